This is an optimization exercise on Yosys and OpenROAD, whose aim is small area, a short achievable clock period and few clock cycles, not a production implementation. At most, simulation tests tie the RTL to the original design; equivalence was not proved. The runs stand in the order in which they began. Some may have run side by side, so a run need not build on the results above it, and the first need not be the original design. Not every run is shown, and edits may drop behaviour that the tests do not exercise. Function not checked in runs 1, 4, 5, 7, 8, 11 to 13, 17 and 18: the RTL went through the layout flow alone. No activity file was given, so power comes from the tool's default toggle rates.

<file path="flow/design.v">
module fcb_bin (
    input  wire        clk,
    input  wire        rst,
    input  wire [31:0] cfg_pre,
    input  wire [1:0]  cfg_pre_len,
    input  wire [1:0]  cfg_hdr_n,
    input  wire        cfg_hdr_be,
    input  wire [1:0]  cfg_len_idx,
    input  wire        cfg_ck_crc,
    input  wire [2:0]  cfg_ck_size,
    input  wire        cfg_ck_be,
    input  wire [15:0] cfg_qmax,
    input  wire        in_valid,
    input  wire [7:0]  in_data,
    output wire        in_ready,
    output reg         ev_valid,
    output reg  [1:0]  ev_type,
    output wire [31:0] ev_val,
    output wire [15:0] ev_calc,
    output wire [16:0] ev_len
);
    localparam [1:0] EV_MSG = 2'd0, EV_CKMIS = 2'd1, EV_LENERR = 2'd2, EV_OVF = 2'd3;
    localparam [1:0] S_SEARCH = 2'd0, S_HDR = 2'd1, S_PAY = 2'd2, S_TRL = 2'd3;
    reg [1:0]  q_k1;        
    reg [1:0]  q_n1;        
    reg [4:0]  q_kh1;       
    reg [1:0]  q_m;         
    reg        q_hbe;
    always @(posedge clk) begin
        q_m    <= cfg_hdr_n - cfg_len_idx;
        q_hbe  <= cfg_hdr_be;
        q_k1   <= cfg_pre_len;
        q_n1   <= cfg_hdr_n;
        q_kh1  <= {3'd0, cfg_pre_len} + {1'b0, cfg_hdr_n, 2'b00} + 5'd4;
    end
    reg        rdy;            
    wire       take = in_valid & rdy;
    assign in_ready = rdy;
    reg  [7:0] sr [0:11];      
    reg        acc;            
    reg  [3:0] eq;             
    integer i;
    always @(posedge clk) begin
        acc <= take & ~rst;
        for (i = 0; i < 4; i = i + 1)
            eq[i] <= (in_data == cfg_pre[8*i +: 8]);
        if (take) begin
            sr[0] <= in_data;
            for (i = 1; i < 12; i = i + 1)
                sr[i] <= sr[i-1];
        end
    end
    wire [7:0] cur = sr[0];
    reg  [1:0]  st;
    reg  [16:0] len;           
    reg         emp;           
    reg  [2:0]  pm;            
    reg  [15:0] mf;            
    reg  [15:0] crc;
    reg  [31:0] w;
    reg         trl_mis;       
    assign ev_val  = w;
    assign ev_calc = crc;
    assign ev_len  = len;
    function [15:0] crc_byte(input [15:0] c, input [7:0] d);
        integer b;
        reg [15:0] t;
        begin
            t = c ^ {d, 8'h00};
            for (b = 0; b < 8; b = b + 1)
                t = t[15] ? ((t << 1) ^ 16'h1021) : (t << 1);
            crc_byte = t;
        end
    endfunction
    wire [16:0] len_n = emp ? 17'd1 : len + 17'd1;
    wire        ovf   = !emp && (len[15:0] == cfg_qmax);
    reg mt;
    always @(*) begin
        case (q_k1)
            2'd0: mt = eq[0];
            2'd1: mt = pm[0] & eq[1];
            2'd2: mt = pm[1] & eq[2];
            default: mt = pm[2] & eq[3];
        endcase
    end
    wire [31:0] ps = w;
    wire        ps_zero = ~|ps[30:0];
    wire        rem_one = (w[15:0] == 16'd1) && ~|w[30:16];
    wire        trl_one = (w[18:16] == 3'd1);
    wire        trl_hi  = cfg_ck_be ^ w[16];           
    wire        trl_neq = cur != (trl_hi ? crc[15:8] : crc[7:0]);
    reg hdr_done;
    always @(*) begin
        case (q_n1)
            2'd0: hdr_done = mf[3];
            2'd1: hdr_done = mf[7];
            2'd2: hdr_done = mf[11];
            default: hdr_done = mf[15];
        endcase
    end
    reg fany;
    always @(*) begin
        case (q_n1)
            2'd0: fany = mt | (|mf[2:0]);
            2'd1: fany = mt | (|mf[6:0]);
            2'd2: fany = mt | (|mf[10:0]);
            default: fany = mt | (|mf[14:0]);
        endcase
    end
    reg  [1:0]  st_n;
    reg  [16:0] len_d;
    reg         emp_d;
    reg  [2:0]  pm_d;
    reg  [15:0] mf_d;
    reg         ev_d;
    reg  [1:0]  evt_d;
    reg         hold_w;        
    always @(*) begin
        st_n   = st;
        len_d  = len;
        emp_d  = emp;
        pm_d   = pm;
        mf_d   = mf;
        ev_d   = 1'b0;
        evt_d  = ev_type;
        hold_w = (st == S_PAY) || (st == S_TRL);
        if (acc) begin
            mf_d  = {mf[14:0], mt};
            pm_d  = {pm[1:0] & eq[2:1], eq[0]};
            len_d = len_n;
            emp_d = 1'b0;
            if (ovf) begin
                ev_d  = 1'b1;
                evt_d = EV_OVF;
                emp_d = 1'b1;
                pm_d  = 3'd0;
                mf_d  = 16'd0;
                st_n  = S_SEARCH;
                if (st == S_HDR && hdr_done)
                    hold_w = 1'b1;
            end else begin
                case (st)
                    S_SEARCH: if (mt) begin
                        len_d = {15'd0, q_k1} + 17'd1;
                        st_n  = S_HDR;
                    end
                    S_HDR: if (hdr_done) begin
                        hold_w = 1'b1;
                        if (ps[31]) begin
                            ev_d  = 1'b1;
                            evt_d = EV_LENERR;
                            if (fany) begin
                                len_d = 17'd0;
                                st_n  = S_HDR;
                            end else begin
                                len_d = {12'd0, q_kh1};
                                st_n  = S_SEARCH;
                            end
                        end else begin
                            len_d = {12'd0, q_kh1} + 17'd1;
                            if (!ps_zero)
                                st_n = S_PAY;
                            else if (cfg_ck_size != 3'd0)
                                st_n = S_TRL;
                            else begin
                                ev_d  = 1'b1;
                                evt_d = EV_MSG;
                                emp_d = 1'b1;
                                pm_d  = 3'd0;
                                mf_d  = 16'd0;
                                st_n  = S_SEARCH;
                            end
                        end
                    end
                    S_PAY: if (rem_one) begin
                        if (cfg_ck_size != 3'd0)
                            st_n = S_TRL;
                        else begin
                            ev_d  = 1'b1;
                            evt_d = EV_MSG;
                            emp_d = 1'b1;
                            pm_d  = 3'd0;
                            mf_d  = 16'd0;
                            st_n  = S_SEARCH;
                        end
                    end
                    default: if (trl_one) begin  
                        ev_d  = 1'b1;
                        evt_d = (cfg_ck_crc && (trl_mis || trl_neq)) ? EV_CKMIS : EV_MSG;
                        emp_d = 1'b1;
                        pm_d  = 3'd0;
                        mf_d  = 16'd0;
                        st_n  = S_SEARCH;
                    end
                endcase
            end
        end
    end
    reg stall_d;
    always @(*) begin
        case (q_n1)
            2'd0: stall_d = mf_d[3]  & ((|mf_d[2:0]) | (in_data == cfg_pre[8*q_k1 +: 8]));
            2'd1: stall_d = mf_d[7]  & (|mf_d[6:0]);
            2'd2: stall_d = mf_d[11] & (|mf_d[10:0]);
            default: stall_d = mf_d[15] & (|mf_d[14:0]);
        endcase
        stall_d = stall_d & take & (st_n == S_HDR);
    end
    always @(posedge clk) begin
        if (acc && st == S_PAY && !ovf)
            crc <= crc_byte(crc, cur);
        else if (st == S_SEARCH || st == S_HDR)
            crc <= 16'h0000;
        if (st == S_TRL && acc)
            trl_mis <= trl_neq;
        if (acc && st == S_PAY) begin
            w[15:0] <= w[15:0] - 16'd1;
            if (rem_one)
                w[31:16] <= {13'd0, cfg_ck_size};
        end else if (acc && st == S_TRL) begin
            w[18:16] <= w[18:16] - 3'd1;
            if (trl_hi) w[15:8] <= cur;
            else        w[7:0]  <= cur;
        end else if (acc && st == S_HDR && hdr_done && !ovf && !ps[31] && ps_zero)
            w[31:16] <= {13'd0, cfg_ck_size};
        else if (take && !hold_w) begin
            case (q_m)
                2'd0: w <= q_hbe ? {w[23:0], in_data} : {in_data, w[31:8]};
                2'd1: w <= q_hbe ? {w[23:0], sr[3]}   : {sr[3], w[31:8]};
                2'd2: w <= q_hbe ? {w[23:0], sr[7]}   : {sr[7], w[31:8]};
                default: w <= q_hbe ? {w[23:0], sr[11]} : {sr[11], w[31:8]};
            endcase
        end
        if (rst) begin
            st       <= S_SEARCH;
            len      <= 17'd0;
            emp      <= 1'b1;
            pm       <= 3'd0;
            mf       <= 16'd0;
            ev_valid <= 1'b0;
            rdy      <= 1'b1;
        end else begin
            st       <= st_n;
            len      <= len_d;
            emp      <= emp_d;
            pm       <= pm_d;
            mf       <= mf_d;
            ev_valid <= ev_d;
            ev_type  <= evt_d;
            rdy      <= ~stall_d;
        end
    end
endmodule
</file>
<file path="flow/standard.sh">
#!/bin/bash
# synth_recipe.tcl (not shown) runs the flow's synth.tcl, then flattens the netlist and writes it again
# the make line also repeats each setting of config.mk as NAME=value (left out here)
make -C /OpenROAD-flow-scripts/flow DESIGN_CONFIG=/design/flow/config.mk WORK_HOME=/design/flow/orfs CLKGATE_MAP_FILE= SYNTH_SCRIPT=/design/flow/synth_recipe.tcl "${@:-finish}"
</file>
<file path="flow/config.mk">
export PLATFORM = sky130hd
export DESIGN_NAME = fcb_bin
export DESIGN_NICKNAME = fcb_bin
export VERILOG_FILES = /design/flow/design.v
export SDC_FILE = /design/flow/constraint.sdc
export NUM_CORES = 4
export LEC_CHECK = 0
export CAP_MARGIN = 20
export CORE_MARGIN = 2
export CORE_UTILIZATION = 60
export CTS_BUF_LIST = sky130_fd_sc_hd__clkbuf_8
export CTS_CLUSTER_DIAMETER = 60
export CTS_CLUSTER_SIZE = 16
export SETUP_SLACK_MARGIN = 5
export SLEW_MARGIN = 20
</file>
<file path="flow/flow/run.sh">
#!/bin/bash
export BUFFER_PORTS_ARGS="-buffer_cell sky130_fd_sc_hd__buf_1"
bash standard.sh > standard.log 2>&1
</file>
<file path="flow/constraint.sdc">
create_clock -name core_clock -period 8.0 [get_ports {clk}]
set_input_delay 1.6000 -clock core_clock [delete_from_list [all_inputs] [get_ports {clk}]]
set_output_delay 1.6000 -clock core_clock [all_outputs]
set_load 0.01 [all_outputs]
</file>
==> impl_metrics.ini, run 1 <==
[power_and_ir_drop]
comb_power_share_pct = 14.8
seqPwrFrac_pct = 57.3
p_sw_w = 0.000622
p_int_w = 0.00160
swShare_pct = 28.0
p_leak_nw = 4.05
ir_drop_mv = 0.147
p_clk_share_pct = 27.9
power_density_nw_per_um2 = 191

[min_path]
hold_path_class = flip-flop to flip-flop

[timing]
setup_violations = 0
fin_skew_ns = 0.0413
fin_crit_sh_pct = 38.3
worstMarginPinSlew_ns = 0.830
rsz0062_at_grt = yes
maxSlewViolCount = 0
fmax_mhz = 326
relSlewSlack_pct = 44.7
hold_violations = 0
fin_crit_ns = 3.06
fin_tns_setup_ns = 0

[cells_and_area]
mostFrequentLayoutCell = edfxtp_1
fin_nets = 1110
layout-drive-gt1-share_pct = 13.7
fill_cells = 1242
diodes = 0
layout_common_cells = 147 x edfxtp_1, 133 x buf_1, 73 x nor2_1
layout-area-overhead-vs-synth_pct = 16.2
fin_area_um2 = 11600

[run_status]
status = complete, no violations

[floorplanning]
die_w_um = 133
fp.dieH_um = 133
num_rows = 47
dieArea_um2 = 17700
initial_core_util_pct = 60.8
num_io_pins = 140
core_area_um2 = 16500

[synthesis]
postSynthNetCount = 962
async_reset_ff_share_pct = 0
syn_area_um2 = 10000
avgSynthCellArea_um2 = 11.5
synth_edf_count = 147
synth_ff_type = edfxtp_1
yosys.cell_types.count = 67
syn_inst = 874
yosys_warnings = 2
ys_seq_area_share_pct = 55.3
synth_seq_cells = 203

[critical_path]
cpPeakStageDelay_ns = 0.51
cp.required_ns = 8.39
crit_slowest_cell = mux4_2
crit_type = input pin to flip-flop
arrival_ns = 3.45
start_kind = input pin
cp-end-kind = flip-flop
crit_fanout = 5
crit_path_cell_trace = buf_12 -> xor2_1 -> nor4_2 -> nand3_1 -> mux4_2 -> o22a_2 -> a211oi_2 -> o211ai_1

[global_routing]
grt_overflow = 0
grt.total_usage_pct = 30.4
antenna_found_initial = 0
grt_pass1_vias = 7575
grt_max_degree = 97
grt_pass1_wl_um = 41900

[routing]
drt_iter0_markers = 787
ant_nets = 0
post_drt_wl_per_cell_um = 21.7
via_count = 7828
firstDrtPassIters = 5
vias_per_cell = 6.24
routed_wirelength_um = 27300
drc = 0

[placed_design]
io_buffers = 139
place_congestion = 0.959
hpwl_um = 19100
place_area_um2 = 10800

[clocking]
clk_pin_slew_ns = 0.10
root_buffer = clkbuf_8
clk_path_buf_depth = 3
tritoncts = built
clock-sinks = 203
hold_buffers = 0
cts_buffers = 18
h-tree-depth = 1
clk_latency_ns = 0.55

[run]
drv_cap = 0
worst max-delay path, delay by kind of cell:
kind	cells	cell delay (ns)
simple gates	2	0.48
compound gates	3	0.58
buf+inv	1	0.11
xor+xnor	1	0.17
mux	1	0.51
Yosys cell counts, types with 7 or more instances:
master    count  area share [%]
a21oi_1      44             2.2
a22oi_1       9            0.67
a31oi_1      13            0.81
and3_1       13            0.81
clkbuf_1     33             1.2
dfxtp_1      56              11
edfxtp_1    147              44
ha_1         17             2.1
inv_1        20            0.75
mux2i_1      28             2.8
mux4_2       12             2.7
nand2_1      76             2.8
nand3_1      28             1.4
nand4_1       9            0.56
nor2_1       76             2.8
nor2b_1       7            0.44
nor3_1       22             1.1
nor4_1       21             1.3
o211ai_1      7            0.52
o21ai_0      26             1.3
o221ai_1      7            0.61
o22ai_1       8            0.50
xnor2_1      62             5.4
xor2_1       49             4.3
registers in the layout, indices dropped and copies added (netlist names), 2 cells and up:
register  cells
q_m           2
q_n1          2
mf           16
pm            3
w            32
sr           96
crc          16
len          17
q_kh1         5
ev_type       2
eq            4
st            2
layout make-up:
class                   instances  area (um^2)  area share [%]
multi-input cells             608         4500            38.7
clock buffers                  19          262            2.25
repair buffers                171          878            7.55
flip-flops and latches        203         5540            47.6
clock inverters                13          104           0.892
inverters                      20         78.8           0.677
well taps                     220          275            2.37
metal layers:
layer	global-route usage [%]	wire, um	vias to the layer above	part of all wire [%]
met5	0	0	-	0
met4	13.1	1180	0	4.3
met3	4.60	2150	78	7.9
met2	47.9	12700	410	46
met1	42.7	11300	3819	41
li1	-	-	3521	-
kinds of logic after synthesis:
group           Yosys count  share of synthesized area, %
simple gates            285                          14.0
flops                   203                          55.3
fa+ha+maj                17                          2.12
mux                      45                          6.06
buf+inv                  63                          2.91
compound gates          150                          9.92
xor+xnor                111                          9.71
worst paths after layout:
check | cells past startpoint | end | from | slack (ns)
max reg2reg | 7 | rdy | w[9] | 5.01
min | 0 | sr[6][6] | sr[5][6] | 0.42
max | 8 | rdy | in_data[6] | 4.94
min reg2reg | 0 | sr[6][6] | sr[5][6] | 0.42
timing repair:
action                     4_1_cts  5_1_grt
resized for setup               44       20
setup buffers                   17        8
cloned                           0        1
pin swaps                       21       12
setup endpoints to repair       86       80
stage by stage:
stage | std cells | total power [W] | worst slack (ns) | utilization (%) | hold WS (ns)
4_1_cts | 1245 | 0.00223 | 4.98 | 69.7 | 0.421
5_1_grt | 1254 | 0.00231 | 4.92 | 70.7 | 0.425
2_1_floorplan | 874 | 0.00148 | 4.56 | - | 0.400
6_report | 1254 | 0.00223 | 4.94 | 70.7 | 0.421
3_5_place_dp | 1196 | 0.00160 | 4.00 | 65.4 | 0.405
3_3_place_gp | 1196 | 0.00159 | 4.20 | 65.4 | 0.401
power groups by stage:
stage | registers, W | logic (W) | clock network (W)
final | 0.00128 | 0.000329 | 0.000621
after global routing | 0.00128 | 0.000356 | 0.000673
after CTS | 0.00128 | 0.000317 | 0.000635
after detailed placement | 0.00130 | 0.000295 | 0
after global placement | 0.00130 | 0.000290 | 0
after floorplan | 0.00128 | 0.000204 | 0
==> run 2: changes to the inputs <==
--- a/flow/design.v
+++ b/flow/design.v
@@ -196,16 +196,28 @@
             end
         end
     end
-    reg stall_d;
+    reg c_done, c_other;
     always @(*) begin
         case (q_n1)
-            2'd0: stall_d = mf_d[3]  & ((|mf_d[2:0]) | (in_data == cfg_pre[8*q_k1 +: 8]));
-            2'd1: stall_d = mf_d[7]  & (|mf_d[6:0]);
-            2'd2: stall_d = mf_d[11] & (|mf_d[10:0]);
-            default: stall_d = mf_d[15] & (|mf_d[14:0]);
-        endcase
-        stall_d = stall_d & take & (st_n == S_HDR);
-    end
+            2'd0: begin
+                c_done  = mf[2] | mf[3];
+                c_other = mt | mf[0] | mf[1] | (~acc & mf[2]) | (in_data == cfg_pre[8*q_k1 +: 8]);
+            end
+            2'd1: begin
+                c_done  = mf[6] | mf[7];
+                c_other = mt | (|mf[5:0]) | (~acc & mf[6]);
+            end
+            2'd2: begin
+                c_done  = mf[10] | mf[11];
+                c_other = mt | (|mf[9:0]) | (~acc & mf[10]);
+            end
+            default: begin
+                c_done  = mf[14] | mf[15];
+                c_other = mt | (|mf[13:0]) | (~acc & mf[14]);
+            end
+        endcase
+    end
+    wire stall_d = take & (st == S_HDR) & c_done & c_other;
     always @(posedge clk) begin
         if (acc && st == S_PAY && !ovf)
             crc <= crc_byte(crc, cur);
==> impl_metrics.ini, run 2 <==
[floorplanning]
initial_core_util_pct = 61.8
die_w_um = 132
num_io_pins = 140
core_area_um2 = 16000
num_rows = 46
dieArea_um2 = 17500
fp.dieH_um = 132

[synthesis]
synthMuxAreaShare_pct = 6.23
async_reset_ff_share_pct = 0
yosys-top-cells-count = 147 x edfxtp_1, 66 x nor2_1, 59 x xnor2_1, 56 x dfxtp_1, 48 x xor2_1
synth_top_cell_by_area = edfxtp_1
synthSimpleGateAreaFrac_pct = 12.8
synthXorXnorAreaFrac_pct = 9.47
avgSynthCellArea_um2 = 11.9
synthAdderAreaFrac_pct = 2.15
synthTopCellsByArea = edfxtp_1 45%, dfxtp_1 11%, xnor2_1 5.2%
synth_edf_count = 147
synth_compound_area_share_pct = 10.4
postSynthNetCount = 920
ys_seq_area_share_pct = 55.9
syn_inst = 832
yosys_warnings = 2
synth_ff_type = edfxtp_1
syn_area_um2 = 9900
yosysMostFrequentCell = edfxtp_1
synth.top_cell.area_share_pct = 44.6
synth_seq_cells = 203
yosys.cell_types.count = 69
synth_comb_area_leader = simple AND/OR/NAND/NOR gates

[timing]
fin_crit_sh_pct = 36.9
fmax_mhz = 339
rsz0062_at_grt = yes
fin_tns_setup_ns = 0
maxSlewViolCount = 0
setup_violations = 0
hold_violations = 0
fin_skew_ns = 0.0202
relSlewSlack_pct = 33.8
worstMarginPinSlew_ns = 0.993
fin_crit_ns = 2.95

[placed_design]
place_area_um2 = 10700
hpwl_um = 17400
place_congestion = 0.912
io_buffers = 139

[critical_path]
cpPeakStageDelay_ns = 0.39
crit_path_cell_trace = buf_1 -> xnor2_2 -> nand4_1 -> nor3_4 -> and2_4 -> o21ai_4 -> o221a_4
arrival_ns = 3.20
crit_slowest_cell = o221a_4
crit_type = input pin to flip-flop
critPathTopFamily = simple AND/OR/NAND/NOR gates
cp-end-kind = flip-flop
cp.required_ns = 8.25
start_kind = input pin
crit_fanout = 13
critPathBufInv = 1

[global_routing]
grt_pass1_wl_um = 38100
antenna_found_initial = 0
grt_overflow = 0
grt_pass1_vias = 7120
grt.total_usage_pct = 27.5
grt_max_degree = 97

[routing]
vias_per_cell = 6.13
drc = 0
ant_nets = 0
post_drt_wl_per_cell_um = 20.7
routed_wirelength_um = 24500
firstDrtPassIters = 5
drt_iter0_markers = 553
via_count = 7260

[min_path]
hold_path_class = flip-flop to flip-flop

[clocking]
clk_pin_slew_ns = 0.10
root_buffer = clkbuf_8
cts_buffers = 18
clk_latency_ns = 0.51
clk_path_buf_depth = 3
hold_buffers = 0
tritoncts = built
clock-sinks = 203
h-tree-depth = 1

[power_and_ir_drop]
p_leak_nw = 4.00
power_density_nw_per_um2 = 187
ir_drop_mv = 0.154

[run_status]
status = complete, no violations

[cells_and_area]
fin_nets = 1046
largest_register = sr
diodes = 0
fin_area_um2 = 11100
top_regs = sr x96, w x32, len x17
layout-area-overhead-vs-synth_pct = 12.4
layout_common_cells = 147 x edfxtp_1, 135 x buf_1, 65 x nor2_1
mostFrequentLayoutCell = edfxtp_1
layout-drive-gt1-share_pct = 9.71
largest_register_ffs = 96

[run]
drv_cap = 0
## run 2: cell count changes after synthesis, sizes merged, moves of 7 or more
cell	delta
nand2	-29
a22o	+21
a21oi	-30
o221ai	-7
a31oi	-7
nor4	-7
nor2	-9
## run 2: layer usage
layer	vias up	global-route usage (%)	wire length [um]
met3	53	4.71	1800
met1	3551	37.3	10200
met4	0	8.60	743
met5	-	0	0
li1	3342	-	-
met2	314	45.9	11700
## run 2: worst paths after layout
| kind | start | endpoint | slack [ns] | depth (start not counted) |
|---|---|---|---|---|
| max | cfg_qmax[6] | w[31] | 5.05 | 7 |
| min | sr[9][2] | sr[10][2] | 0.42 | 0 |
| max reg2reg | w[17] | w[31] | 5.10 | 8 |
| min reg2reg | sr[9][2] | sr[10][2] | 0.42 | 0 |
## run 2: logic make-up (layout without fill, tap and decap cells)
group / Yosys count / after routing
AO/OA/AOI/OAI: 145 / 145
adder cells (fa/ha/maj): 17 / 17
buffers and inverters: 69 / 205
AND/OR/NAND/NOR: 244 / 244
XOR/XNOR: 107 / 107
flip-flops: 203 / 203
multiplexers: 47 / 47
## run 2: report_power, final
| group | switching [W] | internal, W | total [W] |
|---|---|---|---|
| Clock | 0.000344 | 0.000269 | 0.000614 |
| Sequential | 0.0000647 | 0.00118 | 0.00125 |
| Combinational | 0.000121 | 0.0000943 | 0.000216 |
| Total | 0.000530 | 0.00155 | 0.00208 |
## run 2: what timing repair did
action	in CTS	in global routing
setup buffers	2	4
endpoints found under the setup margin	33	68
pin swaps	1	0
resized for setup	1	9
cloned	0	0
## run 2: area by class of cell
class                   instances  area, um^2
clock buffers                  20         275
well taps                     216         270
clock inverters                10        81.3
flip-flops and latches        203        5540
repair buffers                149         618
inverters                      26         101
fillers                      1239        4880
multi-input cells             560        4240
## run 2: per-stage QoR
step / hold slack (ns) / util, % / worst slack [ns] / cells / power [W]
global placement: 0.400 / 66.7 / 4.37 / 1148 / 0.00147
global route: 0.436 / 69.5 / 4.97 / 1184 / 0.00215
CTS: 0.424 / 69.1 / 5.04 / 1180 / 0.00209
detailed placement: 0.405 / 66.7 / 4.25 / 1148 / 0.00148
floorplan: 0.400 / - / 4.56 / 832 / 0.00139
finish: 0.423 / 69.5 / 5.05 / 1184 / 0.00208
Testbench counts for the RTL of run 2, summed over its fixed seeds: cycles 20,746.
==> run 3: changes to the inputs <==
--- a/flow/design.v
+++ b/flow/design.v
@@ -33,30 +33,13 @@
         q_n1   <= cfg_hdr_n;
         q_kh1  <= {3'd0, cfg_pre_len} + {1'b0, cfg_hdr_n, 2'b00} + 5'd4;
     end
-    reg        rdy;            
-    wire       take = in_valid & rdy;
-    assign in_ready = rdy;
-    reg  [7:0] sr [0:11];      
-    reg        acc;            
-    reg  [3:0] eq;             
-    integer i;
-    always @(posedge clk) begin
-        acc <= take & ~rst;
-        for (i = 0; i < 4; i = i + 1)
-            eq[i] <= (in_data == cfg_pre[8*i +: 8]);
-        if (take) begin
-            sr[0] <= in_data;
-            for (i = 1; i < 12; i = i + 1)
-                sr[i] <= sr[i-1];
-        end
-    end
-    wire [7:0] cur = sr[0];
+    reg  [7:0]  sr [0:11];     
     reg  [1:0]  st;
     reg  [16:0] len;           
     reg         emp;           
     reg  [2:0]  pm;            
     reg  [15:0] mf;            
-    reg  [15:0] crc;
+    wire [15:0] crc = {sr[9], sr[8]};
     reg  [31:0] w;
     reg         trl_mis;       
     assign ev_val  = w;
@@ -74,6 +57,12 @@
     endfunction
     wire [16:0] len_n = emp ? 17'd1 : len + 17'd1;
     wire        ovf   = !emp && (len[15:0] == cfg_qmax);
+    reg        rdy;            
+    wire       take = in_valid & rdy;
+    assign in_ready = rdy;
+    reg        acc;            
+    reg  [3:0] eq;             
+    wire [7:0] cur = sr[0];
     reg mt;
     always @(*) begin
         case (q_k1)
@@ -219,10 +208,6 @@
     end
     wire stall_d = take & (st == S_HDR) & c_done & c_other;
     always @(posedge clk) begin
-        if (acc && st == S_PAY && !ovf)
-            crc <= crc_byte(crc, cur);
-        else if (st == S_SEARCH || st == S_HDR)
-            crc <= 16'h0000;
         if (st == S_TRL && acc)
             trl_mis <= trl_neq;
         if (acc && st == S_PAY) begin
@@ -262,4 +247,25 @@
             rdy      <= ~stall_d;
         end
     end
+    integer i;
+    always @(posedge clk) begin
+        acc <= take & ~rst;
+        for (i = 0; i < 4; i = i + 1)
+            eq[i] <= (in_data == cfg_pre[8*i +: 8]);
+        if (take) begin
+            sr[0] <= in_data;
+            for (i = 1; i < 12; i = i + 1)
+                if (i != 8 && i != 9)
+                    sr[i] <= sr[i-1];
+        end
+        if (st == S_PAY || st == S_TRL) begin
+            if (acc && st == S_PAY)
+                {sr[9], sr[8]} <= crc_byte(crc, cur);
+        end else if (acc && st == S_HDR && hdr_done && !ps[31])
+            {sr[9], sr[8]} <= 16'h0000;
+        else if (take) begin
+            sr[8] <= sr[7];
+            sr[9] <= sr[8];
+        end
+    end
 endmodule
--- a/flow/config.mk
+++ b/flow/config.mk
@@ -8,8 +8,8 @@
 export CAP_MARGIN = 20
 export CORE_MARGIN = 2
 export CORE_UTILIZATION = 60
-export CTS_BUF_LIST = sky130_fd_sc_hd__clkbuf_8
-export CTS_CLUSTER_DIAMETER = 60
-export CTS_CLUSTER_SIZE = 16
+export CTS_BUF_LIST = sky130_fd_sc_hd__clkbuf_16
+export CTS_CLUSTER_DIAMETER = 80
+export CTS_CLUSTER_SIZE = 32
 export SETUP_SLACK_MARGIN = 5
 export SLEW_MARGIN = 20
==> impl_metrics.ini, run 3 <==
[synthesis]
synth_edf_count = 131
syn_area_um2 = 9590
yosys-top-cells-count = 131 x edfxtp_1, 67 x nor2_1, 58 x nand2_1, 56 x dfxtp_1, 52 x xor2_1
synthTopCellsByArea = edfxtp_1 41%, dfxtp_1 12%, xor2_1 4.7%
async_reset_ff_share_pct = 0
syn_inst = 854
synth_top_cell_by_area = edfxtp_1
postSynthNetCount = 943
ys_seq_area_share_pct = 52.7
yosys.cell_types.count = 66
synth.top_cell.area_share_pct = 41.0
avgSynthCellArea_um2 = 11.2
synth_seq_cells = 187
yosysMostFrequentCell = edfxtp_1
synth_ff_type = edfxtp_1
yosys_warnings = 2

[critical_path]
cp-endpoint = pm[1]
startpoint = cfg_ck_size[2]
crit_slowest_cell = or3b_1
crit_fanout = 10
reg2reg_to = pm[1]
rrSetupSlack_ns = 5.04
critPathTopFamily = simple AND/OR/NAND/NOR gates
crit_type = input pin to flip-flop
critPathBufInv = 1
start_kind = input pin
reg2reg_depth = 6
cpPeakStageDelay_ns = 0.45
arrival_ns = 3.38
crit_path_cell_trace = buf_1 -> or3_4 -> a21oi_2 -> or3b_1 -> o2111a_2 -> a32o_1
cp-end-kind = flip-flop
cp_num_cells = 6
cp.required_ns = 8.33
rr_startpoint = w[2]

[power_and_ir_drop]
p_leak_nw = 3.93
ir_drop_mv = 0.173
power_density_nw_per_um2 = 202

[clocking]
root_buffer = clkbuf_16
cts_buffers = 17
tritoncts = built
h-tree-depth = 4
clk_latency_ns = 0.44
clock-sinks = 187
clk_path_buf_depth = 2
hold_buffers = 0
clk_pin_slew_ns = 0.07

[run]
drv_cap = 0

[placed_design]
io_buffers = 139
place_area_um2 = 10400
hpwl_um = 18000
place_congestion = 0.951
pre_cts_slack_ns = 4.28

[floorplanning]
core_area_um2 = 15800
initial_core_util_pct = 60.8
num_io_pins = 140
die_w_um = 130
dieArea_um2 = 17000
num_rows = 46
fp.dieH_um = 130

[timing]
fmax_mhz = 328
hold_violations = 0
fin_crit_sh_pct = 38.1
fin_skew_ns = 0.0132
relSlewSlack_pct = 47.2
whs_ns = 0.421
fin_tns_setup_ns = 0
maxSlewViolCount = 0
setup_violations = 0
fin_crit_ns = 3.05
layout_setup_ws_ns = 4.95
worstMarginPinSlew_ns = 0.792
rsz0062_at_grt = yes

[routing]
vias_per_cell = 6.28
firstDrtPassIters = 5
drt_iter0_markers = 740
ant_nets = 0
drc = 0
routed_wirelength_um = 25500
post_drt_wl_per_cell_um = 21.1
via_count = 7574

[cells_and_area]
layout-area-overhead-vs-synth_pct = 15.8
fill_cells = 1210
fin_area_um2 = 11100
fin_nets = 1065
largest_register = sr
top_regs = sr x96, w x32, len x17
largest_register_ffs = 96
layout-drive-gt1-share_pct = 9.91
mostFrequentLayoutCell = buf_1
utilization_pct = 70.4
layout_common_cells = 136 x buf_1, 131 x edfxtp_1, 63 x nor2_1

[global_routing]
grt_pass1_vias = 7122
grt_pass1_wl_um = 38200
antenna_found_initial = 1
grt.total_usage_pct = 29.7
grt_max_degree = 82
grt_overflow = 0

[run_status]
status = complete, no violations

[min_path]
hold_path_class = flip-flop to flip-flop
## run 3: cell count changes in the layout (fill, tap and decap cells not counted), moves of 5 or more
cell / previous run / this run
a21o_1: 2 / 7
a21oi_1: 13 / 31
clkbuf_16: 0 / 17
clkbuf_8: 20 / 0
edfxtp_1: 147 / 131
mux2_2: 6 / 1
mux2i_1: 29 / 35
nand2_1: 44 / 55
nand3_1: 24 / 29
nand4_1: 11 / 20
o211ai_1: 14 / 8
o221ai_1: 0 / 9
o22ai_1: 6 / 1
xnor2_1: 54 / 42
## run 3: how the worst min path moves through the flow
stage | from | depth (start not counted) | to
final | sr[6][6] | 0 | sr[7][6]
after global routing | sr[10][7] | 0 | sr[11][7]
after CTS | sr[4][0] | 0 | sr[5][0]
after detailed placement | sr[6][6] | 0 | sr[7][6]
after global placement | sr[2][2] | 0 | sr[3][2]
after floorplan | sr[10][0] | 0 | sr[11][0]
## run 3: report_power, final
part / leakage [nW] / total (W) / internal, W / switching, W
clock network: 0.292 / 0.000838 / 0.000421 / 0.000417
logic: 1.91 / 0.000239 / 0.000101 / 0.000138
registers: 1.73 / 0.00116 / 0.00110 / 0.0000661
total: 3.93 / 0.00224 / 0.00162 / 0.000621
## run 3: worst register-to-register path, cell delays in order (launching register included)
cell and delay [ns]:
edfxtp_1 0.52, or4_4 0.61, nor3_4 0.36, a41oi_4 0.24, or3b_1 0.49, o2111a_2 0.39, a32o_1 0.24
## run 3: kinds of logic (layout without fill, tap and decap cells)
logic type	count (synthesis)	after routing	share of synthesized area, %
AO/OA/AOI/OAI	173	174	13.1
XOR/XNOR	100	100	9.13
buffers and inverters	71	205	2.97
adder cells (fa/ha/maj)	18	18	2.35
other	0	1	0
multiplexers	47	47	6.35
flip-flops	187	187	52.7
AND/OR/NAND/NOR	258	258	13.4
## run 3: layer usage
metal | track usage (%) | vias up | share of wire [%]
met3 | 6.60 | 66 | 6.0
met5 | 0 | - | 0
li1 | - | 3474 | -
met1 | 37.2 | 3711 | 40
met4 | 14.1 | 0 | 4.2
met2 | 49.5 | 323 | 50
## run 3: final cells by class
type	count	area (um^2)	share of cell area [%]
Sequential cell	187	5060	45.5
Tap cell	216	270	2.43
Inverter	24	93.8	0.845
Clock buffer	17	425	3.83
Clock inverter	15	161	1.45
Antenna cell	1	2.50	0.0225
Multi-Input combinational cell	597	4480	40.3
Timing Repair Buffer	149	621	5.59
## run 3: through the flow
stage,power (W),std cells
floorplan,0.00132,854
global placement,0.00141,1167
detailed placement,0.00141,1167
CTS,0.00224,1202
global route,0.00231,1205
finish,0.00224,1206
## run 3: repair_timing
action / 4_1_cts / 5_1_grt
resized for setup: 10 / 13
gates cloned: 1 / 0
pin swaps: 3 / 2
setup buffers: 2 / 3
setup endpoints to repair: 85 / 66
Testbench counts for the RTL of run 3, summed over its fixed seeds: cycles 20,746.
==> run 4: changes to the inputs <==
--- a/flow/design.v
+++ b/flow/design.v
@@ -23,16 +23,13 @@
     localparam [1:0] S_SEARCH = 2'd0, S_HDR = 2'd1, S_PAY = 2'd2, S_TRL = 2'd3;
     reg [1:0]  q_k1;        
     reg [1:0]  q_n1;        
-    reg [4:0]  q_kh1;       
-    reg [1:0]  q_m;         
-    reg        q_hbe;
     always @(posedge clk) begin
-        q_m    <= cfg_hdr_n - cfg_len_idx;
-        q_hbe  <= cfg_hdr_be;
         q_k1   <= cfg_pre_len;
         q_n1   <= cfg_hdr_n;
-        q_kh1  <= {3'd0, cfg_pre_len} + {1'b0, cfg_hdr_n, 2'b00} + 5'd4;
-    end
+    end
+    wire [4:0] q_kh1 = {{1'b0, q_n1} + 3'd1, q_k1};    
+    wire [1:0] q_m   = cfg_hdr_n - cfg_len_idx;       
+    wire       q_hbe = cfg_hdr_be;
     reg  [7:0]  sr [0:11];     
     reg  [1:0]  st;
     reg  [16:0] len;           
@@ -139,7 +136,7 @@
                             ev_d  = 1'b1;
                             evt_d = EV_LENERR;
                             if (fany) begin
-                                len_d = 17'd0;
+                                len_d = {15'd0, q_k1} + 17'd1;
                                 st_n  = S_HDR;
                             end else begin
                                 len_d = {12'd0, q_kh1};
--- a/flow/config.mk
+++ b/flow/config.mk
@@ -8,8 +8,8 @@
 export CAP_MARGIN = 20
 export CORE_MARGIN = 2
 export CORE_UTILIZATION = 60
-export CTS_BUF_LIST = sky130_fd_sc_hd__clkbuf_16
-export CTS_CLUSTER_DIAMETER = 80
-export CTS_CLUSTER_SIZE = 32
+export CTS_BUF_LIST = sky130_fd_sc_hd__clkbuf_8
+export CTS_CLUSTER_DIAMETER = 60
+export CTS_CLUSTER_SIZE = 16
 export SETUP_SLACK_MARGIN = 5
 export SLEW_MARGIN = 20
==> impl_metrics.ini, run 4 <==
[run_status]
status = complete, no violations

[clocking]
clk_pin_slew_ns = 0.12
hold_buffers = 0
cts_buffers = 17
clk_latency_ns = 0.47
h-tree-depth = 4
clock-sinks = 181
root_buffer = clkbuf_8
clk_path_buf_depth = 2
tritoncts = built

[routing]
routed_wirelength_um = 25900
post_drt_wl_per_cell_um = 21.3
vias_per_cell = 6.39
ant_nets = 0
via_count = 7773
drc = 0
firstDrtPassIters = 6
drt_iter0_markers = 943

[timing]
fmax_mhz = 310
worstMarginPinSlew_ns = 0.897
hold_violations = 0
fin_crit_ns = 3.23
relSlewSlack_pct = 40.2
maxSlewViolCount = 0
fin_crit_sh_pct = 40.3
fin_skew_ns = 0.0196
rsz0062_at_grt = yes
fin_tns_setup_ns = 0
setup_violations = 0

[power_and_ir_drop]
ir_drop_mv = 0.125
p_leak_nw = 4.04
finalPower_w = 0.00202
power_density_nw_per_um2 = 179

[synthesis]
postSynthNetCount = 931
yosys.cell_types.count = 69
yosysMostFrequentCell = edfxtp_1
syn_area_um2 = 9400
yosys_warnings = 2
avgSynthCellArea_um2 = 11.2
synth_ff_type = edfxtp_1
yosys-top-cells-count = 131 x edfxtp_1, 67 x nand2_1, 66 x nor2_1, 62 x xor2_1, 50 x dfxtp_1
synth_top_cell_by_area = edfxtp_1
synth.top_cell.area_share_pct = 41.8
synth_seq_cells = 181
ys_seq_area_share_pct = 52.5
synthTopCellsByArea = edfxtp_1 42%, dfxtp_1 11%, xor2_1 5.8%
synth_edf_count = 131
syn_inst = 838
async_reset_ff_share_pct = 0

[placed_design]
place_area_um2 = 10200
hpwl_um = 17700
place_congestion = 0.944
io_buffers = 139
place_inst = 1152

[floorplanning]
initial_core_util_pct = 61.6
num_io_pins = 140
dieArea_um2 = 16700
die_w_um = 129
fp.dieH_um = 129
core_area_um2 = 15300
num_rows = 45

[min_path]
hold_path_class = flip-flop to flip-flop

[cells_and_area]
layout_common_cells = 131 x edfxtp_1, 131 x buf_1, 62 x nand2_1
diodes = 0
utilization_pct = 74.2
layout-area-overhead-vs-synth_pct = 20.5
instances_no_fill = 1217
largest_register_ffs = 96
top_regs = sr x96, w x32, len x17
layout-drive-gt1-share_pct = 16.5
fin_nets = 1086
largest_register = sr
fin_area_um2 = 11300

[global_routing]
grt_max_degree = 82
grt_overflow = 0
grt.total_usage_pct = 30.5
grt_pass1_vias = 7157
antenna_found_initial = 0
grt_pass1_wl_um = 39000

[critical_path]
arrival_ns = 3.58
crit_fanout = 6
crit_type = input pin to flip-flop
start_kind = input pin
cp-end-kind = flip-flop
cp.required_ns = 8.35

[run]
drv_cap = 0
## run 4: cell count changes after synthesis, moves of 6 or more
cell / before / now
nor3_1: 18 / 26
xnor2_1: 48 / 35
xor2_1: 52 / 62
nand3_1: 31 / 20
nand2_1: 58 / 67
dfxtp_1: 56 / 50
clkbuf_1: 41 / 33
nand4_1: 20 / 5
## run 4: metrics by stage
| stage | hold slack (ns) | worst slack, ns |
|---|---|---|
| floorplan | 0.400 | 4.56 |
| global placement | 0.401 | 4.04 |
| detailed placement | 0.405 | 3.94 |
| CTS | 0.417 | 4.80 |
| global route | 0.422 | 4.70 |
| finish | 0.407 | 4.77 |
## run 4: repair_timing
| item | 4_1_cts | 5_1_grt |
|---|---|---|
| pin swaps | 17 | 32 |
| cloned | 3 | 1 |
| setup buffers | 16 | 13 |
| setup endpoints to repair | 114 | 115 |
| endpoints found under the hold margin | 0 | 0 |
| resized for setup | 42 | 54 |
## run 4: area by class of cell
type	instances	area [um^2]
Sequential cell	181	4930
Multi-Input combinational cell	594	4720
Fill cell	1085	3930
Timing Repair Buffer	173	891
Tap cell	211	264
Clock buffer	17	234
Clock inverter	15	173
Inverter	26	109
## run 4: per-layer routing
layer	track usage [%]	share of wire, %	up-vias
met5	0	0	-
met3	4.79	9.4	57
met2	45.6	45	489
li1	-	-	3458
met4	9.65	2.2	0
met1	46.1	43	3769
## run 4: path summary, 6_finish.rpt
path / startpoint / end / slack (ns) / cells after the start
max reg2reg: st[1] / w[17] / 4.84 / 7
min: sr[2][3] / sr[3][3] / 0.41 / 0
max: in_data[2] / rdy / 4.77 / 8
min reg2reg: sr[2][3] / sr[3][3] / 0.41 / 0
## run 4: kinds of logic (layout without fill, tap and decap cells)
kind of cell / after synthesis / in the layout / share of synthesized area, %
XOR/XNOR: 97 / 97 / 9.04
multiplexers: 48 / 48 / 6.60
AND/OR/NAND/NOR: 250 / 253 / 13.0
AO/OA/AOI/OAI: 173 / 174 / 13.2
adder cells (fa/ha/maj): 22 / 22 / 2.93
flip-flops: 181 / 181 / 52.5
buffers and inverters: 67 / 231 / 2.81
## run 4: report_power, final
| part | leakage (nW) | internal (W) | switching [W] |
|---|---|---|---|
| clock | 0.208 | 0.000242 | 0.000391 |
| sequential | 1.69 | 0.00106 | 0.0000488 |
| combinational | 2.15 | 0.000118 | 0.000163 |
## run 4: worst max-delay path, stage by stage
cell and delay [ns]:
clkbuf_4 0.17, xor2_1 0.18, nor4_2 0.34, nand3_1 0.16, mux4_2 0.51, o31ai_4 0.23, a21oi_2 0.07, or3_1 0.32
==> run 5: changes to the inputs <==
==> flow/flow/run.sh (replaced) <==
#!/bin/bash
export BUFFER_PORTS_ARGS="-buffer_cell sky130_fd_sc_hd__buf_1"
export CTS_ARGS="-sink_clustering_enable -repair_clock_nets -sink_clustering_size 16 -sink_clustering_max_diameter 60 -buf_list sky130_fd_sc_hd__clkbuf_8 -dont_use_dummy_load"
bash standard.sh > standard.log 2>&1
==> impl_metrics.ini, run 5 <==
[run_status]
status = complete, no violations

[synthesis]
syn_area_um2 = 9400
yosys.cell_types.count = 69
synth_seq_cells = 181
ys_seq_area_share_pct = 52.5
avgSynthCellArea_um2 = 11.2
synth_edf_count = 131
async_reset_ff_share_pct = 0
synthTopCellsByArea = edfxtp_1 42%, dfxtp_1 11%, xor2_1 5.8%
synth_top_cell_by_area = edfxtp_1
syn_inst = 838
synth_ff_type = edfxtp_1
synth.top_cell.area_share_pct = 41.8
yosysMostFrequentCell = edfxtp_1
yosys-top-cells-count = 131 x edfxtp_1, 67 x nand2_1, 66 x nor2_1, 62 x xor2_1, 50 x dfxtp_1
yosys_warnings = 2
postSynthNetCount = 931

[routing]
routed_wirelength_um = 25800
vias_per_cell = 6.39
drt_iter0_markers = 1111
ant_nets = 0
firstDrtPassIters = 8
drc = 0
via_count = 7734
post_drt_wl_per_cell_um = 21.3

[timing]
setup_violations = 0
relSlewSlack_pct = 34.2
fin_crit_ns = 3.21
rsz0062_at_grt = yes
fmax_mhz = 312
fin_crit_sh_pct = 40.1
hold_violations = 0
fin_tns_setup_ns = 0
fin_skew_ns = 0.0406
maxSlewViolCount = 0
worstMarginPinSlew_ns = 0.987

[global_routing]
antenna_found_initial = 0
grt_pass1_vias = 7097
grt_pass1_wl_um = 38800
grt.total_usage_pct = 30.5
grt_overflow = 0
grt_use_met3_pct = 4.95
met1_usage_pct = 45.6
grtUsageMet2_pct = 46.2
busiest_layer = met2
grt_max_degree = 82

[clocking]
hold_buffers = 0
clock-sinks = 181
clk_pin_slew_ns = 0.10
cts_buffers = 17
clk_latency_ns = 0.46
clk_path_buf_depth = 2
root_buffer = clkbuf_8
h-tree-depth = 4
tritoncts = built

[critical_path]
rrSetupSlack_ns = 4.95
crit_fanout = 6
start_kind = input pin
arrival_ns = 3.53
cp-end-kind = flip-flop
crit_type = input pin to flip-flop
cp.required_ns = 8.32

[placed_design]
io_buffers = 139
place_congestion = 0.944
hpwl_um = 17700
place_inst = 1152

[floorplanning]
initial_core_util_pct = 61.6
core_area_um2 = 15300
num_io_pins = 140
num_rows = 45
fp.dieH_um = 129
die_w_um = 129
dieArea_um2 = 16700

[run]
drv_cap = 0

[power_and_ir_drop]
p_leak_nw = 4.03
power_density_nw_per_um2 = 165
ir_drop_mv = 0.143

[cells_and_area]
multi_input_comb_area_um2 = 4700
fill_cells = 1105
fin_nets = 1095
seqCellArea_um2 = 4930
layout_common_cells = 131 x edfxtp_1, 130 x buf_1, 63 x nand2_1
layout-drive-gt1-share_pct = 15.9
instances_no_fill = 1211
diodes = 0
largest_register_ffs = 96
mostFrequentLayoutCell = edfxtp_1
utilization_pct = 73.8
layout-area-overhead-vs-synth_pct = 19.7
largest_register = sr
top_regs = sr x96, w x32, len x17

[min_path]
hold_path_class = flip-flop to flip-flop
## run 5: cell counts after synthesis
Identical to the previous run, type by type.
## run 5: area by class of cell
type,instances,share of cell area [%]
tap,211,2.35
sequential,181,43.9
multi-input combinational,593,41.8
timing repair buffer,183,8.95
inverter,26,0.967
clock buffer,17,2.08
## run 5: power breakdown
part / internal [W] / switching, W / total (W)
clock network: 0.000188 / 0.000280 / 0.000468
registers: 0.00106 / 0.0000491 / 0.00111
logic: 0.000120 / 0.000161 / 0.000281
total: 0.00137 / 0.000490 / 0.00186
## run 5: what timing repair did
| action | in CTS | in global routing |
|---|---|---|
| pin swaps | 20 | 27 |
| setup buffers | 21 | 17 |
| gates resized for setup | 58 | 43 |
| endpoints found under the hold margin | 0 | 0 |
| cloned | 3 | 1 |
| endpoints found under the setup margin | 113 | 101 |
## run 5: metrics by stage
| step | power [W] | instance area [um^2] | setup slack, ns | hold WS [ns] |
|---|---|---|---|---|
| final | 0.00186 | 11300 | 4.79 | 0.398 |
| after global routing | 0.00192 | 11300 | 4.71 | 0.388 |
| after CTS | 0.00185 | 10900 | 4.82 | 0.392 |
| after detailed placement | 0.00137 | 10200 | 3.94 | 0.405 |
| after global placement | 0.00136 | 10200 | 4.04 | 0.401 |
| after floorplan | 0.00128 | 9630 | 4.56 | 0.400 |
## run 5: logic make-up after synthesis
| family | synth area share, % |
|---|---|
| flops | 52.5 |
| simple gates | 13.0 |
| mux | 6.60 |
| buf+inv | 2.81 |
| xor+xnor | 9.04 |
| fa+ha+maj | 2.93 |
| compound gates | 13.2 |
## run 5: routing by layer
layer | wire length (um) | vias to the layer above
met5 | 0 | -
met4 | 540 | 0
met3 | 2240 | 47
met2 | 11600 | 478
met1 | 11400 | 3765
li1 | - | 3444
## run 5: worst paths after layout
kind / start / to / cells after the start
max: in_data[2] / rdy / 8
max reg2reg: st[0] / w[17] / 8
min: sr[2][2] / sr[3][2] / 0
min reg2reg: sr[2][2] / sr[3][2] / 0
## run 5: worst max-delay path: stages
cell and delay [ns]:
buf_4 0.16, xor2_1 0.17, nor4_1 0.28, nand3_1 0.18
mux4_2 0.51, o31ai_4 0.23, a21oi_2 0.07, or3_1 0.32
==> run 6: changes to the inputs <==
--- a/flow/design.v
+++ b/flow/design.v
@@ -23,13 +23,16 @@
     localparam [1:0] S_SEARCH = 2'd0, S_HDR = 2'd1, S_PAY = 2'd2, S_TRL = 2'd3;
     reg [1:0]  q_k1;        
     reg [1:0]  q_n1;        
+    reg [4:0]  q_kh1;       
+    reg [1:0]  q_m;         
+    reg        q_hbe;
     always @(posedge clk) begin
+        q_m    <= cfg_hdr_n - cfg_len_idx;
+        q_hbe  <= cfg_hdr_be;
         q_k1   <= cfg_pre_len;
         q_n1   <= cfg_hdr_n;
-    end
-    wire [4:0] q_kh1 = {{1'b0, q_n1} + 3'd1, q_k1};    
-    wire [1:0] q_m   = cfg_hdr_n - cfg_len_idx;       
-    wire       q_hbe = cfg_hdr_be;
+        q_kh1  <= {3'd0, cfg_pre_len} + {1'b0, cfg_hdr_n, 2'b00} + 5'd4;
+    end
     reg  [7:0]  sr [0:11];     
     reg  [1:0]  st;
     reg  [16:0] len;           
@@ -136,7 +139,7 @@
                             ev_d  = 1'b1;
                             evt_d = EV_LENERR;
                             if (fany) begin
-                                len_d = {15'd0, q_k1} + 17'd1;
+                                len_d = 17'd0;
                                 st_n  = S_HDR;
                             end else begin
                                 len_d = {12'd0, q_kh1};
==> flow/flow/run.sh (replaced) <==
#!/bin/bash
export BUFFER_PORTS_ARGS="-buffer_cell sky130_fd_sc_hd__buf_1"
bash standard.sh > standard.log 2>&1
==> impl_metrics.ini, run 6 <==
[clocking]
clock-sinks = 187
clk_path_buf_depth = 2
clk_latency_ns = 0.46
tritoncts = built
h-tree-depth = 4
hold_buffers = 0
clk_pin_slew_ns = 0.10
cts_buffers = 17
root_buffer = clkbuf_8

[power_and_ir_drop]
power_density_nw_per_um2 = 185
p_leak_nw = 3.83
ir_drop_mv = 0.241

[routing]
firstDrtPassIters = 7
via_count = 7521
drt_iter0_markers = 776
post_drt_wl_per_cell_um = 21.0
ant_nets = 0
drc = 0
routed_wirelength_um = 25300
vias_per_cell = 6.23

[synthesis]
synth_top_cell_by_area = edfxtp_1
yosysMostFrequentCell = edfxtp_1
synth_seq_cells = 187
syn_area_um2 = 9590
synthTopCellsByArea = edfxtp_1 41%, dfxtp_1 12%, xor2_1 4.7%
synth_ff_type = edfxtp_1
avgSynthCellArea_um2 = 11.2
yosys-top-cells-count = 131 x edfxtp_1, 67 x nor2_1, 58 x nand2_1, 56 x dfxtp_1, 52 x xor2_1
synth_edf_count = 131
syn_inst = 854
async_reset_ff_share_pct = 0
postSynthNetCount = 943
ys_seq_area_share_pct = 52.7
yosys.cell_types.count = 66
yosys_warnings = 2
synth.top_cell.area_share_pct = 41.0

[timing]
fin_skew_ns = 0.0186
relSlewSlack_pct = 47.5
worstMarginPinSlew_ns = 0.787
fmax_mhz = 337
fin_crit_ns = 2.97
fin_crit_sh_pct = 37.1
rsz0062_at_grt = yes
setup_violations = 0
hold_violations = 0
fin_tns_setup_ns = 0
maxSlewViolCount = 0

[run]
drv_cap = 0

[floorplanning]
dieArea_um2 = 17000
num_rows = 46
core_area_um2 = 15800
fp.dieH_um = 130
die_w_um = 130
initial_core_util_pct = 60.8
num_io_pins = 140

[run_status]
status = complete, no violations

[critical_path]
rr_startpoint = st[0]
rrSetupSlack_ns = 5.16
arrival_ns = 3.19
reg2reg_to = w[6]
crit_type = input pin to flip-flop
cp.required_ns = 8.22
cp-end-kind = flip-flop
start_kind = input pin
crit_fanout = 14
reg2reg_depth = 7

[cells_and_area]
layout-drive-gt1-share_pct = 9.70
instances_no_fill = 1207
largest_register = sr
top_regs = sr x96, w x32, len x17
multi_input_comb_area_um2 = 4480
largest_register_ffs = 96
utilization_pct = 69.3
fin_nets = 1066
layout_common_cells = 137 x buf_1, 131 x edfxtp_1, 63 x nor2_1
layout-area-overhead-vs-synth_pct = 13.9
mostFrequentLayoutCell = buf_1
seqCellArea_um2 = 5060
fill_cells = 1249

[global_routing]
grt.total_usage_pct = 29.6
grt_pass1_wl_um = 38200
antenna_found_initial = 0
grt_pass1_vias = 7075
grt_max_degree = 82
grt_overflow = 0

[placed_design]
io_buffers = 139
hpwl_um = 18000
place_congestion = 0.951
place_inst = 1167

[min_path]
min-delay-start = sr[6][0]
holdPathEnd = sr[7][0]
hold_path_class = flip-flop to flip-flop
hold_depth = 0
-- run 6: changes by cell type in the layout (fill, tap and decap cells not counted), moves of 8 or more --
cell / delta
nand3_1: +10
nand2_1: -8
buf_6: -12
buf_4: -25
nand4_1: +15
xnor2_1: +8
xor2_1: -8
-- run 6: how the worst max path moves through the flow --
| stage | slack (ns) | start | endpoint | cells after the start |
|---|---|---|---|---|
| 3_3_place_gp | 4.34 | rst | pm[1] | 4 |
| 6_report | 5.03 | cfg_qmax[10] | w[18] | 8 |
| 4_1_cts | 5.00 | cfg_qmax[10] | w[18] | 8 |
| 2_1_floorplan | 4.45 | in_valid | sr[8][0] | 4 |
| 5_1_grt | 4.95 | cfg_qmax[10] | w[26] | 9 |
| 3_5_place_dp | 4.28 | rst | pm[1] | 4 |
-- run 6: kinds of logic (layout without fill, tap and decap cells) --
logic type	count (synthesis)	after routing	share of synthesized area, %
flops	187	187	52.7
mux	47	47	6.35
fa+ha+maj	18	18	2.35
xor+xnor	100	100	9.13
simple gates	258	258	13.4
other cells	0	1	0
compound gates	173	176	13.1
buf+inv	71	204	2.97
-- run 6: critical path: stages --
cell	delay, ns
buf_1	0.12
xnor2_2	0.12
nand4_1	0.18
nor4_4	0.28
buf_4	0.19
a211oi_2	0.11
a21o_2	0.33
o221a_2	0.25
-- run 6: area by class of cell --
| cell class | instances | share of cell area [%] |
|---|---|---|
| flip-flops and latches | 187 | 46.3 |
| multi-input cells | 599 | 41.1 |
| repair buffers | 148 | 5.68 |
| well taps | 216 | 2.47 |
| clock buffers | 17 | 2.14 |
| clock inverters | 15 | 1.48 |
| inverters | 24 | 0.859 |
| diodes | 1 | 0.0229 |
-- run 6: stage by stage --
stage	total power [W]	area, um^2	worst slack (ns)	hold WS (ns)
floorplan	0.00132	9770	4.45	0.400
global placement	0.00141	10400	4.34	0.401
detailed placement	0.00141	10400	4.28	0.405
CTS	0.00203	10800	5.00	0.429
global route	0.00210	10900	4.95	0.436
finish	0.00202	10900	5.03	0.427
-- run 6: routing by layer --
| metal | wire [um] | track usage, % | share of wire [%] |
|---|---|---|---|
| met5 | 0 | 0 | 0 |
| met1 | 10200 | 37.4 | 40 |
| met2 | 12800 | 51.3 | 51 |
| met4 | 790 | 11.2 | 3.1 |
| met3 | 1510 | 5.33 | 6.0 |
-- run 6: where the power goes --
group          leakage, nW  internal [W]  switching, W
Combinational         1.90      0.000102      0.000137
Clock                0.205      0.000238      0.000383
Sequential            1.73       0.00109     0.0000653
Total                 3.83       0.00143      0.000585
-- run 6: timing repair --
item | in CTS | in global routing
hold endpoints to repair | 0 | 0
pin swaps | 2 | 1
setup endpoints to repair | 64 | 85
gates resized for setup | 7 | 12
setup buffers | 2 | 2
cloned | 1 | 2
Testbench counts for the RTL of run 6, summed over its fixed seeds: cycles 20,746.
==> run 7: changes to the inputs <==
--- a/flow/design.v
+++ b/flow/design.v
@@ -103,7 +103,7 @@
     reg  [15:0] mf_d;
     reg         ev_d;
     reg  [1:0]  evt_d;
-    reg         hold_w;        
+    wire        hold_w = (st == S_PAY) || (st == S_TRL) || (acc && st == S_HDR && hdr_done);
     always @(*) begin
         st_n   = st;
         len_d  = len;
@@ -112,7 +112,6 @@
         mf_d   = mf;
         ev_d   = 1'b0;
         evt_d  = ev_type;
-        hold_w = (st == S_PAY) || (st == S_TRL);
         if (acc) begin
             mf_d  = {mf[14:0], mt};
             pm_d  = {pm[1:0] & eq[2:1], eq[0]};
@@ -125,8 +124,6 @@
                 pm_d  = 3'd0;
                 mf_d  = 16'd0;
                 st_n  = S_SEARCH;
-                if (st == S_HDR && hdr_done)
-                    hold_w = 1'b1;
             end else begin
                 case (st)
                     S_SEARCH: if (mt) begin
@@ -134,12 +131,11 @@
                         st_n  = S_HDR;
                     end
                     S_HDR: if (hdr_done) begin
-                        hold_w = 1'b1;
                         if (ps[31]) begin
                             ev_d  = 1'b1;
                             evt_d = EV_LENERR;
                             if (fany) begin
-                                len_d = 17'd0;
+                                len_d = {15'd0, q_k1} + 17'd1;
                                 st_n  = S_HDR;
                             end else begin
                                 len_d = {12'd0, q_kh1};
@@ -218,7 +214,7 @@
             w[18:16] <= w[18:16] - 3'd1;
             if (trl_hi) w[15:8] <= cur;
             else        w[7:0]  <= cur;
-        end else if (acc && st == S_HDR && hdr_done && !ovf && !ps[31] && ps_zero)
+        end else if (acc && st == S_HDR && hdr_done && !ps[31] && ps_zero)
             w[31:16] <= {13'd0, cfg_ck_size};
         else if (take && !hold_w) begin
             case (q_m)
==> flow/flow/run.sh (replaced) <==
#!/bin/bash
export BUFFER_PORTS_ARGS="-buffer_cell sky130_fd_sc_hd__buf_1"
export CTS_ARGS="-sink_clustering_enable -repair_clock_nets -sink_clustering_size 16 -sink_clustering_max_diameter 60 -buf_list sky130_fd_sc_hd__clkbuf_8 -dont_use_dummy_load"
bash standard.sh > standard.log 2>&1
==> impl_metrics.ini, run 7 <==
[clocking]
h-tree-depth = 4
root_buffer = clkbuf_8
clk_path_buf_depth = 2
clk_pin_slew_ns = 0.12
clk_latency_ns = 0.49
clock-sinks = 187
tritoncts = built
cts_buffers = 17

[critical_path]
crit_type = input pin to flip-flop
crit_fanout = 11
cp-end-kind = flip-flop
cp.required_ns = 8.35
start_kind = input pin
arrival_ns = 3.39

[floorplanning]
num_rows = 46
die_w_um = 131
core_area_um2 = 15800
initial_core_util_pct = 61.0
num_io_pins = 140
fp.dieH_um = 131
dieArea_um2 = 17100

[power_and_ir_drop]
power_density_nw_per_um2 = 173
ir_drop_mv = 0.189
p_sw_w = 0.000484
comb_power_share_pct = 12.6
p_clk_share_pct = 25.4
finalPower_w = 0.00187
swShare_pct = 25.9
p_int_w = 0.00138
seqPwrFrac_pct = 62.0
p_leak_nw = 3.74

[synthesis]
postSynthNetCount = 939
synthAdderAreaFrac_pct = 2.34
synthXorXnorAreaFrac_pct = 8.92
synthTopCellsByArea = edfxtp_1 41%, dfxtp_1 12%, xor2_1 5.6%
yosysMostFrequentCell = edfxtp_1
syn_area_um2 = 9620
synth_comb_area_leader = compound AO/OA/AOI/OAI gates
syn_inst = 850
avgSynthCellArea_um2 = 11.3
synth_compound_area_share_pct = 13.9
synthSimpleGateAreaFrac_pct = 12.6
yosys.cell_types.count = 66
yosys_warnings = 2
synth_edf_count = 131
yosys-top-cells-count = 131 x edfxtp_1, 61 x xor2_1, 60 x nor2_1, 56 x dfxtp_1, 48 x nand2_1
synth_ff_type = edfxtp_1
synthMuxAreaShare_pct = 6.66
synth_top_cell_by_area = edfxtp_1
ys_seq_area_share_pct = 52.5
async_reset_ff_share_pct = 0
synth.top_cell.area_share_pct = 40.9
synth_seq_cells = 187

[global_routing]
grt_overflow = 0
grt_pass1_wl_um = 37600
grt_pass1_vias = 7117
grt_max_degree = 83
antenna_found_initial = 0
grt.total_usage_pct = 29.2

[cells_and_area]
fin_area_um2 = 10800
mostFrequentLayoutCell = buf_1
layout_common_cells = 137 x buf_1, 131 x edfxtp_1, 61 x xor2_1
fin_nets = 1063
layout-area-overhead-vs-synth_pct = 12.0
largest_register_ffs = 96
utilization_pct = 68.3
largest_register = sr
diodes = 0
top_regs = sr x96, w x32, len x17
layout-drive-gt1-share_pct = 8.74

[placed_design]
io_buffers = 139
hpwl_um = 17500
place_congestion = 0.884
place_area_um2 = 10300

[routing]
ant_nets = 0
firstDrtPassIters = 5
drt_iter0_markers = 642
vias_per_cell = 6.26
post_drt_wl_per_cell_um = 20.9
via_count = 7432
routed_wirelength_um = 24900
drc = 0

[timing]
relSlewSlack_pct = 33.1
fin_crit_sh_pct = 37.9
maxSlewViolCount = 0
setup_violations = 0
fin_skew_ns = 0.0494
hold_violations = 0
rsz0062_at_grt = yes
fmax_mhz = 329
whs_ns = 0.414
worstMarginPinSlew_ns = 1.00
fin_tns_setup_ns = 0
fin_crit_ns = 3.04

[run]
drv_cap = 0

[min_path]
hold_path_class = flip-flop to flip-flop

[run_status]
status = complete, no violations
-- run 7: changes by cell type in the layout (fill, tap and decap cells not counted), moves of 9 or more --
cell and change:
xor2_1 +9, nand4_1 -10, a31oi_1 +17, nand2_1 -9, nand2b_1 +11, nor4_1 -9
-- run 7: metal layers --
layer / wire, um / vias up / share of wire [%] / track usage, %
li1: - / 3433 / - / -
met1: 10400 / 3628 / 42 / 38.2
met3: 1510 / 48 / 6.1 / 6.27
met2: 12400 / 323 / 50 / 48.4
met5: 0 / - / 0 / 0
met4: 605 / 0 / 2.4 / 10.6
-- run 7: metrics by stage --
stage	instances	setup slack [ns]
floorplan	850	4.74
global placement	1160	4.03
detailed placement	1160	3.89
CTS	1179	5.01
global route	1188	4.89
finish	1188	4.96
-- run 7: what timing repair did --
action / CTS / global route
setup buffers: 2 / 9
hold buffers: 0 / 0
resized for setup: 15 / 15
pin swaps: 1 / 6
setup endpoints to repair: 76 / 70
gates cloned: 0 / 0
-- run 7: area by class of cell --
class | instances | area [um^2]
inverter | 27 | 101
tap | 216 | 270
sequential | 187 | 5060
fill | 1228 | 5000
clock buffer | 17 | 234
multi-input combinational | 587 | 4430
timing repair buffer | 154 | 677
-- run 7: power groups by stage --
stage          logic, W  clock network [W]  registers [W]
2_1_floorplan  0.000157                  0        0.00116
3_3_place_gp   0.000222                  0        0.00118
3_5_place_dp   0.000227                  0        0.00118
4_1_cts        0.000232           0.000481        0.00116
5_1_grt        0.000258           0.000513        0.00116
6_report       0.000235           0.000474        0.00116
-- run 7: cell families (layout without fill, tap and decap cells) --
kind of cell               count (synthesis)  count (layout)
DFF                                      187             187
adders and majority gates                 18              18
xor gates and xnor gates                  98              98
muxes                                     50              50
AOI/OAI and AO/OA                        189             189
buffers and inverters                     76             198
and+or+nand+nor                          232             232
-- run 7: worst max-delay path, stage by stage --
cell and delay, ns:
buf_1 0.08, xor2_1 0.15, nor4_2 0.39, nand3_2 0.22, buf_4 0.20, o21ai_4 0.30, o21ai_0 0.18, a31oi_1 0.27
-- run 7: worst paths after layout --
path / from / to / slack [ns] / cells after the start
hold reg to reg: sr[1][3] / sr[2][3] / 0.41 / 0
hold / removal: sr[1][3] / sr[2][3] / 0.41 / 0
setup reg to reg: q_n1[0] / w[7] / 5.06 / 5
setup / recovery: cfg_qmax[11] / len[6] / 4.96 / 8
==> run 8: changes to the inputs <==
--- a/flow/design.v
+++ b/flow/design.v
@@ -23,16 +23,17 @@
     localparam [1:0] S_SEARCH = 2'd0, S_HDR = 2'd1, S_PAY = 2'd2, S_TRL = 2'd3;
     reg [1:0]  q_k1;        
     reg [1:0]  q_n1;        
-    reg [4:0]  q_kh1;       
     reg [1:0]  q_m;         
     reg        q_hbe;
+    reg [15:0] q_qmax;
     always @(posedge clk) begin
         q_m    <= cfg_hdr_n - cfg_len_idx;
         q_hbe  <= cfg_hdr_be;
         q_k1   <= cfg_pre_len;
         q_n1   <= cfg_hdr_n;
-        q_kh1  <= {3'd0, cfg_pre_len} + {1'b0, cfg_hdr_n, 2'b00} + 5'd4;
-    end
+        q_qmax <= cfg_qmax;
+    end
+    wire [4:0] q_kh1 = {{1'b0, q_n1} + 3'd1, q_k1};    
     reg  [7:0]  sr [0:11];     
     reg  [1:0]  st;
     reg  [16:0] len;           
@@ -56,7 +57,7 @@
         end
     endfunction
     wire [16:0] len_n = emp ? 17'd1 : len + 17'd1;
-    wire        ovf   = !emp && (len[15:0] == cfg_qmax);
+    wire        ovf   = !emp && (len[15:0] == q_qmax);
     reg        rdy;            
     wire       take = in_valid & rdy;
     assign in_ready = rdy;
@@ -103,7 +104,7 @@
     reg  [15:0] mf_d;
     reg         ev_d;
     reg  [1:0]  evt_d;
-    wire        hold_w = (st == S_PAY) || (st == S_TRL) || (acc && st == S_HDR && hdr_done);
+    reg         hold_w;        
     always @(*) begin
         st_n   = st;
         len_d  = len;
@@ -112,6 +113,7 @@
         mf_d   = mf;
         ev_d   = 1'b0;
         evt_d  = ev_type;
+        hold_w = (st == S_PAY) || (st == S_TRL);
         if (acc) begin
             mf_d  = {mf[14:0], mt};
             pm_d  = {pm[1:0] & eq[2:1], eq[0]};
@@ -124,6 +126,8 @@
                 pm_d  = 3'd0;
                 mf_d  = 16'd0;
                 st_n  = S_SEARCH;
+                if (st == S_HDR && hdr_done)
+                    hold_w = 1'b1;
             end else begin
                 case (st)
                     S_SEARCH: if (mt) begin
@@ -131,11 +135,12 @@
                         st_n  = S_HDR;
                     end
                     S_HDR: if (hdr_done) begin
+                        hold_w = 1'b1;
                         if (ps[31]) begin
                             ev_d  = 1'b1;
                             evt_d = EV_LENERR;
                             if (fany) begin
-                                len_d = {15'd0, q_k1} + 17'd1;
+                                len_d = 17'd0;
                                 st_n  = S_HDR;
                             end else begin
                                 len_d = {12'd0, q_kh1};
@@ -214,7 +219,7 @@
             w[18:16] <= w[18:16] - 3'd1;
             if (trl_hi) w[15:8] <= cur;
             else        w[7:0]  <= cur;
-        end else if (acc && st == S_HDR && hdr_done && !ps[31] && ps_zero)
+        end else if (acc && st == S_HDR && hdr_done && !ovf && !ps[31] && ps_zero)
             w[31:16] <= {13'd0, cfg_ck_size};
         else if (take && !hold_w) begin
             case (q_m)
==> impl_metrics.ini, run 8 <==
[timing]
rsz0062_at_grt = yes
fmax_mhz = 335
setup_violations = 0
worstMarginPinSlew_ns = 1.01
fin_tns_setup_ns = 0
maxSlewViolCount = 0
fin_skew_ns = 0.0420
relSlewSlack_pct = 32.7
fin_crit_ns = 2.99
hold_violations = 0
fin_crit_sh_pct = 37.3

[power_and_ir_drop]
p_leak_nw = 3.86
comb_power_share_pct = 13.0
ir_drop_mv = 0.177
power_density_nw_per_um2 = 182
swShare_pct = 26.3
p_int_w = 0.00146
seqPwrFrac_pct = 62.3
p_clk_share_pct = 24.8
p_sw_w = 0.000522

[clocking]
tritoncts = built
clk_latency_ns = 0.48
cts_buffers = 17
clk_path_buf_depth = 2
h-tree-depth = 4
hold_buffers = 0
clk_pin_slew_ns = 0.11
root_buffer = clkbuf_8
clock-sinks = 200

[routing]
dr_wl_met2_um = 11600
vias_per_cell = 6.33
wl_met3_um = 2410
maxUsedRoutingLayer = met4
drt_iter0_markers = 875
routed_wirelength_um = 25800
wl_met1_um = 11300
drc = 0
via_count = 7540
firstDrtPassIters = 6
post_drt_wl_per_cell_um = 21.7
ant_nets = 0

[critical_path]
crit_fanout = 6
cp.required_ns = 8.31
critPathTopFamily = simple AND/OR/NAND/NOR gates
crit_slowest_cell = mux4_2
arrival_ns = 3.30
start_kind = input pin
crit_type = input pin to flip-flop
cpPeakStageDelay_ns = 0.50
rrSetupSlack_ns = 5.16
critPathBufInv = 1
cp-end-kind = flip-flop
crit_path_cell_trace = buf_12 -> xor2_2 -> nor4_4 -> nand3_1 -> mux4_2 -> o311ai_2 -> nand2_1

[global_routing]
grt_overflow = 0
grt.total_usage_pct = 29.6
grt_max_degree = 82
grt_pass1_vias = 6987
antenna_found_initial = 0
grt_pass1_wl_um = 39600

[cells_and_area]
diodes = 0
layout-area-overhead-vs-synth_pct = 10.9
layout_common_cells = 135 x buf_1, 131 x edfxtp_1, 68 x dfxtp_1
utilization_pct = 68.5
top_regs = sr x96, w x32, len x17
largest_register = sr
largest_register_ffs = 96
mostFrequentLayoutCell = buf_1
fin_nets = 1070
fill_cells = 1242
layout-drive-gt1-share_pct = 8.82

[run]
drv_cap = 0

[synthesis]
synth_ff_type = edfxtp_1
postSynthNetCount = 946
yosys.cell_types.count = 76
yosys-top-cells-count = 131 x edfxtp_1, 69 x dfxtp_1, 63 x xor2_1, 60 x nand2_1, 57 x nor2_1
avgSynthCellArea_um2 = 11.5
yosys_warnings = 2
syn_area_um2 = 9850
syn_inst = 853
synthTopCellsByArea = edfxtp_1 40%, dfxtp_1 14%, xor2_1 5.6%
async_reset_ff_share_pct = 0
synth_top_cell_by_area = edfxtp_1
synth_edf_count = 131
ys_seq_area_share_pct = 54.0
synth_seq_cells = 200
yosysMostFrequentCell = edfxtp_1
synth.top_cell.area_share_pct = 39.9

[placed_design]
place_congestion = 0.970
io_buffers = 139
hpwl_um = 18700

[floorplanning]
num_io_pins = 140
die_w_um = 132
fp.dieH_um = 132
num_rows = 46
dieArea_um2 = 17500
initial_core_util_pct = 61.8
core_area_um2 = 15900

[run_status]
status = complete, no violations

[min_path]
hold_path_class = flip-flop to flip-flop
==> run 8: changes by cell type in the layout (fill, tap and decap cells not counted), sizes merged, moves of 7 or more <==
cell and change:
nand4 +7, nand2b -7, a21oi -10, nor3 +10, dfxtp +13, nand2 +14
a211oi +9, a31oi -16
==> run 8: timing repair <==
action / in CTS / in global routing
setup endpoints to repair: 49 / 53
setup buffers: 1 / 2
pin swaps: 2 / 10
gates resized for setup: 16 / 22
==> run 8: logic make-up after synthesis <==
logic type / after synthesis / share of synthesized area [%]
AND/OR/NAND/NOR: 242 / 12.3
buffers and inverters: 69 / 3.27
multiplexers: 43 / 5.77
AO/OA/AOI/OAI: 175 / 12.9
flip-flops: 200 / 54.0
adder cells (fa/ha/maj): 22 / 2.80
XOR/XNOR: 102 / 9.07
==> run 8: power groups by stage <==
stage	combinational, W	sequential [W]	clock, W
final	0.000257	0.00123	0.000491
after global routing	0.000280	0.00124	0.000536
after CTS	0.000247	0.00123	0.000500
after detailed placement	0.000242	0.00126	0
after global placement	0.000238	0.00125	0
after floorplan	0.000164	0.00123	0
==> run 8: layout make-up <==
class | count | area (um^2) | share of cell area [%]
clock buffers | 17 | 234 | 2.14
inverters | 25 | 97.6 | 0.894
multi-input cells | 584 | 4360 | 39.9
flip-flops and latches | 200 | 5320 | 48.7
well taps | 216 | 270 | 2.48
repair buffers | 149 | 642 | 5.88
==> run 8: final timing paths <==
kind	start	endpoint	depth (start not counted)
max	in_data[7]	rdy	7
max reg2reg	w[16]	w[20]	8
min	sr[1][5]	sr[2][5]	0
min reg2reg	sr[1][5]	sr[2][5]	0
==> run 8: routing by layer <==
metal / global-route usage (%) / vias up
met5: 0 / -
met4: 7.49 / 0
met3: 7.46 / 39
met2: 44.0 / 403
met1: 43.8 / 3677
li1: - / 3421
==> run 8: stage by stage <==
stage          total power [W]  instances  area, um^2  worst slack, ns  hold WS (ns)
6_report               0.00198       1191       10900             5.01         0.408
5_1_grt                0.00206       1191       10900             4.96         0.414
4_1_cts                0.00198       1189       10800             5.00         0.409
3_5_place_dp           0.00150       1171       10500             4.26         0.405
3_3_place_gp           0.00149       1171       10500             4.30         0.401
2_1_floorplan          0.00140        853        9910             4.46         0.400
==> run 9: changes to the inputs <==
--- a/flow/design.v
+++ b/flow/design.v
@@ -23,17 +23,16 @@
     localparam [1:0] S_SEARCH = 2'd0, S_HDR = 2'd1, S_PAY = 2'd2, S_TRL = 2'd3;
     reg [1:0]  q_k1;        
     reg [1:0]  q_n1;        
+    reg [4:0]  q_kh1;       
     reg [1:0]  q_m;         
     reg        q_hbe;
-    reg [15:0] q_qmax;
     always @(posedge clk) begin
         q_m    <= cfg_hdr_n - cfg_len_idx;
         q_hbe  <= cfg_hdr_be;
         q_k1   <= cfg_pre_len;
         q_n1   <= cfg_hdr_n;
-        q_qmax <= cfg_qmax;
-    end
-    wire [4:0] q_kh1 = {{1'b0, q_n1} + 3'd1, q_k1};    
+        q_kh1  <= {3'd0, cfg_pre_len} + {1'b0, cfg_hdr_n, 2'b00} + 5'd4;
+    end
     reg  [7:0]  sr [0:11];     
     reg  [1:0]  st;
     reg  [16:0] len;           
@@ -57,7 +56,7 @@
         end
     endfunction
     wire [16:0] len_n = emp ? 17'd1 : len + 17'd1;
-    wire        ovf   = !emp && (len[15:0] == q_qmax);
+    wire        ovf   = !emp && (len[15:0] == cfg_qmax);
     reg        rdy;            
     wire       take = in_valid & rdy;
     assign in_ready = rdy;
==> impl_metrics.ini, run 9 <==
[critical_path]
cp-endpoint = pm[1]
reg2reg_to = pm[1]
cp.required_ns = 8.32
arrival_ns = 3.33
cp_num_cells = 6
rr_startpoint = w[2]
rrSetupSlack_ns = 5.08
crit_slowest_cell = or3_4
startpoint = cfg_ck_size[2]
start_kind = input pin
critPathBufInv = 1
crit_fanout = 19
crit_type = input pin to flip-flop
cpPeakStageDelay_ns = 0.44
critPathTopFamily = simple AND/OR/NAND/NOR gates
crit_path_cell_trace = buf_1 -> or3_4 -> a21oi_2 -> or3b_1 -> o2111a_2 -> a32o_1
cp-end-kind = flip-flop
reg2reg_depth = 6

[synthesis]
synth_compound_area_share_pct = 13.1
synthSimpleGateAreaFrac_pct = 13.4
yosys.cell_types.count = 66
synth_top_cell_by_area = edfxtp_1
yosysMostFrequentCell = edfxtp_1
postSynthNetCount = 943
synth.top_cell.area_share_pct = 41.0
yosys-top-cells-count = 131 x edfxtp_1, 67 x nor2_1, 58 x nand2_1, 56 x dfxtp_1, 52 x xor2_1
ys_seq_area_share_pct = 52.7
synthAdderAreaFrac_pct = 2.35
yosys_warnings = 2
synthTopCellsByArea = edfxtp_1 41%, dfxtp_1 12%, xor2_1 4.7%
synth_seq_cells = 187
syn_inst = 854
synth_ff_type = edfxtp_1
synthXorXnorAreaFrac_pct = 9.13
async_reset_ff_share_pct = 0
avgSynthCellArea_um2 = 11.2
synth_comb_area_leader = simple AND/OR/NAND/NOR gates
syn_area_um2 = 9590
synthMuxAreaShare_pct = 6.35
synth_edf_count = 131

[floorplanning]
die_w_um = 130
num_rows = 46
fp.dieH_um = 130
initial_core_util_pct = 60.8
num_io_pins = 140
dieArea_um2 = 17000
core_area_um2 = 15800

[global_routing]
antenna_found_initial = 0
grt_max_degree = 82
grt.total_usage_pct = 29.1
grt_pass1_vias = 7063
grt_pass1_wl_um = 37600
grt_overflow = 0

[timing]
relSlewSlack_pct = 44.6
rsz0062_at_grt = yes
maxSlewViolCount = 0
fin_tns_setup_ns = 0
fin_skew_ns = 0.0410
setup_violations = 0
worstMarginPinSlew_ns = 0.831
fmax_mhz = 333
fin_crit_sh_pct = 37.6
hold_violations = 0
fin_crit_ns = 3.01

[clocking]
clock-sinks = 187
clk_pin_slew_ns = 0.07
cts_buffers = 17
tritoncts = built
hold_buffers = 0
h-tree-depth = 4
root_buffer = clkbuf_8
clk_path_buf_depth = 2
clk_latency_ns = 0.45

[routing]
drt_iter0_markers = 665
vias_per_cell = 6.27
via_count = 7441
post_drt_wl_per_cell_um = 20.8
routed_wirelength_um = 24700
ant_nets = 0
firstDrtPassIters = 5
drc = 0

[cells_and_area]
fin_nets = 1061
largest_register = sr
largest_register_ffs = 96
layout_common_cells = 137 x buf_1, 131 x edfxtp_1, 63 x nor2_1
instances_no_fill = 1187
mostFrequentLayoutCell = buf_1
layout-area-overhead-vs-synth_pct = 11.4
layout-drive-gt1-share_pct = 8.04
utilization_pct = 67.8
top_regs = sr x96, w x32, len x17

[power_and_ir_drop]
p_leak_nw = 3.71
ir_drop_mv = 0.216
power_density_nw_per_um2 = 175

[placed_design]
place_congestion = 0.951
io_buffers = 139
place_inst = 1167
hpwl_um = 18000

[run]
drv_cap = 0

[run_status]
status = complete, no violations

[min_path]
hold_path_class = flip-flop to flip-flop
==> run 9: cell types whose count changed after synthesis, sizes merged, moves of 8 or more <==
cell,previous run,this run
xnor2,39,48
dfxtp,69,56
o21ai,40,29
nor2,57,67
xor2,63,52
clkbuf,28,41
buf,14,6
a21oi,23,33
==> run 9: layer usage <==
layer | share of wire, % | vias up | track usage (%)
met5 | 0 | - | 0
met4 | 2.3 | 0 | 9.32
met3 | 5.9 | 44 | 4.85
met2 | 51 | 327 | 50.4
met1 | 41 | 3624 | 37.7
li1 | - | 3446 | -
==> run 9: power breakdown <==
group | switching (W) | leakage, nW | internal, W
Clock | 0.000283 | 0.122 | 0.000189
Sequential | 0.0000655 | 1.73 | 0.00110
Combinational | 0.000136 | 1.85 | 0.000101
==> run 9: layout make-up <==
type | instances | area, um^2
inverters | 24 | 93.8
clock buffers | 17 | 234
multi-input cells | 596 | 4440
fillers | 1291 | 5080
repair buffers | 146 | 593
flip-flops and latches | 187 | 5060
diodes | 1 | 2.50
well taps | 216 | 270
==> run 9: per-stage QoR <==
step | hold slack (ns) | area [um^2] | worst slack, ns | power (W)
floorplan | 0.400 | 9770 | 4.45 | 0.00132
global placement | 0.401 | 10400 | 4.34 | 0.00141
detailed placement | 0.405 | 10400 | 4.28 | 0.00141
CTS | 0.422 | 10600 | 5.00 | 0.00188
global route | 0.435 | 10700 | 4.95 | 0.00195
finish | 0.421 | 10700 | 4.99 | 0.00187
==> run 9: worst min-delay path by stage <==
stage | from | endpoint | slack (ns) | cells past startpoint
2_1_floorplan | sr[10][0] | sr[11][0] | 0.40 | 0
3_3_place_gp | sr[2][2] | sr[3][2] | 0.40 | 0
3_5_place_dp | sr[6][6] | sr[7][6] | 0.40 | 0
4_1_cts | sr[6][0] | sr[7][0] | 0.42 | 0
5_1_grt | sr[6][4] | sr[7][4] | 0.43 | 0
6_report | sr[6][0] | sr[7][0] | 0.42 | 0
==> run 9: what timing repair did <==
| item | 4_1_cts | 5_1_grt |
|---|---|---|
| setup buffers | 2 | 0 |
| endpoints found under the setup margin | 67 | 62 |
| resized for setup | 9 | 7 |
| pin swaps | 3 | 1 |
==> run 9: cell families after synthesis <==
logic type | after synthesis
muxes | 47
adders and majority gates | 18
buffers and inverters | 71
and+or+nand+nor | 258
AOI/OAI and AO/OA | 173
xor gates and xnor gates | 100
DFF | 187
==> run 9: worst register-to-register path: cells and delay by family, from the launching register on <==
family	cells	cell delay, ns
AND/OR/NAND/NOR	3	1.37
AO/OA/AOI/OAI	3	0.91
flip-flops	1	0.53
Testbench counts for the RTL of run 9, summed over its fixed seeds: cycles 20,746.
==> run 10: changes to the inputs <==
==> flow/flow/run.sh (replaced) <==
#!/bin/bash
export BUFFER_PORTS_ARGS="-buffer_cell sky130_fd_sc_hd__buf_1"
export CTS_ARGS="-sink_clustering_enable -repair_clock_nets -sink_clustering_size 16 -sink_clustering_max_diameter 60 -buf_list sky130_fd_sc_hd__clkbuf_8 -dont_use_dummy_load"
export SETUP_SLACK_MARGIN=5.15
bash standard.sh > standard.log 2>&1
--- a/flow/config.mk
+++ b/flow/config.mk
@@ -11,5 +11,4 @@
 export CTS_BUF_LIST = sky130_fd_sc_hd__clkbuf_8
 export CTS_CLUSTER_DIAMETER = 60
 export CTS_CLUSTER_SIZE = 16
-export SETUP_SLACK_MARGIN = 5
 export SLEW_MARGIN = 20
==> impl_metrics.ini, run 10 <==
[synthesis]
synth_top_cell_by_area = edfxtp_1
avgSynthCellArea_um2 = 11.2
async_reset_ff_share_pct = 0
synth_edf_count = 131
yosys_warnings = 2
synth_ff_type = edfxtp_1
yosysMostFrequentCell = edfxtp_1
yosys.cell_types.count = 66
syn_area_um2 = 9590
synth.top_cell.area_share_pct = 41.0
synthTopCellsByArea = edfxtp_1 41%, dfxtp_1 12%, xor2_1 4.7%
postSynthNetCount = 943
yosys-top-cells-count = 131 x edfxtp_1, 67 x nor2_1, 58 x nand2_1, 56 x dfxtp_1, 52 x xor2_1
synth_seq_cells = 187
ys_seq_area_share_pct = 52.7
syn_inst = 854

[critical_path]
startpoint = cfg_qmax[1]
reg2reg_depth = 8
arrival_ns = 3.15
rrSetupSlack_ns = 5.15
start_kind = input pin
cp-endpoint = w[31]
cp.required_ns = 8.19
reg2reg_to = mf[10]
cp-end-kind = flip-flop
crit_fanout = 13
crit_type = input pin to flip-flop
rr_startpoint = w[16]

[floorplanning]
num_rows = 46
core_area_um2 = 15800
die_w_um = 130
initial_core_util_pct = 60.8
fp.dieH_um = 130
dieArea_um2 = 17000
num_io_pins = 140

[timing]
relSlewSlack_pct = 30.7
fin_crit_sh_pct = 36.9
fin_crit_ns = 2.95
rsz0062_at_grt = yes
fin_tns_setup_ns = 0
worstMarginPinSlew_ns = 1.04
setup_violations = 0
hold_violations = 0
maxSlewViolCount = 0
fmax_mhz = 339
fin_skew_ns = 0.0442

[power_and_ir_drop]
ir_drop_mv = 0.147
power_density_nw_per_um2 = 171
p_leak_nw = 3.88

[global_routing]
grt_overflow = 0
grt_max_degree = 82
grt_pass1_wl_um = 38600
antenna_found_initial = 0
grt.total_usage_pct = 29.8
grt_pass1_vias = 7295

[cells_and_area]
layout_common_cells = 131 x edfxtp_1, 131 x buf_1, 56 x nor2_1
instances_no_fill = 1209
fin_nets = 1084
layout-area-overhead-vs-synth_pct = 15.6
layout-drive-gt1-share_pct = 12.8
fin_area_um2 = 11100
fill_cells = 1201
multi_input_comb_area_um2 = 4640
top_regs = sr x96, w x32, len x17
largest_register = sr
largest_register_ffs = 96
diodes = 0
seqCellArea_um2 = 5060

[min_path]
min-delay-start = sr[6][4]
hold_path_class = flip-flop to flip-flop

[placed_design]
place_inst = 1166
hpwl_um = 18000
place_area_um2 = 10400
place_congestion = 0.974
io_buffers = 139

[routing]
via_count = 7706
vias_per_cell = 6.37
ant_nets = 0
routed_wirelength_um = 25800
post_drt_wl_per_cell_um = 21.3
firstDrtPassIters = 5
drt_iter0_markers = 700
drc = 0

[clocking]
clk_path_buf_depth = 2
clk_pin_slew_ns = 0.10
root_buffer = clkbuf_8
h-tree-depth = 4
hold_buffers = 0
cts_buffers = 17
clk_latency_ns = 0.47
tritoncts = built
clock-sinks = 187

[run_status]
status = complete, no violations

[run]
drv_cap = 0
## run 10: worst max-delay path: stages
cell	delay, ns
buf_1	0.08
xnor2_1	0.16
nand4_1	0.16
nor4_4	0.38
buf_4	0.22
nand2_8	0.09
a31oi_4	0.23
nor3_4	0.07
buf_12	0.15
## run 10: report_power, final
group          leakage, nW  switching, W  internal, W
registers             1.73     0.0000695      0.00110
clock network        0.122      0.000288     0.000188
logic                 2.02      0.000141     0.000110
total                 3.88      0.000499      0.00139
## run 10: worst min path at each step
stage | end | cells after the start | slack, ns
after CTS | sr[7][4] | 0 | 0.40
after global placement | sr[3][1] | 0 | 0.40
final | sr[7][4] | 0 | 0.41
after detailed placement | sr[11][2] | 0 | 0.40
after global routing | sr[7][4] | 0 | 0.40
after floorplan | sr[11][0] | 0 | 0.40
## run 10: per-stage QoR
step	util, %	setup slack (ns)	total power [W]	hold slack [ns]
6_report	70.3	5.05	0.00189	0.408
5_1_grt	70.3	4.96	0.00196	0.404
4_1_cts	68.2	5.06	0.00188	0.404
3_5_place_dp	65.7	4.27	0.00142	0.405
3_3_place_gp	65.7	4.35	0.00141	0.401
2_1_floorplan	-	4.45	0.00132	0.400
## run 10: kinds of logic after synthesis
| group | after synthesis | share of synthesized area [%] |
|---|---|---|
| AOI/OAI and AO/OA | 173 | 13.1 |
| xor gates and xnor gates | 100 | 9.13 |
| adders and majority gates | 18 | 2.35 |
| buffers and inverters | 71 | 2.97 |
| DFF | 187 | 52.7 |
| muxes | 47 | 6.35 |
| and+or+nand+nor | 258 | 13.4 |
## run 10: area by class of cell
cell class / instances / share of cell area [%]
clock buffers: 17 / 2.11
inverters: 24 / 0.846
multi-input cells: 600 / 41.9
flip-flops and latches: 187 / 45.6
well taps: 216 / 2.44
repair buffers: 165 / 7.16
## run 10: layer usage
layer  up-vias  GRT usage (%)  wire [um]
met2       373           51.6      13200
met4         0           10.4        792
li1       3490              -          -
met5         -              0          0
met3        70           5.46       1810
met1      3773           38.0       9970
## run 10: what timing repair did
item | CTS | global route
endpoints found under the setup margin | 104 | 104
resized for setup | 27 | 48
pin swaps | 7 | 18
cloned | 0 | 4
setup buffers | 5 | 17
==> run 11: changes to the inputs <==
--- a/flow/design.v
+++ b/flow/design.v
@@ -23,7 +23,6 @@
     localparam [1:0] S_SEARCH = 2'd0, S_HDR = 2'd1, S_PAY = 2'd2, S_TRL = 2'd3;
     reg [1:0]  q_k1;        
     reg [1:0]  q_n1;        
-    reg [4:0]  q_kh1;       
     reg [1:0]  q_m;         
     reg        q_hbe;
     always @(posedge clk) begin
@@ -31,8 +30,8 @@
         q_hbe  <= cfg_hdr_be;
         q_k1   <= cfg_pre_len;
         q_n1   <= cfg_hdr_n;
-        q_kh1  <= {3'd0, cfg_pre_len} + {1'b0, cfg_hdr_n, 2'b00} + 5'd4;
-    end
+    end
+    wire [4:0] q_kh1 = {{1'b0, q_n1} + 3'd1, q_k1};    
     reg  [7:0]  sr [0:11];     
     reg  [1:0]  st;
     reg  [16:0] len;           
==> flow/flow/run.sh (replaced) <==
#!/bin/bash
export BUFFER_PORTS_ARGS="-buffer_cell sky130_fd_sc_hd__buf_1"
export CTS_ARGS="-sink_clustering_enable -repair_clock_nets -sink_clustering_size 16 -sink_clustering_max_diameter 60 -buf_list sky130_fd_sc_hd__clkbuf_8 -dont_use_dummy_load"
bash standard.sh > standard.log 2>&1
--- a/flow/config.mk
+++ b/flow/config.mk
@@ -11,4 +11,5 @@
 export CTS_BUF_LIST = sky130_fd_sc_hd__clkbuf_8
 export CTS_CLUSTER_DIAMETER = 60
 export CTS_CLUSTER_SIZE = 16
+export SETUP_SLACK_MARGIN = 5
 export SLEW_MARGIN = 20
==> impl_metrics.ini, run 11 <==
[run_status]
status = complete, no violations

[synthesis]
synth_ff_type = edfxtp_1
ys_seq_area_share_pct = 53.8
syn_area_um2 = 9280
synth_seq_cells = 184
avgSynthCellArea_um2 = 11.5
yosys_warnings = 2
synth_edf_count = 131
synth.top_cell.area_share_pct = 42.4
yosys.cell_types.count = 66
postSynthNetCount = 901
syn_inst = 808
yosys-top-cells-count = 131 x edfxtp_1, 68 x nor2_1, 64 x nand2_1, 59 x xor2_1, 53 x dfxtp_1
async_reset_ff_share_pct = 0
synth_top_cell_by_area = edfxtp_1
synthTopCellsByArea = edfxtp_1 42%, dfxtp_1 11%, xor2_1 5.6%
yosysMostFrequentCell = edfxtp_1

[floorplanning]
initial_core_util_pct = 61.2
die_w_um = 128
num_rows = 45
dieArea_um2 = 16500
core_area_um2 = 15100
num_io_pins = 140
fp.dieH_um = 128

[power_and_ir_drop]
p_sw_w = 0.000476
swShare_pct = 25.7
p_leak_nw = 3.84
seqPwrFrac_pct = 61.8
comb_power_share_pct = 13.1
power_density_nw_per_um2 = 173
p_clk_share_pct = 25.2
p_int_w = 0.00137
ir_drop_mv = 0.151

[cells_and_area]
layout-area-overhead-vs-synth_pct = 15.0
diodes = 0
seqCellArea_um2 = 5000
utilization_pct = 70.4
fin_nets = 1051
fin_area_um2 = 10700
largest_register_ffs = 96
layout-drive-gt1-share_pct = 11.5
fill_cells = 1137
top_regs = sr x96, w x32, len x17
largest_register = sr
layout_common_cells = 133 x buf_1, 131 x edfxtp_1, 63 x nor2_1
mostFrequentLayoutCell = buf_1
multi_input_comb_area_um2 = 4270

[critical_path]
reg2reg_to = w[24]
cp.required_ns = 8.31
crit_type = input pin to flip-flop
start_kind = input pin
cpPeakStageDelay_ns = 0.50
critPathTopFamily = simple AND/OR/NAND/NOR gates
crit_path_cell_trace = buf_12 -> xor2_1 -> nor4_2 -> nand3_1 -> mux4_2 -> or3_4 -> a21oi_2 -> o21ai_1
reg2reg_depth = 12
arrival_ns = 3.41
rrSetupSlack_ns = 4.96
crit_slowest_cell = mux4_2
critPathBufInv = 1
cp-end-kind = flip-flop
rr_startpoint = q_n1[0]
crit_fanout = 5

[clocking]
tritoncts = built
clk_path_buf_depth = 2
clock-sinks = 184
h-tree-depth = 4
clk_latency_ns = 0.45
cts_buffers = 17
root_buffer = clkbuf_8
clk_pin_slew_ns = 0.07

[run]
drv_cap = 0

[routing]
drc = 0
routed_wirelength_um = 23900
ant_nets = 0
via_count = 7225
firstDrtPassIters = 6
vias_per_cell = 6.32
drt_iter0_markers = 745
post_drt_wl_per_cell_um = 20.9

[placed_design]
hpwl_um = 17100
place_area_um2 = 9980
place_congestion = 0.944
io_buffers = 139

[min_path]
hold_depth = 0
hold_path_class = flip-flop to flip-flop
min-delay-start = sr[5][3]
holdPathEnd = sr[6][3]

[global_routing]
grt_overflow = 0
grt.total_usage_pct = 29.0
antenna_found_initial = 0
grt_max_degree = 82
grt_pass1_vias = 6682
grt_pass1_wl_um = 36300

[timing]
fin_tns_setup_ns = 0
worstMarginPinSlew_ns = 1.00
fmax_mhz = 323
relSlewSlack_pct = 33.1
rsz0062_at_grt = yes
hold_violations = 0
fin_crit_sh_pct = 38.7
fin_crit_ns = 3.10
whs_ns = 0.421
setup_violations = 0
fin_skew_ns = 0.0351
maxSlewViolCount = 0
==> run 11: changes by cell type after synthesis, sizes merged, moves of 6 or more <==
| cell | before | now |
|---|---|---|
| nand3 | 31 | 21 |
| a21oi | 33 | 24 |
| nand4 | 20 | 9 |
| o21ai | 29 | 42 |
| nand2 | 58 | 64 |
| clkbuf | 41 | 28 |
| xor2 | 52 | 59 |
| and2 | 6 | 0 |
==> run 11: cells by family after synthesis <==
kind of cell / synth area share [%]
mux: 6.49
buf+inv: 2.64
flops: 53.8
compound gates: 11.4
fa+ha+maj: 2.97
xor+xnor: 10.0
simple gates: 12.7
==> run 11: routing by layer <==
layer / part of all wire, % / vias to the layer above / wire, um / GRT usage, %
met5: 0 / - / 0 / 0
met3: 8.5 / 34 / 2040 / 6.82
met4: 1.5 / 0 / 369 / 7.82
met1: 44 / 3536 / 10500 / 42.7
li1: - / 3263 / - / -
met2: 46 / 392 / 11000 / 43.5
==> run 11: how the worst max path moves through the flow <==
stage	start	to	slack, ns	cells after the start
global route	in_data[7]	rdy	4.83	8
global placement	cfg_qmax[8]	w[20]	3.97	8
finish	in_data[7]	rdy	4.90	8
floorplan	in_valid	sr[8][0]	4.54	4
CTS	in_data[7]	rdy	4.84	8
detailed placement	cfg_qmax[9]	w[28]	3.90	8
==> run 11: repair_timing <==
| action | in CTS | in global routing |
|---|---|---|
| endpoints found under the hold margin | 0 | 0 |
| resized for setup | 31 | 20 |
| hold buffers | 0 | 0 |
| pin swaps | 13 | 17 |
| setup buffers | 7 | 19 |
| cloned | 0 | 2 |
| endpoints found under the setup margin | 105 | 87 |
==> run 11: final cells by class <==
class                   instances  area share [%]
multi-input cells             563            40.0
clock buffers                  17            2.19
repair buffers                168            7.87
flip-flops and latches        184            46.8
inverters                      24           0.880
well taps                     188            2.21
==> run 11: per-stage QoR <==
step | total power, W | setup WS [ns] | instances
5_1_grt | 0.00192 | 4.83 | 1144
2_1_floorplan | 0.00130 | 4.54 | 808
4_1_cts | 0.00185 | 4.84 | 1123
3_5_place_dp | 0.00138 | 3.90 | 1099
6_report | 0.00185 | 4.90 | 1144
3_3_place_gp | 0.00138 | 3.97 | 1099
==> run 11: power by group through the flow <==
stage          sequential [W]  combinational, W  clock, W
2_1_floorplan         0.00114          0.000153         0
3_3_place_gp          0.00116          0.000216         0
3_5_place_dp          0.00116          0.000220         0
4_1_cts               0.00114          0.000232  0.000475
5_1_grt               0.00115          0.000262  0.000509
6_report              0.00114          0.000241  0.000465
==> run 11: worst register-to-register path, cell delays in order (launching register included) <==
cell	delay [ns]
dfxtp_1	0.38
inv_1	0.15
ha_1	0.28
a222oi_1	0.18
mux2i_4	0.40
nand2_1	0.19
nor3_2	0.38
nand3b_1	0.25
buf_6	0.19
buf_4	0.13
nand2_2	0.10
buf_4	0.14
nor2_1	0.03
==> run 12: changes to the inputs <==
--- a/flow/design.v
+++ b/flow/design.v
@@ -23,6 +23,7 @@
     localparam [1:0] S_SEARCH = 2'd0, S_HDR = 2'd1, S_PAY = 2'd2, S_TRL = 2'd3;
     reg [1:0]  q_k1;        
     reg [1:0]  q_n1;        
+    reg [4:0]  q_kh1;       
     reg [1:0]  q_m;         
     reg        q_hbe;
     always @(posedge clk) begin
@@ -30,8 +31,8 @@
         q_hbe  <= cfg_hdr_be;
         q_k1   <= cfg_pre_len;
         q_n1   <= cfg_hdr_n;
-    end
-    wire [4:0] q_kh1 = {{1'b0, q_n1} + 3'd1, q_k1};    
+        q_kh1  <= {3'd0, cfg_pre_len} + {1'b0, cfg_hdr_n, 2'b00} + 5'd4;
+    end
     reg  [7:0]  sr [0:11];     
     reg  [1:0]  st;
     reg  [16:0] len;           
@@ -61,6 +62,8 @@
     assign in_ready = rdy;
     reg        acc;            
     reg  [3:0] eq;             
+    wire [3:0] eq_in = {in_data == cfg_pre[31:24], in_data == cfg_pre[23:16],
+                        in_data == cfg_pre[15:8],  in_data == cfg_pre[7:0]};
     wire [7:0] cur = sr[0];
     reg mt;
     always @(*) begin
@@ -189,7 +192,7 @@
         case (q_n1)
             2'd0: begin
                 c_done  = mf[2] | mf[3];
-                c_other = mt | mf[0] | mf[1] | (~acc & mf[2]) | (in_data == cfg_pre[8*q_k1 +: 8]);
+                c_other = mt | mf[0] | mf[1] | (~acc & mf[2]) | eq_in[q_k1];
             end
             2'd1: begin
                 c_done  = mf[6] | mf[7];
@@ -250,7 +253,7 @@
     always @(posedge clk) begin
         acc <= take & ~rst;
         for (i = 0; i < 4; i = i + 1)
-            eq[i] <= (in_data == cfg_pre[8*i +: 8]);
+            eq[i] <= eq_in[i];
         if (take) begin
             sr[0] <= in_data;
             for (i = 1; i < 12; i = i + 1)
==> impl_metrics.ini, run 12 <==
[min_path]
hold_path_class = flip-flop to flip-flop

[floorplanning]
dieArea_um2 = 16600
core_area_um2 = 15200
die_w_um = 129
num_io_pins = 140
initial_core_util_pct = 61.6
num_rows = 45
fp.dieH_um = 129

[critical_path]
cp.required_ns = 8.33
cp-end-kind = flip-flop
start_kind = flip-flop
arrival_ns = 3.36
crit_type = flip-flop to flip-flop
crit_fanout = 5

[synthesis]
synth.top_cell.area_share_pct = 42.0
async_reset_ff_share_pct = 0
yosys_warnings = 2
synth_seq_cells = 187
postSynthNetCount = 920
synth_edf_count = 131
yosys-top-cells-count = 131 x edfxtp_1, 77 x xnor2_1, 65 x nor2_1, 56 x dfxtp_1, 55 x nand2_1
yosysMostFrequentCell = edfxtp_1
syn_area_um2 = 9360
synth_top_cell_by_area = edfxtp_1
synth_ff_type = edfxtp_1
syn_inst = 831
synthTopCellsByArea = edfxtp_1 42%, dfxtp_1 12%, xnor2_1 7.2%
ys_seq_area_share_pct = 54.0
yosys.cell_types.count = 64
avgSynthCellArea_um2 = 11.3

[clocking]
h-tree-depth = 4
hold_buffers = 0
tritoncts = built
root_buffer = clkbuf_8
clk_latency_ns = 0.48
clock-sinks = 187
clk_pin_slew_ns = 0.10
clk_path_buf_depth = 2
cts_buffers = 17

[placed_design]
place_congestion = 0.911
hpwl_um = 17100
place_area_um2 = 10100
place_inst = 1113
io_buffers = 139

[routing]
via_count = 7370
ant_nets = 0
drc = 0
vias_per_cell = 6.39
post_drt_wl_per_cell_um = 21.7
firstDrtPassIters = 5
drt_iter0_markers = 765
routed_wirelength_um = 25100

[cells_and_area]
layout_common_cells = 133 x buf_1, 131 x edfxtp_1, 71 x xnor2_1
layout-area-overhead-vs-synth_pct = 13.6
fin_nets = 1056
largest_register_ffs = 96
diodes = 0
mostFrequentLayoutCell = buf_1
fin_area_um2 = 10600
largest_register = sr
instances_no_fill = 1153
top_regs = sr x96, w x32, len x17
fill_cells = 1134
layout-drive-gt1-share_pct = 10.6

[timing]
setup_violations = 0
rsz0062_at_grt = yes
fin_crit_sh_pct = 37.9
relSlewSlack_pct = 24.3
fin_skew_ns = 0.0405
fin_tns_setup_ns = 0
fin_crit_ns = 3.03
maxSlewViolCount = 0
hold_violations = 0
fmax_mhz = 330
worstMarginPinSlew_ns = 1.14

[global_routing]
grt_overflow = 0
antenna_found_initial = 0
grt_pass1_vias = 7230
grt_pass1_wl_um = 38900
grt.total_usage_pct = 30.9
grt_max_degree = 85

[power_and_ir_drop]
power_density_nw_per_um2 = 180
ir_drop_mv = 0.138
p_leak_nw = 3.62

[run_status]
status = complete, no violations

[run]
drv_cap = 0
==> run 12: layout make-up <==
| type | instances | area, um^2 | area share, % |
|---|---|---|---|
| inverters | 26 | 97.6 | 0.918 |
| clock buffers | 17 | 234 | 2.20 |
| well taps | 188 | 235 | 2.21 |
| flip-flops and latches | 187 | 5060 | 47.6 |
| multi-input cells | 575 | 4300 | 40.4 |
| repair buffers | 160 | 709 | 6.67 |
==> run 12: worst paths after layout <==
kind                                start   endpoint  slack, ns  cells past startpoint
worst min register to register  sr[10][6]  sr[11][6]       0.41                      0
worst max register to register      w[20]      mf[6]       4.97                      6
worst min-delay path            sr[10][6]  sr[11][6]       0.41                      0
worst max-delay path                w[20]      mf[6]       4.97                      6
==> run 12: kinds of logic (layout without fill, tap and decap cells) <==
family | after synthesis | count (layout) | share of synthesized area [%]
xor gates and xnor gates | 93 | 93 | 8.70
buffers and inverters | 73 | 203 | 3.14
and+or+nand+nor | 245 | 245 | 13.0
DFF | 187 | 187 | 54.0
muxes | 44 | 44 | 6.06
adders and majority gates | 18 | 18 | 2.41
AOI/OAI and AO/OA | 171 | 175 | 12.7
==> run 12: power breakdown <==
group          switching, W  total [W]  internal [W]
combinational      0.000158   0.000277      0.000119
clock              0.000290   0.000478      0.000188
sequential        0.0000605    0.00116       0.00110
total              0.000509    0.00192       0.00141
==> run 12: critical path: stages, from the launching register on <==
cell,delay (ns)
edfxtp_1,0.40
or4_1,0.55
or4_4,0.50
o41a_1,0.47
or3_4,0.43
o2111a_2,0.32
a22o_1,0.22
==> run 12: layer usage <==
metal / routed length [um] / vias to the layer above / global-route usage (%)
li1: - / 3389 / -
met5: 0 / - / 0
met4: 678 / 0 / 11.9
met2: 12800 / 329 / 52.6
met3: 1650 / 61 / 7.28
met1: 9950 / 3591 / 38.6
==> run 12: through the flow <==
| stage | util [%] | hold WS (ns) | worst slack [ns] | power, W |
|---|---|---|---|---|
| global placement | 66.2 | 0.401 | 4.15 | 0.00143 |
| finish | 69.9 | 0.408 | 4.97 | 0.00192 |
| global route | 69.9 | 0.414 | 4.91 | 0.00199 |
| floorplan | - | 0.400 | 4.83 | 0.00134 |
| CTS | 69.5 | 0.407 | 4.99 | 0.00192 |
| detailed placement | 66.3 | 0.405 | 4.06 | 0.00144 |
==> run 12: repair_timing <==
item	4_1_cts	5_1_grt
gates cloned	4	0
setup buffers	17	2
pin swaps	6	4
resized for setup	18	16
setup endpoints to repair	104	81
==> run 13: changes to the inputs <==
--- a/flow/design.v
+++ b/flow/design.v
@@ -23,7 +23,6 @@
     localparam [1:0] S_SEARCH = 2'd0, S_HDR = 2'd1, S_PAY = 2'd2, S_TRL = 2'd3;
     reg [1:0]  q_k1;        
     reg [1:0]  q_n1;        
-    reg [4:0]  q_kh1;       
     reg [1:0]  q_m;         
     reg        q_hbe;
     always @(posedge clk) begin
@@ -31,8 +30,8 @@
         q_hbe  <= cfg_hdr_be;
         q_k1   <= cfg_pre_len;
         q_n1   <= cfg_hdr_n;
-        q_kh1  <= {3'd0, cfg_pre_len} + {1'b0, cfg_hdr_n, 2'b00} + 5'd4;
-    end
+    end
+    wire [4:0] q_kh1 = {{1'b0, q_n1} + 3'd1, q_k1};    
     reg  [7:0]  sr [0:11];     
     reg  [1:0]  st;
     reg  [16:0] len;           
==> impl_metrics.ini, run 13 <==
[clocking]
clk_pin_slew_ns = 0.10
root_buffer = clkbuf_8
clk_path_buf_depth = 2
clk_latency_ns = 0.47
hold_buffers = 0
h-tree-depth = 4
tritoncts = built
clock-sinks = 184
cts_buffers = 17

[power_and_ir_drop]
p_sw_w = 0.000485
swShare_pct = 26.1
ir_drop_mv = 0.151
comb_power_share_pct = 13.3
seqPwrFrac_pct = 61.1
power_density_nw_per_um2 = 174
p_int_w = 0.00138
p_clk_share_pct = 25.6
finalPower_w = 0.00186
p_leak_nw = 3.72

[floorplanning]
num_io_pins = 140
num_rows = 45
fp.dieH_um = 128
initial_core_util_pct = 61.3
dieArea_um2 = 16500
die_w_um = 128
core_area_um2 = 15100

[timing]
fin_skew_ns = 0.0313
fmax_mhz = 317
whs_ns = 0.413
relSlewSlack_pct = 35.5
fin_tns_setup_ns = 0
setup_violations = 0
fin_crit_sh_pct = 39.4
hold_violations = 0
worstMarginPinSlew_ns = 0.968
rsz0062_at_grt = yes
maxSlewViolCount = 0
fin_crit_ns = 3.15

[routing]
drc = 0
vias_per_cell = 6.37
ant_nets = 0
via_count = 7375
routed_wirelength_um = 24600
drt_iter0_markers = 654
firstDrtPassIters = 5
post_drt_wl_per_cell_um = 21.2

[global_routing]
grt_overflow = 0
grt_max_degree = 82
grt_pass1_vias = 7060
grt.total_usage_pct = 30.1
antenna_found_initial = 0
grt_pass1_wl_um = 37700

[cells_and_area]
layout_common_cells = 136 x buf_1, 131 x edfxtp_1, 69 x nor2_1
fill_cells = 1106
largest_register = sr
top_regs = sr x96, w x32, len x17
fin_area_um2 = 10700
layout-drive-gt1-share_pct = 11.3
largest_register_ffs = 96
multi_input_comb_area_um2 = 4260
seqCellArea_um2 = 5000
diodes = 0
mostFrequentLayoutCell = buf_1
layout-area-overhead-vs-synth_pct = 15.1
fin_nets = 1065
instances_no_fill = 1158

[critical_path]
reg2reg_to = mf[15]
cp.required_ns = 8.33
cp-endpoint = mf[15]
rrSetupSlack_ns = 4.88
crit_fanout = 5
start_kind = input pin
arrival_ns = 3.49
crit_type = input pin to flip-flop
rr_startpoint = w[11]
reg2reg_depth = 8
cp-end-kind = flip-flop
startpoint = cfg_ck_size[1]

[synthesis]
synth_edf_count = 131
syn_area_um2 = 9280
ys_seq_area_share_pct = 53.8
yosys.cell_types.count = 63
postSynthNetCount = 910
synth_seq_cells = 184
yosysMostFrequentCell = edfxtp_1
async_reset_ff_share_pct = 0
yosys_warnings = 2
synthTopCellsByArea = edfxtp_1 42%, dfxtp_1 11%, xnor2_1 6.1%
synth_top_cell_by_area = edfxtp_1
syn_inst = 817
yosys-top-cells-count = 131 x edfxtp_1, 73 x nor2_1, 65 x xnor2_1, 53 x dfxtp_1, 52 x nand2_1
synth.top_cell.area_share_pct = 42.4
synth_ff_type = edfxtp_1
avgSynthCellArea_um2 = 11.4

[min_path]
hold_path_class = flip-flop to flip-flop
hold_depth = 0

[run]
drv_cap = 0

[run_status]
status = complete, no violations

[placed_design]
place_inst = 1109
io_buffers = 139
place_area_um2 = 10000
hpwl_um = 16900
place_congestion = 0.926
==> run 13: logic make-up after synthesis <==
group	synth area share (%)
AOI/OAI and AO/OA	12.2
xor gates and xnor gates	8.97
DFF	53.8
buffers and inverters	2.68
and+or+nand+nor	13.3
adders and majority gates	2.97
muxes	6.11
==> run 13: power by group through the flow <==
stage	combinational, W	sequential (W)	clock (W)
2_1_floorplan	0.000156	0.00114	0
3_3_place_gp	0.000218	0.00116	0
3_5_place_dp	0.000223	0.00116	0
4_1_cts	0.000240	0.00114	0.000482
5_1_grt	0.000268	0.00114	0.000515
6_report	0.000247	0.00114	0.000477
==> run 13: critical path, cell delays in order <==
cell and delay (ns):
buf_8 0.10, or3_4 0.42, or4_4 0.54, a2111oi_4 0.32, buf_6 0.19, nor3b_4 0.07, a22o_1 0.24
==> run 13: through the flow <==
step,util (%),worst slack (ns)
2_1_floorplan,-,4.63
3_3_place_gp,66.2,3.91
3_5_place_dp,66.2,3.85
4_1_cts,69.4,4.83
5_1_grt,70.5,4.81
6_report,70.5,4.85
==> run 13: how the worst min path moves through the flow <==
stage	end	slack, ns	startpoint
2_1_floorplan	sr[11][0]	0.40	sr[10][0]
6_report	sr[11][3]	0.41	sr[10][3]
3_3_place_gp	sr[7][3]	0.40	sr[6][3]
5_1_grt	sr[3][5]	0.41	sr[2][5]
3_5_place_dp	sr[11][4]	0.40	sr[10][4]
4_1_cts	sr[11][3]	0.41	sr[10][3]
==> run 13: final cells by class <==
cell class / count / share of cell area [%]
Sequential cell: 184 / 46.8
Multi-Input combinational cell: 572 / 39.9
Timing Repair Buffer: 173 / 8.04
Tap cell: 188 / 2.20
Clock buffer: 17 / 2.19
Inverter: 24 / 0.891
==> run 13: what timing repair did <==
| item | 4_1_cts | 5_1_grt |
|---|---|---|
| pin swaps | 35 | 17 |
| endpoints found under the setup margin | 82 | 85 |
| cloned | 3 | 1 |
| resized for setup | 18 | 16 |
| setup buffers | 20 | 8 |
| hold endpoints to repair | 0 | 0 |
==> run 13: metal layers <==
layer  share of wire, %  up-vias  track usage [%]
met4                2.5        0             12.2
li1                   -     3361                -
met5                  0        -                0
met1                 41     3659             38.4
met2                 51      308             51.6
met3                6.0       47             5.03
==> run 14: changes to the inputs <==
--- a/flow/design.v
+++ b/flow/design.v
@@ -23,15 +23,18 @@
     localparam [1:0] S_SEARCH = 2'd0, S_HDR = 2'd1, S_PAY = 2'd2, S_TRL = 2'd3;
     reg [1:0]  q_k1;        
     reg [1:0]  q_n1;        
+    reg [4:0]  q_kh1;       
     reg [1:0]  q_m;         
     reg        q_hbe;
+    reg        q_cnz;       
     always @(posedge clk) begin
+        q_cnz  <= cfg_ck_size != 3'd0;
         q_m    <= cfg_hdr_n - cfg_len_idx;
         q_hbe  <= cfg_hdr_be;
         q_k1   <= cfg_pre_len;
         q_n1   <= cfg_hdr_n;
-    end
-    wire [4:0] q_kh1 = {{1'b0, q_n1} + 3'd1, q_k1};    
+        q_kh1  <= {3'd0, cfg_pre_len} + {1'b0, cfg_hdr_n, 2'b00} + 5'd4;
+    end
     reg  [7:0]  sr [0:11];     
     reg  [1:0]  st;
     reg  [16:0] len;           
@@ -61,8 +64,6 @@
     assign in_ready = rdy;
     reg        acc;            
     reg  [3:0] eq;             
-    wire [3:0] eq_in = {in_data == cfg_pre[31:24], in_data == cfg_pre[23:16],
-                        in_data == cfg_pre[15:8],  in_data == cfg_pre[7:0]};
     wire [7:0] cur = sr[0];
     reg mt;
     always @(*) begin
@@ -150,7 +151,7 @@
                             len_d = {12'd0, q_kh1} + 17'd1;
                             if (!ps_zero)
                                 st_n = S_PAY;
-                            else if (cfg_ck_size != 3'd0)
+                            else if (q_cnz)
                                 st_n = S_TRL;
                             else begin
                                 ev_d  = 1'b1;
@@ -163,7 +164,7 @@
                         end
                     end
                     S_PAY: if (rem_one) begin
-                        if (cfg_ck_size != 3'd0)
+                        if (q_cnz)
                             st_n = S_TRL;
                         else begin
                             ev_d  = 1'b1;
@@ -191,7 +192,7 @@
         case (q_n1)
             2'd0: begin
                 c_done  = mf[2] | mf[3];
-                c_other = mt | mf[0] | mf[1] | (~acc & mf[2]) | eq_in[q_k1];
+                c_other = mt | mf[0] | mf[1] | (~acc & mf[2]) | (in_data == cfg_pre[8*q_k1 +: 8]);
             end
             2'd1: begin
                 c_done  = mf[6] | mf[7];
@@ -252,7 +253,7 @@
     always @(posedge clk) begin
         acc <= take & ~rst;
         for (i = 0; i < 4; i = i + 1)
-            eq[i] <= eq_in[i];
+            eq[i] <= (in_data == cfg_pre[8*i +: 8]);
         if (take) begin
             sr[0] <= in_data;
             for (i = 1; i < 12; i = i + 1)
==> impl_metrics.ini, run 14 <==
[global_routing]
grt_pass1_wl_um = 38200
grt_overflow = 0
grt_pass1_vias = 7035
grt_max_degree = 45
antenna_found_initial = 0
grt.total_usage_pct = 29.7

[timing]
fin_tns_setup_ns = 0
relSlewSlack_pct = 33.5
fmax_mhz = 342
setup_violations = 0
fin_skew_ns = 0.0392
layout_setup_ws_ns = 5.08
rsz0062_at_grt = no
hold_violations = 0
fin_crit_sh_pct = 36.5
worstMarginPinSlew_ns = 0.998
maxSlewViolCount = 0
fin_crit_ns = 2.92

[floorplanning]
num_rows = 46
die_w_um = 130
num_io_pins = 140
initial_core_util_pct = 60.8
fp.dieH_um = 130
core_area_um2 = 15800
dieArea_um2 = 17000

[critical_path]
cpPeakStageDelay_ns = 0.49
critPathTopFamily = simple AND/OR/NAND/NOR gates
start_kind = flip-flop
critPathBufInv = 2
crit_fanout = 13
cp.required_ns = 8.15
crit_slowest_cell = edfxtp_1
crit_path_cell_trace = inv_1 -> ha_1 -> nor4b_1 -> and4_2 -> and3_2 -> nand2_1 -> or3_4 -> a31oi_4 -> buf_12
crit_type = flip-flop to flip-flop
arrival_ns = 3.08
cp-end-kind = flip-flop

[synthesis]
async_reset_ff_share_pct = 0
postSynthNetCount = 926
synth_seq_cells = 188
synthTopCellsByArea = edfxtp_1 41%, dfxtp_1 12%, xnor2_1 5.2%
synth_edf_count = 131
synth_top_cell_by_area = edfxtp_1
synth.top_cell.area_share_pct = 41.1
yosysMostFrequentCell = edfxtp_1
ys_seq_area_share_pct = 53.0
yosys-top-cells-count = 131 x edfxtp_1, 62 x nor2_1, 57 x dfxtp_1, 57 x xnor2_1, 44 x nand2_1
avgSynthCellArea_um2 = 11.4
syn_area_um2 = 9580
yosys_warnings = 2
synth_ff_type = edfxtp_1
yosys.cell_types.count = 77
syn_inst = 837

[placed_design]
io_buffers = 139
place_inst = 1150
place_congestion = 0.918
hpwl_um = 17600
pre_cts_slack_ns = 4.09

[clocking]
tritoncts = built
cts_buffers = 17
clock-sinks = 188
clk_latency_ns = 0.47
clk_path_buf_depth = 2
clk_pin_slew_ns = 0.11
hold_buffers = 0
h-tree-depth = 4
root_buffer = clkbuf_8

[routing]
drt_iter0_markers = 794
firstDrtPassIters = 5
routed_wirelength_um = 25100
via_count = 7482
ant_nets = 0
vias_per_cell = 6.35
drc = 0
post_drt_wl_per_cell_um = 21.3

[cells_and_area]
largest_register = sr
diodes = 0
mostFrequentLayoutCell = buf_1
layout_common_cells = 139 x buf_1, 131 x edfxtp_1, 58 x nor2_1
layout-drive-gt1-share_pct = 9.03
instances_no_fill = 1179
layout-area-overhead-vs-synth_pct = 11.8
largest_register_ffs = 96
fin_nets = 1054
top_regs = sr x96, w x32, len x17

[power_and_ir_drop]
power_density_nw_per_um2 = 178
ir_drop_mv = 0.129
p_leak_nw = 3.68

[run_status]
status = complete, no violations

[run]
drv_cap = 0

[min_path]
hold_path_class = flip-flop to flip-flop
-- run 14: cell count changes after synthesis, moves of 5 or more --
cell | before | now
a22o_2 | 0 | 6
mux2i_1 | 33 | 38
nand2_1 | 52 | 44
nand3_1 | 26 | 33
nor2_1 | 73 | 62
o211ai_1 | 5 | 11
or4_1 | 0 | 5
xnor2_1 | 65 | 57
xor2_1 | 30 | 39
-- run 14: repair_timing --
action	CTS	global route
cloned	2	0
setup buffers	3	7
resized for setup	11	9
pin swaps	3	1
endpoints found under the hold margin	0	0
setup endpoints to repair	83	70
-- run 14: cell type report --
| type | count | area [um^2] |
|---|---|---|
| sequential | 188 | 5080 |
| fill | 1237 | 5060 |
| multi-input combinational | 582 | 4360 |
| timing repair buffer | 152 | 682 |
| tap | 216 | 270 |
| clock buffer | 17 | 234 |
| inverter | 24 | 90.1 |
-- run 14: final timing paths --
check	startpoint	to	slack [ns]	depth (start not counted)
max	w[16]	w[23]	5.08	9
min	sr[6][6]	sr[7][6]	0.42	0
max reg2reg	w[16]	w[23]	5.08	9
min reg2reg	sr[6][6]	sr[7][6]	0.42	0
-- run 14: through the flow --
| stage | hold slack, ns | total power [W] | area (um^2) | util (%) |
|---|---|---|---|---|
| final | 0.417 | 0.00190 | 10700 | 67.9 |
| after global placement | 0.403 | 0.00142 | 10300 | 65.1 |
| after CTS | 0.412 | 0.00190 | 10600 | 67.3 |
| after global routing | 0.416 | 0.00197 | 10700 | 67.9 |
| after detailed placement | 0.405 | 0.00142 | 10300 | 65.1 |
| after floorplan | 0.400 | 0.00133 | 9670 | - |
-- run 14: logic make-up after synthesis --
logic type | share of synthesized area [%]
buf+inv | 2.89
mux | 6.67
simple gates | 13.6
fa+ha+maj | 2.35
compound gates | 12.7
xor+xnor | 8.78
flops | 53.0
-- run 14: routing by layer --
metal | routed length, um | track usage (%) | up-vias | share of wire (%)
li1 | - | - | 3393 | -
met1 | 10600 | 41.2 | 3663 | 42
met2 | 12000 | 46.4 | 368 | 48
met3 | 1710 | 5.90 | 58 | 6.8
met4 | 755 | 12.0 | 0 | 3.0
met5 | 0 | 0 | - | 0
-- run 14: power by group --
part,switching [W],leakage [nW],internal [W]
clock,0.000294,0.122,0.000188
combinational,0.000144,1.82,0.000112
sequential,0.0000639,1.74,0.00110
total,0.000502,3.68,0.00140
Testbench counts for the RTL of run 14, summed over its fixed seeds: cycles 20,746.
==> run 15: changes to the inputs <==
--- a/flow/design.v
+++ b/flow/design.v
@@ -27,7 +27,9 @@
     reg [1:0]  q_m;         
     reg        q_hbe;
     reg        q_cnz;       
+    reg        q_cbe;
     always @(posedge clk) begin
+        q_cbe  <= cfg_ck_be;
         q_cnz  <= cfg_ck_size != 3'd0;
         q_m    <= cfg_hdr_n - cfg_len_idx;
         q_hbe  <= cfg_hdr_be;
@@ -78,7 +80,7 @@
     wire        ps_zero = ~|ps[30:0];
     wire        rem_one = (w[15:0] == 16'd1) && ~|w[30:16];
     wire        trl_one = (w[18:16] == 3'd1);
-    wire        trl_hi  = cfg_ck_be ^ w[16];           
+    wire        trl_hi  = q_cbe ^ w[16];           
     wire        trl_neq = cur != (trl_hi ? crc[15:8] : crc[7:0]);
     reg hdr_done;
     always @(*) begin
@@ -141,7 +143,7 @@
                             ev_d  = 1'b1;
                             evt_d = EV_LENERR;
                             if (fany) begin
-                                len_d = 17'd0;
+                                len_d = {15'd0, q_k1} + 17'd1;
                                 st_n  = S_HDR;
                             end else begin
                                 len_d = {12'd0, q_kh1};
==> impl_metrics.ini, run 15 <==
[synthesis]
synthXorXnorAreaFrac_pct = 9.61
synthSimpleGateAreaFrac_pct = 12.7
synth_top_cell_by_area = edfxtp_1
synth_ff_type = edfxtp_1
yosys.cell_types.count = 83
synth.top_cell.area_share_pct = 41.1
synthTopCellsByArea = edfxtp_1 41%, dfxtp_1 12%, xor2_1 5.1%
synthAdderAreaFrac_pct = 2.35
synth_compound_area_share_pct = 13.0
synthMuxAreaShare_pct = 6.15
yosysMostFrequentCell = edfxtp_1
synth_comb_area_leader = compound AO/OA/AOI/OAI gates
ys_seq_area_share_pct = 53.2
avgSynthCellArea_um2 = 11.6
synth_edf_count = 131
synth_seq_cells = 189
async_reset_ff_share_pct = 0
yosys_warnings = 2
syn_inst = 825
yosys-top-cells-count = 131 x edfxtp_1, 77 x nor2_1, 58 x dfxtp_1, 56 x xor2_1, 49 x xnor2_1
postSynthNetCount = 914
syn_area_um2 = 9570

[clocking]
clk_pin_slew_ns = 0.12
cts_buffers = 17
root_buffer = clkbuf_8
clk_latency_ns = 0.47
clk_path_buf_depth = 2
clock-sinks = 189
tritoncts = built
h-tree-depth = 4

[cells_and_area]
multi_input_comb_area_um2 = 4300
layout-drive-gt1-share_pct = 9.34
mostFrequentLayoutCell = buf_1
fin_nets = 1044
largest_register = sr
largest_register_ffs = 96
fill_cells = 1248
layout-area-overhead-vs-synth_pct = 11.4
top_regs = sr x96, w x32, len x17
seqCellArea_um2 = 5100
layout_common_cells = 137 x buf_1, 131 x edfxtp_1, 76 x nor2_1
diodes = 0

[timing]
fin_crit_ns = 2.96
hold_violations = 0
fin_tns_setup_ns = 0
rsz0062_at_grt = no
maxSlewViolCount = 0
fin_crit_sh_pct = 37.0
setup_violations = 0
relSlewSlack_pct = 32.3
fmax_mhz = 338
whs_ns = 0.407
fin_skew_ns = 0.0566
worstMarginPinSlew_ns = 1.02

[global_routing]
grt_pass1_vias = 6895
grt.total_usage_pct = 28.2
antenna_found_initial = 0
grt_overflow = 0
grt_pass1_wl_um = 36400
grt_max_degree = 82

[run]
drv_cap = 0

[routing]
vias_per_cell = 6.12
firstDrtPassIters = 6
routed_wirelength_um = 23800
drt_iter0_markers = 645
post_drt_wl_per_cell_um = 20.4
drc = 0
ant_nets = 0
via_count = 7153

[placed_design]
hpwl_um = 17400
place_congestion = 0.904
io_buffers = 139

[run_status]
status = complete, no violations

[critical_path]
cp.required_ns = 8.31
cp-end-kind = flip-flop
start_kind = input pin
crit_fanout = 11
arrival_ns = 3.27
crit_type = input pin to flip-flop

[floorplanning]
num_io_pins = 140
core_area_um2 = 15700
num_rows = 46
die_w_um = 130
initial_core_util_pct = 60.9
dieArea_um2 = 17000
fp.dieH_um = 130

[min_path]
hold_path_class = flip-flop to flip-flop

[power_and_ir_drop]
p_leak_nw = 3.78
power_density_nw_per_um2 = 177
ir_drop_mv = 0.145
-- run 15: changes by cell type after synthesis, sizes merged, moves of 6 or more --
cell	before	now
a31oi	19	8
and3	1	7
nand3	33	27
nor2	63	78
nor3	20	14
nor3b	7	0
nor4	12	18
xnor2	57	49
xor2	39	56
-- run 15: final timing paths --
| kind | from | endpoint | slack (ns) | cells past startpoint |
|---|---|---|---|---|
| max | cfg_qmax[0] | len[0] | 5.04 | 8 |
| min reg2reg | sr[5][3] | sr[6][3] | 0.41 | 0 |
| max reg2reg | w[16] | w[16] | 5.20 | 8 |
| min | sr[5][3] | sr[6][3] | 0.41 | 0 |
-- run 15: final cells by class --
type                            instances  area share (%)
Sequential cell                       189            47.8
Multi-Input combinational cell        569            40.3
Timing Repair Buffer                  154            6.25
Tap cell                              216            2.54
Clock buffer                           17            2.20
Inverter                               24           0.880
-- run 15: cells by family after synthesis --
family	Yosys count
DFF	189
muxes	45
and+or+nand+nor	235
xor gates and xnor gates	105
adders and majority gates	18
AOI/OAI and AO/OA	166
buffers and inverters	67
-- run 15: per-stage QoR --
step | cells | area [um^2] | worst slack, ns | utilization [%] | total power [W]
4_1_cts | 1165 | 10600 | 5.02 | 67.4 | 0.00189
5_1_grt | 1169 | 10700 | 4.99 | 67.8 | 0.00195
3_5_place_dp | 1144 | 10300 | 4.35 | 65.5 | 0.00142
3_3_place_gp | 1144 | 10300 | 4.43 | 65.5 | 0.00141
2_1_floorplan | 825 | 9650 | 4.45 | - | 0.00133
6_report | 1169 | 10700 | 5.04 | 67.8 | 0.00188
-- run 15: routing by layer --
metal / GRT usage (%) / part of all wire (%)
met5: 0 / 0
met4: 10.4 / 2.7
met3: 4.84 / 5.6
met2: 47.4 / 50
met1: 37.0 / 41
-- run 15: what timing repair did --
action / CTS / global route
hold buffers: 0 / 0
setup buffers: 4 / 4
gates resized for setup: 5 / 5
endpoints found under the setup margin: 63 / 24
pin swaps: 4 / 2
-- run 15: power by group --
group | switching, W | internal, W
combinational | 0.000133 | 0.000104
clock | 0.000289 | 0.000188
sequential | 0.0000646 | 0.00110
-- run 15: worst max-delay path: stages --
cell and delay (ns):
buf_1 0.08, xor2_1 0.13, nor4_1 0.36, nand3_2 0.20
buf_4 0.20, or2_4 0.32, a41oi_1 0.25, a311oi_2 0.12
Testbench counts for the RTL of run 15, summed over its fixed seeds: cycles 20,746.
==> run 16: changes to the inputs <==
==> flow/flow/run.sh (replaced) <==
#!/bin/bash
export BUFFER_PORTS_ARGS="-buffer_cell sky130_fd_sc_hd__buf_1"
export CTS_ARGS="-sink_clustering_enable -repair_clock_nets -sink_clustering_size 20 -sink_clustering_max_diameter 50 -buf_list sky130_fd_sc_hd__clkbuf_8 -dont_use_dummy_load"
bash standard.sh > standard.log 2>&1
--- a/flow/config.mk
+++ b/flow/config.mk
@@ -9,7 +9,7 @@
 export CORE_MARGIN = 2
 export CORE_UTILIZATION = 60
 export CTS_BUF_LIST = sky130_fd_sc_hd__clkbuf_8
-export CTS_CLUSTER_DIAMETER = 60
-export CTS_CLUSTER_SIZE = 16
+export CTS_CLUSTER_DIAMETER = 50
+export CTS_CLUSTER_SIZE = 20
 export SETUP_SLACK_MARGIN = 5
 export SLEW_MARGIN = 20
==> impl_metrics.ini, run 16 <==
[cells_and_area]
diodes = 0
fin_nets = 1044
layout_common_cells = 137 x buf_1, 131 x edfxtp_1, 76 x nor2_1
layout-drive-gt1-share_pct = 9.34
largest_register_ffs = 96
largest_register = sr
layout-area-overhead-vs-synth_pct = 11.4
top_regs = sr x96, w x32, len x17
fin_area_um2 = 10700
mostFrequentLayoutCell = buf_1
utilization_pct = 67.8

[placed_design]
place_area_um2 = 10300
io_buffers = 139
place_congestion = 0.904
hpwl_um = 17400

[clocking]
clk_latency_ns = 0.47
clk_pin_slew_ns = 0.12
tritoncts = built
clock-sinks = 189
root_buffer = clkbuf_8
h-tree-depth = 4
hold_buffers = 0
cts_buffers = 17
clk_path_buf_depth = 2

[synthesis]
synthTopCellsByArea = edfxtp_1 41%, dfxtp_1 12%, xor2_1 5.1%
synth_edf_count = 131
syn_inst = 825
syn_area_um2 = 9570
yosys-top-cells-count = 131 x edfxtp_1, 77 x nor2_1, 58 x dfxtp_1, 56 x xor2_1, 49 x xnor2_1
synth_ff_type = edfxtp_1
yosys_warnings = 2
yosysMostFrequentCell = edfxtp_1
synth_seq_cells = 189
async_reset_ff_share_pct = 0
postSynthNetCount = 914
yosys.cell_types.count = 83
avgSynthCellArea_um2 = 11.6
synth.top_cell.area_share_pct = 41.1
synth_top_cell_by_area = edfxtp_1
ys_seq_area_share_pct = 53.2

[critical_path]
critPathBufInv = 2
cp-end-kind = flip-flop
crit_slowest_cell = nor4_1
crit_path_cell_trace = buf_1 -> xor2_1 -> nor4_1 -> nand3_2 -> buf_4 -> or2_4 -> a41oi_1 -> a311oi_2
crit_type = input pin to flip-flop
crit_fanout = 11
arrival_ns = 3.27
critPathTopFamily = simple AND/OR/NAND/NOR gates
cp.required_ns = 8.31
cpPeakStageDelay_ns = 0.36
start_kind = input pin

[global_routing]
grt_max_degree = 82
antenna_found_initial = 0
grt_pass1_vias = 6895
grt.total_usage_pct = 28.2
grt_pass1_wl_um = 36400
grt_overflow = 0

[timing]
fin_crit_sh_pct = 37.0
worstMarginPinSlew_ns = 1.02
fin_crit_ns = 2.96
fin_skew_ns = 0.0566
fmax_mhz = 338
relSlewSlack_pct = 32.3
setup_violations = 0
maxSlewViolCount = 0
hold_violations = 0
rsz0062_at_grt = no
fin_tns_setup_ns = 0

[routing]
drc = 0
vias_per_cell = 6.12
routed_wirelength_um = 23800
firstDrtPassIters = 6
post_drt_wl_per_cell_um = 20.4
ant_nets = 0
via_count = 7153
drt_iter0_markers = 645

[min_path]
hold_path_class = flip-flop to flip-flop

[floorplanning]
dieArea_um2 = 17000
num_io_pins = 140
num_rows = 46
die_w_um = 130
initial_core_util_pct = 60.9
core_area_um2 = 15700
fp.dieH_um = 130

[run]
drv_cap = 0

[power_and_ir_drop]
ir_drop_mv = 0.145
power_density_nw_per_um2 = 177
p_leak_nw = 3.78

[run_status]
status = complete, no violations
## run 16: cell counts in the layout (fill, tap and decap cells not counted)
Identical to the previous run, type by type.
## run 16: worst paths after layout
| check | from | end | slack [ns] | cells after the start |
|---|---|---|---|---|
| hold reg to reg | sr[5][3] | sr[6][3] | 0.41 | 0 |
| setup / recovery | cfg_qmax[0] | len[0] | 5.04 | 8 |
| setup reg to reg | w[16] | w[16] | 5.20 | 8 |
| hold / removal | sr[5][3] | sr[6][3] | 0.41 | 0 |
## run 16: layer usage
layer	GRT usage (%)	vias to the layer above	routed length (um)
li1	-	3310	-
met1	37.0	3530	9830
met4	10.4	0	637
met3	4.84	46	1340
met5	0	-	0
met2	47.4	267	12000
## run 16: what timing repair did
item                                    CTS  global route
pin swaps                                 4             2
gates resized for setup                   5             5
endpoints found under the setup margin   63            24
setup buffers                             4             4
## run 16: per-stage QoR
stage / setup slack [ns] / hold WS [ns] / power, W / std cells
after floorplan: 4.45 / 0.400 / 0.00133 / 825
after global placement: 4.43 / 0.402 / 0.00141 / 1144
after detailed placement: 4.35 / 0.405 / 0.00142 / 1144
after CTS: 5.02 / 0.407 / 0.00189 / 1165
after global routing: 4.99 / 0.409 / 0.00195 / 1169
final: 5.04 / 0.407 / 0.00188 / 1169
## run 16: cells by family after synthesis
group | count (synthesis) | synth area share (%)
adders and majority gates | 18 | 2.35
DFF | 189 | 53.2
AOI/OAI and AO/OA | 166 | 13.0
muxes | 45 | 6.15
and+or+nand+nor | 235 | 12.7
xor gates and xnor gates | 105 | 9.61
buffers and inverters | 67 | 2.98
## run 16: cell type report
cell class / instances / area [um^2]
multi-input combinational: 569 / 4300
timing repair buffer: 154 / 666
tap: 216 / 270
clock buffer: 17 / 234
sequential: 189 / 5100
inverter: 24 / 93.8
fill: 1248 / 5050
## run 16: worst register-to-register path, delay by kind of cell, from the launching register on
family,cells,cell delay (ns)
simple gates,3,0.86
compound gates,3,0.74
flops,1,0.53
buf+inv,1,0.17
fa+ha+maj,1,0.17
## run 16: where the power goes
group | switching, W | internal [W] | leakage, nW
combinational | 0.000133 | 0.000104 | 1.90
clock | 0.000289 | 0.000188 | 0.122
sequential | 0.0000646 | 0.00110 | 1.76
total | 0.000486 | 0.00140 | 3.78
==> run 17: changes to the inputs <==
--- a/flow/design.v
+++ b/flow/design.v
@@ -23,7 +23,6 @@
     localparam [1:0] S_SEARCH = 2'd0, S_HDR = 2'd1, S_PAY = 2'd2, S_TRL = 2'd3;
     reg [1:0]  q_k1;        
     reg [1:0]  q_n1;        
-    reg [4:0]  q_kh1;       
     reg [1:0]  q_m;         
     reg        q_hbe;
     reg        q_cnz;       
@@ -35,8 +34,8 @@
         q_hbe  <= cfg_hdr_be;
         q_k1   <= cfg_pre_len;
         q_n1   <= cfg_hdr_n;
-        q_kh1  <= {3'd0, cfg_pre_len} + {1'b0, cfg_hdr_n, 2'b00} + 5'd4;
-    end
+    end
+    wire [4:0] q_kh1 = {{1'b0, q_n1} + 3'd1, q_k1};    
     reg  [7:0]  sr [0:11];     
     reg  [1:0]  st;
     reg  [16:0] len;           
==> flow/flow/run.sh (replaced) <==
#!/bin/bash
export BUFFER_PORTS_ARGS="-buffer_cell sky130_fd_sc_hd__buf_1"
export CTS_ARGS="-sink_clustering_enable -repair_clock_nets -sink_clustering_size 16 -sink_clustering_max_diameter 60 -buf_list sky130_fd_sc_hd__clkbuf_8 -dont_use_dummy_load"
bash standard.sh > standard.log 2>&1
--- a/flow/config.mk
+++ b/flow/config.mk
@@ -9,7 +9,7 @@
 export CORE_MARGIN = 2
 export CORE_UTILIZATION = 60
 export CTS_BUF_LIST = sky130_fd_sc_hd__clkbuf_8
-export CTS_CLUSTER_DIAMETER = 50
-export CTS_CLUSTER_SIZE = 20
+export CTS_CLUSTER_DIAMETER = 60
+export CTS_CLUSTER_SIZE = 16
 export SETUP_SLACK_MARGIN = 5
 export SLEW_MARGIN = 20
==> impl_metrics.ini, run 17 <==
[run_status]
status = complete, no violations

[global_routing]
grt_pass1_wl_um = 36900
antenna_found_initial = 0
grt.total_usage_pct = 28.9
grt_use_met3_pct = 5.41
busiest_layer = met2
grt_pass1_vias = 6812
grtUsageMet2_pct = 48.5
met1_usage_pct = 37.3
grt_overflow = 0
grt_max_degree = 82

[clocking]
clock-sinks = 186
h-tree-depth = 4
clk_path_buf_depth = 2
tritoncts = built
clk_latency_ns = 0.47
root_buffer = clkbuf_8
hold_buffers = 0
clk_pin_slew_ns = 0.11
cts_buffers = 17

[cells_and_area]
mostFrequentLayoutCell = buf_1
top_regs = sr x96, w x32, len x17
layout-drive-gt1-share_pct = 14.5
layout_common_cells = 132 x buf_1, 131 x edfxtp_1, 60 x xor2_1
largest_register_ffs = 96
fill_cells = 1094
diodes = 0
layout-area-overhead-vs-synth_pct = 17.3
utilization_pct = 72.2
fin_nets = 1074
largest_register = sr

[timing]
fmax_mhz = 316
rsz0062_at_grt = yes
hold_violations = 0
worstMarginPinSlew_ns = 1.00
fin_tns_setup_ns = 0
relSlewSlack_pct = 33.0
fin_skew_ns = 0.0416
maxSlewViolCount = 0
fin_crit_sh_pct = 39.5
setup_violations = 0
fin_crit_ns = 3.16

[synthesis]
postSynthNetCount = 919
synth_ff_type = edfxtp_1
yosys_warnings = 2
async_reset_ff_share_pct = 0
yosysMostFrequentCell = edfxtp_1
yosys-top-cells-count = 131 x edfxtp_1, 64 x nor2_1, 61 x xor2_1, 59 x nand2_1, 55 x dfxtp_1
syn_area_um2 = 9400
synth_edf_count = 131
synth_top_cell_by_area = edfxtp_1
synth_seq_cells = 186
avgSynthCellArea_um2 = 11.4
synth.top_cell.area_share_pct = 41.9
ys_seq_area_share_pct = 53.6
synthTopCellsByArea = edfxtp_1 42%, dfxtp_1 12%, xor2_1 5.7%
yosys.cell_types.count = 71
syn_inst = 826

[floorplanning]
die_w_um = 129
core_area_um2 = 15300
fp.dieH_um = 129
num_rows = 45
dieArea_um2 = 16700
num_io_pins = 140
initial_core_util_pct = 61.6

[routing]
ant_nets = 0
via_count = 7313
firstDrtPassIters = 7
vias_per_cell = 6.15
drc = 0
post_drt_wl_per_cell_um = 20.8
drt_iter0_markers = 609
routed_wirelength_um = 24700

[run]
drv_cap = 0

[power_and_ir_drop]
power_density_nw_per_um2 = 169
p_leak_nw = 3.94
ir_drop_mv = 0.140

[min_path]
hold_depth = 0
min-delay-start = sr[10][2]
holdPathEnd = sr[11][2]
hold_path_class = flip-flop to flip-flop

[critical_path]
rr_startpoint = q_n1[0]
crit_fanout = 6
cp.required_ns = 8.32
crit_type = input pin to flip-flop
reg2reg_depth = 11
reg2reg_to = w[31]
cp-end-kind = flip-flop
rrSetupSlack_ns = 5.00
arrival_ns = 3.48
start_kind = input pin

[placed_design]
hpwl_um = 16500
place_congestion = 0.892
io_buffers = 139
[run 17: layout make-up]
class	count	area, um^2	share of cell area [%]
timing repair buffer	177	922	8.37
clock buffer	17	234	2.12
tap	211	264	2.39
sequential	186	5040	45.7
inverter	21	82.6	0.749
multi-input combinational	578	4480	40.6
[run 17: cell families (layout without fill, tap and decap cells)]
| family | count (synthesis) | after routing | synth area share (%) |
|---|---|---|---|
| compound gates | 159 | 160 | 11.7 |
| fa+ha+maj | 22 | 22 | 2.93 |
| mux | 43 | 43 | 6.07 |
| xor+xnor | 106 | 106 | 9.88 |
| buf+inv | 66 | 215 | 2.73 |
| simple gates | 244 | 247 | 13.2 |
| flops | 186 | 186 | 53.6 |
[run 17: repair_timing]
item / 4_1_cts / 5_1_grt
resized for setup: 37 / 33
setup buffers: 15 / 19
pin swaps: 23 / 21
gates cloned: 2 / 3
endpoints found under the setup margin: 87 / 92
[run 17: worst max path at each step]
stage	from	endpoint	slack (ns)
after global placement	in_data[1]	rdy	4.31
after detailed placement	in_data[1]	rdy	4.23
final	cfg_qmax[10]	st[0]	4.84
after global routing	cfg_qmax[10]	w[16]	4.78
after floorplan	in_valid	sr[8][0]	4.46
after CTS	cfg_qmax[5]	w[16]	4.79
[run 17: power by group]
group	switching (W)	total [W]	internal, W	leakage (nW)
Clock	0.000280	0.000468	0.000188	0.122
Combinational	0.000138	0.000249	0.000111	2.09
Sequential	0.0000568	0.00114	0.00109	1.72
[run 17: critical path: stages]
cell	delay [ns]
buf_1	0.08
xor2_1	0.13
nor4_1	0.28
nand3_1	0.14
or4_4	0.50
buf_4	0.17
buf_6	0.13
nor3b_1	0.15
a32o_1	0.29
[run 17: metrics by stage]
| stage | std cells | hold slack, ns | worst slack, ns | cell area (um^2) | total power [W] |
|---|---|---|---|---|---|
| global placement | 1134 | 0.401 | 4.31 | 10200 | 0.00138 |
| finish | 1190 | 0.419 | 4.84 | 11000 | 0.00186 |
| global route | 1190 | 0.426 | 4.78 | 11000 | 0.00193 |
| detailed placement | 1134 | 0.405 | 4.23 | 10200 | 0.00138 |
| CTS | 1168 | 0.407 | 4.79 | 10700 | 0.00185 |
| floorplan | 826 | 0.400 | 4.46 | 9620 | 0.00130 |
[run 17: per-layer routing]
metal | routed length [um] | vias up | share of wire, %
li1 | - | 3369 | -
met1 | 10100 | 3581 | 41
met4 | 756 | 0 | 3.1
met5 | 0 | - | 0
met3 | 1440 | 58 | 5.8
met2 | 12400 | 305 | 50
==> run 18: changes to the inputs <==
--- a/flow/design.v
+++ b/flow/design.v
@@ -23,6 +23,7 @@
     localparam [1:0] S_SEARCH = 2'd0, S_HDR = 2'd1, S_PAY = 2'd2, S_TRL = 2'd3;
     reg [1:0]  q_k1;        
     reg [1:0]  q_n1;        
+    reg [4:0]  q_kh1;       
     reg [1:0]  q_m;         
     reg        q_hbe;
     reg        q_cnz;       
@@ -34,8 +35,8 @@
         q_hbe  <= cfg_hdr_be;
         q_k1   <= cfg_pre_len;
         q_n1   <= cfg_hdr_n;
-    end
-    wire [4:0] q_kh1 = {{1'b0, q_n1} + 3'd1, q_k1};    
+        q_kh1  <= {3'd0, cfg_pre_len} + {1'b0, cfg_hdr_n, 2'b00} + 5'd4;
+    end
     reg  [7:0]  sr [0:11];     
     reg  [1:0]  st;
     reg  [16:0] len;           
@@ -106,7 +107,7 @@
     reg  [15:0] mf_d;
     reg         ev_d;
     reg  [1:0]  evt_d;
-    reg         hold_w;        
+    wire        hold_w = (st == S_PAY) || (st == S_TRL) || (acc && st == S_HDR && hdr_done);
     always @(*) begin
         st_n   = st;
         len_d  = len;
@@ -115,7 +116,6 @@
         mf_d   = mf;
         ev_d   = 1'b0;
         evt_d  = ev_type;
-        hold_w = (st == S_PAY) || (st == S_TRL);
         if (acc) begin
             mf_d  = {mf[14:0], mt};
             pm_d  = {pm[1:0] & eq[2:1], eq[0]};
@@ -128,8 +128,6 @@
                 pm_d  = 3'd0;
                 mf_d  = 16'd0;
                 st_n  = S_SEARCH;
-                if (st == S_HDR && hdr_done)
-                    hold_w = 1'b1;
             end else begin
                 case (st)
                     S_SEARCH: if (mt) begin
@@ -137,7 +135,6 @@
                         st_n  = S_HDR;
                     end
                     S_HDR: if (hdr_done) begin
-                        hold_w = 1'b1;
                         if (ps[31]) begin
                             ev_d  = 1'b1;
                             evt_d = EV_LENERR;
@@ -221,7 +218,7 @@
             w[18:16] <= w[18:16] - 3'd1;
             if (trl_hi) w[15:8] <= cur;
             else        w[7:0]  <= cur;
-        end else if (acc && st == S_HDR && hdr_done && !ovf && !ps[31] && ps_zero)
+        end else if (acc && st == S_HDR && hdr_done && !ps[31] && ps_zero)
             w[31:16] <= {13'd0, cfg_ck_size};
         else if (take && !hold_w) begin
             case (q_m)
==> impl_metrics.ini, run 18 <==
[run_status]
status = complete, no violations

[floorplanning]
core_area_um2 = 15300
initial_core_util_pct = 61.5
num_rows = 45
dieArea_um2 = 16700
die_w_um = 129
num_io_pins = 140
fp.dieH_um = 129

[routing]
wl_met1_um = 10700
firstDrtPassIters = 6
wl_met3_um = 2040
via_count = 7241
ant_nets = 0
routed_wirelength_um = 24500
drc = 0
dr_wl_met2_um = 11200
vias_per_cell = 6.18
maxUsedRoutingLayer = met4
post_drt_wl_per_cell_um = 20.9
drt_iter0_markers = 686

[synthesis]
synth_edf_count = 131
synth.top_cell.area_share_pct = 41.9
synth_seq_cells = 189
async_reset_ff_share_pct = 0
syn_inst = 814
postSynthNetCount = 903
ys_seq_area_share_pct = 54.3
yosysMostFrequentCell = edfxtp_1
synthTopCellsByArea = edfxtp_1 42%, dfxtp_1 12%, xnor2_1 5.1%
syn_area_um2 = 9390
yosys.cell_types.count = 70
yosys-top-cells-count = 131 x edfxtp_1, 79 x nor2_1, 58 x dfxtp_1, 55 x xnor2_1, 52 x nand2_1
yosys_warnings = 2
avgSynthCellArea_um2 = 11.5
synth_ff_type = edfxtp_1
synth_top_cell_by_area = edfxtp_1

[timing]
fin_crit_sh_pct = 41.0
worstMarginPinSlew_ns = 1.02
rsz0062_at_grt = yes
hold_violations = 0
setup_violations = 0
fin_skew_ns = 0.0461
fin_tns_setup_ns = 0
maxSlewViolCount = 0
fin_crit_ns = 3.28
relSlewSlack_pct = 31.4
fmax_mhz = 305

[critical_path]
arrival_ns = 3.61
start_kind = input pin
crit_type = input pin to flip-flop
cp-end-kind = flip-flop
crit_fanout = 6
cpPeakStageDelay_ns = 0.47
crit_path_cell_trace = buf_12 -> xor2_2 -> nor4_2 -> nand3_1 -> mux4_2 -> or3_4 -> a32oi_2 -> o2111ai_1
crit_slowest_cell = mux4_2
cp.required_ns = 8.33

[cells_and_area]
top_regs = sr x96, w x32, len x17
largest_register_ffs = 96
multi_input_comb_area_um2 = 4240
fin_nets = 1052
layout_common_cells = 131 x edfxtp_1, 131 x buf_1, 76 x nor2_1
largest_register = sr
seqCellArea_um2 = 5100
layout-area-overhead-vs-synth_pct = 14.7
fill_cells = 1144
diodes = 0
layout-drive-gt1-share_pct = 11.6
instances_no_fill = 1172

[placed_design]
hpwl_um = 17600
place_inst = 1130
place_congestion = 0.934
io_buffers = 139

[clocking]
clock-sinks = 189
root_buffer = clkbuf_8
tritoncts = built
cts_buffers = 17
clk_pin_slew_ns = 0.09
clk_latency_ns = 0.48
h-tree-depth = 4
clk_path_buf_depth = 2

[min_path]
hold_path_class = flip-flop to flip-flop

[power_and_ir_drop]
p_clk_share_pct = 25.0
swShare_pct = 26.4
p_sw_w = 0.000506
p_int_w = 0.00141
comb_power_share_pct = 14.1
power_density_nw_per_um2 = 178
p_leak_nw = 3.75
seqPwrFrac_pct = 60.9
ir_drop_mv = 0.212

[global_routing]
grt.total_usage_pct = 29.9
antenna_found_initial = 0
grt_overflow = 0
grt_max_degree = 82
grt_pass1_wl_um = 37500
grt_pass1_vias = 6807

[run]
drv_cap = 0
run 18: per-stage QoR:
| stage | power (W) | hold WS, ns | instance area [um^2] | util, % | setup WS, ns |
|---|---|---|---|---|---|
| final | 0.00192 | 0.405 | 10800 | 70.6 | 4.72 |
| after global routing | 0.00199 | 0.412 | 10800 | 70.6 | 4.73 |
| after CTS | 0.00191 | 0.405 | 10600 | 69.3 | 4.83 |
| after detailed placement | 0.00144 | 0.405 | 10100 | 66.1 | 4.00 |
| after global placement | 0.00143 | 0.401 | 10100 | 66.1 | 4.15 |
| after floorplan | 0.00134 | 0.400 | 9450 | - | 4.51 |
run 18: power groups by stage:
stage	sequential [W]	clock (W)	combinational, W
after floorplan	0.00117	0	0.000165
after global placement	0.00119	0	0.000239
after detailed placement	0.00119	0	0.000243
after CTS	0.00117	0.000487	0.000258
after global routing	0.00117	0.000523	0.000295
final	0.00117	0.000479	0.000271
run 18: final timing paths:
kind                                 end  depth (start not counted)  startpoint  slack, ns
worst max-delay path                 rdy                          8  in_data[2]       4.72
worst min-delay path            sr[5][0]                          0    sr[4][0]       0.41
worst max register to register    len[2]                          9    q_kh1[0]       5.08
worst min register to register  sr[5][0]                          0    sr[4][0]       0.41
run 18: repair_timing:
action / in CTS / in global routing
gates resized for setup: 31 / 27
hold buffers: 0 / 0
setup buffers: 15 / 10
endpoints found under the hold margin: 0 / 0
endpoints found under the setup margin: 31 / 67
pin swaps: 13 / 10
run 18: final cells by class:
class / count / share of cell area [%]
clock buffers: 17 / 2.17
repair buffers: 168 / 7.94
inverters: 20 / 0.732
multi-input cells: 567 / 39.4
well taps: 211 / 2.45
flip-flops and latches: 189 / 47.3
run 18: cells by family (layout without fill, tap and decap cells):
kind of cell	after synthesis	after routing	synth area share (%)
XOR/XNOR	104	104	9.71
buffers and inverters	58	205	2.43
adder cells (fa/ha/maj)	18	18	2.40
AO/OA/AOI/OAI	160	160	11.9
AND/OR/NAND/NOR	236	236	12.4
flip-flops	189	189	54.3
multiplexers	49	49	6.87
run 18: critical path, delay by kind of cell:
kind | cells | cell delay, ns
XOR/XNOR | 1 | 0.18
AND/OR/NAND/NOR | 3 | 0.87
multiplexers | 1 | 0.47
buffers and inverters | 1 | 0.12
AO/OA/AOI/OAI | 2 | 0.37
run 18: layer usage:
layer	GRT usage, %	vias up
met1	43.0	3507
met4	9.91	0
met2	45.3	376
met5	0	-
li1	-	3312
met3	7.06	46
==> run 19: changes to the inputs <==
--- a/flow/design.v
+++ b/flow/design.v
@@ -107,7 +107,7 @@
     reg  [15:0] mf_d;
     reg         ev_d;
     reg  [1:0]  evt_d;
-    wire        hold_w = (st == S_PAY) || (st == S_TRL) || (acc && st == S_HDR && hdr_done);
+    reg         hold_w;        
     always @(*) begin
         st_n   = st;
         len_d  = len;
@@ -116,6 +116,7 @@
         mf_d   = mf;
         ev_d   = 1'b0;
         evt_d  = ev_type;
+        hold_w = (st == S_PAY) || (st == S_TRL);
         if (acc) begin
             mf_d  = {mf[14:0], mt};
             pm_d  = {pm[1:0] & eq[2:1], eq[0]};
@@ -128,6 +129,8 @@
                 pm_d  = 3'd0;
                 mf_d  = 16'd0;
                 st_n  = S_SEARCH;
+                if (st == S_HDR && hdr_done)
+                    hold_w = 1'b1;
             end else begin
                 case (st)
                     S_SEARCH: if (mt) begin
@@ -135,6 +138,7 @@
                         st_n  = S_HDR;
                     end
                     S_HDR: if (hdr_done) begin
+                        hold_w = 1'b1;
                         if (ps[31]) begin
                             ev_d  = 1'b1;
                             evt_d = EV_LENERR;
@@ -218,7 +222,7 @@
             w[18:16] <= w[18:16] - 3'd1;
             if (trl_hi) w[15:8] <= cur;
             else        w[7:0]  <= cur;
-        end else if (acc && st == S_HDR && hdr_done && !ps[31] && ps_zero)
+        end else if (acc && st == S_HDR && hdr_done && !ovf && !ps[31] && ps_zero)
             w[31:16] <= {13'd0, cfg_ck_size};
         else if (take && !hold_w) begin
             case (q_m)
==> flow/run.sh (new file) <==
#!/bin/bash
# synth_recipe.tcl (not shown) runs the flow's synth.tcl, then flattens the netlist and writes it again
# the make line also repeats each setting of config.mk as NAME=value (left out here)
make -C /OpenROAD-flow-scripts/flow DESIGN_CONFIG=/design/flow/config.mk WORK_HOME=/design/flow/orfs CLKGATE_MAP_FILE= SYNTH_SCRIPT=/design/flow/synth_recipe.tcl finish
removed: flow/flow/run.sh
removed: flow/standard.sh
==> impl_metrics.ini, run 19 <==
[critical_path]
start_kind = input pin
crit_type = input pin to flip-flop
cp-end-kind = flip-flop
cp.required_ns = 8.44
arrival_ns = 3.46
crit_fanout = 9
rrSetupSlack_ns = 5.18

[global_routing]
antenna_found_initial = 2
grt_pass1_wl_um = 39500
grt_overflow = 0
grt_max_degree = 52
grt_pass1_vias = 7304
grt.total_usage_pct = 31.2

[min_path]
hold_path_class = flip-flop to flip-flop

[floorplanning]
num_io_pins = 140
core_area_um2 = 15700
die_w_um = 130
initial_core_util_pct = 60.9
fp.dieH_um = 130
num_rows = 46
dieArea_um2 = 17000

[timing]
hold_violations = 0
relSlewSlack_pct = 32.6
fin_skew_ns = 0.0213
rsz0062_at_grt = no
worstMarginPinSlew_ns = 1.01
fin_crit_ns = 3.02
fmax_mhz = 331
setup_violations = 0
fin_tns_setup_ns = 0
fin_crit_sh_pct = 37.8
whs_ns = 0.429
maxSlewViolCount = 0

[run]
drv_cap = 0

[routing]
ant_nets = 0
routed_wirelength_um = 26300
via_count = 7598
firstDrtPassIters = 5
drt_iter0_markers = 690
vias_per_cell = 6.11
post_drt_wl_per_cell_um = 21.2
drc = 0

[run_status]
status = complete, no violations

[power_and_ir_drop]
ir_drop_mv = 0.160
power_density_nw_per_um2 = 177
p_leak_nw = 4.73

[synthesis]
synthTopCellsByArea = edfxtp_1 41%, dfxtp_1 12%, xor2_1 5.1%
ys_seq_area_share_pct = 53.2
syn_inst = 825
synth_edf_count = 131
syn_area_um2 = 9570
yosys-top-cells-count = 131 x edfxtp_1, 77 x nor2_1, 58 x dfxtp_1, 56 x xor2_1, 49 x xnor2_1
yosysMostFrequentCell = edfxtp_1
avgSynthCellArea_um2 = 11.6
async_reset_ff_share_pct = 0
yosys_warnings = 2
synth_ff_type = edfxtp_1
postSynthNetCount = 914
synth_top_cell_by_area = edfxtp_1
yosys.cell_types.count = 83
synth_seq_cells = 189
synth.top_cell.area_share_pct = 41.1

[cells_and_area]
fill_cells = 1039
fin_nets = 1103
layout_common_cells = 131 x edfxtp_1, 77 x dlygate4sd2_1, 74 x nor2_1
largest_register_ffs = 96
largest_register = sr
top_regs = sr x96, w x32, len x17
layout-drive-gt1-share_pct = 18.7
mostFrequentLayoutCell = edfxtp_1
seqCellArea_um2 = 5130
multi_input_comb_area_um2 = 4350
layout-area-overhead-vs-synth_pct = 27.4

[clocking]
root_buffer = clkbuf_8
cts_buffers = 17
hold_buffers = 0
clk_path_buf_depth = 2
h-tree-depth = 4
clk_latency_ns = 0.49
tritoncts = built
clk_pin_slew_ns = 0.12
clock-sinks = 189

[placed_design]
place_congestion = 0.927
hpwl_um = 17700
io_buffers = 139
## run 19: cell types whose count changed in the layout (fill, tap and decap cells not counted), moves of 11 or more
cell	before	now
buf_1	131	0
buf_4	21	65
clkdlybuf4s50_1	0	50
dfxtp_1	57	40
dfxtp_2	1	12
dlygate4sd2_1	0	77
o21ai_0	32	21
xor2_1	45	56
## run 19: worst paths after layout
path,from,end,depth (start not counted)
max,rst,mf[10],7
min,sr[6][1],sr[7][1],0
max reg2reg,w[19],w[16],7
min reg2reg,sr[6][1],sr[7][1],0
## run 19: cell families after synthesis
group / count (synthesis) / share of synthesized area [%]
AOI/OAI and AO/OA: 166 / 13.0
xor gates and xnor gates: 105 / 9.61
adders and majority gates: 18 / 2.35
buffers and inverters: 67 / 2.98
DFF: 189 / 53.2
muxes: 45 / 6.15
and+or+nand+nor: 235 / 12.7
## run 19: metal layers
metal | up-vias | wire length [um] | global-route usage (%) | share of wire, %
met2 | 377 | 13200 | 52.0 | 50
met5 | - | 20 | 0 | 0.076
met1 | 3690 | 10400 | 40.0 | 39
li1 | 3463 | - | - | -
met3 | 66 | 1980 | 6.81 | 7.5
met4 | 2 | 748 | 12.1 | 2.8
## run 19: report_power, final
| group | total (W) | internal, W | switching, W |
|---|---|---|---|
| registers | 0.00115 | 0.00110 | 0.0000458 |
| clock network | 0.000682 | 0.000275 | 0.000407 |
| logic | 0.000327 | 0.000160 | 0.000167 |
## run 19: cell type report
type / instances / share of cell area [%]
sequential: 189 / 42.1
multi-input combinational: 569 / 35.7
timing repair buffer: 212 / 15.6
tap: 216 / 2.22
clock buffer: 17 / 1.92
clock inverter: 15 / 1.62
inverter: 24 / 0.770
timing repair inverter: 1 / 0.0411
antenna: 1 / 0.0205
## run 19: per-stage QoR
stage	utilization, %	power (W)	cells	worst slack [ns]	area (um^2)
after floorplan	-	0.00133	825	4.45	9650
after global placement	71.0	0.00146	1144	4.05	11200
after detailed placement	71.0	0.00147	1144	3.93	11200
after CTS	76.5	0.00215	1232	5.00	12000
after global routing	77.6	0.00222	1243	4.98	12200
final	77.6	0.00216	1244	4.98	12200
## run 19: critical path, cell delays in order
cell	delay, ns
clkdlybuf4s50_1	0.59
nor2_2	0.34
nand2_1	0.16
a311oi_4	0.29
buf_6	0.18
clkbuf_16	0.16
a22o_1	0.15
## run 19: timing repair
| action | CTS | global route |
|---|---|---|
| endpoints found under the setup margin | 210 | 99 |
| pin swaps | 11 | 15 |
| gates cloned | 1 | 2 |
| resized for setup | 124 | 26 |
| setup buffers | 55 | 9 |
Testbench counts for the RTL of run 19, summed over its fixed seeds: cycles 20,746.

==> re-timing with driven ports <==
In the flow no input, the clock included, has a driving cell. The finished layouts below were timed again as built, in two steps. Step 1 sets driving cells, clkbuf_16 on the clock port and buf_2 on the other inputs (assumed; they add their load-dependent delay and slew). Step 2 times the ports against the registers' clock, not the clock port: input delays grow and output delays shrink by t, the midpoint of the rising clock arrivals with the driver on. Three values: no drivers, after step 1, after step 2; two values: the first two.
run | t, ns | slack for setup (ns) | hold WS [ns] | cell pins on the clock port's net
run 1 | 0.572 | 4.936 / 4.933 / 4.361 | 0.421 / 0.421 / 0.421 | 1
run 2 | 0.539 | 5.047 / 5.055 / 4.519 | 0.423 / 0.423 / 0.423 | 1
run 3 | 0.475 | 4.951 / 4.975 / 4.500 | 0.421 / 0.421 / 0.421 | 1
run 4 | 0.504 | 4.773 / 4.788 / 4.284 | 0.407 / 0.407 / 0.407 | 1
run 5 | 0.483 | 4.791 / 4.789 / 4.306 | 0.398 / 0.398 / 0.398 | 1
run 6 | 0.491 | 5.031 / 5.044 / 4.553 | 0.427 / 0.427 / 0.427 | 1
run 7 | 0.502 | 4.965 / 4.982 / 4.479 | 0.414 / 0.414 / 0.414 | 1
run 8 | 0.496 | 5.012 / 5.000 / 4.504 | 0.408 / 0.408 / 0.408 | 1
run 9 | 0.474 | 4.993 / 5.014 / 4.540 | 0.421 / 0.421 / 0.421 | 1
run 10 | 0.491 | 5.049 / 5.065 / 4.574 | 0.408 / 0.408 / 0.408 | 1
run 11 | 0.472 | 4.902 / 4.893 / 4.421 | 0.421 / 0.421 / 0.421 | 1
run 12 | 0.497 | 4.968 / 4.968 / 4.502 | 0.408 / 0.408 / 0.408 | 1
run 13 | 0.497 | 4.846 / 4.842 / 4.344 | 0.413 / 0.413 / 0.413 | 1
run 14 | 0.488 | 5.077 / 5.077 / 4.612 | 0.417 / 0.417 / 0.417 | 1
run 15 | 0.488 | 5.043 / 5.062 / 4.574 | 0.407 / 0.407 / 0.407 | 1
run 16 | 0.488 | 5.043 / 5.062 / 4.574 | 0.407 / 0.407 / 0.407 | 1
run 17 | 0.486 | 4.836 / 4.855 / 4.369 | 0.419 / 0.419 / 0.419 | 1
run 18 | 0.502 | 4.718 / 4.690 / 4.189 | 0.405 / 0.405 / 0.405 | 1
run 19 | 0.525 | 4.976 / 4.990 / 4.465 | 0.429 / 0.429 / 0.429 | 1
After both steps every run listed still meets setup and hold. The setup slack of run 1, which loses most, moves by -0.003 ns with the drivers and by -0.575 ns with both steps.
